Source: an optimization exercise on an open RTL-to-GDS flow (aim: small area). Production flows keep margins and buffers that such runs may drop.
Only simulation tests tie the RTL to the original design; equivalence was not proved.
The runs stand in the order in which they began. Some may have run side by side, so a run need not build on the results above it, and the first need not be the original design.
Not every run is shown, and edits may drop behaviour that the tests do not exercise.

**config.mk**
```make
export PLATFORM = sky130hd
export DESIGN_NAME = tgb_chan_trial
export DESIGN_NICKNAME = tgb_chan_trial
export VERILOG_FILES = /design/flow/design.v
export SDC_FILE = /design/flow/constraint.sdc
export NUM_CORES = 4
export LEC_CHECK = 0
export CAP_MARGIN = 20
export CORE_MARGIN = 2
export CORE_UTILIZATION = 65
export SLEW_MARGIN = 20
export SYNTH_HIERARCHICAL = 1
export SYNTH_MINIMUM_KEEP_SIZE = 0
```
**design.v**
```verilog
module tgb_cos_rom (
    input  wire [5:0] f,
    output reg  [8:0] a,
    output reg  [8:0] b
);
    always @(*) begin
        case (f)
            6'd0: begin a = 9'd511; b = 9'd0; end
            6'd1: begin a = 9'd511; b = 9'd13; end
            6'd2: begin a = 9'd510; b = 9'd25; end
            6'd3: begin a = 9'd510; b = 9'd38; end
            6'd4: begin a = 9'd509; b = 9'd50; end
            6'd5: begin a = 9'd507; b = 9'd63; end
            6'd6: begin a = 9'd505; b = 9'd75; end
            6'd7: begin a = 9'd503; b = 9'd87; end
            6'd8: begin a = 9'd501; b = 9'd100; end
            6'd9: begin a = 9'd499; b = 9'd112; end
            6'd10: begin a = 9'd496; b = 9'd124; end
            6'd11: begin a = 9'd492; b = 9'd136; end
            6'd12: begin a = 9'd489; b = 9'd148; end
            6'd13: begin a = 9'd485; b = 9'd160; end
            6'd14: begin a = 9'd481; b = 9'd172; end
            6'd15: begin a = 9'd477; b = 9'd184; end
            6'd16: begin a = 9'd472; b = 9'd196; end
            6'd17: begin a = 9'd467; b = 9'd207; end
            6'd18: begin a = 9'd462; b = 9'd218; end
            6'd19: begin a = 9'd456; b = 9'd230; end
            6'd20: begin a = 9'd451; b = 9'd241; end
            6'd21: begin a = 9'd445; b = 9'd252; end
            6'd22: begin a = 9'd438; b = 9'd263; end
            6'd23: begin a = 9'd432; b = 9'd273; end
            6'd24: begin a = 9'd425; b = 9'd284; end
            6'd25: begin a = 9'd418; b = 9'd294; end
            6'd26: begin a = 9'd410; b = 9'd304; end
            6'd27: begin a = 9'd403; b = 9'd314; end
            6'd28: begin a = 9'd395; b = 9'd324; end
            6'd29: begin a = 9'd387; b = 9'd334; end
            6'd30: begin a = 9'd379; b = 9'd343; end
            6'd31: begin a = 9'd370; b = 9'd352; end
            6'd32: begin a = 9'd361; b = 9'd361; end
            6'd33: begin a = 9'd352; b = 9'd370; end
            6'd34: begin a = 9'd343; b = 9'd379; end
            6'd35: begin a = 9'd334; b = 9'd387; end
            6'd36: begin a = 9'd324; b = 9'd395; end
            6'd37: begin a = 9'd314; b = 9'd403; end
            6'd38: begin a = 9'd304; b = 9'd410; end
            6'd39: begin a = 9'd294; b = 9'd418; end
            6'd40: begin a = 9'd284; b = 9'd425; end
            6'd41: begin a = 9'd273; b = 9'd432; end
            6'd42: begin a = 9'd263; b = 9'd438; end
            6'd43: begin a = 9'd252; b = 9'd445; end
            6'd44: begin a = 9'd241; b = 9'd451; end
            6'd45: begin a = 9'd230; b = 9'd456; end
            6'd46: begin a = 9'd218; b = 9'd462; end
            6'd47: begin a = 9'd207; b = 9'd467; end
            6'd48: begin a = 9'd196; b = 9'd472; end
            6'd49: begin a = 9'd184; b = 9'd477; end
            6'd50: begin a = 9'd172; b = 9'd481; end
            6'd51: begin a = 9'd160; b = 9'd485; end
            6'd52: begin a = 9'd148; b = 9'd489; end
            6'd53: begin a = 9'd136; b = 9'd492; end
            6'd54: begin a = 9'd124; b = 9'd496; end
            6'd55: begin a = 9'd112; b = 9'd499; end
            6'd56: begin a = 9'd100; b = 9'd501; end
            6'd57: begin a = 9'd87; b = 9'd503; end
            6'd58: begin a = 9'd75; b = 9'd505; end
            6'd59: begin a = 9'd63; b = 9'd507; end
            6'd60: begin a = 9'd50; b = 9'd509; end
            6'd61: begin a = 9'd38; b = 9'd510; end
            6'd62: begin a = 9'd25; b = 9'd510; end
            6'd63: begin a = 9'd13; b = 9'd511; end
            default: begin a = 9'd0; b = 9'd0; end
        endcase
    end
endmodule
module tgb_chan_trial (
    input  wire               clk,
    input  wire               rst,         
    input  wire               scheme,      
    input  wire [3:0]         sps,         
    input  wire [7:0]         phase_inc,   
    input  wire [7:0]         sigma,       
    input  wire               start,       
    input  wire               s_valid,
    input  wire [1:0]         sym_i,       
    input  wire [1:0]         sym_q,       
    input  wire signed [9:0]  noise,       
    output reg                r_valid,
    output wire signed [25:0] r_stat_i,
    output wire signed [25:0] r_stat_q,
    output wire               r_dec_i,     
    output wire               r_dec_q,
    output wire [15:0]        r_errs
);
    reg        [7:0]  phase;
    reg        [3:0]  cnt;
    reg signed [24:0] acc_i;      
    reg signed [24:0] acc_q;
    reg        [15:0] errs;
    reg               e_i, e_q, e_m;    
    wire z    = rst | start;       
    wire take = s_valid & ~rst;    
    wire clr  = z | r_valid;       
    wire [3:0] cc  = cnt & {4{~z}};
    wire [3:0] cc1 = {cc[3] ^ (&cc[2:0]), cc[2] ^ (&cc[1:0]), cc[1] ^ cc[0], ~cc[0]};
    wire last = (cc1 == sps);
    wire fin  = take & last;
    wire [3:0] cnt_n = fin ? 4'd0 : (take ? cc1 : cc);
    wire t0 = phase[0] & ~z;
    wire t1 = phase_inc[0] & take;
    wire t2 = phase[1] & ~z;
    wire t3 = phase_inc[1] & take;
    wire t4 = phase[2] & ~z;
    wire t5 = phase_inc[2] & take;
    wire t6 = phase[3] & ~z;
    wire t7 = phase_inc[3] & take;
    wire t8 = phase[4] & ~z;
    wire t9 = phase_inc[4] & take;
    wire t10 = phase[5] & ~z;
    wire t11 = phase_inc[5] & take;
    wire t12 = phase[6] & ~z;
    wire t13 = phase_inc[6] & take;
    wire t14 = phase[7] & ~z;
    wire t15 = phase_inc[7] & take;
    wire t16, t17;
    tgb_ha u_t16 (.a(t0), .b(t1), .s(t16), .co(t17));
    wire t18, t19;
    tgb_fa u_t18 (.a(t2), .b(t3), .c(t17), .s(t18), .co(t19));
    wire t20, t21;
    tgb_fa u_t20 (.a(t4), .b(t5), .c(t19), .s(t20), .co(t21));
    wire t22, t23;
    tgb_fa u_t22 (.a(t6), .b(t7), .c(t21), .s(t22), .co(t23));
    wire t24, t25;
    tgb_fa u_t24 (.a(t8), .b(t9), .c(t23), .s(t24), .co(t25));
    wire t26, t27;
    tgb_fa u_t26 (.a(t10), .b(t11), .c(t25), .s(t26), .co(t27));
    wire t28, t29;
    tgb_fa u_t28 (.a(t12), .b(t13), .c(t27), .s(t28), .co(t29));
    wire t30 = t14 ^ t15 ^ t29;
    wire [7:0] phase_n = {t30, t28, t26, t24, t22, t20, t18, t16};
    wire [8:0] qa, qb;
    tgb_cos_rom u_rom (.f(phase[5:0]), .a(qa), .b(qb));
    wire [8:0] cm = (phase[6] ? qb : qa) | {9{start}};    
    wire [8:0] sm = (phase[6] ? qa : qb) & {9{~start}};   
    wire cs = (phase[6] ^ phase[7]) & ~start;             
    wire ss = phase[7] & ~start;                          
    wire xo = sym_i[0];
    wire xt = sym_i[1] & ~sym_i[0];
    wire xn = sym_i[1] ^ cs;
    wire yo = scheme & sym_q[0];
    wire yt = scheme & sym_q[1] & ~sym_q[0];
    wire yn = scheme & (sym_q[1] ^ ss);
    wire t31 = ((xo & cm[0])) ^ xn;
    wire t32 = ((xo & cm[1]) | (xt & cm[0])) ^ xn;
    wire t33 = ((xo & cm[2]) | (xt & cm[1])) ^ xn;
    wire t34 = ((xo & cm[3]) | (xt & cm[2])) ^ xn;
    wire t35 = ((xo & cm[4]) | (xt & cm[3])) ^ xn;
    wire t36 = ((xo & cm[5]) | (xt & cm[4])) ^ xn;
    wire t37 = ((xo & cm[6]) | (xt & cm[5])) ^ xn;
    wire t38 = ((xo & cm[7]) | (xt & cm[6])) ^ xn;
    wire t39 = ((xo & cm[8]) | (xt & cm[7])) ^ xn;
    wire t40 = ((xt & cm[8])) ^ xn;
    wire t41 = ((yo & sm[0])) ^ yn;
    wire t42 = ((yo & sm[1]) | (yt & sm[0])) ^ yn;
    wire t43 = ((yo & sm[2]) | (yt & sm[1])) ^ yn;
    wire t44 = ((yo & sm[3]) | (yt & sm[2])) ^ yn;
    wire t45 = ((yo & sm[4]) | (yt & sm[3])) ^ yn;
    wire t46 = ((yo & sm[5]) | (yt & sm[4])) ^ yn;
    wire t47 = ((yo & sm[6]) | (yt & sm[5])) ^ yn;
    wire t48 = ((yo & sm[7]) | (yt & sm[6])) ^ yn;
    wire t49 = ((yo & sm[8]) | (yt & sm[7])) ^ yn;
    wire t50 = ((yt & sm[8])) ^ yn;
    wire t51, t52;
    tgb_fa u_t51 (.a(xn), .b(yn), .c(t31), .s(t51), .co(t52));
    wire t53, t54;
    tgb_fa u_t53 (.a(t32), .b(t42), .c(t52), .s(t53), .co(t54));
    wire t55, t56;
    tgb_fa u_t55 (.a(t33), .b(t43), .c(t54), .s(t55), .co(t56));
    wire t57, t58;
    tgb_fa u_t57 (.a(t34), .b(t44), .c(t56), .s(t57), .co(t58));
    wire t59, t60;
    tgb_fa u_t59 (.a(t35), .b(t45), .c(t58), .s(t59), .co(t60));
    wire t61, t62;
    tgb_fa u_t61 (.a(t36), .b(t46), .c(t60), .s(t61), .co(t62));
    wire t63, t64;
    tgb_fa u_t63 (.a(t37), .b(t47), .c(t62), .s(t63), .co(t64));
    wire t65, t66;
    tgb_fa u_t65 (.a(t38), .b(t48), .c(t64), .s(t65), .co(t66));
    wire t67, t68;
    tgb_fa u_t67 (.a(t39), .b(t49), .c(t66), .s(t67), .co(t68));
    wire t69, t70;
    tgb_fa u_t69 (.a(t40), .b(t50), .c(t68), .s(t69), .co(t70));
    wire t71, t72;
    tgb_fa u_t71 (.a(xn), .b(yn), .c(t70), .s(t71), .co(t72));
    wire t73, t74;
    tgb_fa u_t73 (.a(xn), .b(yn), .c(t72), .s(t73), .co(t74));
    wire t75, t76;
    tgb_ha u_t75 (.a(t41), .b(t51), .s(t75), .co(t76));
    wire t77, t78;
    tgb_ha u_t77 (.a(t76), .b(t53), .s(t77), .co(t78));
    wire t79, t80;
    tgb_ha u_t79 (.a(t78), .b(t55), .s(t79), .co(t80));
    wire t81, t82;
    tgb_ha u_t81 (.a(t80), .b(t57), .s(t81), .co(t82));
    wire t83, t84;
    tgb_ha u_t83 (.a(t82), .b(t59), .s(t83), .co(t84));
    wire t85, t86;
    tgb_ha u_t85 (.a(t84), .b(t61), .s(t85), .co(t86));
    wire t87, t88;
    tgb_ha u_t87 (.a(t86), .b(t63), .s(t87), .co(t88));
    wire t89, t90;
    tgb_ha u_t89 (.a(t88), .b(t65), .s(t89), .co(t90));
    wire t91, t92;
    tgb_ha u_t91 (.a(t90), .b(t67), .s(t91), .co(t92));
    wire t93, t94;
    tgb_ha u_t93 (.a(t92), .b(t69), .s(t93), .co(t94));
    wire t95, t96;
    tgb_ha u_t95 (.a(t94), .b(t71), .s(t95), .co(t96));
    wire t97 = t96 ^ t73;
    wire [11:0] u = {t97, t95, t93, t91, t89, t87, t85, t83, t81, t79, t77, t75};
    wire t98 = ~u[11];
    wire t99, t100;
    tgb_fa u_t99 (.a(u[0]), .b(u[2]), .c(u[4]), .s(t99), .co(t100));
    wire t101, t102;
    tgb_fa u_t101 (.a(u[0]), .b(u[1]), .c(u[3]), .s(t101), .co(t102));
    wire t103, t104;
    tgb_fa u_t103 (.a(t101), .b(u[5]), .c(t100), .s(t103), .co(t104));
    wire t105, t106;
    tgb_fa u_t105 (.a(u[1]), .b(u[2]), .c(u[4]), .s(t105), .co(t106));
    wire t107, t108;
    tgb_fa u_t107 (.a(t102), .b(t105), .c(u[6]), .s(t107), .co(t108));
    wire t109, t110;
    tgb_fa u_t109 (.a(u[0]), .b(u[2]), .c(u[3]), .s(t109), .co(t110));
    wire t111, t112;
    tgb_fa u_t111 (.a(t109), .b(u[5]), .c(t106), .s(t111), .co(t112));
    wire t113, t114;
    tgb_fa u_t113 (.a(t111), .b(u[7]), .c(t108), .s(t113), .co(t114));
    wire t115, t116;
    tgb_fa u_t115 (.a(u[1]), .b(u[3]), .c(u[4]), .s(t115), .co(t116));
    wire t117, t118;
    tgb_fa u_t117 (.a(t110), .b(t115), .c(u[6]), .s(t117), .co(t118));
    wire t119, t120;
    tgb_fa u_t119 (.a(t112), .b(t117), .c(u[8]), .s(t119), .co(t120));
    wire t121, t122;
    tgb_fa u_t121 (.a(u[2]), .b(u[4]), .c(u[5]), .s(t121), .co(t122));
    wire t123, t124;
    tgb_fa u_t123 (.a(t116), .b(t121), .c(u[7]), .s(t123), .co(t124));
    wire t125, t126;
    tgb_fa u_t125 (.a(t118), .b(t123), .c(u[9]), .s(t125), .co(t126));
    wire t127, t128;
    tgb_fa u_t127 (.a(u[3]), .b(u[5]), .c(u[6]), .s(t127), .co(t128));
    wire t129, t130;
    tgb_fa u_t129 (.a(t122), .b(t127), .c(u[8]), .s(t129), .co(t130));
    wire t131, t132;
    tgb_fa u_t131 (.a(t124), .b(t129), .c(u[10]), .s(t131), .co(t132));
    wire t133, t134;
    tgb_fa u_t133 (.a(u[4]), .b(u[6]), .c(u[7]), .s(t133), .co(t134));
    wire t135, t136;
    tgb_fa u_t135 (.a(t128), .b(t133), .c(u[9]), .s(t135), .co(t136));
    wire t137, t138;
    tgb_fa u_t137 (.a(t130), .b(t135), .c(t132), .s(t137), .co(t138));
    wire t139 = ~(t98 ^ t137);
    wire t140 = t98 | t137;
    wire t141, t142;
    tgb_fa u_t141 (.a(u[5]), .b(u[7]), .c(u[8]), .s(t141), .co(t142));
    wire t143, t144;
    tgb_fa u_t143 (.a(t134), .b(t141), .c(u[10]), .s(t143), .co(t144));
    wire t145, t146;
    tgb_fa u_t145 (.a(t136), .b(t143), .c(t138), .s(t145), .co(t146));
    wire t147 = ~(t140 ^ t145);
    wire t148 = t140 | t145;
    wire t149, t150;
    tgb_fa u_t149 (.a(u[6]), .b(u[8]), .c(u[9]), .s(t149), .co(t150));
    wire t151, t152;
    tgb_fa u_t151 (.a(t142), .b(t149), .c(t144), .s(t151), .co(t152));
    wire t153, t154;
    tgb_fa u_t153 (.a(t98), .b(t151), .c(t146), .s(t153), .co(t154));
    wire t155, t156;
    tgb_fa u_t155 (.a(u[7]), .b(u[9]), .c(u[10]), .s(t155), .co(t156));
    wire t157, t158;
    tgb_fa u_t157 (.a(t150), .b(t155), .c(t152), .s(t157), .co(t158));
    wire t159 = ~(t157 ^ t154);
    wire t160 = t157 | t154;
    wire t161, t162;
    tgb_fa u_t161 (.a(u[8]), .b(u[10]), .c(t156), .s(t161), .co(t162));
    wire t163, t164;
    tgb_fa u_t163 (.a(t98), .b(t161), .c(t158), .s(t163), .co(t164));
    wire t165, t166;
    tgb_fa u_t165 (.a(u[9]), .b(t98), .c(t162), .s(t165), .co(t166));
    wire t167 = ~(u[10] ^ t166);
    wire t168 = u[10] | t166;
    wire t169 = u[0] & u[2];
    wire t170 = (u[1] & t169) | (u[3] & (u[1] | t169));
    wire t171 = t170 & t99;
    wire t172 = t171 & t103;
    wire t173 = (t104 & t172) | (t107 & (t104 | t172));
    wire t174 = t173 & t113;
    wire c8 = t174;
    wire t175 = sigma[0] & noise[0];
    wire t176 = sigma[0] & noise[1];
    wire t177 = sigma[0] & noise[2];
    wire t178 = sigma[0] & noise[3];
    wire t179 = sigma[0] & noise[4];
    wire t180 = sigma[0] & noise[5];
    wire t181 = sigma[0] & noise[6];
    wire t182 = sigma[0] & noise[7];
    wire t183 = sigma[0] & noise[8];
    wire t184 = ~(sigma[0] & noise[9]);
    wire t185 = sigma[1] & noise[0];
    wire t186 = sigma[1] & noise[1];
    wire t187 = sigma[1] & noise[2];
    wire t188 = sigma[1] & noise[3];
    wire t189 = sigma[1] & noise[4];
    wire t190 = sigma[1] & noise[5];
    wire t191 = sigma[1] & noise[6];
    wire t192 = sigma[1] & noise[7];
    wire t193 = sigma[1] & noise[8];
    wire t194 = ~(sigma[1] & noise[9]);
    wire t195 = sigma[2] & noise[0];
    wire t196 = sigma[2] & noise[1];
    wire t197 = sigma[2] & noise[2];
    wire t198 = sigma[2] & noise[3];
    wire t199 = sigma[2] & noise[4];
    wire t200 = sigma[2] & noise[5];
    wire t201 = sigma[2] & noise[6];
    wire t202 = sigma[2] & noise[7];
    wire t203 = sigma[2] & noise[8];
    wire t204 = ~(sigma[2] & noise[9]);
    wire t205 = sigma[3] & noise[0];
    wire t206 = sigma[3] & noise[1];
    wire t207 = sigma[3] & noise[2];
    wire t208 = sigma[3] & noise[3];
    wire t209 = sigma[3] & noise[4];
    wire t210 = sigma[3] & noise[5];
    wire t211 = sigma[3] & noise[6];
    wire t212 = sigma[3] & noise[7];
    wire t213 = sigma[3] & noise[8];
    wire t214 = ~(sigma[3] & noise[9]);
    wire t215 = sigma[4] & noise[0];
    wire t216 = sigma[4] & noise[1];
    wire t217 = sigma[4] & noise[2];
    wire t218 = sigma[4] & noise[3];
    wire t219 = sigma[4] & noise[4];
    wire t220 = sigma[4] & noise[5];
    wire t221 = sigma[4] & noise[6];
    wire t222 = sigma[4] & noise[7];
    wire t223 = sigma[4] & noise[8];
    wire t224 = ~(sigma[4] & noise[9]);
    wire t225 = sigma[5] & noise[0];
    wire t226 = sigma[5] & noise[1];
    wire t227 = sigma[5] & noise[2];
    wire t228 = sigma[5] & noise[3];
    wire t229 = sigma[5] & noise[4];
    wire t230 = sigma[5] & noise[5];
    wire t231 = sigma[5] & noise[6];
    wire t232 = sigma[5] & noise[7];
    wire t233 = sigma[5] & noise[8];
    wire t234 = ~(sigma[5] & noise[9]);
    wire t235 = sigma[6] & noise[0];
    wire t236 = sigma[6] & noise[1];
    wire t237 = sigma[6] & noise[2];
    wire t238 = sigma[6] & noise[3];
    wire t239 = sigma[6] & noise[4];
    wire t240 = sigma[6] & noise[5];
    wire t241 = sigma[6] & noise[6];
    wire t242 = sigma[6] & noise[7];
    wire t243 = sigma[6] & noise[8];
    wire t244 = ~(sigma[6] & noise[9]);
    wire t245 = sigma[7] & noise[0];
    wire t246 = sigma[7] & noise[1];
    wire t247 = sigma[7] & noise[2];
    wire t248 = sigma[7] & noise[3];
    wire t249 = sigma[7] & noise[4];
    wire t250 = sigma[7] & noise[5];
    wire t251 = sigma[7] & noise[6];
    wire t252 = sigma[7] & noise[7];
    wire t253 = sigma[7] & noise[8];
    wire t254 = ~(sigma[7] & noise[9]);
    wire t255 = scheme ? t114 : u[0];
    wire t256 = scheme & t119;
    wire t257 = scheme ? t120 : u[1];
    wire t258 = scheme & t125;
    wire t259 = scheme ? t126 : u[2];
    wire t260 = scheme & t131;
    wire t261 = scheme ? t139 : u[3];
    wire t262 = scheme ? t147 : u[4];
    wire t263 = scheme ? t148 : u[5];
    wire t264 = scheme & t153;
    wire t265 = scheme ? t159 : u[6];
    wire t266 = scheme ? t163 : u[7];
    wire t267 = scheme & t160;
    wire t268 = scheme ? t165 : u[8];
    wire t269 = scheme & t164;
    wire t270 = scheme ? t167 : u[9];
    wire t271 = scheme ? t98 : u[10];
    wire t272 = scheme & t168;
    wire t273 = scheme ? 1'b1 : u[11];
    wire t274 = scheme & c8;
    wire t275, t276;
    tgb_fa u_t275 (.a(t177), .b(t186), .c(t195), .s(t275), .co(t276));
    wire t277, t278;
    tgb_fa u_t277 (.a(t178), .b(t187), .c(t196), .s(t277), .co(t278));
    wire t279, t280;
    tgb_fa u_t279 (.a(t205), .b(t276), .c(t277), .s(t279), .co(t280));
    wire t281, t282;
    tgb_fa u_t281 (.a(t179), .b(t188), .c(t197), .s(t281), .co(t282));
    wire t283, t284;
    tgb_fa u_t283 (.a(t206), .b(t215), .c(t278), .s(t283), .co(t284));
    wire t285, t286;
    tgb_fa u_t285 (.a(t281), .b(t280), .c(t283), .s(t285), .co(t286));
    wire t287, t288;
    tgb_fa u_t287 (.a(t180), .b(t189), .c(t198), .s(t287), .co(t288));
    wire t289, t290;
    tgb_fa u_t289 (.a(t207), .b(t216), .c(t225), .s(t289), .co(t290));
    wire t291, t292;
    tgb_fa u_t291 (.a(t282), .b(t287), .c(t289), .s(t291), .co(t292));
    wire t293, t294;
    tgb_fa u_t293 (.a(t284), .b(t291), .c(t286), .s(t293), .co(t294));
    wire t295, t296;
    tgb_fa u_t295 (.a(t181), .b(t190), .c(t199), .s(t295), .co(t296));
    wire t297, t298;
    tgb_fa u_t297 (.a(t208), .b(t217), .c(t226), .s(t297), .co(t298));
    wire t299, t300;
    tgb_fa u_t299 (.a(t235), .b(t288), .c(t290), .s(t299), .co(t300));
    wire t301, t302;
    tgb_fa u_t301 (.a(t295), .b(t297), .c(t292), .s(t301), .co(t302));
    wire t303, t304;
    tgb_fa u_t303 (.a(t299), .b(t301), .c(t294), .s(t303), .co(t304));
    wire t305, t306;
    tgb_fa u_t305 (.a(t182), .b(t191), .c(t200), .s(t305), .co(t306));
    wire t307, t308;
    tgb_fa u_t307 (.a(t209), .b(t218), .c(t227), .s(t307), .co(t308));
    wire t309, t310;
    tgb_fa u_t309 (.a(t236), .b(t245), .c(t296), .s(t309), .co(t310));
    wire t311, t312;
    tgb_fa u_t311 (.a(t298), .b(t305), .c(t307), .s(t311), .co(t312));
    wire t313, t314;
    tgb_fa u_t313 (.a(t300), .b(t309), .c(t311), .s(t313), .co(t314));
    wire t315, t316;
    tgb_fa u_t315 (.a(t302), .b(t313), .c(t304), .s(t315), .co(t316));
    wire t317, t318;
    tgb_fa u_t317 (.a(t315), .b(t255), .c(t274), .s(t317), .co(t318));
    wire t319, t320;
    tgb_fa u_t319 (.a(t183), .b(t192), .c(t201), .s(t319), .co(t320));
    wire t321, t322;
    tgb_fa u_t321 (.a(t210), .b(t219), .c(t228), .s(t321), .co(t322));
    wire t323, t324;
    tgb_fa u_t323 (.a(t237), .b(t246), .c(t306), .s(t323), .co(t324));
    wire t325, t326;
    tgb_fa u_t325 (.a(t308), .b(t319), .c(t321), .s(t325), .co(t326));
    wire t327, t328;
    tgb_fa u_t327 (.a(t310), .b(t312), .c(t323), .s(t327), .co(t328));
    wire t329, t330;
    tgb_fa u_t329 (.a(t325), .b(t314), .c(t327), .s(t329), .co(t330));
    wire t331, t332;
    tgb_fa u_t331 (.a(t329), .b(t316), .c(t257), .s(t331), .co(t332));
    wire t333, t334;
    tgb_fa u_t333 (.a(t318), .b(t258), .c(t331), .s(t333), .co(t334));
    wire t335, t336;
    tgb_fa u_t335 (.a(t184), .b(t193), .c(t202), .s(t335), .co(t336));
    wire t337, t338;
    tgb_fa u_t337 (.a(t211), .b(t220), .c(t229), .s(t337), .co(t338));
    wire t339, t340;
    tgb_fa u_t339 (.a(t238), .b(t247), .c(t320), .s(t339), .co(t340));
    wire t341, t342;
    tgb_fa u_t341 (.a(t322), .b(t335), .c(t337), .s(t341), .co(t342));
    wire t343, t344;
    tgb_fa u_t343 (.a(t324), .b(t326), .c(t339), .s(t343), .co(t344));
    wire t345, t346;
    tgb_fa u_t345 (.a(t341), .b(t328), .c(t343), .s(t345), .co(t346));
    wire t347, t348;
    tgb_fa u_t347 (.a(t330), .b(t345), .c(t259), .s(t347), .co(t348));
    wire t349, t350;
    tgb_fa u_t349 (.a(t332), .b(t260), .c(t334), .s(t349), .co(t350));
    wire t351 = ~(t347 ^ t349);
    wire t352 = t347 | t349;
    wire t353, t354;
    tgb_fa u_t353 (.a(t194), .b(t203), .c(t212), .s(t353), .co(t354));
    wire t355, t356;
    tgb_fa u_t355 (.a(t221), .b(t230), .c(t239), .s(t355), .co(t356));
    wire t357, t358;
    tgb_fa u_t357 (.a(t248), .b(t336), .c(t338), .s(t357), .co(t358));
    wire t359, t360;
    tgb_fa u_t359 (.a(t353), .b(t355), .c(t340), .s(t359), .co(t360));
    wire t361, t362;
    tgb_fa u_t361 (.a(t342), .b(t357), .c(t344), .s(t361), .co(t362));
    wire t363, t364;
    tgb_fa u_t363 (.a(t359), .b(t346), .c(t361), .s(t363), .co(t364));
    wire t365, t366;
    tgb_fa u_t365 (.a(t363), .b(t348), .c(t350), .s(t365), .co(t366));
    wire t367, t368;
    tgb_fa u_t367 (.a(t261), .b(t352), .c(t365), .s(t367), .co(t368));
    wire t369, t370;
    tgb_fa u_t369 (.a(t204), .b(t213), .c(t222), .s(t369), .co(t370));
    wire t371, t372;
    tgb_fa u_t371 (.a(t231), .b(t240), .c(t249), .s(t371), .co(t372));
    wire t373, t374;
    tgb_fa u_t373 (.a(t354), .b(t356), .c(t369), .s(t373), .co(t374));
    wire t375, t376;
    tgb_fa u_t375 (.a(t371), .b(t358), .c(t373), .s(t375), .co(t376));
    wire t377, t378;
    tgb_fa u_t377 (.a(t360), .b(t375), .c(t362), .s(t377), .co(t378));
    wire t379, t380;
    tgb_fa u_t379 (.a(t364), .b(t377), .c(t366), .s(t379), .co(t380));
    wire t381, t382;
    tgb_fa u_t381 (.a(t262), .b(t368), .c(t379), .s(t381), .co(t382));
    wire t383, t384;
    tgb_fa u_t383 (.a(t214), .b(t223), .c(t232), .s(t383), .co(t384));
    wire t385, t386;
    tgb_fa u_t385 (.a(t241), .b(t250), .c(t370), .s(t385), .co(t386));
    wire t387, t388;
    tgb_fa u_t387 (.a(t372), .b(t383), .c(t374), .s(t387), .co(t388));
    wire t389, t390;
    tgb_fa u_t389 (.a(t385), .b(t376), .c(t387), .s(t389), .co(t390));
    wire t391, t392;
    tgb_fa u_t391 (.a(t389), .b(t378), .c(t263), .s(t391), .co(t392));
    wire t393, t394;
    tgb_fa u_t393 (.a(t264), .b(t380), .c(t391), .s(t393), .co(t394));
    wire t395, t396;
    tgb_fa u_t395 (.a(t224), .b(t233), .c(t242), .s(t395), .co(t396));
    wire t397, t398;
    tgb_fa u_t397 (.a(t251), .b(t384), .c(t395), .s(t397), .co(t398));
    wire t399, t400;
    tgb_fa u_t399 (.a(t386), .b(t397), .c(t388), .s(t399), .co(t400));
    wire t401, t402;
    tgb_fa u_t401 (.a(t390), .b(t399), .c(t265), .s(t401), .co(t402));
    wire t403, t404;
    tgb_fa u_t403 (.a(t392), .b(t401), .c(t394), .s(t403), .co(t404));
    wire t405, t406;
    tgb_fa u_t405 (.a(t234), .b(t243), .c(t252), .s(t405), .co(t406));
    wire t407, t408;
    tgb_fa u_t407 (.a(t396), .b(t405), .c(t398), .s(t407), .co(t408));
    wire t409, t410;
    tgb_fa u_t409 (.a(t407), .b(t400), .c(t266), .s(t409), .co(t410));
    wire t411, t412;
    tgb_fa u_t411 (.a(t267), .b(t409), .c(t402), .s(t411), .co(t412));
    wire t413, t414;
    tgb_fa u_t413 (.a(t244), .b(t253), .c(t406), .s(t413), .co(t414));
    wire t415, t416;
    tgb_fa u_t415 (.a(t413), .b(t408), .c(t268), .s(t415), .co(t416));
    wire t417, t418;
    tgb_fa u_t417 (.a(t269), .b(t415), .c(t410), .s(t417), .co(t418));
    wire t419, t420;
    tgb_fa u_t419 (.a(t254), .b(t414), .c(t270), .s(t419), .co(t420));
    wire t421, t422;
    tgb_fa u_t421 (.a(t416), .b(t419), .c(t418), .s(t421), .co(t422));
    wire t423, t424;
    tgb_fa u_t423 (.a(t271), .b(t272), .c(t420), .s(t423), .co(t424));
    wire t425 = ~(t423 ^ t422);
    wire t426 = t423 | t422;
    wire t427, t428;
    tgb_fa u_t427 (.a(t273), .b(t424), .c(t426), .s(t427), .co(t428));
    wire t429, t430;
    tgb_ha u_t429 (.a(t176), .b(t185), .s(t429), .co(t430));
    wire t431, t432;
    tgb_ha u_t431 (.a(t430), .b(t275), .s(t431), .co(t432));
    wire t433, t434;
    tgb_ha u_t433 (.a(t432), .b(t279), .s(t433), .co(t434));
    wire t435, t436;
    tgb_ha u_t435 (.a(t434), .b(t285), .s(t435), .co(t436));
    wire t437, t438;
    tgb_ha u_t437 (.a(t436), .b(t293), .s(t437), .co(t438));
    wire t439, t440;
    tgb_ha u_t439 (.a(t438), .b(t303), .s(t439), .co(t440));
    wire t441, t442;
    tgb_fa u_t441 (.a(t440), .b(t256), .c(t317), .s(t441), .co(t442));
    wire t443, t444;
    tgb_ha u_t443 (.a(t442), .b(t333), .s(t443), .co(t444));
    wire t445, t446;
    tgb_ha u_t445 (.a(t444), .b(t351), .s(t445), .co(t446));
    wire t447, t448;
    tgb_ha u_t447 (.a(t446), .b(t367), .s(t447), .co(t448));
    wire t449, t450;
    tgb_ha u_t449 (.a(t448), .b(t381), .s(t449), .co(t450));
    wire t451, t452;
    tgb_fa u_t451 (.a(t382), .b(t393), .c(t450), .s(t451), .co(t452));
    wire t453, t454;
    tgb_ha u_t453 (.a(t403), .b(t452), .s(t453), .co(t454));
    wire t455, t456;
    tgb_fa u_t455 (.a(t411), .b(t404), .c(t454), .s(t455), .co(t456));
    wire t457, t458;
    tgb_fa u_t457 (.a(t417), .b(t412), .c(t456), .s(t457), .co(t458));
    wire t459, t460;
    tgb_ha u_t459 (.a(t421), .b(t458), .s(t459), .co(t460));
    wire t461, t462;
    tgb_ha u_t461 (.a(t425), .b(t460), .s(t461), .co(t462));
    wire t463 = ~(t427 ^ t462);
    wire [11:0] rx = {t463, t461, t459, t457, t455, t453, t451, t449, t447, t445, t443, t441};
    wire [11:0] x = rx & {12{take}};
    wire t464 = cm[0] ^ 1'b0;
    wire t465 = (cm[1] & ~cm[0] & ~1'b0) | (~cm[1] & cm[0] & 1'b0);
    wire t466 = (cm[1] & ~(cm[0] & 1'b0)) ^ cs;
    wire t467 = ((t464 & x[0])) ^ t466;
    wire t468 = ((t464 & x[1]) | (t465 & x[0])) ^ t466;
    wire t469 = ((t464 & x[2]) | (t465 & x[1])) ^ t466;
    wire t470 = ((t464 & x[3]) | (t465 & x[2])) ^ t466;
    wire t471 = ((t464 & x[4]) | (t465 & x[3])) ^ t466;
    wire t472 = ((t464 & x[5]) | (t465 & x[4])) ^ t466;
    wire t473 = ((t464 & x[6]) | (t465 & x[5])) ^ t466;
    wire t474 = ((t464 & x[7]) | (t465 & x[6])) ^ t466;
    wire t475 = ((t464 & x[8]) | (t465 & x[7])) ^ t466;
    wire t476 = ((t464 & x[9]) | (t465 & x[8])) ^ t466;
    wire t477 = ((t464 & x[10]) | (t465 & x[9])) ^ t466;
    wire t478 = ((t464 & x[11]) | (t465 & x[10])) ^ t466;
    wire t479 = ~(((t464 & x[11]) | (t465 & x[11])) ^ t466);
    wire t480 = cm[2] ^ cm[1];
    wire t481 = (cm[3] & ~cm[2] & ~cm[1]) | (~cm[3] & cm[2] & cm[1]);
    wire t482 = (cm[3] & ~(cm[2] & cm[1])) ^ cs;
    wire t483 = ((t480 & x[0])) ^ t482;
    wire t484 = ((t480 & x[1]) | (t481 & x[0])) ^ t482;
    wire t485 = ((t480 & x[2]) | (t481 & x[1])) ^ t482;
    wire t486 = ((t480 & x[3]) | (t481 & x[2])) ^ t482;
    wire t487 = ((t480 & x[4]) | (t481 & x[3])) ^ t482;
    wire t488 = ((t480 & x[5]) | (t481 & x[4])) ^ t482;
    wire t489 = ((t480 & x[6]) | (t481 & x[5])) ^ t482;
    wire t490 = ((t480 & x[7]) | (t481 & x[6])) ^ t482;
    wire t491 = ((t480 & x[8]) | (t481 & x[7])) ^ t482;
    wire t492 = ((t480 & x[9]) | (t481 & x[8])) ^ t482;
    wire t493 = ((t480 & x[10]) | (t481 & x[9])) ^ t482;
    wire t494 = ((t480 & x[11]) | (t481 & x[10])) ^ t482;
    wire t495 = ~(((t480 & x[11]) | (t481 & x[11])) ^ t482);
    wire t496 = cm[4] ^ cm[3];
    wire t497 = (cm[5] & ~cm[4] & ~cm[3]) | (~cm[5] & cm[4] & cm[3]);
    wire t498 = (cm[5] & ~(cm[4] & cm[3])) ^ cs;
    wire t499 = ((t496 & x[0])) ^ t498;
    wire t500 = ((t496 & x[1]) | (t497 & x[0])) ^ t498;
    wire t501 = ((t496 & x[2]) | (t497 & x[1])) ^ t498;
    wire t502 = ((t496 & x[3]) | (t497 & x[2])) ^ t498;
    wire t503 = ((t496 & x[4]) | (t497 & x[3])) ^ t498;
    wire t504 = ((t496 & x[5]) | (t497 & x[4])) ^ t498;
    wire t505 = ((t496 & x[6]) | (t497 & x[5])) ^ t498;
    wire t506 = ((t496 & x[7]) | (t497 & x[6])) ^ t498;
    wire t507 = ((t496 & x[8]) | (t497 & x[7])) ^ t498;
    wire t508 = ((t496 & x[9]) | (t497 & x[8])) ^ t498;
    wire t509 = ((t496 & x[10]) | (t497 & x[9])) ^ t498;
    wire t510 = ((t496 & x[11]) | (t497 & x[10])) ^ t498;
    wire t511 = ~(((t496 & x[11]) | (t497 & x[11])) ^ t498);
    wire t512 = cm[6] ^ cm[5];
    wire t513 = (cm[7] & ~cm[6] & ~cm[5]) | (~cm[7] & cm[6] & cm[5]);
    wire t514 = (cm[7] & ~(cm[6] & cm[5])) ^ cs;
    wire t515 = ((t512 & x[0])) ^ t514;
    wire t516 = ((t512 & x[1]) | (t513 & x[0])) ^ t514;
    wire t517 = ((t512 & x[2]) | (t513 & x[1])) ^ t514;
    wire t518 = ((t512 & x[3]) | (t513 & x[2])) ^ t514;
    wire t519 = ((t512 & x[4]) | (t513 & x[3])) ^ t514;
    wire t520 = ((t512 & x[5]) | (t513 & x[4])) ^ t514;
    wire t521 = ((t512 & x[6]) | (t513 & x[5])) ^ t514;
    wire t522 = ((t512 & x[7]) | (t513 & x[6])) ^ t514;
    wire t523 = ((t512 & x[8]) | (t513 & x[7])) ^ t514;
    wire t524 = ((t512 & x[9]) | (t513 & x[8])) ^ t514;
    wire t525 = ((t512 & x[10]) | (t513 & x[9])) ^ t514;
    wire t526 = ((t512 & x[11]) | (t513 & x[10])) ^ t514;
    wire t527 = ~(((t512 & x[11]) | (t513 & x[11])) ^ t514);
    wire t528 = cm[8] ^ cm[7];
    wire t529 = (1'b0 & ~cm[8] & ~cm[7]) | (~1'b0 & cm[8] & cm[7]);
    wire t530 = (1'b0 & ~(cm[8] & cm[7])) ^ cs;
    wire t531 = ((t528 & x[0])) ^ t530;
    wire t532 = ((t528 & x[1]) | (t529 & x[0])) ^ t530;
    wire t533 = ((t528 & x[2]) | (t529 & x[1])) ^ t530;
    wire t534 = ((t528 & x[3]) | (t529 & x[2])) ^ t530;
    wire t535 = ((t528 & x[4]) | (t529 & x[3])) ^ t530;
    wire t536 = ((t528 & x[5]) | (t529 & x[4])) ^ t530;
    wire t537 = ((t528 & x[6]) | (t529 & x[5])) ^ t530;
    wire t538 = ((t528 & x[7]) | (t529 & x[6])) ^ t530;
    wire t539 = ((t528 & x[8]) | (t529 & x[7])) ^ t530;
    wire t540 = ((t528 & x[9]) | (t529 & x[8])) ^ t530;
    wire t541 = ((t528 & x[10]) | (t529 & x[9])) ^ t530;
    wire t542 = ((t528 & x[11]) | (t529 & x[10])) ^ t530;
    wire t543 = ~(((t528 & x[11]) | (t529 & x[11])) ^ t530);
    wire t544 = acc_i[0] & ~clr;
    wire t545 = acc_i[1] & ~clr;
    wire t546 = acc_i[2] & ~clr;
    wire t547 = acc_i[3] & ~clr;
    wire t548 = acc_i[4] & ~clr;
    wire t549 = acc_i[5] & ~clr;
    wire t550 = acc_i[6] & ~clr;
    wire t551 = acc_i[7] & ~clr;
    wire t552 = acc_i[8] & ~clr;
    wire t553 = acc_i[9] & ~clr;
    wire t554 = acc_i[10] & ~clr;
    wire t555 = acc_i[11] & ~clr;
    wire t556 = acc_i[12] & ~clr;
    wire t557 = acc_i[13] & ~clr;
    wire t558 = acc_i[14] & ~clr;
    wire t559 = acc_i[15] & ~clr;
    wire t560 = acc_i[16] & ~clr;
    wire t561 = acc_i[17] & ~clr;
    wire t562 = acc_i[18] & ~clr;
    wire t563 = acc_i[19] & ~clr;
    wire t564 = acc_i[20] & ~clr;
    wire t565 = acc_i[21] & ~clr;
    wire t566 = acc_i[22] & ~clr;
    wire t567 = acc_i[23] & ~clr;
    wire t568 = acc_i[24] & ~clr;
    wire t569, t570;
    tgb_fa u_t569 (.a(t466), .b(t544), .c(t467), .s(t569), .co(t570));
    wire t571, t572;
    tgb_fa u_t571 (.a(t545), .b(t468), .c(t570), .s(t571), .co(t572));
    wire t573, t574;
    tgb_fa u_t573 (.a(t482), .b(t546), .c(t483), .s(t573), .co(t574));
    wire t575, t576;
    tgb_fa u_t575 (.a(t573), .b(t572), .c(t469), .s(t575), .co(t576));
    wire t577, t578;
    tgb_fa u_t577 (.a(t547), .b(t484), .c(t574), .s(t577), .co(t578));
    wire t579, t580;
    tgb_fa u_t579 (.a(t577), .b(t576), .c(t470), .s(t579), .co(t580));
    wire t581, t582;
    tgb_fa u_t581 (.a(t498), .b(t548), .c(t499), .s(t581), .co(t582));
    wire t583, t584;
    tgb_fa u_t583 (.a(t581), .b(t578), .c(t485), .s(t583), .co(t584));
    wire t585, t586;
    tgb_fa u_t585 (.a(t583), .b(t471), .c(t580), .s(t585), .co(t586));
    wire t587, t588;
    tgb_fa u_t587 (.a(t549), .b(t500), .c(t582), .s(t587), .co(t588));
    wire t589, t590;
    tgb_fa u_t589 (.a(t587), .b(t584), .c(t486), .s(t589), .co(t590));
    wire t591, t592;
    tgb_fa u_t591 (.a(t589), .b(t586), .c(t472), .s(t591), .co(t592));
    wire t593, t594;
    tgb_fa u_t593 (.a(t514), .b(t550), .c(t515), .s(t593), .co(t594));
    wire t595, t596;
    tgb_fa u_t595 (.a(t593), .b(t588), .c(t501), .s(t595), .co(t596));
    wire t597, t598;
    tgb_fa u_t597 (.a(t595), .b(t487), .c(t590), .s(t597), .co(t598));
    wire t599, t600;
    tgb_fa u_t599 (.a(t597), .b(t473), .c(t592), .s(t599), .co(t600));
    wire t601, t602;
    tgb_fa u_t601 (.a(t551), .b(t516), .c(t594), .s(t601), .co(t602));
    wire t603, t604;
    tgb_fa u_t603 (.a(t601), .b(t596), .c(t502), .s(t603), .co(t604));
    wire t605, t606;
    tgb_fa u_t605 (.a(t603), .b(t598), .c(t488), .s(t605), .co(t606));
    wire t607, t608;
    tgb_fa u_t607 (.a(t605), .b(t474), .c(t600), .s(t607), .co(t608));
    wire t609, t610;
    tgb_fa u_t609 (.a(t530), .b(t552), .c(t531), .s(t609), .co(t610));
    wire t611, t612;
    tgb_fa u_t611 (.a(t609), .b(t602), .c(t517), .s(t611), .co(t612));
    wire t613, t614;
    tgb_fa u_t613 (.a(t611), .b(t503), .c(t604), .s(t613), .co(t614));
    wire t615, t616;
    tgb_fa u_t615 (.a(t613), .b(t489), .c(t606), .s(t615), .co(t616));
    wire t617, t618;
    tgb_fa u_t617 (.a(t615), .b(t475), .c(t608), .s(t617), .co(t618));
    wire t619, t620;
    tgb_fa u_t619 (.a(t553), .b(t532), .c(t610), .s(t619), .co(t620));
    wire t621, t622;
    tgb_fa u_t621 (.a(t619), .b(t612), .c(t518), .s(t621), .co(t622));
    wire t623, t624;
    tgb_fa u_t623 (.a(t621), .b(t614), .c(t504), .s(t623), .co(t624));
    wire t625, t626;
    tgb_fa u_t625 (.a(t623), .b(t490), .c(t616), .s(t625), .co(t626));
    wire t627, t628;
    tgb_fa u_t627 (.a(t476), .b(t625), .c(t618), .s(t627), .co(t628));
    wire t629, t630;
    tgb_fa u_t629 (.a(t554), .b(t620), .c(t533), .s(t629), .co(t630));
    wire t631, t632;
    tgb_fa u_t631 (.a(t629), .b(t519), .c(t622), .s(t631), .co(t632));
    wire t633, t634;
    tgb_fa u_t633 (.a(t631), .b(t505), .c(t624), .s(t633), .co(t634));
    wire t635, t636;
    tgb_fa u_t635 (.a(t633), .b(t491), .c(t626), .s(t635), .co(t636));
    wire t637, t638;
    tgb_fa u_t637 (.a(t477), .b(t635), .c(t628), .s(t637), .co(t638));
    wire t639, t640;
    tgb_fa u_t639 (.a(t555), .b(t630), .c(t534), .s(t639), .co(t640));
    wire t641, t642;
    tgb_fa u_t641 (.a(t639), .b(t632), .c(t520), .s(t641), .co(t642));
    wire t643, t644;
    tgb_fa u_t643 (.a(t641), .b(t506), .c(t634), .s(t643), .co(t644));
    wire t645, t646;
    tgb_fa u_t645 (.a(t492), .b(t643), .c(t636), .s(t645), .co(t646));
    wire t647, t648;
    tgb_fa u_t647 (.a(t478), .b(t645), .c(t638), .s(t647), .co(t648));
    wire t649, t650;
    tgb_fa u_t649 (.a(t556), .b(t535), .c(t640), .s(t649), .co(t650));
    wire t651, t652;
    tgb_fa u_t651 (.a(t649), .b(t521), .c(t642), .s(t651), .co(t652));
    wire t653, t654;
    tgb_fa u_t653 (.a(t651), .b(t507), .c(t644), .s(t653), .co(t654));
    wire t655, t656;
    tgb_fa u_t655 (.a(t493), .b(t653), .c(t479), .s(t655), .co(t656));
    wire t657, t658;
    tgb_fa u_t657 (.a(t646), .b(t655), .c(t648), .s(t657), .co(t658));
    wire t659, t660;
    tgb_fa u_t659 (.a(t557), .b(t650), .c(t536), .s(t659), .co(t660));
    wire t661, t662;
    tgb_fa u_t661 (.a(t659), .b(t522), .c(t652), .s(t661), .co(t662));
    wire t663, t664;
    tgb_fa u_t663 (.a(t508), .b(t661), .c(t654), .s(t663), .co(t664));
    wire t665, t666;
    tgb_fa u_t665 (.a(t494), .b(t663), .c(t656), .s(t665), .co(t666));
    wire t667 = ~(t665 ^ t658);
    wire t668 = t665 | t658;
    wire t669, t670;
    tgb_fa u_t669 (.a(t558), .b(t537), .c(t660), .s(t669), .co(t670));
    wire t671, t672;
    tgb_fa u_t671 (.a(t669), .b(t523), .c(t662), .s(t671), .co(t672));
    wire t673, t674;
    tgb_fa u_t673 (.a(t509), .b(t671), .c(t495), .s(t673), .co(t674));
    wire t675, t676;
    tgb_fa u_t675 (.a(t664), .b(t673), .c(t666), .s(t675), .co(t676));
    wire t677, t678;
    tgb_fa u_t677 (.a(t559), .b(t538), .c(t670), .s(t677), .co(t678));
    wire t679, t680;
    tgb_fa u_t679 (.a(t524), .b(t677), .c(t672), .s(t679), .co(t680));
    wire t681, t682;
    tgb_fa u_t681 (.a(t510), .b(t679), .c(t674), .s(t681), .co(t682));
    wire t683 = ~(t681 ^ t676);
    wire t684 = t681 | t676;
    wire t685, t686;
    tgb_fa u_t685 (.a(t560), .b(t539), .c(t678), .s(t685), .co(t686));
    wire t687, t688;
    tgb_fa u_t687 (.a(t525), .b(t685), .c(t511), .s(t687), .co(t688));
    wire t689, t690;
    tgb_fa u_t689 (.a(t680), .b(t687), .c(t682), .s(t689), .co(t690));
    wire t691, t692;
    tgb_fa u_t691 (.a(t561), .b(t540), .c(t686), .s(t691), .co(t692));
    wire t693, t694;
    tgb_fa u_t693 (.a(t526), .b(t691), .c(t688), .s(t693), .co(t694));
    wire t695 = ~(t693 ^ t690);
    wire t696 = t693 | t690;
    wire t697, t698;
    tgb_fa u_t697 (.a(t562), .b(t541), .c(t527), .s(t697), .co(t698));
    wire t699, t700;
    tgb_fa u_t699 (.a(t692), .b(t697), .c(t694), .s(t699), .co(t700));
    wire t701, t702;
    tgb_fa u_t701 (.a(t563), .b(t542), .c(t698), .s(t701), .co(t702));
    wire t703 = ~(t701 ^ t700);
    wire t704 = t701 | t700;
    wire t705, t706;
    tgb_fa u_t705 (.a(t564), .b(t543), .c(t702), .s(t705), .co(t706));
    wire t707 = ~(t565 ^ t706);
    wire t708 = t565 | t706;
    wire t709 = ~(t566 ^ t708);
    wire t710 = t566 | t708;
    wire t711 = ~(t567 ^ t710);
    wire t712 = t567 | t710;
    wire t713 = ~(t568 ^ t712);
    wire t714 = t568 | t712;
    wire t715 = ~t657;
    wire t716, t717;
    tgb_ha u_t716 (.a(t657), .b(t667), .s(t716), .co(t717));
    wire t718, t719;
    tgb_fa u_t718 (.a(t675), .b(t668), .c(t717), .s(t718), .co(t719));
    wire t720, t721;
    tgb_ha u_t720 (.a(t683), .b(t719), .s(t720), .co(t721));
    wire t722, t723;
    tgb_fa u_t722 (.a(t689), .b(t684), .c(t721), .s(t722), .co(t723));
    wire t724, t725;
    tgb_ha u_t724 (.a(t695), .b(t723), .s(t724), .co(t725));
    wire t726, t727;
    tgb_fa u_t726 (.a(t699), .b(t696), .c(t725), .s(t726), .co(t727));
    wire t728, t729;
    tgb_ha u_t728 (.a(t703), .b(t727), .s(t728), .co(t729));
    wire t730, t731;
    tgb_fa u_t730 (.a(t705), .b(t704), .c(t729), .s(t730), .co(t731));
    wire t732, t733;
    tgb_ha u_t732 (.a(t707), .b(t731), .s(t732), .co(t733));
    wire t734, t735;
    tgb_ha u_t734 (.a(t709), .b(t733), .s(t734), .co(t735));
    wire t736, t737;
    tgb_ha u_t736 (.a(t711), .b(t735), .s(t736), .co(t737));
    wire t738 = t713 ^ t737;
    wire [24:0] sum_i = {t738, t736, t734, t732, t730, t728, t726, t724, t722, t720, t718, t716, t715, t647, t637, t627, t617, t607, t599, t591, t585, t579, t575, t571, t569};
    wire t739 = sm[0] ^ 1'b0;
    wire t740 = (sm[1] & ~sm[0] & ~1'b0) | (~sm[1] & sm[0] & 1'b0);
    wire t741 = (sm[1] & ~(sm[0] & 1'b0)) ^ ss;
    wire t742 = ((t739 & x[0])) ^ t741;
    wire t743 = ((t739 & x[1]) | (t740 & x[0])) ^ t741;
    wire t744 = ((t739 & x[2]) | (t740 & x[1])) ^ t741;
    wire t745 = ((t739 & x[3]) | (t740 & x[2])) ^ t741;
    wire t746 = ((t739 & x[4]) | (t740 & x[3])) ^ t741;
    wire t747 = ((t739 & x[5]) | (t740 & x[4])) ^ t741;
    wire t748 = ((t739 & x[6]) | (t740 & x[5])) ^ t741;
    wire t749 = ((t739 & x[7]) | (t740 & x[6])) ^ t741;
    wire t750 = ((t739 & x[8]) | (t740 & x[7])) ^ t741;
    wire t751 = ((t739 & x[9]) | (t740 & x[8])) ^ t741;
    wire t752 = ((t739 & x[10]) | (t740 & x[9])) ^ t741;
    wire t753 = ((t739 & x[11]) | (t740 & x[10])) ^ t741;
    wire t754 = ~(((t739 & x[11]) | (t740 & x[11])) ^ t741);
    wire t755 = sm[2] ^ sm[1];
    wire t756 = (sm[3] & ~sm[2] & ~sm[1]) | (~sm[3] & sm[2] & sm[1]);
    wire t757 = (sm[3] & ~(sm[2] & sm[1])) ^ ss;
    wire t758 = ((t755 & x[0])) ^ t757;
    wire t759 = ((t755 & x[1]) | (t756 & x[0])) ^ t757;
    wire t760 = ((t755 & x[2]) | (t756 & x[1])) ^ t757;
    wire t761 = ((t755 & x[3]) | (t756 & x[2])) ^ t757;
    wire t762 = ((t755 & x[4]) | (t756 & x[3])) ^ t757;
    wire t763 = ((t755 & x[5]) | (t756 & x[4])) ^ t757;
    wire t764 = ((t755 & x[6]) | (t756 & x[5])) ^ t757;
    wire t765 = ((t755 & x[7]) | (t756 & x[6])) ^ t757;
    wire t766 = ((t755 & x[8]) | (t756 & x[7])) ^ t757;
    wire t767 = ((t755 & x[9]) | (t756 & x[8])) ^ t757;
    wire t768 = ((t755 & x[10]) | (t756 & x[9])) ^ t757;
    wire t769 = ((t755 & x[11]) | (t756 & x[10])) ^ t757;
    wire t770 = ~(((t755 & x[11]) | (t756 & x[11])) ^ t757);
    wire t771 = sm[4] ^ sm[3];
    wire t772 = (sm[5] & ~sm[4] & ~sm[3]) | (~sm[5] & sm[4] & sm[3]);
    wire t773 = (sm[5] & ~(sm[4] & sm[3])) ^ ss;
    wire t774 = ((t771 & x[0])) ^ t773;
    wire t775 = ((t771 & x[1]) | (t772 & x[0])) ^ t773;
    wire t776 = ((t771 & x[2]) | (t772 & x[1])) ^ t773;
    wire t777 = ((t771 & x[3]) | (t772 & x[2])) ^ t773;
    wire t778 = ((t771 & x[4]) | (t772 & x[3])) ^ t773;
    wire t779 = ((t771 & x[5]) | (t772 & x[4])) ^ t773;
    wire t780 = ((t771 & x[6]) | (t772 & x[5])) ^ t773;
    wire t781 = ((t771 & x[7]) | (t772 & x[6])) ^ t773;
    wire t782 = ((t771 & x[8]) | (t772 & x[7])) ^ t773;
    wire t783 = ((t771 & x[9]) | (t772 & x[8])) ^ t773;
    wire t784 = ((t771 & x[10]) | (t772 & x[9])) ^ t773;
    wire t785 = ((t771 & x[11]) | (t772 & x[10])) ^ t773;
    wire t786 = ~(((t771 & x[11]) | (t772 & x[11])) ^ t773);
    wire t787 = sm[6] ^ sm[5];
    wire t788 = (sm[7] & ~sm[6] & ~sm[5]) | (~sm[7] & sm[6] & sm[5]);
    wire t789 = (sm[7] & ~(sm[6] & sm[5])) ^ ss;
    wire t790 = ((t787 & x[0])) ^ t789;
    wire t791 = ((t787 & x[1]) | (t788 & x[0])) ^ t789;
    wire t792 = ((t787 & x[2]) | (t788 & x[1])) ^ t789;
    wire t793 = ((t787 & x[3]) | (t788 & x[2])) ^ t789;
    wire t794 = ((t787 & x[4]) | (t788 & x[3])) ^ t789;
    wire t795 = ((t787 & x[5]) | (t788 & x[4])) ^ t789;
    wire t796 = ((t787 & x[6]) | (t788 & x[5])) ^ t789;
    wire t797 = ((t787 & x[7]) | (t788 & x[6])) ^ t789;
    wire t798 = ((t787 & x[8]) | (t788 & x[7])) ^ t789;
    wire t799 = ((t787 & x[9]) | (t788 & x[8])) ^ t789;
    wire t800 = ((t787 & x[10]) | (t788 & x[9])) ^ t789;
    wire t801 = ((t787 & x[11]) | (t788 & x[10])) ^ t789;
    wire t802 = ~(((t787 & x[11]) | (t788 & x[11])) ^ t789);
    wire t803 = sm[8] ^ sm[7];
    wire t804 = (1'b0 & ~sm[8] & ~sm[7]) | (~1'b0 & sm[8] & sm[7]);
    wire t805 = (1'b0 & ~(sm[8] & sm[7])) ^ ss;
    wire t806 = ((t803 & x[0])) ^ t805;
    wire t807 = ((t803 & x[1]) | (t804 & x[0])) ^ t805;
    wire t808 = ((t803 & x[2]) | (t804 & x[1])) ^ t805;
    wire t809 = ((t803 & x[3]) | (t804 & x[2])) ^ t805;
    wire t810 = ((t803 & x[4]) | (t804 & x[3])) ^ t805;
    wire t811 = ((t803 & x[5]) | (t804 & x[4])) ^ t805;
    wire t812 = ((t803 & x[6]) | (t804 & x[5])) ^ t805;
    wire t813 = ((t803 & x[7]) | (t804 & x[6])) ^ t805;
    wire t814 = ((t803 & x[8]) | (t804 & x[7])) ^ t805;
    wire t815 = ((t803 & x[9]) | (t804 & x[8])) ^ t805;
    wire t816 = ((t803 & x[10]) | (t804 & x[9])) ^ t805;
    wire t817 = ((t803 & x[11]) | (t804 & x[10])) ^ t805;
    wire t818 = ~(((t803 & x[11]) | (t804 & x[11])) ^ t805);
    wire t819 = acc_q[0] & ~clr;
    wire t820 = acc_q[1] & ~clr;
    wire t821 = acc_q[2] & ~clr;
    wire t822 = acc_q[3] & ~clr;
    wire t823 = acc_q[4] & ~clr;
    wire t824 = acc_q[5] & ~clr;
    wire t825 = acc_q[6] & ~clr;
    wire t826 = acc_q[7] & ~clr;
    wire t827 = acc_q[8] & ~clr;
    wire t828 = acc_q[9] & ~clr;
    wire t829 = acc_q[10] & ~clr;
    wire t830 = acc_q[11] & ~clr;
    wire t831 = acc_q[12] & ~clr;
    wire t832 = acc_q[13] & ~clr;
    wire t833 = acc_q[14] & ~clr;
    wire t834 = acc_q[15] & ~clr;
    wire t835 = acc_q[16] & ~clr;
    wire t836 = acc_q[17] & ~clr;
    wire t837 = acc_q[18] & ~clr;
    wire t838 = acc_q[19] & ~clr;
    wire t839 = acc_q[20] & ~clr;
    wire t840 = acc_q[21] & ~clr;
    wire t841 = acc_q[22] & ~clr;
    wire t842 = acc_q[23] & ~clr;
    wire t843 = acc_q[24] & ~clr;
    wire t844, t845;
    tgb_fa u_t844 (.a(t741), .b(t819), .c(t742), .s(t844), .co(t845));
    wire t846, t847;
    tgb_fa u_t846 (.a(t820), .b(t743), .c(t845), .s(t846), .co(t847));
    wire t848, t849;
    tgb_fa u_t848 (.a(t757), .b(t821), .c(t758), .s(t848), .co(t849));
    wire t850, t851;
    tgb_fa u_t850 (.a(t848), .b(t847), .c(t744), .s(t850), .co(t851));
    wire t852, t853;
    tgb_fa u_t852 (.a(t822), .b(t759), .c(t849), .s(t852), .co(t853));
    wire t854, t855;
    tgb_fa u_t854 (.a(t852), .b(t851), .c(t745), .s(t854), .co(t855));
    wire t856, t857;
    tgb_fa u_t856 (.a(t773), .b(t823), .c(t774), .s(t856), .co(t857));
    wire t858, t859;
    tgb_fa u_t858 (.a(t856), .b(t853), .c(t760), .s(t858), .co(t859));
    wire t860, t861;
    tgb_fa u_t860 (.a(t858), .b(t746), .c(t855), .s(t860), .co(t861));
    wire t862, t863;
    tgb_fa u_t862 (.a(t824), .b(t775), .c(t857), .s(t862), .co(t863));
    wire t864, t865;
    tgb_fa u_t864 (.a(t862), .b(t859), .c(t761), .s(t864), .co(t865));
    wire t866, t867;
    tgb_fa u_t866 (.a(t864), .b(t861), .c(t747), .s(t866), .co(t867));
    wire t868, t869;
    tgb_fa u_t868 (.a(t789), .b(t825), .c(t790), .s(t868), .co(t869));
    wire t870, t871;
    tgb_fa u_t870 (.a(t868), .b(t863), .c(t776), .s(t870), .co(t871));
    wire t872, t873;
    tgb_fa u_t872 (.a(t870), .b(t762), .c(t865), .s(t872), .co(t873));
    wire t874, t875;
    tgb_fa u_t874 (.a(t872), .b(t748), .c(t867), .s(t874), .co(t875));
    wire t876, t877;
    tgb_fa u_t876 (.a(t826), .b(t791), .c(t869), .s(t876), .co(t877));
    wire t878, t879;
    tgb_fa u_t878 (.a(t876), .b(t871), .c(t777), .s(t878), .co(t879));
    wire t880, t881;
    tgb_fa u_t880 (.a(t878), .b(t873), .c(t763), .s(t880), .co(t881));
    wire t882, t883;
    tgb_fa u_t882 (.a(t880), .b(t749), .c(t875), .s(t882), .co(t883));
    wire t884, t885;
    tgb_fa u_t884 (.a(t805), .b(t827), .c(t806), .s(t884), .co(t885));
    wire t886, t887;
    tgb_fa u_t886 (.a(t884), .b(t877), .c(t792), .s(t886), .co(t887));
    wire t888, t889;
    tgb_fa u_t888 (.a(t886), .b(t778), .c(t879), .s(t888), .co(t889));
    wire t890, t891;
    tgb_fa u_t890 (.a(t888), .b(t764), .c(t881), .s(t890), .co(t891));
    wire t892, t893;
    tgb_fa u_t892 (.a(t890), .b(t750), .c(t883), .s(t892), .co(t893));
    wire t894, t895;
    tgb_fa u_t894 (.a(t828), .b(t807), .c(t885), .s(t894), .co(t895));
    wire t896, t897;
    tgb_fa u_t896 (.a(t894), .b(t887), .c(t793), .s(t896), .co(t897));
    wire t898, t899;
    tgb_fa u_t898 (.a(t896), .b(t889), .c(t779), .s(t898), .co(t899));
    wire t900, t901;
    tgb_fa u_t900 (.a(t898), .b(t765), .c(t891), .s(t900), .co(t901));
    wire t902, t903;
    tgb_fa u_t902 (.a(t751), .b(t900), .c(t893), .s(t902), .co(t903));
    wire t904, t905;
    tgb_fa u_t904 (.a(t829), .b(t895), .c(t808), .s(t904), .co(t905));
    wire t906, t907;
    tgb_fa u_t906 (.a(t904), .b(t794), .c(t897), .s(t906), .co(t907));
    wire t908, t909;
    tgb_fa u_t908 (.a(t906), .b(t780), .c(t899), .s(t908), .co(t909));
    wire t910, t911;
    tgb_fa u_t910 (.a(t908), .b(t766), .c(t901), .s(t910), .co(t911));
    wire t912, t913;
    tgb_fa u_t912 (.a(t752), .b(t910), .c(t903), .s(t912), .co(t913));
    wire t914, t915;
    tgb_fa u_t914 (.a(t830), .b(t905), .c(t809), .s(t914), .co(t915));
    wire t916, t917;
    tgb_fa u_t916 (.a(t914), .b(t907), .c(t795), .s(t916), .co(t917));
    wire t918, t919;
    tgb_fa u_t918 (.a(t916), .b(t781), .c(t909), .s(t918), .co(t919));
    wire t920, t921;
    tgb_fa u_t920 (.a(t767), .b(t918), .c(t911), .s(t920), .co(t921));
    wire t922, t923;
    tgb_fa u_t922 (.a(t753), .b(t920), .c(t913), .s(t922), .co(t923));
    wire t924, t925;
    tgb_fa u_t924 (.a(t831), .b(t810), .c(t915), .s(t924), .co(t925));
    wire t926, t927;
    tgb_fa u_t926 (.a(t924), .b(t796), .c(t917), .s(t926), .co(t927));
    wire t928, t929;
    tgb_fa u_t928 (.a(t926), .b(t782), .c(t919), .s(t928), .co(t929));
    wire t930, t931;
    tgb_fa u_t930 (.a(t768), .b(t928), .c(t754), .s(t930), .co(t931));
    wire t932, t933;
    tgb_fa u_t932 (.a(t921), .b(t930), .c(t923), .s(t932), .co(t933));
    wire t934, t935;
    tgb_fa u_t934 (.a(t832), .b(t925), .c(t811), .s(t934), .co(t935));
    wire t936, t937;
    tgb_fa u_t936 (.a(t934), .b(t797), .c(t927), .s(t936), .co(t937));
    wire t938, t939;
    tgb_fa u_t938 (.a(t783), .b(t936), .c(t929), .s(t938), .co(t939));
    wire t940, t941;
    tgb_fa u_t940 (.a(t769), .b(t938), .c(t931), .s(t940), .co(t941));
    wire t942 = ~(t940 ^ t933);
    wire t943 = t940 | t933;
    wire t944, t945;
    tgb_fa u_t944 (.a(t833), .b(t812), .c(t935), .s(t944), .co(t945));
    wire t946, t947;
    tgb_fa u_t946 (.a(t944), .b(t798), .c(t937), .s(t946), .co(t947));
    wire t948, t949;
    tgb_fa u_t948 (.a(t784), .b(t946), .c(t770), .s(t948), .co(t949));
    wire t950, t951;
    tgb_fa u_t950 (.a(t939), .b(t948), .c(t941), .s(t950), .co(t951));
    wire t952, t953;
    tgb_fa u_t952 (.a(t834), .b(t813), .c(t945), .s(t952), .co(t953));
    wire t954, t955;
    tgb_fa u_t954 (.a(t799), .b(t952), .c(t947), .s(t954), .co(t955));
    wire t956, t957;
    tgb_fa u_t956 (.a(t785), .b(t954), .c(t949), .s(t956), .co(t957));
    wire t958 = ~(t956 ^ t951);
    wire t959 = t956 | t951;
    wire t960, t961;
    tgb_fa u_t960 (.a(t835), .b(t814), .c(t953), .s(t960), .co(t961));
    wire t962, t963;
    tgb_fa u_t962 (.a(t800), .b(t960), .c(t786), .s(t962), .co(t963));
    wire t964, t965;
    tgb_fa u_t964 (.a(t955), .b(t962), .c(t957), .s(t964), .co(t965));
    wire t966, t967;
    tgb_fa u_t966 (.a(t836), .b(t815), .c(t961), .s(t966), .co(t967));
    wire t968, t969;
    tgb_fa u_t968 (.a(t801), .b(t966), .c(t963), .s(t968), .co(t969));
    wire t970 = ~(t968 ^ t965);
    wire t971 = t968 | t965;
    wire t972, t973;
    tgb_fa u_t972 (.a(t837), .b(t816), .c(t802), .s(t972), .co(t973));
    wire t974, t975;
    tgb_fa u_t974 (.a(t967), .b(t972), .c(t969), .s(t974), .co(t975));
    wire t976, t977;
    tgb_fa u_t976 (.a(t838), .b(t817), .c(t973), .s(t976), .co(t977));
    wire t978 = ~(t976 ^ t975);
    wire t979 = t976 | t975;
    wire t980, t981;
    tgb_fa u_t980 (.a(t839), .b(t818), .c(t977), .s(t980), .co(t981));
    wire t982 = ~(t840 ^ t981);
    wire t983 = t840 | t981;
    wire t984 = ~(t841 ^ t983);
    wire t985 = t841 | t983;
    wire t986 = ~(t842 ^ t985);
    wire t987 = t842 | t985;
    wire t988 = ~(t843 ^ t987);
    wire t989 = t843 | t987;
    wire t990 = ~t932;
    wire t991, t992;
    tgb_ha u_t991 (.a(t932), .b(t942), .s(t991), .co(t992));
    wire t993, t994;
    tgb_fa u_t993 (.a(t950), .b(t943), .c(t992), .s(t993), .co(t994));
    wire t995, t996;
    tgb_ha u_t995 (.a(t958), .b(t994), .s(t995), .co(t996));
    wire t997, t998;
    tgb_fa u_t997 (.a(t964), .b(t959), .c(t996), .s(t997), .co(t998));
    wire t999, t1000;
    tgb_ha u_t999 (.a(t970), .b(t998), .s(t999), .co(t1000));
    wire t1001, t1002;
    tgb_fa u_t1001 (.a(t974), .b(t971), .c(t1000), .s(t1001), .co(t1002));
    wire t1003, t1004;
    tgb_ha u_t1003 (.a(t978), .b(t1002), .s(t1003), .co(t1004));
    wire t1005, t1006;
    tgb_fa u_t1005 (.a(t980), .b(t979), .c(t1004), .s(t1005), .co(t1006));
    wire t1007, t1008;
    tgb_ha u_t1007 (.a(t982), .b(t1006), .s(t1007), .co(t1008));
    wire t1009, t1010;
    tgb_ha u_t1009 (.a(t984), .b(t1008), .s(t1009), .co(t1010));
    wire t1011, t1012;
    tgb_ha u_t1011 (.a(t986), .b(t1010), .s(t1011), .co(t1012));
    wire t1013 = t988 ^ t1012;
    wire [24:0] sum_q = {t1013, t1011, t1009, t1007, t1005, t1003, t1001, t999, t997, t995, t993, t991, t990, t922, t912, t902, t892, t882, t874, t866, t860, t854, t850, t846, t844};
    wire err_i = r_valid & (acc_i[24] ^ e_i);
    wire err_q = r_valid & e_m & (acc_q[24] ^ e_q);
    wire t1014, t1015;
    tgb_fa u_t1014 (.a(errs[0]), .b(err_i), .c(err_q), .s(t1014), .co(t1015));
    wire t1016, t1017;
    tgb_ha u_t1016 (.a(errs[1]), .b(t1015), .s(t1016), .co(t1017));
    wire t1018, t1019;
    tgb_ha u_t1018 (.a(errs[2]), .b(t1017), .s(t1018), .co(t1019));
    wire t1020, t1021;
    tgb_ha u_t1020 (.a(errs[3]), .b(t1019), .s(t1020), .co(t1021));
    wire t1022, t1023;
    tgb_ha u_t1022 (.a(errs[4]), .b(t1021), .s(t1022), .co(t1023));
    wire t1024, t1025;
    tgb_ha u_t1024 (.a(errs[5]), .b(t1023), .s(t1024), .co(t1025));
    wire t1026, t1027;
    tgb_ha u_t1026 (.a(errs[6]), .b(t1025), .s(t1026), .co(t1027));
    wire t1028, t1029;
    tgb_ha u_t1028 (.a(errs[7]), .b(t1027), .s(t1028), .co(t1029));
    wire t1030, t1031;
    tgb_ha u_t1030 (.a(errs[8]), .b(t1029), .s(t1030), .co(t1031));
    wire t1032, t1033;
    tgb_ha u_t1032 (.a(errs[9]), .b(t1031), .s(t1032), .co(t1033));
    wire t1034, t1035;
    tgb_ha u_t1034 (.a(errs[10]), .b(t1033), .s(t1034), .co(t1035));
    wire t1036, t1037;
    tgb_ha u_t1036 (.a(errs[11]), .b(t1035), .s(t1036), .co(t1037));
    wire t1038, t1039;
    tgb_ha u_t1038 (.a(errs[12]), .b(t1037), .s(t1038), .co(t1039));
    wire t1040, t1041;
    tgb_ha u_t1040 (.a(errs[13]), .b(t1039), .s(t1040), .co(t1041));
    wire t1042, t1043;
    tgb_ha u_t1042 (.a(errs[14]), .b(t1041), .s(t1042), .co(t1043));
    wire t1044 = errs[15] ^ t1043;
    wire [15:0] errs_o = {t1044, t1042, t1040, t1038, t1036, t1034, t1032, t1030, t1028, t1026, t1024, t1022, t1020, t1018, t1016, t1014};
    always @(posedge clk) begin
        r_valid <= fin;
        phase   <= phase_n;
        cnt     <= cnt_n;
        acc_i   <= sum_i;
        acc_q   <= sum_q;
        e_i     <= sym_i[1];
        e_q     <= sym_q[1];
        e_m     <= scheme;
        errs    <= errs_o & {16{~z}};
    end
    assign r_stat_i = {acc_i[24], acc_i};
    assign r_stat_q = {acc_q[24], acc_q};
    assign r_dec_i  = ~acc_i[24];
    assign r_dec_q  = ~acc_q[24];
    assign r_errs   = errs_o;
endmodule
module tgb_fa (input wire a, input wire b, input wire c, output wire s, output wire co);
    assign s  = a ^ b ^ c;
    assign co = (a & b) | (c & (a ^ b));
endmodule
module tgb_ha (input wire a, input wire b, output wire s, output wire co);
    assign s  = a ^ b;
    assign co = a & b;
endmodule
```
**run.sh**
```bash
#!/bin/bash
# synth_recipe.tcl (not shown) runs the flow's synth.tcl, then flattens the netlist and writes it again
# the make line also repeats each setting of config.mk as NAME=value (left out here)
make -C /OpenROAD-flow-scripts/flow DESIGN_CONFIG=/design/flow/config.mk WORK_HOME=/design/flow/orfs CLKGATE_MAP_FILE= SYNTH_SCRIPT=/design/flow/synth_recipe.tcl finish
```
**constraint.sdc**
```tcl
create_clock -name core_clock -period 30.0 [get_ports {clk}]
set_input_delay 6.0000 -clock core_clock [delete_from_list [all_inputs] [get_ports {clk}]]
set_output_delay 6.0000 -clock core_clock [all_outputs]
set_load 0.01 [all_outputs]
```
==> results of run 1 <==
kinds of logic after synthesis:
family,share of synthesized area [%]
fa+ha+maj,41.3
simple gates,14.6
compound gates,13.6
xor+xnor,9.10
flops,10.3
buf+inv,6.88
mux,4.28
modules after synthesis (local to each module, per instance):
module / copies in the design / cells / flip-flops and latches / cell area [µm²]
tgb_chan_trial: 1 / 1070 / 82 / 8440
tgb_cos_rom: 1 / 222 / 0 / 1530
tgb_fa: 267 / 1 / 0 / 20.0
tgb_ha: 53 / 1 / 0 / 12.5
layout make-up:
cell class	instances	area [µm²]
multi-input combinational	1304	13200
clock inverter	5	78.8
timing repair buffer	131	1250
clock buffer	10	239
inverter	88	330
tap	324	405
sequential	82	1640
fill	1919	7060
worst register-to-register path: cells and delay by family (launching register included):
kind                       cells  cell delay (ns)
DFF                            1             0.58
xor gates and xnor gates       4             0.61
and+or+nand+nor                2             0.64
AOI/OAI and AO/OA              2             0.37
muxes                          5             1.54
buffers and inverters          3             0.39
adders and majority gates     40            15.02
flip-flops by register name, summed over array words and instances, names as in the netlist:
register and cells:
acc_q 25, acc_i 25, phase 8, e_i 1, errs 16, r_valid 1
e_q 1, cnt 4, e_m 1
per-stage QoR:
stage	setup slack [ns]	hold slack [ns]	cell area, µm²	cells	utilization (%)
final	6.17	0.504	17200	1944	70.9
after global routing	5.50	0.567	17200	1944	70.9
after CTS	6.37	0.510	17200	1944	70.9
after detailed placement	6.03	0.494	16900	1929	69.6
after global placement	6.42	0.477	16900	1929	69.6
after floorplan	7.98	0.453	16000	1612	-
placed cells by master, fill, tap and decap left out, types with 4 or more instances in the layout:
master,Yosys,layout
and3_1,6,6
ha_1,100,100
mux4_2,7,7
mux2_2,15,15
o221ai_1,9,9
mux2i_1,22,22
clkdlybuf4s50_1,0,108
nor3b_1,7,7
nor3_1,11,10
nand2b_1,24,24
clkbuf_16,0,9
nand3_1,9,9
a31oi_1,6,6
inv_2,9,9
a22oi_2,5,5
nor2_2,5,5
inv_1,79,79
nand3b_1,4,4
xor2_1,39,39
fa_1,267,267
o2bb2ai_1,11,11
xnor2_1,127,127
nor2_1,76,76
nand2_1,67,67
o21ai_0,42,42
a311oi_1,4,4
a211oi_2,7,7
a22oi_1,98,98
a21oi_1,34,34
a211o_1,12,12
dfxtp_1,82,80
and2_1,175,175
o211ai_1,6,6
buf_4,24,22
a2111oi_0,4,4
mux2i_2,5,5
nor2b_1,21,21
a221oi_1,9,9
o22ai_1,9,9
a211oi_1,10,10
path summary, 6_finish.rpt:
path / startpoint / end / slack (ns) / cells past startpoint
max: start / acc_i[24] / 6.17 / 54
min: cnt[1] / cnt[1] / 0.50 / 2
min reg2reg: cnt[1] / cnt[1] / 0.50 / 2
max reg2reg: phase[0] / acc_i[24] / 10.72 / 56
per-layer routing:
metal	wire length, µm	vias to the layer above	GRT usage [%]
met5	0	-	0
met3	3130	62	5.97
met2	18400	531	50.5
li1	-	5404	-
met1	17300	5975	47.0
met4	923	0	8.16
==> run notes, run 1 <==
status finished clean; kind of critical path in2reg; count leader, synth fa_1; Final Max Tran Viols 0; maximum clock rate 42.0 MHz; io pins 110; Setup-failing EPs final 0; Vias/cell 6.16; RSZ-0062 raised after global routing no; Post-CTS Setup Bufs 0; post-DP HPWL 30,600 µm; Post-CTS Resized 0; post-route clock period utilization 79.4%; Worst Setup Start Kind input pin; EDFF count, synth 0; Main synth FF type dfxtp_1; worst hold path type reg2reg; Max Cap Viol 0; Final Net Count 2,022; Pre-antenna DRT Iters 6; IO Port Bufs 109; WP data required 30.23 ns; Die Y 161 µm; synthesis warning total 8; worst skew pair latency 0.36 ns; Cells after Synth 1,612; n_diodes 0; hold buffers post-CTS 0; maximum buffer depth of the clock tree 2; Unique masters post-synth 76; Critical Path End Type flop; Relative slew margins 34.3%; DR vias 12,000; crit-path most repeated cell fa_1; drc violations 0; chip width 161 µm; core area 24,200 µm²; H-tree Lvls 3; WL per Instance 20.5 µm; Syn Std Cell Area 16,000 µm²; Area Growth Syn to Fin 7.60%; commonest cells in the netlist 267 x fa_1, 175 x and2_1, 127 x xnor2_1; total clock sinks 82; initial antenna violation count 0; top cell family by delay on the critical path adder cells; total congestion overflow 0; first-pass GRT wire length 65,800 µm; vias in the first global route 12,200; Async S/R FF share, synth 0%; max incr delay on CP 0.94 ns; die footprint 25,800 µm²; antenna-violating nets left 0; DRT iter0 DRCs 1,082; CTS tree built; share of the synthesized area in the top cell type 33.5%; Final Skew 0.0170 ns; Total GRT Usage 32.3%; largest net degree at the start of global routing 71; endpoints failing hold 0; Worst Path Arrival 24.06 ns; critical path's slowest cell fa_1; min Tclk post-route 23.83 ns; routed wire length 39,800 µm; Initial Util 65.9%; Clock transition at path regs 0.06 ns; Buf/Inv on CP 6; root buf cell clkbuf_16; synth top area cells fa_1 33%, dfxtp_1 10%, ha_1 7.8%; row cnt 57; synthesized flop and latch total 82; RePlAce Congestion 0.914; post-synth top area cell fa_1; Max FO, Critical Path 47; syn avg cell area 9.91 µm²; Worst-Margin Slew 0.985 ns; setup TNS 0 ns; ratio of cells with drive above 1 in the final layout 6.98%; CTS buffer count 9; sequential area share after synthesis 10.3%
Power of run 1 is left out: the tool's default activity adds up to more than one toggle a clock period on the data nets, which glitch-free logic cannot reach.
==> run 2, diff against run 1 <==
--- a/design.v
+++ b/design.v
@@ -1,9 +1,9 @@
 module tgb_cos_rom (
-    input  wire [5:0] f,
+    input  wire [5:0] g,
     output reg  [8:0] a,
     output reg  [8:0] b
 );
     always @(*) begin
-        case (f)
+        case (g)
             6'd0: begin a = 9'd511; b = 9'd0; end
             6'd1: begin a = 9'd511; b = 9'd13; end
@@ -39,35 +39,4 @@
             6'd31: begin a = 9'd370; b = 9'd352; end
             6'd32: begin a = 9'd361; b = 9'd361; end
-            6'd33: begin a = 9'd352; b = 9'd370; end
-            6'd34: begin a = 9'd343; b = 9'd379; end
-            6'd35: begin a = 9'd334; b = 9'd387; end
-            6'd36: begin a = 9'd324; b = 9'd395; end
-            6'd37: begin a = 9'd314; b = 9'd403; end
-            6'd38: begin a = 9'd304; b = 9'd410; end
-            6'd39: begin a = 9'd294; b = 9'd418; end
-            6'd40: begin a = 9'd284; b = 9'd425; end
-            6'd41: begin a = 9'd273; b = 9'd432; end
-            6'd42: begin a = 9'd263; b = 9'd438; end
-            6'd43: begin a = 9'd252; b = 9'd445; end
-            6'd44: begin a = 9'd241; b = 9'd451; end
-            6'd45: begin a = 9'd230; b = 9'd456; end
-            6'd46: begin a = 9'd218; b = 9'd462; end
-            6'd47: begin a = 9'd207; b = 9'd467; end
-            6'd48: begin a = 9'd196; b = 9'd472; end
-            6'd49: begin a = 9'd184; b = 9'd477; end
-            6'd50: begin a = 9'd172; b = 9'd481; end
-            6'd51: begin a = 9'd160; b = 9'd485; end
-            6'd52: begin a = 9'd148; b = 9'd489; end
-            6'd53: begin a = 9'd136; b = 9'd492; end
-            6'd54: begin a = 9'd124; b = 9'd496; end
-            6'd55: begin a = 9'd112; b = 9'd499; end
-            6'd56: begin a = 9'd100; b = 9'd501; end
-            6'd57: begin a = 9'd87; b = 9'd503; end
-            6'd58: begin a = 9'd75; b = 9'd505; end
-            6'd59: begin a = 9'd63; b = 9'd507; end
-            6'd60: begin a = 9'd50; b = 9'd509; end
-            6'd61: begin a = 9'd38; b = 9'd510; end
-            6'd62: begin a = 9'd25; b = 9'd510; end
-            6'd63: begin a = 9'd13; b = 9'd511; end
             default: begin a = 9'd0; b = 9'd0; end
         endcase
@@ -139,10 +108,12 @@
     wire t30 = t14 ^ t15 ^ t29;
     wire [7:0] phase_n = {t30, t28, t26, t24, t22, t20, t18, t16};
+    wire [5:0] g  = phase[5] ? (6'd0 - phase[5:0]) : phase[5:0];
+    wire       sw = phase[6] ^ phase[5];
     wire [8:0] qa, qb;
-    tgb_cos_rom u_rom (.f(phase[5:0]), .a(qa), .b(qb));
-    wire [8:0] cm = (phase[6] ? qb : qa) | {9{start}};    
-    wire [8:0] sm = (phase[6] ? qa : qb) & {9{~start}};   
-    wire cs = (phase[6] ^ phase[7]) & ~start;             
-    wire ss = phase[7] & ~start;                          
+    tgb_cos_rom u_rom (.g(g), .a(qa), .b(qb));
+    wire [8:0] cm = (sw ? qb : qa) | {9{start}};      
+    wire [8:0] sm = (sw ? qa : qb) & {9{~start}};     
+    wire cs = (phase[6] ^ phase[7]) & ~start;         
+    wire ss = phase[7] & ~start;                      
     wire xo = sym_i[0];
     wire xt = sym_i[1] & ~sym_i[0];
==> flow/run.sh (new file) <==
#!/bin/bash
# The standard layout, with the port buffers that placement inserts taken as
# the smallest buffer (sky130_fd_sc_hd__buf_1); the resizer still upsizes any
# that timing or slew needs. Each step's full output stays in orfs/logs/;
# make's own output goes to make.log.
set -euo pipefail
bash standard.sh 'BUFFER_PORTS_ARGS=-buffer_cell sky130_fd_sc_hd__buf_1' finish > make.log 2>&1
==> standard.sh (new file) <==
#!/bin/bash
# synth_recipe.tcl (not shown) runs the flow's synth.tcl, then flattens the netlist and writes it again
# the make line also repeats each setting of config.mk as NAME=value (left out here)
make -C /OpenROAD-flow-scripts/flow DESIGN_CONFIG=/design/flow/config.mk WORK_HOME=/design/flow/orfs CLKGATE_MAP_FILE= SYNTH_SCRIPT=/design/flow/synth_recipe.tcl "${@:-finish}"
removed: run.sh
==> run 2 against run 1 <==
Against the previous run: sequential cell count stayed put; final cell count is 8.3% lower; critical path depth is 1 lower; synthesized cell count is 9.5% lower; setup slack better by 0.0019 ns; clock skew is 0.0053 ns lower; design area is 9.5% lower; largest cell class unchanged; sequential share of layout area is 0.99 points higher; clock-buffer cell count is 1 lower; via count is 9.7% lower; critical path type unchanged.
==> run notes, run 2 <==
Post-CTS Resized 0; maximum buffer depth of the clock tree 2; final core occ 68.9%; first-pass GRT wire length 57,600 µm; routed wire length 34,400 µm; DR vias 10,800; largest registers acc_i x25, acc_q x25, errs x16; H-tree Lvls 3; CTS buffer count 9; Setup-failing EPs final 0; endpoints failing hold 0; min Tclk post-route 23.82 ns; sequential area share after synthesis 11.0%; Cells after Synth 1,459; Final Max Tran Viols 0; post-route clock period utilization 79.4%; register area 1640 µm²; Die Y 155 µm; core area 22,600 µm²; Critical Path End Type flop; Final Net Count 1,894; initial antenna violation count 0; placed cell area 15,300 µm²; n_diodes 0; commonest cells in the netlist 267 x fa_1, 162 x and2_1, 113 x a22oi_1; post-DP HPWL 26,700 µm; syn avg cell area 10.2 µm²; setup TNS 0 ns; RePlAce Congestion 0.883; max incr delay on CP 0.71 ns; CTS tree built; Vias/cell 6.07; Worst Path Arrival 24.07 ns; share of the synthesized area in the top cell type 35.9%; Syn Std Cell Area 14,900 µm²; Unique masters post-synth 68; maximum clock rate 42.0 MHz; synthesized flop and latch total 82; most common cell after layout, fill and taps aside fa_1; Max FO, Critical Path 42; largest net degree at the start of global routing 51; design area 15,600 µm²; Post-CTS Setup Bufs 0; Final Skew 0.0117 ns; Worst-Margin Slew 0.890 ns; worst skew pair latency 0.35 ns; worst hold path type reg2reg; total congestion overflow 0; post-synth top area cell fa_1; Clock transition at path regs 0.07 ns; chip width 155 µm; critical path's slowest cell and2_1; root buf cell clkbuf_16; RSZ-0062 raised after global routing no; vias in the first global route 11,100; Multi-input gate area 12,300 µm²; FILL cells 1,812; Main synth FF type dfxtp_1; ratio of cells with drive above 1 in the final layout 6.14%; antenna-violating nets left 0; die footprint 24,100 µm²; count leader, synth fa_1; Total GRT Usage 30.2%; crit-path most repeated cell fa_1; most frequent cells in the layout 267 x fa_1, 162 x and2_1, 113 x a22oi_1; drc violations 0; EDFF count, synth 0; Max Cap Viol 0; status finished clean; kind of critical path in2reg; Async S/R FF share, synth 0%; Pre-antenna DRT Iters 6; WL per Instance 19.3 µm; synth top area cells fa_1 36%, dfxtp_1 11%, ha_1 8.0%; synthesis warning total 8; io pins 110; WP data required 30.25 ns; hold buffers post-CTS 0; Area Growth Syn to Fin 4.53%; total clock sinks 82; row cnt 55; Initial Util 65.9%; Relative slew margins 40.2%; DRT iter0 DRCs 775; IO Port Bufs 109; Worst Setup Start Kind input pin
-- run 2: through the flow --
step / hold WS, ns / setup WS, ns / cells
after global routing: 0.610 / 5.36 / 1783
after CTS: 0.589 / 6.25 / 1783
after detailed placement: 0.569 / 5.84 / 1767
after global placement: 0.562 / 6.31 / 1767
after floorplan: 0.542 / 7.88 / 1459
final: 0.586 / 6.18 / 1783
-- run 2: routing by layer --
metal | up-vias | share of wire [%] | track usage (%)
met2 | 376 | 48 | 49.4
met5 | - | 0 | 0
met3 | 71 | 5.0 | 3.31
met1 | 5476 | 44 | 43.2
li1 | 4893 | - | -
met4 | 0 | 2.5 | 8.82
-- run 2: path summary, 6_finish.rpt --
path / startpoint / to / slack (ns) / depth (start not counted)
worst max register to register: phase[0] / acc_i[24] / 10.47 / 60
worst min-delay path: acc_q[24] / acc_q[24] / 0.59 / 2
worst min register to register: acc_q[24] / acc_q[24] / 0.59 / 2
worst max-delay path: start / acc_i[24] / 6.18 / 53
-- run 2: per-module statistics from Yosys (local to each module, per instance) --
| module | flip-flops and latches | area, µm² |
|---|---|---|
| tgb_ha | 0 | 12.5 |
| tgb_cos_rom | 0 | 877 |
| tgb_chan_trial | 82 | 8000 |
| tgb_fa | 0 | 20.0 |
-- run 2: cell families after synthesis --
family	synth area share (%)
adder cells (fa/ha/maj)	43.9
AND/OR/NAND/NOR	13.5
AO/OA/AOI/OAI	11.3
buffers and inverters	6.57
XOR/XNOR	10.5
flip-flops	11.0
multiplexers	3.14
-- run 2: worst max-delay path, delay by kind of cell --
kind,cells,cell delay [ns]
multiplexers,1,0.28
AO/OA/AOI/OAI,1,0.19
buffers and inverters,5,1.41
adder cells (fa/ha/maj),39,14.00
AND/OR/NAND/NOR,3,1.33
XOR/XNOR,4,0.82
-- run 2: cell type report --
cell class / count / area share [%]
clock buffer: 9 / 1.45
tap: 285 / 2.29
clock inverter: 7 / 0.475
sequential: 82 / 10.6
inverter: 84 / 2.03
multi-input combinational: 1176 / 79.1
timing repair buffer: 140 / 4.13
Power of run 2 is left out for the same reason.
==> run 3, diff against run 2 <==
==> design.v (replaced) <==
module tgb_cos_rom (
    input  wire [5:0] g,
    output reg  [8:0] a,
    output reg  [8:0] b
);
    always @(*) begin
        case (g)
            6'd0: begin a = 9'd511; b = 9'd0; end
            6'd1: begin a = 9'd511; b = 9'd13; end
            6'd2: begin a = 9'd510; b = 9'd25; end
            6'd3: begin a = 9'd510; b = 9'd38; end
            6'd4: begin a = 9'd509; b = 9'd50; end
            6'd5: begin a = 9'd507; b = 9'd63; end
            6'd6: begin a = 9'd505; b = 9'd75; end
            6'd7: begin a = 9'd503; b = 9'd87; end
            6'd8: begin a = 9'd501; b = 9'd100; end
            6'd9: begin a = 9'd499; b = 9'd112; end
            6'd10: begin a = 9'd496; b = 9'd124; end
            6'd11: begin a = 9'd492; b = 9'd136; end
            6'd12: begin a = 9'd489; b = 9'd148; end
            6'd13: begin a = 9'd485; b = 9'd160; end
            6'd14: begin a = 9'd481; b = 9'd172; end
            6'd15: begin a = 9'd477; b = 9'd184; end
            6'd16: begin a = 9'd472; b = 9'd196; end
            6'd17: begin a = 9'd467; b = 9'd207; end
            6'd18: begin a = 9'd462; b = 9'd218; end
            6'd19: begin a = 9'd456; b = 9'd230; end
            6'd20: begin a = 9'd451; b = 9'd241; end
            6'd21: begin a = 9'd445; b = 9'd252; end
            6'd22: begin a = 9'd438; b = 9'd263; end
            6'd23: begin a = 9'd432; b = 9'd273; end
            6'd24: begin a = 9'd425; b = 9'd284; end
            6'd25: begin a = 9'd418; b = 9'd294; end
            6'd26: begin a = 9'd410; b = 9'd304; end
            6'd27: begin a = 9'd403; b = 9'd314; end
            6'd28: begin a = 9'd395; b = 9'd324; end
            6'd29: begin a = 9'd387; b = 9'd334; end
            6'd30: begin a = 9'd379; b = 9'd343; end
            6'd31: begin a = 9'd370; b = 9'd352; end
            6'd32: begin a = 9'd361; b = 9'd361; end
            default: begin a = 9'd0; b = 9'd0; end
        endcase
    end
endmodule
module tgb_chan_trial (
    input  wire               clk,
    input  wire               rst,         
    input  wire               scheme,      
    input  wire [3:0]         sps,         
    input  wire [7:0]         phase_inc,   
    input  wire [7:0]         sigma,       
    input  wire               start,       
    input  wire               s_valid,
    input  wire [1:0]         sym_i,       
    input  wire [1:0]         sym_q,       
    input  wire signed [9:0]  noise,       
    output reg                r_valid,
    output wire signed [25:0] r_stat_i,
    output wire signed [25:0] r_stat_q,
    output wire               r_dec_i,     
    output wire               r_dec_q,
    output wire [15:0]        r_errs
);
    reg        [7:0]  phase;
    reg        [3:0]  cnt;
    reg signed [24:0] acc_i;      
    reg signed [24:0] acc_q;
    reg        [15:0] errs;
    reg               e_i, e_q;         
    wire z    = rst | start;       
    wire take = s_valid & ~rst;    
    wire clr  = z | r_valid;       
    wire [3:0] cc  = cnt & {4{~z}};
    wire [3:0] cc1 = {cc[3] ^ (&cc[2:0]), cc[2] ^ (&cc[1:0]), cc[1] ^ cc[0], ~cc[0]};
    wire last = (cc1 == sps);
    wire fin  = take & last;
    wire [3:0] cnt_n = fin ? 4'd0 : (take ? cc1 : cc);
    wire t0 = phase[0] & ~z;
    wire t1 = phase_inc[0] & take;
    wire t2 = phase[1] & ~z;
    wire t3 = phase_inc[1] & take;
    wire t4 = phase[2] & ~z;
    wire t5 = phase_inc[2] & take;
    wire t6 = phase[3] & ~z;
    wire t7 = phase_inc[3] & take;
    wire t8 = phase[4] & ~z;
    wire t9 = phase_inc[4] & take;
    wire t10 = phase[5] & ~z;
    wire t11 = phase_inc[5] & take;
    wire t12 = phase[6] & ~z;
    wire t13 = phase_inc[6] & take;
    wire t14 = phase[7] & ~z;
    wire t15 = phase_inc[7] & take;
    wire t16, t17;
    tgb_ha u_t16 (.a(t0), .b(t1), .s(t16), .co(t17));
    wire t18, t19;
    tgb_fa u_t18 (.a(t2), .b(t3), .c(t17), .s(t18), .co(t19));
    wire t20, t21;
    tgb_fa u_t20 (.a(t4), .b(t5), .c(t19), .s(t20), .co(t21));
    wire t22, t23;
    tgb_fa u_t22 (.a(t6), .b(t7), .c(t21), .s(t22), .co(t23));
    wire t24, t25;
    tgb_fa u_t24 (.a(t8), .b(t9), .c(t23), .s(t24), .co(t25));
    wire t26, t27;
    tgb_fa u_t26 (.a(t10), .b(t11), .c(t25), .s(t26), .co(t27));
    wire t28, t29;
    tgb_fa u_t28 (.a(t12), .b(t13), .c(t27), .s(t28), .co(t29));
    wire t30 = t14 ^ t15 ^ t29;
    wire [7:0] phase_n = {t30, t28, t26, t24, t22, t20, t18, t16};
    wire [5:0] g  = phase[5] ? (6'd0 - phase[5:0]) : phase[5:0];
    wire       sw = phase[6] ^ phase[5];
    wire [8:0] qa, qb;
    tgb_cos_rom u_rom (.g(g), .a(qa), .b(qb));
    wire [8:0] cm = (sw ? qb : qa) | {9{start}};      
    wire [8:0] sm = (sw ? qa : qb) & {9{~start}};     
    wire cs = (phase[6] ^ phase[7]) & ~start;         
    wire ss = phase[7] & ~start;                      
    wire xo = sym_i[0];
    wire xt = sym_i[1] & ~sym_i[0];
    wire xn = sym_i[1] ^ cs;
    wire yo = scheme & sym_q[0];
    wire yt = scheme & sym_q[1] & ~sym_q[0];
    wire yn = scheme & (sym_q[1] ^ ss);
    wire t31 = ((xo & cm[0])) ^ xn;
    wire t32 = ((xo & cm[1]) | (xt & cm[0])) ^ xn;
    wire t33 = ((xo & cm[2]) | (xt & cm[1])) ^ xn;
    wire t34 = ((xo & cm[3]) | (xt & cm[2])) ^ xn;
    wire t35 = ((xo & cm[4]) | (xt & cm[3])) ^ xn;
    wire t36 = ((xo & cm[5]) | (xt & cm[4])) ^ xn;
    wire t37 = ((xo & cm[6]) | (xt & cm[5])) ^ xn;
    wire t38 = ((xo & cm[7]) | (xt & cm[6])) ^ xn;
    wire t39 = ((xo & cm[8]) | (xt & cm[7])) ^ xn;
    wire t40 = ((xt & cm[8])) ^ xn;
    wire t41 = ((yo & sm[0])) ^ yn;
    wire t42 = ((yo & sm[1]) | (yt & sm[0])) ^ yn;
    wire t43 = ((yo & sm[2]) | (yt & sm[1])) ^ yn;
    wire t44 = ((yo & sm[3]) | (yt & sm[2])) ^ yn;
    wire t45 = ((yo & sm[4]) | (yt & sm[3])) ^ yn;
    wire t46 = ((yo & sm[5]) | (yt & sm[4])) ^ yn;
    wire t47 = ((yo & sm[6]) | (yt & sm[5])) ^ yn;
    wire t48 = ((yo & sm[7]) | (yt & sm[6])) ^ yn;
    wire t49 = ((yo & sm[8]) | (yt & sm[7])) ^ yn;
    wire t50 = ((yt & sm[8])) ^ yn;
    wire t51, t52;
    tgb_fa u_t51 (.a(xn), .b(yn), .c(t31), .s(t51), .co(t52));
    wire t53, t54;
    tgb_fa u_t53 (.a(t32), .b(t42), .c(t52), .s(t53), .co(t54));
    wire t55, t56;
    tgb_fa u_t55 (.a(t33), .b(t43), .c(t54), .s(t55), .co(t56));
    wire t57, t58;
    tgb_fa u_t57 (.a(t34), .b(t44), .c(t56), .s(t57), .co(t58));
    wire t59, t60;
    tgb_fa u_t59 (.a(t35), .b(t45), .c(t58), .s(t59), .co(t60));
    wire t61, t62;
    tgb_fa u_t61 (.a(t36), .b(t46), .c(t60), .s(t61), .co(t62));
    wire t63, t64;
    tgb_fa u_t63 (.a(t37), .b(t47), .c(t62), .s(t63), .co(t64));
    wire t65, t66;
    tgb_fa u_t65 (.a(t38), .b(t48), .c(t64), .s(t65), .co(t66));
    wire t67, t68;
    tgb_fa u_t67 (.a(t39), .b(t49), .c(t66), .s(t67), .co(t68));
    wire t69, t70;
    tgb_fa u_t69 (.a(t40), .b(t50), .c(t68), .s(t69), .co(t70));
    wire t71, t72;
    tgb_fa u_t71 (.a(xn), .b(yn), .c(t70), .s(t71), .co(t72));
    wire t73, t74;
    tgb_fa u_t73 (.a(xn), .b(yn), .c(t72), .s(t73), .co(t74));
    wire t75, t76;
    tgb_ha u_t75 (.a(t41), .b(t51), .s(t75), .co(t76));
    wire t77, t78;
    tgb_ha u_t77 (.a(t76), .b(t53), .s(t77), .co(t78));
    wire t79, t80;
    tgb_ha u_t79 (.a(t78), .b(t55), .s(t79), .co(t80));
    wire t81, t82;
    tgb_ha u_t81 (.a(t80), .b(t57), .s(t81), .co(t82));
    wire t83, t84;
    tgb_ha u_t83 (.a(t82), .b(t59), .s(t83), .co(t84));
    wire t85, t86;
    tgb_ha u_t85 (.a(t84), .b(t61), .s(t85), .co(t86));
    wire t87, t88;
    tgb_ha u_t87 (.a(t86), .b(t63), .s(t87), .co(t88));
    wire t89, t90;
    tgb_ha u_t89 (.a(t88), .b(t65), .s(t89), .co(t90));
    wire t91, t92;
    tgb_ha u_t91 (.a(t90), .b(t67), .s(t91), .co(t92));
    wire t93, t94;
    tgb_ha u_t93 (.a(t92), .b(t69), .s(t93), .co(t94));
    wire t95, t96;
    tgb_ha u_t95 (.a(t94), .b(t71), .s(t95), .co(t96));
    wire t97 = t96 ^ t73;
    wire [11:0] u = {t97, t95, t93, t91, t89, t87, t85, t83, t81, t79, t77, t75};
    wire t98 = ~u[11];
    wire t99, t100;
    tgb_fa u_t99 (.a(u[0]), .b(u[2]), .c(u[4]), .s(t99), .co(t100));
    wire t101, t102;
    tgb_fa u_t101 (.a(u[0]), .b(u[1]), .c(u[3]), .s(t101), .co(t102));
    wire t103, t104;
    tgb_fa u_t103 (.a(t101), .b(u[5]), .c(t100), .s(t103), .co(t104));
    wire t105, t106;
    tgb_fa u_t105 (.a(u[1]), .b(u[2]), .c(u[4]), .s(t105), .co(t106));
    wire t107, t108;
    tgb_fa u_t107 (.a(t102), .b(t105), .c(u[6]), .s(t107), .co(t108));
    wire t109, t110;
    tgb_fa u_t109 (.a(u[0]), .b(u[2]), .c(u[3]), .s(t109), .co(t110));
    wire t111, t112;
    tgb_fa u_t111 (.a(t109), .b(u[5]), .c(t106), .s(t111), .co(t112));
    wire t113, t114;
    tgb_fa u_t113 (.a(t111), .b(u[7]), .c(t108), .s(t113), .co(t114));
    wire t115, t116;
    tgb_fa u_t115 (.a(u[1]), .b(u[3]), .c(u[4]), .s(t115), .co(t116));
    wire t117, t118;
    tgb_fa u_t117 (.a(t110), .b(t115), .c(u[6]), .s(t117), .co(t118));
    wire t119, t120;
    tgb_fa u_t119 (.a(t112), .b(t117), .c(u[8]), .s(t119), .co(t120));
    wire t121, t122;
    tgb_fa u_t121 (.a(u[2]), .b(u[4]), .c(u[5]), .s(t121), .co(t122));
    wire t123, t124;
    tgb_fa u_t123 (.a(t116), .b(t121), .c(u[7]), .s(t123), .co(t124));
    wire t125, t126;
    tgb_fa u_t125 (.a(t118), .b(t123), .c(u[9]), .s(t125), .co(t126));
    wire t127, t128;
    tgb_fa u_t127 (.a(u[3]), .b(u[5]), .c(u[6]), .s(t127), .co(t128));
    wire t129, t130;
    tgb_fa u_t129 (.a(t122), .b(t127), .c(u[8]), .s(t129), .co(t130));
    wire t131, t132;
    tgb_fa u_t131 (.a(t124), .b(t129), .c(u[10]), .s(t131), .co(t132));
    wire t133, t134;
    tgb_fa u_t133 (.a(u[4]), .b(u[6]), .c(u[7]), .s(t133), .co(t134));
    wire t135, t136;
    tgb_fa u_t135 (.a(t128), .b(t133), .c(u[9]), .s(t135), .co(t136));
    wire t137, t138;
    tgb_fa u_t137 (.a(t130), .b(t135), .c(t132), .s(t137), .co(t138));
    wire t139, t140;
    tgb_xnor2 u_t139 (.a(t98), .b(t137), .y(t139));
    tgb_or2 u_t140 (.a(t98), .b(t137), .y(t140));
    wire t141, t142;
    tgb_fa u_t141 (.a(u[5]), .b(u[7]), .c(u[8]), .s(t141), .co(t142));
    wire t143, t144;
    tgb_fa u_t143 (.a(t134), .b(t141), .c(u[10]), .s(t143), .co(t144));
    wire t145, t146;
    tgb_fa u_t145 (.a(t136), .b(t143), .c(t138), .s(t145), .co(t146));
    wire t147, t148;
    tgb_xnor2 u_t147 (.a(t140), .b(t145), .y(t147));
    tgb_or2 u_t148 (.a(t140), .b(t145), .y(t148));
    wire t149, t150;
    tgb_fa u_t149 (.a(u[6]), .b(u[8]), .c(u[9]), .s(t149), .co(t150));
    wire t151, t152;
    tgb_fa u_t151 (.a(t142), .b(t149), .c(t144), .s(t151), .co(t152));
    wire t153, t154;
    tgb_fa u_t153 (.a(t98), .b(t151), .c(t146), .s(t153), .co(t154));
    wire t155, t156;
    tgb_fa u_t155 (.a(u[7]), .b(u[9]), .c(u[10]), .s(t155), .co(t156));
    wire t157, t158;
    tgb_fa u_t157 (.a(t150), .b(t155), .c(t152), .s(t157), .co(t158));
    wire t159, t160;
    tgb_xnor2 u_t159 (.a(t157), .b(t154), .y(t159));
    tgb_or2 u_t160 (.a(t157), .b(t154), .y(t160));
    wire t161, t162;
    tgb_fa u_t161 (.a(u[8]), .b(u[10]), .c(t156), .s(t161), .co(t162));
    wire t163, t164;
    tgb_fa u_t163 (.a(t98), .b(t161), .c(t158), .s(t163), .co(t164));
    wire t165, t166;
    tgb_fa u_t165 (.a(u[9]), .b(t98), .c(t162), .s(t165), .co(t166));
    wire t167, t168;
    tgb_xnor2 u_t167 (.a(u[10]), .b(t166), .y(t167));
    tgb_or2 u_t168 (.a(u[10]), .b(t166), .y(t168));
    wire t169 = u[0] & u[2];
    wire t170 = (u[1] & t169) | (u[3] & (u[1] | t169));
    wire t171 = t170 & t99;
    wire t172 = t171 & t103;
    wire t173 = (t104 & t172) | (t107 & (t104 | t172));
    wire t174 = t173 & t113;
    wire c8 = t174;
    wire t175 = ~(sigma[0] & noise[0]);
    wire t176 = ~(sigma[0] & noise[1]);
    wire t177 = ~(sigma[0] & noise[2]);
    wire t178 = ~(sigma[0] & noise[3]);
    wire t179 = ~(sigma[0] & noise[4]);
    wire t180 = ~(sigma[0] & noise[5]);
    wire t181 = ~(sigma[0] & noise[6]);
    wire t182 = ~(sigma[0] & noise[7]);
    wire t183 = ~(sigma[0] & noise[8]);
    wire t184 = sigma[0] & noise[9];
    wire t185 = ~(sigma[1] & noise[0]);
    wire t186 = ~(sigma[1] & noise[1]);
    wire t187 = ~(sigma[1] & noise[2]);
    wire t188 = ~(sigma[1] & noise[3]);
    wire t189 = ~(sigma[1] & noise[4]);
    wire t190 = ~(sigma[1] & noise[5]);
    wire t191 = ~(sigma[1] & noise[6]);
    wire t192 = ~(sigma[1] & noise[7]);
    wire t193 = ~(sigma[1] & noise[8]);
    wire t194 = sigma[1] & noise[9];
    wire t195 = ~(sigma[2] & noise[0]);
    wire t196 = ~(sigma[2] & noise[1]);
    wire t197 = ~(sigma[2] & noise[2]);
    wire t198 = ~(sigma[2] & noise[3]);
    wire t199 = ~(sigma[2] & noise[4]);
    wire t200 = ~(sigma[2] & noise[5]);
    wire t201 = ~(sigma[2] & noise[6]);
    wire t202 = ~(sigma[2] & noise[7]);
    wire t203 = ~(sigma[2] & noise[8]);
    wire t204 = sigma[2] & noise[9];
    wire t205 = ~(sigma[3] & noise[0]);
    wire t206 = ~(sigma[3] & noise[1]);
    wire t207 = ~(sigma[3] & noise[2]);
    wire t208 = ~(sigma[3] & noise[3]);
    wire t209 = ~(sigma[3] & noise[4]);
    wire t210 = ~(sigma[3] & noise[5]);
    wire t211 = ~(sigma[3] & noise[6]);
    wire t212 = ~(sigma[3] & noise[7]);
    wire t213 = ~(sigma[3] & noise[8]);
    wire t214 = sigma[3] & noise[9];
    wire t215 = ~(sigma[4] & noise[0]);
    wire t216 = ~(sigma[4] & noise[1]);
    wire t217 = ~(sigma[4] & noise[2]);
    wire t218 = ~(sigma[4] & noise[3]);
    wire t219 = ~(sigma[4] & noise[4]);
    wire t220 = ~(sigma[4] & noise[5]);
    wire t221 = ~(sigma[4] & noise[6]);
    wire t222 = ~(sigma[4] & noise[7]);
    wire t223 = ~(sigma[4] & noise[8]);
    wire t224 = sigma[4] & noise[9];
    wire t225 = ~(sigma[5] & noise[0]);
    wire t226 = ~(sigma[5] & noise[1]);
    wire t227 = ~(sigma[5] & noise[2]);
    wire t228 = ~(sigma[5] & noise[3]);
    wire t229 = ~(sigma[5] & noise[4]);
    wire t230 = ~(sigma[5] & noise[5]);
    wire t231 = ~(sigma[5] & noise[6]);
    wire t232 = ~(sigma[5] & noise[7]);
    wire t233 = ~(sigma[5] & noise[8]);
    wire t234 = sigma[5] & noise[9];
    wire t235 = ~(sigma[6] & noise[0]);
    wire t236 = ~(sigma[6] & noise[1]);
    wire t237 = ~(sigma[6] & noise[2]);
    wire t238 = ~(sigma[6] & noise[3]);
    wire t239 = ~(sigma[6] & noise[4]);
    wire t240 = ~(sigma[6] & noise[5]);
    wire t241 = ~(sigma[6] & noise[6]);
    wire t242 = ~(sigma[6] & noise[7]);
    wire t243 = ~(sigma[6] & noise[8]);
    wire t244 = sigma[6] & noise[9];
    wire t245 = ~(sigma[7] & noise[0]);
    wire t246 = ~(sigma[7] & noise[1]);
    wire t247 = ~(sigma[7] & noise[2]);
    wire t248 = ~(sigma[7] & noise[3]);
    wire t249 = ~(sigma[7] & noise[4]);
    wire t250 = ~(sigma[7] & noise[5]);
    wire t251 = ~(sigma[7] & noise[6]);
    wire t252 = ~(sigma[7] & noise[7]);
    wire t253 = ~(sigma[7] & noise[8]);
    wire t254 = sigma[7] & noise[9];
    wire t255 = ~(scheme ? t114 : u[0]);
    wire t256 = ~(scheme & t119);
    wire t257 = ~(scheme ? t120 : u[1]);
    wire t258 = ~(scheme & t125);
    wire t259 = ~(scheme ? t126 : u[2]);
    wire t260 = ~(scheme & t131);
    wire t261 = ~(scheme ? t139 : u[3]);
    wire t262 = ~(scheme ? t147 : u[4]);
    wire t263 = ~(scheme ? t148 : u[5]);
    wire t264 = ~(scheme & t153);
    wire t265 = ~(scheme ? t159 : u[6]);
    wire t266 = ~(scheme ? t163 : u[7]);
    wire t267 = ~(scheme & t160);
    wire t268 = ~(scheme ? t165 : u[8]);
    wire t269 = ~(scheme & t164);
    wire t270 = ~(scheme ? t167 : u[9]);
    wire t271 = ~(scheme ? t98 : u[10]);
    wire t272 = ~(scheme & t168);
    wire t273 = ~(scheme ? 1'b1 : u[11]);
    wire t274 = ~(scheme & c8);
    wire t275, t276;
    tgb_xnor2 u_t275 (.a(t176), .b(t185), .y(t275));
    tgb_or2 u_t276 (.a(t176), .b(t185), .y(t276));
    wire t277, t278;
    tgb_fa u_t277 (.a(t177), .b(t186), .c(t195), .s(t277), .co(t278));
    wire t279, t280;
    tgb_xnor2 u_t279 (.a(t276), .b(t277), .y(t279));
    tgb_or2 u_t280 (.a(t276), .b(t277), .y(t280));
    wire t281, t282;
    tgb_fa u_t281 (.a(t178), .b(t187), .c(t196), .s(t281), .co(t282));
    wire t283, t284;
    tgb_fa u_t283 (.a(t205), .b(t278), .c(t281), .s(t283), .co(t284));
    wire t285, t286;
    tgb_xnor2 u_t285 (.a(t280), .b(t283), .y(t285));
    tgb_or2 u_t286 (.a(t280), .b(t283), .y(t286));
    wire t287, t288;
    tgb_fa u_t287 (.a(t179), .b(t188), .c(t197), .s(t287), .co(t288));
    wire t289, t290;
    tgb_fa u_t289 (.a(t206), .b(t215), .c(t282), .s(t289), .co(t290));
    wire t291, t292;
    tgb_fa u_t291 (.a(t287), .b(t284), .c(t289), .s(t291), .co(t292));
    wire t293, t294;
    tgb_xnor2 u_t293 (.a(t286), .b(t291), .y(t293));
    tgb_or2 u_t294 (.a(t286), .b(t291), .y(t294));
    wire t295, t296;
    tgb_fa u_t295 (.a(t180), .b(t189), .c(t198), .s(t295), .co(t296));
    wire t297, t298;
    tgb_fa u_t297 (.a(t207), .b(t216), .c(t225), .s(t297), .co(t298));
    wire t299, t300;
    tgb_fa u_t299 (.a(t288), .b(t295), .c(t297), .s(t299), .co(t300));
    wire t301, t302;
    tgb_fa u_t301 (.a(t290), .b(t299), .c(t292), .s(t301), .co(t302));
    wire t303, t304;
    tgb_xnor2 u_t303 (.a(t294), .b(t301), .y(t303));
    tgb_or2 u_t304 (.a(t294), .b(t301), .y(t304));
    wire t305, t306;
    tgb_fa u_t305 (.a(t181), .b(t190), .c(t199), .s(t305), .co(t306));
    wire t307, t308;
    tgb_fa u_t307 (.a(t208), .b(t217), .c(t226), .s(t307), .co(t308));
    wire t309, t310;
    tgb_fa u_t309 (.a(t235), .b(t296), .c(t298), .s(t309), .co(t310));
    wire t311, t312;
    tgb_fa u_t311 (.a(t305), .b(t307), .c(t300), .s(t311), .co(t312));
    wire t313, t314;
    tgb_fa u_t313 (.a(t309), .b(t311), .c(t302), .s(t313), .co(t314));
    wire t315, t316;
    tgb_xnor2 u_t315 (.a(t304), .b(t313), .y(t315));
    tgb_or2 u_t316 (.a(t304), .b(t313), .y(t316));
    wire t317, t318;
    tgb_fa u_t317 (.a(t182), .b(t191), .c(t200), .s(t317), .co(t318));
    wire t319, t320;
    tgb_fa u_t319 (.a(t209), .b(t218), .c(t227), .s(t319), .co(t320));
    wire t321, t322;
    tgb_fa u_t321 (.a(t236), .b(t245), .c(t306), .s(t321), .co(t322));
    wire t323, t324;
    tgb_fa u_t323 (.a(t308), .b(t317), .c(t319), .s(t323), .co(t324));
    wire t325, t326;
    tgb_fa u_t325 (.a(t310), .b(t321), .c(t323), .s(t325), .co(t326));
    wire t327, t328;
    tgb_fa u_t327 (.a(t312), .b(t325), .c(t314), .s(t327), .co(t328));
    wire t329, t330;
    tgb_fa u_t329 (.a(t316), .b(t327), .c(t255), .s(t329), .co(t330));
    wire t331, t332;
    tgb_fa u_t331 (.a(t274), .b(t256), .c(t329), .s(t331), .co(t332));
    wire t333, t334;
    tgb_fa u_t333 (.a(t183), .b(t192), .c(t201), .s(t333), .co(t334));
    wire t335, t336;
    tgb_fa u_t335 (.a(t210), .b(t219), .c(t228), .s(t335), .co(t336));
    wire t337, t338;
    tgb_fa u_t337 (.a(t237), .b(t246), .c(t318), .s(t337), .co(t338));
    wire t339, t340;
    tgb_fa u_t339 (.a(t320), .b(t333), .c(t335), .s(t339), .co(t340));
    wire t341, t342;
    tgb_fa u_t341 (.a(t322), .b(t324), .c(t337), .s(t341), .co(t342));
    wire t343, t344;
    tgb_fa u_t343 (.a(t339), .b(t326), .c(t341), .s(t343), .co(t344));
    wire t345, t346;
    tgb_fa u_t345 (.a(t343), .b(t328), .c(t257), .s(t345), .co(t346));
    wire t347, t348;
    tgb_fa u_t347 (.a(t330), .b(t258), .c(t332), .s(t347), .co(t348));
    wire t349, t350;
    tgb_xnor2 u_t349 (.a(t345), .b(t347), .y(t349));
    tgb_or2 u_t350 (.a(t345), .b(t347), .y(t350));
    wire t351, t352;
    tgb_fa u_t351 (.a(t184), .b(t193), .c(t202), .s(t351), .co(t352));
    wire t353, t354;
    tgb_fa u_t353 (.a(t211), .b(t220), .c(t229), .s(t353), .co(t354));
    wire t355, t356;
    tgb_fa u_t355 (.a(t238), .b(t247), .c(t334), .s(t355), .co(t356));
    wire t357, t358;
    tgb_fa u_t357 (.a(t336), .b(t351), .c(t353), .s(t357), .co(t358));
    wire t359, t360;
    tgb_fa u_t359 (.a(t338), .b(t340), .c(t355), .s(t359), .co(t360));
    wire t361, t362;
    tgb_fa u_t361 (.a(t357), .b(t342), .c(t359), .s(t361), .co(t362));
    wire t363, t364;
    tgb_fa u_t363 (.a(t344), .b(t361), .c(t259), .s(t363), .co(t364));
    wire t365, t366;
    tgb_fa u_t365 (.a(t346), .b(t260), .c(t348), .s(t365), .co(t366));
    wire t367, t368;
    tgb_fa u_t367 (.a(t363), .b(t350), .c(t365), .s(t367), .co(t368));
    wire t369, t370;
    tgb_fa u_t369 (.a(t194), .b(t203), .c(t212), .s(t369), .co(t370));
    wire t371, t372;
    tgb_fa u_t371 (.a(t221), .b(t230), .c(t239), .s(t371), .co(t372));
    wire t373, t374;
    tgb_fa u_t373 (.a(t248), .b(t352), .c(t354), .s(t373), .co(t374));
    wire t375, t376;
    tgb_fa u_t375 (.a(t369), .b(t371), .c(t356), .s(t375), .co(t376));
    wire t377, t378;
    tgb_fa u_t377 (.a(t358), .b(t373), .c(t360), .s(t377), .co(t378));
    wire t379, t380;
    tgb_fa u_t379 (.a(t375), .b(t362), .c(t377), .s(t379), .co(t380));
    wire t381, t382;
    tgb_fa u_t381 (.a(t379), .b(t364), .c(t366), .s(t381), .co(t382));
    wire t383, t384;
    tgb_fa u_t383 (.a(t261), .b(t368), .c(t381), .s(t383), .co(t384));
    wire t385, t386;
    tgb_fa u_t385 (.a(t204), .b(t213), .c(t222), .s(t385), .co(t386));
    wire t387, t388;
    tgb_fa u_t387 (.a(t231), .b(t240), .c(t249), .s(t387), .co(t388));
    wire t389, t390;
    tgb_fa u_t389 (.a(t370), .b(t372), .c(t385), .s(t389), .co(t390));
    wire t391, t392;
    tgb_fa u_t391 (.a(t387), .b(t374), .c(t389), .s(t391), .co(t392));
    wire t393, t394;
    tgb_fa u_t393 (.a(t376), .b(t391), .c(t378), .s(t393), .co(t394));
    wire t395, t396;
    tgb_fa u_t395 (.a(t380), .b(t393), .c(t382), .s(t395), .co(t396));
    wire t397, t398;
    tgb_fa u_t397 (.a(t262), .b(t384), .c(t395), .s(t397), .co(t398));
    wire t399, t400;
    tgb_fa u_t399 (.a(t214), .b(t223), .c(t232), .s(t399), .co(t400));
    wire t401, t402;
    tgb_fa u_t401 (.a(t241), .b(t250), .c(t386), .s(t401), .co(t402));
    wire t403, t404;
    tgb_fa u_t403 (.a(t388), .b(t399), .c(t390), .s(t403), .co(t404));
    wire t405, t406;
    tgb_fa u_t405 (.a(t401), .b(t392), .c(t403), .s(t405), .co(t406));
    wire t407, t408;
    tgb_fa u_t407 (.a(t405), .b(t394), .c(t263), .s(t407), .co(t408));
    wire t409, t410;
    tgb_fa u_t409 (.a(t264), .b(t396), .c(t407), .s(t409), .co(t410));
    wire t411, t412;
    tgb_fa u_t411 (.a(t224), .b(t233), .c(t242), .s(t411), .co(t412));
    wire t413, t414;
    tgb_fa u_t413 (.a(t251), .b(t400), .c(t411), .s(t413), .co(t414));
    wire t415, t416;
    tgb_fa u_t415 (.a(t402), .b(t413), .c(t404), .s(t415), .co(t416));
    wire t417, t418;
    tgb_fa u_t417 (.a(t406), .b(t415), .c(t265), .s(t417), .co(t418));
    wire t419, t420;
    tgb_fa u_t419 (.a(t408), .b(t417), .c(t410), .s(t419), .co(t420));
    wire t421, t422;
    tgb_fa u_t421 (.a(t234), .b(t243), .c(t252), .s(t421), .co(t422));
    wire t423, t424;
    tgb_fa u_t423 (.a(t412), .b(t421), .c(t414), .s(t423), .co(t424));
    wire t425, t426;
    tgb_fa u_t425 (.a(t423), .b(t416), .c(t266), .s(t425), .co(t426));
    wire t427, t428;
    tgb_fa u_t427 (.a(t267), .b(t425), .c(t418), .s(t427), .co(t428));
    wire t429, t430;
    tgb_fa u_t429 (.a(t244), .b(t253), .c(t422), .s(t429), .co(t430));
    wire t431, t432;
    tgb_fa u_t431 (.a(t429), .b(t424), .c(t268), .s(t431), .co(t432));
    wire t433, t434;
    tgb_fa u_t433 (.a(t269), .b(t431), .c(t426), .s(t433), .co(t434));
    wire t435, t436;
    tgb_fa u_t435 (.a(t254), .b(t430), .c(t270), .s(t435), .co(t436));
    wire t437, t438;
    tgb_fa u_t437 (.a(t432), .b(t435), .c(t434), .s(t437), .co(t438));
    wire t439, t440;
    tgb_fa u_t439 (.a(t271), .b(t272), .c(t436), .s(t439), .co(t440));
    wire t441, t442;
    tgb_xnor2 u_t441 (.a(t439), .b(t438), .y(t441));
    tgb_or2 u_t442 (.a(t439), .b(t438), .y(t442));
    wire t443, t444;
    tgb_fa u_t443 (.a(t273), .b(t440), .c(t442), .s(t443), .co(t444));
    wire t445 = ~t367;
    wire t446, t447;
    tgb_xnor2 u_t446 (.a(t367), .b(t383), .y(t446));
    tgb_or2 u_t447 (.a(t367), .b(t383), .y(t447));
    wire t448, t449;
    tgb_xnor2 u_t448 (.a(t447), .b(t397), .y(t448));
    tgb_or2 u_t449 (.a(t447), .b(t397), .y(t449));
    wire t450, t451;
    tgb_fa u_t450 (.a(t398), .b(t409), .c(t449), .s(t450), .co(t451));
    wire t452, t453;
    tgb_xnor2 u_t452 (.a(t419), .b(t451), .y(t452));
    tgb_or2 u_t453 (.a(t419), .b(t451), .y(t453));
    wire t454, t455;
    tgb_fa u_t454 (.a(t427), .b(t420), .c(t453), .s(t454), .co(t455));
    wire t456, t457;
    tgb_fa u_t456 (.a(t433), .b(t428), .c(t455), .s(t456), .co(t457));
    wire t458, t459;
    tgb_xnor2 u_t458 (.a(t437), .b(t457), .y(t458));
    tgb_or2 u_t459 (.a(t437), .b(t457), .y(t459));
    wire t460, t461;
    tgb_ha u_t460 (.a(t441), .b(t459), .s(t460), .co(t461));
    wire t462 = t443 ^ t461;
    wire [11:0] rxr = {t462, t460, t458, t456, t454, t452, t450, t448, t446, t445, t349, t331};
    wire [11:0] x = ~(rxr | {12{~take}});    
    wire t463 = cm[0] ^ 1'b0;
    wire t464 = (cm[1] & ~cm[0] & ~1'b0) | (~cm[1] & cm[0] & 1'b0);
    wire t465 = (cm[1] & ~(cm[0] & 1'b0)) ^ cs;
    wire t466 = ((t463 & x[0])) ^ t465;
    wire t467 = ((t463 & x[1]) | (t464 & x[0])) ^ t465;
    wire t468 = ((t463 & x[2]) | (t464 & x[1])) ^ t465;
    wire t469 = ((t463 & x[3]) | (t464 & x[2])) ^ t465;
    wire t470 = ((t463 & x[4]) | (t464 & x[3])) ^ t465;
    wire t471 = ((t463 & x[5]) | (t464 & x[4])) ^ t465;
    wire t472 = ((t463 & x[6]) | (t464 & x[5])) ^ t465;
    wire t473 = ((t463 & x[7]) | (t464 & x[6])) ^ t465;
    wire t474 = ((t463 & x[8]) | (t464 & x[7])) ^ t465;
    wire t475 = ((t463 & x[9]) | (t464 & x[8])) ^ t465;
    wire t476 = ((t463 & x[10]) | (t464 & x[9])) ^ t465;
    wire t477 = ((t463 & x[11]) | (t464 & x[10])) ^ t465;
    wire t478 = ~(((t463 & x[11]) | (t464 & x[11])) ^ t465);
    wire t479 = cm[2] ^ cm[1];
    wire t480 = (cm[3] & ~cm[2] & ~cm[1]) | (~cm[3] & cm[2] & cm[1]);
    wire t481 = (cm[3] & ~(cm[2] & cm[1])) ^ cs;
    wire t482 = ((t479 & x[0])) ^ t481;
    wire t483 = ((t479 & x[1]) | (t480 & x[0])) ^ t481;
    wire t484 = ((t479 & x[2]) | (t480 & x[1])) ^ t481;
    wire t485 = ((t479 & x[3]) | (t480 & x[2])) ^ t481;
    wire t486 = ((t479 & x[4]) | (t480 & x[3])) ^ t481;
    wire t487 = ((t479 & x[5]) | (t480 & x[4])) ^ t481;
    wire t488 = ((t479 & x[6]) | (t480 & x[5])) ^ t481;
    wire t489 = ((t479 & x[7]) | (t480 & x[6])) ^ t481;
    wire t490 = ((t479 & x[8]) | (t480 & x[7])) ^ t481;
    wire t491 = ((t479 & x[9]) | (t480 & x[8])) ^ t481;
    wire t492 = ((t479 & x[10]) | (t480 & x[9])) ^ t481;
    wire t493 = ((t479 & x[11]) | (t480 & x[10])) ^ t481;
    wire t494 = ~(((t479 & x[11]) | (t480 & x[11])) ^ t481);
    wire t495 = cm[4] ^ cm[3];
    wire t496 = (cm[5] & ~cm[4] & ~cm[3]) | (~cm[5] & cm[4] & cm[3]);
    wire t497 = (cm[5] & ~(cm[4] & cm[3])) ^ cs;
    wire t498 = ((t495 & x[0])) ^ t497;
    wire t499 = ((t495 & x[1]) | (t496 & x[0])) ^ t497;
    wire t500 = ((t495 & x[2]) | (t496 & x[1])) ^ t497;
    wire t501 = ((t495 & x[3]) | (t496 & x[2])) ^ t497;
    wire t502 = ((t495 & x[4]) | (t496 & x[3])) ^ t497;
    wire t503 = ((t495 & x[5]) | (t496 & x[4])) ^ t497;
    wire t504 = ((t495 & x[6]) | (t496 & x[5])) ^ t497;
    wire t505 = ((t495 & x[7]) | (t496 & x[6])) ^ t497;
    wire t506 = ((t495 & x[8]) | (t496 & x[7])) ^ t497;
    wire t507 = ((t495 & x[9]) | (t496 & x[8])) ^ t497;
    wire t508 = ((t495 & x[10]) | (t496 & x[9])) ^ t497;
    wire t509 = ((t495 & x[11]) | (t496 & x[10])) ^ t497;
    wire t510 = ~(((t495 & x[11]) | (t496 & x[11])) ^ t497);
    wire t511 = cm[6] ^ cm[5];
    wire t512 = (cm[7] & ~cm[6] & ~cm[5]) | (~cm[7] & cm[6] & cm[5]);
    wire t513 = (cm[7] & ~(cm[6] & cm[5])) ^ cs;
    wire t514 = ((t511 & x[0])) ^ t513;
    wire t515 = ((t511 & x[1]) | (t512 & x[0])) ^ t513;
    wire t516 = ((t511 & x[2]) | (t512 & x[1])) ^ t513;
    wire t517 = ((t511 & x[3]) | (t512 & x[2])) ^ t513;
    wire t518 = ((t511 & x[4]) | (t512 & x[3])) ^ t513;
    wire t519 = ((t511 & x[5]) | (t512 & x[4])) ^ t513;
    wire t520 = ((t511 & x[6]) | (t512 & x[5])) ^ t513;
    wire t521 = ((t511 & x[7]) | (t512 & x[6])) ^ t513;
    wire t522 = ((t511 & x[8]) | (t512 & x[7])) ^ t513;
    wire t523 = ((t511 & x[9]) | (t512 & x[8])) ^ t513;
    wire t524 = ((t511 & x[10]) | (t512 & x[9])) ^ t513;
    wire t525 = ((t511 & x[11]) | (t512 & x[10])) ^ t513;
    wire t526 = ~(((t511 & x[11]) | (t512 & x[11])) ^ t513);
    wire t527 = cm[8] ^ cm[7];
    wire t528 = (1'b0 & ~cm[8] & ~cm[7]) | (~1'b0 & cm[8] & cm[7]);
    wire t529 = (1'b0 & ~(cm[8] & cm[7])) ^ cs;
    wire t530 = ((t527 & x[0])) ^ t529;
    wire t531 = ((t527 & x[1]) | (t528 & x[0])) ^ t529;
    wire t532 = ((t527 & x[2]) | (t528 & x[1])) ^ t529;
    wire t533 = ((t527 & x[3]) | (t528 & x[2])) ^ t529;
    wire t534 = ((t527 & x[4]) | (t528 & x[3])) ^ t529;
    wire t535 = ((t527 & x[5]) | (t528 & x[4])) ^ t529;
    wire t536 = ((t527 & x[6]) | (t528 & x[5])) ^ t529;
    wire t537 = ((t527 & x[7]) | (t528 & x[6])) ^ t529;
    wire t538 = ((t527 & x[8]) | (t528 & x[7])) ^ t529;
    wire t539 = ((t527 & x[9]) | (t528 & x[8])) ^ t529;
    wire t540 = ((t527 & x[10]) | (t528 & x[9])) ^ t529;
    wire t541 = ((t527 & x[11]) | (t528 & x[10])) ^ t529;
    wire t542 = ~(((t527 & x[11]) | (t528 & x[11])) ^ t529);
    wire t543 = acc_i[0] & ~clr;
    wire t544 = acc_i[1] & ~clr;
    wire t545 = acc_i[2] & ~clr;
    wire t546 = acc_i[3] & ~clr;
    wire t547 = acc_i[4] & ~clr;
    wire t548 = acc_i[5] & ~clr;
    wire t549 = acc_i[6] & ~clr;
    wire t550 = acc_i[7] & ~clr;
    wire t551 = acc_i[8] & ~clr;
    wire t552 = acc_i[9] & ~clr;
    wire t553 = acc_i[10] & ~clr;
    wire t554 = acc_i[11] & ~clr;
    wire t555 = acc_i[12] & ~clr;
    wire t556 = acc_i[13] & ~clr;
    wire t557 = acc_i[14] & ~clr;
    wire t558 = acc_i[15] & ~clr;
    wire t559 = acc_i[16] & ~clr;
    wire t560 = acc_i[17] & ~clr;
    wire t561 = acc_i[18] & ~clr;
    wire t562 = acc_i[19] & ~clr;
    wire t563 = acc_i[20] & ~clr;
    wire t564 = acc_i[21] & ~clr;
    wire t565 = acc_i[22] & ~clr;
    wire t566 = acc_i[23] & ~clr;
    wire t567 = acc_i[24] & ~clr;
    wire t568, t569;
    tgb_fa u_t568 (.a(t465), .b(t543), .c(t466), .s(t568), .co(t569));
    wire t570, t571;
    tgb_fa u_t570 (.a(t544), .b(t569), .c(t467), .s(t570), .co(t571));
    wire t572, t573;
    tgb_fa u_t572 (.a(t481), .b(t545), .c(t482), .s(t572), .co(t573));
    wire t574, t575;
    tgb_fa u_t574 (.a(t572), .b(t571), .c(t468), .s(t574), .co(t575));
    wire t576, t577;
    tgb_fa u_t576 (.a(t546), .b(t573), .c(t483), .s(t576), .co(t577));
    wire t578, t579;
    tgb_fa u_t578 (.a(t576), .b(t575), .c(t469), .s(t578), .co(t579));
    wire t580, t581;
    tgb_fa u_t580 (.a(t497), .b(t547), .c(t498), .s(t580), .co(t581));
    wire t582, t583;
    tgb_fa u_t582 (.a(t580), .b(t577), .c(t484), .s(t582), .co(t583));
    wire t584, t585;
    tgb_fa u_t584 (.a(t582), .b(t470), .c(t579), .s(t584), .co(t585));
    wire t586, t587;
    tgb_fa u_t586 (.a(t548), .b(t581), .c(t499), .s(t586), .co(t587));
    wire t588, t589;
    tgb_fa u_t588 (.a(t586), .b(t583), .c(t485), .s(t588), .co(t589));
    wire t590, t591;
    tgb_fa u_t590 (.a(t588), .b(t585), .c(t471), .s(t590), .co(t591));
    wire t592, t593;
    tgb_fa u_t592 (.a(t513), .b(t549), .c(t514), .s(t592), .co(t593));
    wire t594, t595;
    tgb_fa u_t594 (.a(t592), .b(t587), .c(t500), .s(t594), .co(t595));
    wire t596, t597;
    tgb_fa u_t596 (.a(t594), .b(t486), .c(t589), .s(t596), .co(t597));
    wire t598, t599;
    tgb_fa u_t598 (.a(t596), .b(t472), .c(t591), .s(t598), .co(t599));
    wire t600, t601;
    tgb_fa u_t600 (.a(t550), .b(t593), .c(t515), .s(t600), .co(t601));
    wire t602, t603;
    tgb_fa u_t602 (.a(t600), .b(t595), .c(t501), .s(t602), .co(t603));
    wire t604, t605;
    tgb_fa u_t604 (.a(t602), .b(t597), .c(t487), .s(t604), .co(t605));
    wire t606, t607;
    tgb_fa u_t606 (.a(t604), .b(t473), .c(t599), .s(t606), .co(t607));
    wire t608, t609;
    tgb_fa u_t608 (.a(t529), .b(t551), .c(t530), .s(t608), .co(t609));
    wire t610, t611;
    tgb_fa u_t610 (.a(t608), .b(t601), .c(t516), .s(t610), .co(t611));
    wire t612, t613;
    tgb_fa u_t612 (.a(t610), .b(t502), .c(t603), .s(t612), .co(t613));
    wire t614, t615;
    tgb_fa u_t614 (.a(t612), .b(t488), .c(t605), .s(t614), .co(t615));
    wire t616, t617;
    tgb_fa u_t616 (.a(t614), .b(t474), .c(t607), .s(t616), .co(t617));
    wire t618, t619;
    tgb_fa u_t618 (.a(t552), .b(t609), .c(t531), .s(t618), .co(t619));
    wire t620, t621;
    tgb_fa u_t620 (.a(t618), .b(t611), .c(t517), .s(t620), .co(t621));
    wire t622, t623;
    tgb_fa u_t622 (.a(t620), .b(t613), .c(t503), .s(t622), .co(t623));
    wire t624, t625;
    tgb_fa u_t624 (.a(t622), .b(t489), .c(t615), .s(t624), .co(t625));
    wire t626, t627;
    tgb_fa u_t626 (.a(t475), .b(t624), .c(t617), .s(t626), .co(t627));
    wire t628, t629;
    tgb_fa u_t628 (.a(t553), .b(t619), .c(t532), .s(t628), .co(t629));
    wire t630, t631;
    tgb_fa u_t630 (.a(t628), .b(t518), .c(t621), .s(t630), .co(t631));
    wire t632, t633;
    tgb_fa u_t632 (.a(t630), .b(t504), .c(t623), .s(t632), .co(t633));
    wire t634, t635;
    tgb_fa u_t634 (.a(t632), .b(t490), .c(t625), .s(t634), .co(t635));
    wire t636, t637;
    tgb_fa u_t636 (.a(t476), .b(t634), .c(t627), .s(t636), .co(t637));
    wire t638, t639;
    tgb_fa u_t638 (.a(t554), .b(t629), .c(t533), .s(t638), .co(t639));
    wire t640, t641;
    tgb_fa u_t640 (.a(t638), .b(t631), .c(t519), .s(t640), .co(t641));
    wire t642, t643;
    tgb_fa u_t642 (.a(t640), .b(t505), .c(t633), .s(t642), .co(t643));
    wire t644, t645;
    tgb_fa u_t644 (.a(t491), .b(t642), .c(t635), .s(t644), .co(t645));
    wire t646, t647;
    tgb_fa u_t646 (.a(t477), .b(t644), .c(t637), .s(t646), .co(t647));
    wire t648, t649;
    tgb_fa u_t648 (.a(t555), .b(t534), .c(t639), .s(t648), .co(t649));
    wire t650, t651;
    tgb_fa u_t650 (.a(t648), .b(t520), .c(t641), .s(t650), .co(t651));
    wire t652, t653;
    tgb_fa u_t652 (.a(t650), .b(t506), .c(t643), .s(t652), .co(t653));
    wire t654, t655;
    tgb_fa u_t654 (.a(t492), .b(t478), .c(t652), .s(t654), .co(t655));
    wire t656, t657;
    tgb_fa u_t656 (.a(t645), .b(t654), .c(t647), .s(t656), .co(t657));
    wire t658, t659;
    tgb_fa u_t658 (.a(t556), .b(t649), .c(t535), .s(t658), .co(t659));
    wire t660, t661;
    tgb_fa u_t660 (.a(t658), .b(t521), .c(t651), .s(t660), .co(t661));
    wire t662, t663;
    tgb_fa u_t662 (.a(t507), .b(t660), .c(t653), .s(t662), .co(t663));
    wire t664, t665;
    tgb_fa u_t664 (.a(t493), .b(t655), .c(t662), .s(t664), .co(t665));
    wire t666, t667;
    tgb_xnor2 u_t666 (.a(t664), .b(t657), .y(t666));
    tgb_or2 u_t667 (.a(t664), .b(t657), .y(t667));
    wire t668, t669;
    tgb_fa u_t668 (.a(t557), .b(t536), .c(t659), .s(t668), .co(t669));
    wire t670, t671;
    tgb_fa u_t670 (.a(t668), .b(t522), .c(t661), .s(t670), .co(t671));
    wire t672, t673;
    tgb_fa u_t672 (.a(t508), .b(t494), .c(t670), .s(t672), .co(t673));
    wire t674, t675;
    tgb_fa u_t674 (.a(t663), .b(t672), .c(t665), .s(t674), .co(t675));
    wire t676, t677;
    tgb_fa u_t676 (.a(t558), .b(t537), .c(t669), .s(t676), .co(t677));
    wire t678, t679;
    tgb_fa u_t678 (.a(t523), .b(t676), .c(t671), .s(t678), .co(t679));
    wire t680, t681;
    tgb_fa u_t680 (.a(t509), .b(t673), .c(t678), .s(t680), .co(t681));
    wire t682, t683;
    tgb_xnor2 u_t682 (.a(t680), .b(t675), .y(t682));
    tgb_or2 u_t683 (.a(t680), .b(t675), .y(t683));
    wire t684, t685;
    tgb_fa u_t684 (.a(t559), .b(t538), .c(t677), .s(t684), .co(t685));
    wire t686, t687;
    tgb_fa u_t686 (.a(t524), .b(t510), .c(t684), .s(t686), .co(t687));
    wire t688, t689;
    tgb_fa u_t688 (.a(t679), .b(t686), .c(t681), .s(t688), .co(t689));
    wire t690, t691;
    tgb_fa u_t690 (.a(t560), .b(t539), .c(t685), .s(t690), .co(t691));
    wire t692, t693;
    tgb_fa u_t692 (.a(t525), .b(t687), .c(t690), .s(t692), .co(t693));
    wire t694, t695;
    tgb_xnor2 u_t694 (.a(t692), .b(t689), .y(t694));
    tgb_or2 u_t695 (.a(t692), .b(t689), .y(t695));
    wire t696, t697;
    tgb_fa u_t696 (.a(t561), .b(t540), .c(t526), .s(t696), .co(t697));
    wire t698, t699;
    tgb_fa u_t698 (.a(t691), .b(t696), .c(t693), .s(t698), .co(t699));
    wire t700, t701;
    tgb_fa u_t700 (.a(t562), .b(t541), .c(t697), .s(t700), .co(t701));
    wire t702, t703;
    tgb_xnor2 u_t702 (.a(t700), .b(t699), .y(t702));
    tgb_or2 u_t703 (.a(t700), .b(t699), .y(t703));
    wire t704, t705;
    tgb_fa u_t704 (.a(t563), .b(t542), .c(t701), .s(t704), .co(t705));
    wire t706, t707;
    tgb_xnor2 u_t706 (.a(t564), .b(t705), .y(t706));
    tgb_or2 u_t707 (.a(t564), .b(t705), .y(t707));
    wire t708, t709;
    tgb_xnor2 u_t708 (.a(t565), .b(t707), .y(t708));
    tgb_or2 u_t709 (.a(t565), .b(t707), .y(t709));
    wire t710, t711;
    tgb_xnor2 u_t710 (.a(t566), .b(t709), .y(t710));
    tgb_or2 u_t711 (.a(t566), .b(t709), .y(t711));
    wire t712, t713;
    tgb_xnor2 u_t712 (.a(t567), .b(t711), .y(t712));
    tgb_or2 u_t713 (.a(t567), .b(t711), .y(t713));
    wire t714 = ~t656;
    wire t715, t716;
    tgb_ha u_t715 (.a(t656), .b(t666), .s(t715), .co(t716));
    wire t717, t718;
    tgb_fa u_t717 (.a(t674), .b(t667), .c(t716), .s(t717), .co(t718));
    wire t719, t720;
    tgb_ha u_t719 (.a(t682), .b(t718), .s(t719), .co(t720));
    wire t721, t722;
    tgb_fa u_t721 (.a(t688), .b(t683), .c(t720), .s(t721), .co(t722));
    wire t723, t724;
    tgb_ha u_t723 (.a(t694), .b(t722), .s(t723), .co(t724));
    wire t725, t726;
    tgb_fa u_t725 (.a(t698), .b(t695), .c(t724), .s(t725), .co(t726));
    wire t727, t728;
    tgb_ha u_t727 (.a(t702), .b(t726), .s(t727), .co(t728));
    wire t729, t730;
    tgb_fa u_t729 (.a(t704), .b(t703), .c(t728), .s(t729), .co(t730));
    wire t731, t732;
    tgb_ha u_t731 (.a(t706), .b(t730), .s(t731), .co(t732));
    wire t733, t734;
    tgb_ha u_t733 (.a(t708), .b(t732), .s(t733), .co(t734));
    wire t735, t736;
    tgb_ha u_t735 (.a(t710), .b(t734), .s(t735), .co(t736));
    wire t737 = t712 ^ t736;
    wire [24:0] sum_i = {t737, t735, t733, t731, t729, t727, t725, t723, t721, t719, t717, t715, t714, t646, t636, t626, t616, t606, t598, t590, t584, t578, t574, t570, t568};
    wire t738 = sm[0] ^ 1'b0;
    wire t739 = (sm[1] & ~sm[0] & ~1'b0) | (~sm[1] & sm[0] & 1'b0);
    wire t740 = (sm[1] & ~(sm[0] & 1'b0)) ^ ss;
    wire t741 = ((t738 & x[0])) ^ t740;
    wire t742 = ((t738 & x[1]) | (t739 & x[0])) ^ t740;
    wire t743 = ((t738 & x[2]) | (t739 & x[1])) ^ t740;
    wire t744 = ((t738 & x[3]) | (t739 & x[2])) ^ t740;
    wire t745 = ((t738 & x[4]) | (t739 & x[3])) ^ t740;
    wire t746 = ((t738 & x[5]) | (t739 & x[4])) ^ t740;
    wire t747 = ((t738 & x[6]) | (t739 & x[5])) ^ t740;
    wire t748 = ((t738 & x[7]) | (t739 & x[6])) ^ t740;
    wire t749 = ((t738 & x[8]) | (t739 & x[7])) ^ t740;
    wire t750 = ((t738 & x[9]) | (t739 & x[8])) ^ t740;
    wire t751 = ((t738 & x[10]) | (t739 & x[9])) ^ t740;
    wire t752 = ((t738 & x[11]) | (t739 & x[10])) ^ t740;
    wire t753 = ~(((t738 & x[11]) | (t739 & x[11])) ^ t740);
    wire t754 = sm[2] ^ sm[1];
    wire t755 = (sm[3] & ~sm[2] & ~sm[1]) | (~sm[3] & sm[2] & sm[1]);
    wire t756 = (sm[3] & ~(sm[2] & sm[1])) ^ ss;
    wire t757 = ((t754 & x[0])) ^ t756;
    wire t758 = ((t754 & x[1]) | (t755 & x[0])) ^ t756;
    wire t759 = ((t754 & x[2]) | (t755 & x[1])) ^ t756;
    wire t760 = ((t754 & x[3]) | (t755 & x[2])) ^ t756;
    wire t761 = ((t754 & x[4]) | (t755 & x[3])) ^ t756;
    wire t762 = ((t754 & x[5]) | (t755 & x[4])) ^ t756;
    wire t763 = ((t754 & x[6]) | (t755 & x[5])) ^ t756;
    wire t764 = ((t754 & x[7]) | (t755 & x[6])) ^ t756;
    wire t765 = ((t754 & x[8]) | (t755 & x[7])) ^ t756;
    wire t766 = ((t754 & x[9]) | (t755 & x[8])) ^ t756;
    wire t767 = ((t754 & x[10]) | (t755 & x[9])) ^ t756;
    wire t768 = ((t754 & x[11]) | (t755 & x[10])) ^ t756;
    wire t769 = ~(((t754 & x[11]) | (t755 & x[11])) ^ t756);
    wire t770 = sm[4] ^ sm[3];
    wire t771 = (sm[5] & ~sm[4] & ~sm[3]) | (~sm[5] & sm[4] & sm[3]);
    wire t772 = (sm[5] & ~(sm[4] & sm[3])) ^ ss;
    wire t773 = ((t770 & x[0])) ^ t772;
    wire t774 = ((t770 & x[1]) | (t771 & x[0])) ^ t772;
    wire t775 = ((t770 & x[2]) | (t771 & x[1])) ^ t772;
    wire t776 = ((t770 & x[3]) | (t771 & x[2])) ^ t772;
    wire t777 = ((t770 & x[4]) | (t771 & x[3])) ^ t772;
    wire t778 = ((t770 & x[5]) | (t771 & x[4])) ^ t772;
    wire t779 = ((t770 & x[6]) | (t771 & x[5])) ^ t772;
    wire t780 = ((t770 & x[7]) | (t771 & x[6])) ^ t772;
    wire t781 = ((t770 & x[8]) | (t771 & x[7])) ^ t772;
    wire t782 = ((t770 & x[9]) | (t771 & x[8])) ^ t772;
    wire t783 = ((t770 & x[10]) | (t771 & x[9])) ^ t772;
    wire t784 = ((t770 & x[11]) | (t771 & x[10])) ^ t772;
    wire t785 = ~(((t770 & x[11]) | (t771 & x[11])) ^ t772);
    wire t786 = sm[6] ^ sm[5];
    wire t787 = (sm[7] & ~sm[6] & ~sm[5]) | (~sm[7] & sm[6] & sm[5]);
    wire t788 = (sm[7] & ~(sm[6] & sm[5])) ^ ss;
    wire t789 = ((t786 & x[0])) ^ t788;
    wire t790 = ((t786 & x[1]) | (t787 & x[0])) ^ t788;
    wire t791 = ((t786 & x[2]) | (t787 & x[1])) ^ t788;
    wire t792 = ((t786 & x[3]) | (t787 & x[2])) ^ t788;
    wire t793 = ((t786 & x[4]) | (t787 & x[3])) ^ t788;
    wire t794 = ((t786 & x[5]) | (t787 & x[4])) ^ t788;
    wire t795 = ((t786 & x[6]) | (t787 & x[5])) ^ t788;
    wire t796 = ((t786 & x[7]) | (t787 & x[6])) ^ t788;
    wire t797 = ((t786 & x[8]) | (t787 & x[7])) ^ t788;
    wire t798 = ((t786 & x[9]) | (t787 & x[8])) ^ t788;
    wire t799 = ((t786 & x[10]) | (t787 & x[9])) ^ t788;
    wire t800 = ((t786 & x[11]) | (t787 & x[10])) ^ t788;
    wire t801 = ~(((t786 & x[11]) | (t787 & x[11])) ^ t788);
    wire t802 = sm[8] ^ sm[7];
    wire t803 = (1'b0 & ~sm[8] & ~sm[7]) | (~1'b0 & sm[8] & sm[7]);
    wire t804 = (1'b0 & ~(sm[8] & sm[7])) ^ ss;
    wire t805 = ((t802 & x[0])) ^ t804;
    wire t806 = ((t802 & x[1]) | (t803 & x[0])) ^ t804;
    wire t807 = ((t802 & x[2]) | (t803 & x[1])) ^ t804;
    wire t808 = ((t802 & x[3]) | (t803 & x[2])) ^ t804;
    wire t809 = ((t802 & x[4]) | (t803 & x[3])) ^ t804;
    wire t810 = ((t802 & x[5]) | (t803 & x[4])) ^ t804;
    wire t811 = ((t802 & x[6]) | (t803 & x[5])) ^ t804;
    wire t812 = ((t802 & x[7]) | (t803 & x[6])) ^ t804;
    wire t813 = ((t802 & x[8]) | (t803 & x[7])) ^ t804;
    wire t814 = ((t802 & x[9]) | (t803 & x[8])) ^ t804;
    wire t815 = ((t802 & x[10]) | (t803 & x[9])) ^ t804;
    wire t816 = ((t802 & x[11]) | (t803 & x[10])) ^ t804;
    wire t817 = ~(((t802 & x[11]) | (t803 & x[11])) ^ t804);
    wire t818 = acc_q[0] & ~clr;
    wire t819 = acc_q[1] & ~clr;
    wire t820 = acc_q[2] & ~clr;
    wire t821 = acc_q[3] & ~clr;
    wire t822 = acc_q[4] & ~clr;
    wire t823 = acc_q[5] & ~clr;
    wire t824 = acc_q[6] & ~clr;
    wire t825 = acc_q[7] & ~clr;
    wire t826 = acc_q[8] & ~clr;
    wire t827 = acc_q[9] & ~clr;
    wire t828 = acc_q[10] & ~clr;
    wire t829 = acc_q[11] & ~clr;
    wire t830 = acc_q[12] & ~clr;
    wire t831 = acc_q[13] & ~clr;
    wire t832 = acc_q[14] & ~clr;
    wire t833 = acc_q[15] & ~clr;
    wire t834 = acc_q[16] & ~clr;
    wire t835 = acc_q[17] & ~clr;
    wire t836 = acc_q[18] & ~clr;
    wire t837 = acc_q[19] & ~clr;
    wire t838 = acc_q[20] & ~clr;
    wire t839 = acc_q[21] & ~clr;
    wire t840 = acc_q[22] & ~clr;
    wire t841 = acc_q[23] & ~clr;
    wire t842 = acc_q[24] & ~clr;
    wire t843, t844;
    tgb_fa u_t843 (.a(t740), .b(t818), .c(t741), .s(t843), .co(t844));
    wire t845, t846;
    tgb_fa u_t845 (.a(t819), .b(t844), .c(t742), .s(t845), .co(t846));
    wire t847, t848;
    tgb_fa u_t847 (.a(t756), .b(t820), .c(t757), .s(t847), .co(t848));
    wire t849, t850;
    tgb_fa u_t849 (.a(t847), .b(t846), .c(t743), .s(t849), .co(t850));
    wire t851, t852;
    tgb_fa u_t851 (.a(t821), .b(t848), .c(t758), .s(t851), .co(t852));
    wire t853, t854;
    tgb_fa u_t853 (.a(t851), .b(t850), .c(t744), .s(t853), .co(t854));
    wire t855, t856;
    tgb_fa u_t855 (.a(t772), .b(t822), .c(t773), .s(t855), .co(t856));
    wire t857, t858;
    tgb_fa u_t857 (.a(t855), .b(t852), .c(t759), .s(t857), .co(t858));
    wire t859, t860;
    tgb_fa u_t859 (.a(t857), .b(t745), .c(t854), .s(t859), .co(t860));
    wire t861, t862;
    tgb_fa u_t861 (.a(t823), .b(t856), .c(t774), .s(t861), .co(t862));
    wire t863, t864;
    tgb_fa u_t863 (.a(t861), .b(t858), .c(t760), .s(t863), .co(t864));
    wire t865, t866;
    tgb_fa u_t865 (.a(t863), .b(t860), .c(t746), .s(t865), .co(t866));
    wire t867, t868;
    tgb_fa u_t867 (.a(t788), .b(t824), .c(t789), .s(t867), .co(t868));
    wire t869, t870;
    tgb_fa u_t869 (.a(t867), .b(t862), .c(t775), .s(t869), .co(t870));
    wire t871, t872;
    tgb_fa u_t871 (.a(t869), .b(t761), .c(t864), .s(t871), .co(t872));
    wire t873, t874;
    tgb_fa u_t873 (.a(t871), .b(t747), .c(t866), .s(t873), .co(t874));
    wire t875, t876;
    tgb_fa u_t875 (.a(t825), .b(t868), .c(t790), .s(t875), .co(t876));
    wire t877, t878;
    tgb_fa u_t877 (.a(t875), .b(t870), .c(t776), .s(t877), .co(t878));
    wire t879, t880;
    tgb_fa u_t879 (.a(t877), .b(t872), .c(t762), .s(t879), .co(t880));
    wire t881, t882;
    tgb_fa u_t881 (.a(t879), .b(t748), .c(t874), .s(t881), .co(t882));
    wire t883, t884;
    tgb_fa u_t883 (.a(t804), .b(t826), .c(t805), .s(t883), .co(t884));
    wire t885, t886;
    tgb_fa u_t885 (.a(t883), .b(t876), .c(t791), .s(t885), .co(t886));
    wire t887, t888;
    tgb_fa u_t887 (.a(t885), .b(t777), .c(t878), .s(t887), .co(t888));
    wire t889, t890;
    tgb_fa u_t889 (.a(t887), .b(t763), .c(t880), .s(t889), .co(t890));
    wire t891, t892;
    tgb_fa u_t891 (.a(t889), .b(t749), .c(t882), .s(t891), .co(t892));
    wire t893, t894;
    tgb_fa u_t893 (.a(t827), .b(t884), .c(t806), .s(t893), .co(t894));
    wire t895, t896;
    tgb_fa u_t895 (.a(t893), .b(t886), .c(t792), .s(t895), .co(t896));
    wire t897, t898;
    tgb_fa u_t897 (.a(t895), .b(t888), .c(t778), .s(t897), .co(t898));
    wire t899, t900;
    tgb_fa u_t899 (.a(t897), .b(t764), .c(t890), .s(t899), .co(t900));
    wire t901, t902;
    tgb_fa u_t901 (.a(t750), .b(t899), .c(t892), .s(t901), .co(t902));
    wire t903, t904;
    tgb_fa u_t903 (.a(t828), .b(t894), .c(t807), .s(t903), .co(t904));
    wire t905, t906;
    tgb_fa u_t905 (.a(t903), .b(t793), .c(t896), .s(t905), .co(t906));
    wire t907, t908;
    tgb_fa u_t907 (.a(t905), .b(t779), .c(t898), .s(t907), .co(t908));
    wire t909, t910;
    tgb_fa u_t909 (.a(t907), .b(t765), .c(t900), .s(t909), .co(t910));
    wire t911, t912;
    tgb_fa u_t911 (.a(t751), .b(t909), .c(t902), .s(t911), .co(t912));
    wire t913, t914;
    tgb_fa u_t913 (.a(t829), .b(t904), .c(t808), .s(t913), .co(t914));
    wire t915, t916;
    tgb_fa u_t915 (.a(t913), .b(t906), .c(t794), .s(t915), .co(t916));
    wire t917, t918;
    tgb_fa u_t917 (.a(t915), .b(t780), .c(t908), .s(t917), .co(t918));
    wire t919, t920;
    tgb_fa u_t919 (.a(t766), .b(t917), .c(t910), .s(t919), .co(t920));
    wire t921, t922;
    tgb_fa u_t921 (.a(t752), .b(t919), .c(t912), .s(t921), .co(t922));
    wire t923, t924;
    tgb_fa u_t923 (.a(t830), .b(t809), .c(t914), .s(t923), .co(t924));
    wire t925, t926;
    tgb_fa u_t925 (.a(t923), .b(t795), .c(t916), .s(t925), .co(t926));
    wire t927, t928;
    tgb_fa u_t927 (.a(t925), .b(t781), .c(t918), .s(t927), .co(t928));
    wire t929, t930;
    tgb_fa u_t929 (.a(t767), .b(t753), .c(t927), .s(t929), .co(t930));
    wire t931, t932;
    tgb_fa u_t931 (.a(t920), .b(t929), .c(t922), .s(t931), .co(t932));
    wire t933, t934;
    tgb_fa u_t933 (.a(t831), .b(t924), .c(t810), .s(t933), .co(t934));
    wire t935, t936;
    tgb_fa u_t935 (.a(t933), .b(t796), .c(t926), .s(t935), .co(t936));
    wire t937, t938;
    tgb_fa u_t937 (.a(t782), .b(t935), .c(t928), .s(t937), .co(t938));
    wire t939, t940;
    tgb_fa u_t939 (.a(t768), .b(t930), .c(t937), .s(t939), .co(t940));
    wire t941, t942;
    tgb_xnor2 u_t941 (.a(t939), .b(t932), .y(t941));
    tgb_or2 u_t942 (.a(t939), .b(t932), .y(t942));
    wire t943, t944;
    tgb_fa u_t943 (.a(t832), .b(t811), .c(t934), .s(t943), .co(t944));
    wire t945, t946;
    tgb_fa u_t945 (.a(t943), .b(t797), .c(t936), .s(t945), .co(t946));
    wire t947, t948;
    tgb_fa u_t947 (.a(t783), .b(t769), .c(t945), .s(t947), .co(t948));
    wire t949, t950;
    tgb_fa u_t949 (.a(t938), .b(t947), .c(t940), .s(t949), .co(t950));
    wire t951, t952;
    tgb_fa u_t951 (.a(t833), .b(t812), .c(t944), .s(t951), .co(t952));
    wire t953, t954;
    tgb_fa u_t953 (.a(t798), .b(t951), .c(t946), .s(t953), .co(t954));
    wire t955, t956;
    tgb_fa u_t955 (.a(t784), .b(t948), .c(t953), .s(t955), .co(t956));
    wire t957, t958;
    tgb_xnor2 u_t957 (.a(t955), .b(t950), .y(t957));
    tgb_or2 u_t958 (.a(t955), .b(t950), .y(t958));
    wire t959, t960;
    tgb_fa u_t959 (.a(t834), .b(t813), .c(t952), .s(t959), .co(t960));
    wire t961, t962;
    tgb_fa u_t961 (.a(t799), .b(t785), .c(t959), .s(t961), .co(t962));
    wire t963, t964;
    tgb_fa u_t963 (.a(t954), .b(t961), .c(t956), .s(t963), .co(t964));
    wire t965, t966;
    tgb_fa u_t965 (.a(t835), .b(t814), .c(t960), .s(t965), .co(t966));
    wire t967, t968;
    tgb_fa u_t967 (.a(t800), .b(t962), .c(t965), .s(t967), .co(t968));
    wire t969, t970;
    tgb_xnor2 u_t969 (.a(t967), .b(t964), .y(t969));
    tgb_or2 u_t970 (.a(t967), .b(t964), .y(t970));
    wire t971, t972;
    tgb_fa u_t971 (.a(t836), .b(t815), .c(t801), .s(t971), .co(t972));
    wire t973, t974;
    tgb_fa u_t973 (.a(t966), .b(t971), .c(t968), .s(t973), .co(t974));
    wire t975, t976;
    tgb_fa u_t975 (.a(t837), .b(t816), .c(t972), .s(t975), .co(t976));
    wire t977, t978;
    tgb_xnor2 u_t977 (.a(t975), .b(t974), .y(t977));
    tgb_or2 u_t978 (.a(t975), .b(t974), .y(t978));
    wire t979, t980;
    tgb_fa u_t979 (.a(t838), .b(t817), .c(t976), .s(t979), .co(t980));
    wire t981, t982;
    tgb_xnor2 u_t981 (.a(t839), .b(t980), .y(t981));
    tgb_or2 u_t982 (.a(t839), .b(t980), .y(t982));
    wire t983, t984;
    tgb_xnor2 u_t983 (.a(t840), .b(t982), .y(t983));
    tgb_or2 u_t984 (.a(t840), .b(t982), .y(t984));
    wire t985, t986;
    tgb_xnor2 u_t985 (.a(t841), .b(t984), .y(t985));
    tgb_or2 u_t986 (.a(t841), .b(t984), .y(t986));
    wire t987, t988;
    tgb_xnor2 u_t987 (.a(t842), .b(t986), .y(t987));
    tgb_or2 u_t988 (.a(t842), .b(t986), .y(t988));
    wire t989 = ~t931;
    wire t990, t991;
    tgb_ha u_t990 (.a(t931), .b(t941), .s(t990), .co(t991));
    wire t992, t993;
    tgb_fa u_t992 (.a(t949), .b(t942), .c(t991), .s(t992), .co(t993));
    wire t994, t995;
    tgb_ha u_t994 (.a(t957), .b(t993), .s(t994), .co(t995));
    wire t996, t997;
    tgb_fa u_t996 (.a(t963), .b(t958), .c(t995), .s(t996), .co(t997));
    wire t998, t999;
    tgb_ha u_t998 (.a(t969), .b(t997), .s(t998), .co(t999));
    wire t1000, t1001;
    tgb_fa u_t1000 (.a(t973), .b(t970), .c(t999), .s(t1000), .co(t1001));
    wire t1002, t1003;
    tgb_ha u_t1002 (.a(t977), .b(t1001), .s(t1002), .co(t1003));
    wire t1004, t1005;
    tgb_fa u_t1004 (.a(t979), .b(t978), .c(t1003), .s(t1004), .co(t1005));
    wire t1006, t1007;
    tgb_ha u_t1006 (.a(t981), .b(t1005), .s(t1006), .co(t1007));
    wire t1008, t1009;
    tgb_ha u_t1008 (.a(t983), .b(t1007), .s(t1008), .co(t1009));
    wire t1010, t1011;
    tgb_ha u_t1010 (.a(t985), .b(t1009), .s(t1010), .co(t1011));
    wire t1012 = t987 ^ t1011;
    wire [24:0] sum_q = {t1012, t1010, t1008, t1006, t1004, t1002, t1000, t998, t996, t994, t992, t990, t989, t921, t911, t901, t891, t881, t873, t865, t859, t853, t849, t845, t843};
    wire err_i = r_valid & e_i;
    wire err_q = r_valid & e_q;
    wire t1013, t1014;
    tgb_fa u_t1013 (.a(errs[0]), .b(err_i), .c(err_q), .s(t1013), .co(t1014));
    wire t1015, t1016;
    tgb_ha u_t1015 (.a(errs[1]), .b(t1014), .s(t1015), .co(t1016));
    wire t1017, t1018;
    tgb_ha u_t1017 (.a(errs[2]), .b(t1016), .s(t1017), .co(t1018));
    wire t1019, t1020;
    tgb_ha u_t1019 (.a(errs[3]), .b(t1018), .s(t1019), .co(t1020));
    wire t1021, t1022;
    tgb_ha u_t1021 (.a(errs[4]), .b(t1020), .s(t1021), .co(t1022));
    wire t1023, t1024;
    tgb_ha u_t1023 (.a(errs[5]), .b(t1022), .s(t1023), .co(t1024));
    wire t1025, t1026;
    tgb_ha u_t1025 (.a(errs[6]), .b(t1024), .s(t1025), .co(t1026));
    wire t1027, t1028;
    tgb_ha u_t1027 (.a(errs[7]), .b(t1026), .s(t1027), .co(t1028));
    wire t1029, t1030;
    tgb_ha u_t1029 (.a(errs[8]), .b(t1028), .s(t1029), .co(t1030));
    wire t1031, t1032;
    tgb_ha u_t1031 (.a(errs[9]), .b(t1030), .s(t1031), .co(t1032));
    wire t1033, t1034;
    tgb_ha u_t1033 (.a(errs[10]), .b(t1032), .s(t1033), .co(t1034));
    wire t1035, t1036;
    tgb_ha u_t1035 (.a(errs[11]), .b(t1034), .s(t1035), .co(t1036));
    wire t1037, t1038;
    tgb_ha u_t1037 (.a(errs[12]), .b(t1036), .s(t1037), .co(t1038));
    wire t1039, t1040;
    tgb_ha u_t1039 (.a(errs[13]), .b(t1038), .s(t1039), .co(t1040));
    wire t1041, t1042;
    tgb_ha u_t1041 (.a(errs[14]), .b(t1040), .s(t1041), .co(t1042));
    wire t1043 = errs[15] ^ t1042;
    wire [15:0] errs_o = {t1043, t1041, t1039, t1037, t1035, t1033, t1031, t1029, t1027, t1025, t1023, t1021, t1019, t1017, t1015, t1013};
    always @(posedge clk) begin
        r_valid <= fin;
        phase   <= phase_n;
        cnt     <= cnt_n;
        acc_i   <= sum_i;
        acc_q   <= sum_q;
        e_i     <= sum_i[24] ^ sym_i[1];
        e_q     <= scheme & (sum_q[24] ^ sym_q[1]);
        errs    <= errs_o & {16{~z}};
    end
    assign r_stat_i = {acc_i[24], acc_i};
    assign r_stat_q = {acc_q[24], acc_q};
    assign r_dec_i  = ~acc_i[24];
    assign r_dec_q  = ~acc_q[24];
    assign r_errs   = errs_o;
endmodule
module tgb_fa (input wire a, input wire b, input wire c, output wire s, output wire co);
    assign s  = a ^ b ^ c;
    assign co = (a & b) | (c & (a ^ b));
endmodule
module tgb_ha (input wire a, input wire b, output wire s, output wire co);
    assign s  = a ^ b;
    assign co = a & b;
endmodule
module tgb_xnor2 (input wire a, input wire b, output wire y);
    assign y = ~(a ^ b);
endmodule
module tgb_or2 (input wire a, input wire b, output wire y);
    assign y = a | b;
endmodule
==> run 3 against run 2 <==
Against the previous run: area after synthesis fell by 2.2%; clock skew increased by 0.0024 ns; core utilization rose by 0.39 points; routed wire length decreased by 2.9%; setup slack better by 0.51 ns; synthesized cell count fell by 1.6%; hold slack worse by 0.0016 ns; non-clock buffer count unchanged.
==> run notes, run 3 <==
Area Growth Syn to Fin 4.21%; synthesis warning total 8; Final Net Count 1,825; RePlAce Congestion 0.916; Main synth FF type dfxtp_1; Critical Path End Type flop; Buf/Inv on CP 4; WL per Instance 19.2 µm; n_diodes 0; largest net degree at the start of global routing 51; DR vias 10,500; Worst-Margin Slew 1.09 ns; first-pass GRT wire length 56,300 µm; core area 21,900 µm²; WP data required 30.24 ns; io pins 110; Post-Place Cells 1,724; Vias/cell 6.06; share of the synthesized area in the top cell type 36.8%; worst hold path type reg2reg; syn avg cell area 10.1 µm²; status finished clean; most common cell after layout, fill and taps aside fa_1; RSZ-0062 raised after global routing no; Clock transition at path regs 0.07 ns; Worst Setup Start Kind input pin; Pre-antenna DRT Iters 6; Non-Filler Instances 1,740; count leader, synth fa_1; largest registers acc_i x25, acc_q x25, errs x16; EDFF count, synth 0; kind of critical path in2reg; root buf cell clkbuf_16; vias in the first global route 10,900; sequential area share after synthesis 11.1%; routed wire length 33,400 µm; Final Skew 0.0141 ns; initial antenna violation count 0; Hold Crit Start errs[6]; Post-CTS Resized 0; Final Max Tran Viols 0; Max FO, Critical Path 42; chip width 154 µm; total clock sinks 81; Syn Std Cell Area 14,600 µm²; min Tclk post-route 23.32 ns; ratio of cells with drive above 1 in the final layout 6.03%; endpoints failing hold 0; crit-path most repeated cell fa_1; Hold WS 0.584 ns; maximum buffer depth of the clock tree 2; CTS buffer count 9; DRT iter0 DRCs 815; top cell family by delay on the critical path adder cells; reg2reg start phase[0]; antenna-violating nets left 0; row cnt 54; post-synth top area cell fa_1; critical path's slowest cell and2_1; Initial Util 66.5%; post-DP HPWL 26,400 µm; Relative slew margins 27.1%; most frequent cells in the layout 268 x fa_1, 116 x nand2_1, 113 x a22oi_1; maximum clock rate 42.9 MHz; Setup-failing EPs final 0; worst skew pair latency 0.36 ns; Worst Path Arrival 23.56 ns; drc violations 0; post-route clock period utilization 77.7%; Post-CTS Setup Bufs 0; crit path from start; Max Cap Viol 0; max incr delay on CP 0.70 ns; synthesized flop and latch total 81; total congestion overflow 0; H-tree Lvls 3; Async S/R FF share, synth 0%; Die Y 154 µm; Total GRT Usage 29.6%; die footprint 23,600 µm²; Unique masters post-synth 70; hold buffers post-CTS 0; setup TNS 0 ns; CTS tree built; Cells after Synth 1,436; synth top area cells fa_1 37%, dfxtp_1 11%, xnor2_1 6.2%; commonest cells in the netlist 268 x fa_1, 116 x nand2_1, 113 x a22oi_1; IO Port Bufs 109
run 3: changes by cell type in the layout (fill, tap and decap cells not counted), moves of 5 or more:
| cell | change |
|---|---|
| or2_1 | +29 |
| ha_1 | -32 |
| mux2i_1 | +10 |
| xor2_1 | -13 |
| nand2_1 | +54 |
| and2_1 | -69 |
| inv_1 | -56 |
| o21ai_0 | -5 |
| xnor2_1 | +36 |
| nor2_1 | +12 |
run 3: layout make-up:
class                           count  area [µm²]
Clock inverter                      7        73.8
Timing Repair Buffer              140         643
Inverter                           29         114
Fill cell                        1740        6720
Multi-Input combinational cell   1194       12100
Tap cell                          280         350
Clock buffer                        9         225
Sequential cell                    81        1620
run 3: final timing paths:
kind	to	slack, ns	cells past startpoint
worst max-delay path	e_q	6.68	52
worst min-delay path	errs[6]	0.58	2
worst max register to register	e_q	10.63	58
worst min register to register	errs[6]	0.58	2
run 3: per-stage QoR:
| stage | utilization (%) | instance area, µm² | worst slack (ns) |
|---|---|---|---|
| after global routing | 69.3 | 15200 | 5.72 |
| after global placement | 67.9 | 14900 | 6.76 |
| after CTS | 69.3 | 15200 | 6.72 |
| after detailed placement | 67.9 | 14900 | 6.40 |
| final | 69.3 | 15200 | 6.68 |
| after floorplan | - | 14600 | 8.11 |
run 3: layer usage:
metal,track usage [%],wire length (µm),vias to the layer above
met3,3.64,1750,55
met5,0,0,-
li1,-,-,4799
met2,49.5,16700,341
met4,9.00,838,0
met1,40.8,14100,5343
run 3: Yosys stat by module, one instance, submodules excluded:
| module | cell area, µm² | flip-flops and latches | times used | cells inside |
|---|---|---|---|---|
| tgb_or2 | 6.26 | 0 | 30 | 1 |
| tgb_cos_rom | 877 | 0 | 1 | 128 |
| tgb_chan_trial | 7390 | 81 | 1 | 943 |
| tgb_ha | 12.5 | 0 | 41 | 1 |
| tgb_xnor2 | 8.76 | 0 | 26 | 1 |
| tgb_fa | 20.0 | 0 | 268 | 1 |
run 3: cells by family (layout without fill, tap and decap cells):
group	Yosys count	in the layout	share of synthesized area, %
simple gates	386	386	13.8
fa+ha+maj	331	331	42.3
compound gates	240	240	11.5
xor+xnor	192	192	12.2
buf+inv	161	185	5.66
flops	81	81	11.1
mux	45	45	3.48
run 3: worst reg2reg max path: cells and delay by family, from the launching register on:
kind,cells,cell delay (ns)
AOI/OAI and AO/OA,3,0.58
muxes,3,0.91
xor gates and xnor gates,5,0.90
adders and majority gates,39,14.27
and+or+nand+nor,5,1.50
DFF,1,0.59
buffers and inverters,3,0.48
Power of run 3 is left out for the same reason.
==> run 4, diff against run 3 <==
--- a/config.mk
+++ b/config.mk
@@ -9,4 +9,7 @@
 export CORE_MARGIN = 2
 export CORE_UTILIZATION = 65
+export CTS_BUF_LIST = sky130_fd_sc_hd__clkbuf_16 sky130_fd_sc_hd__clkbuf_8
+export CTS_CLUSTER_DIAMETER = 300
+export CTS_CLUSTER_SIZE = 50
 export SLEW_MARGIN = 20
 export SYNTH_HIERARCHICAL = 1
==> run 4 against run 3 <==
Against the previous run: global-route usage did not move; die area did not move; still clean on timing, DRC and antenna; hold slack did not move; design area did not move.
==> run notes, run 4 <==
Setup-failing EPs final 0; max incr delay on CP 0.70 ns; WL per Instance 19.2 µm; sequential area share after synthesis 11.1%; FF-to-FF path depth 58; FILL cells 1,740; Hold Path End errs[6]; Relative slew margins 27.1%; kind of critical path in2reg; Total GRT Usage 29.6%; CTS tree built; routed wire length 33,400 µm; Pre-antenna DRT Iters 6; maximum buffer depth of the clock tree 2; most common cell after layout, fill and taps aside fa_1; synthesis warning total 8; critical path's slowest cell and2_1; min Tclk post-route 23.32 ns; root buf cell clkbuf_16; top cell family by delay on the critical path adder cells; chip width 154 µm; post-synth top area cell fa_1; share of the synthesized area in the top cell type 36.8%; DR vias 10,500; design area 15,200 µm²; Vias/cell 6.06; row cnt 54; ratio of cells with drive above 1 in the final layout 6.03%; RR Endpoint e_q; setup TNS 0 ns; crit-path most repeated cell fa_1; Initial Util 66.5%; Main synth FF type dfxtp_1; core area 21,900 µm²; register area 1620 µm²; endpoints failing hold 0; Area Growth Syn to Fin 4.21%; Max Cap Viol 0; largest registers acc_i x25, acc_q x25, errs x16; Worst Setup Start Kind input pin; die footprint 23,600 µm²; Worst-Margin Slew 1.09 ns; RSZ-0062 raised after global routing no; post-DP HPWL 26,400 µm; Post-CTS Setup Bufs 0; Multi-input gate area 12,100 µm²; worst hold path cell count 2; initial antenna violation count 0; antenna-violating nets left 0; Die Y 154 µm; Final Skew 0.0141 ns; hold buffers post-CTS 0; IO Port Bufs 109; drc violations 0; Syn Std Cell Area 14,600 µm²; Post-CTS Resized 0; post-route clock period utilization 77.7%; Final Max Tran Viols 0; flop2flop setup slack 10.63 ns; maximum clock rate 42.9 MHz; first-pass GRT wire length 56,300 µm; total clock sinks 81; synth top area cells fa_1 37%, dfxtp_1 11%, xnor2_1 6.2%; Unique masters post-synth 70; Worst Path Arrival 23.56 ns; placed cell area 14,900 µm²; reg2reg start phase[0]; Critical Path End Type flop; RePlAce Congestion 0.916; most frequent cells in the layout 268 x fa_1, 116 x nand2_1, 113 x a22oi_1; commonest cells in the netlist 268 x fa_1, 116 x nand2_1, 113 x a22oi_1; Async S/R FF share, synth 0%; count leader, synth fa_1; worst hold path type reg2reg; status finished clean; syn avg cell area 10.1 µm²; EDFF count, synth 0; total congestion overflow 0; worst skew pair latency 0.36 ns; CTS buffer count 9; Final Net Count 1,825; largest net degree at the start of global routing 51; Buf/Inv on CP 4; synthesized flop and latch total 81; io pins 110; vias in the first global route 10,900; Cells after Synth 1,436; WP data required 30.24 ns; Max FO, Critical Path 42; H-tree Lvls 3; n_diodes 0; Hold Crit Start errs[6]; DRT iter0 DRCs 815; Clock transition at path regs 0.07 ns
==> run 4: final cells by class <==
type                       instances  share of cell area, %
inverter                          29                  0.750
timing repair buffer             140                   4.24
clock buffer                       9                   1.48
multi-input combinational       1194                   80.0
sequential                        81                   10.7
clock inverter                     7                  0.487
tap                              280                   2.31
==> run 4: worst min-delay path, delay by kind of cell (launching register included) <==
kind / cells / cell delay [ns]
flip-flops: 1 / 0.32
adder cells (fa/ha/maj): 1 / 0.13
AND/OR/NAND/NOR: 1 / 0.11
==> run 4: cells by family (layout without fill, tap and decap cells) <==
logic type                 after synthesis  in the layout  share of synthesized area, %
and+or+nand+nor                        386            386                          13.8
adders and majority gates              331            331                          42.3
AOI/OAI and AO/OA                      240            240                          11.5
xor gates and xnor gates               192            192                          12.2
buffers and inverters                  161            185                          5.66
DFF                                     81             81                          11.1
muxes                                   45             45                          3.48
==> run 4: worst max-delay path by stage <==
stage,slack (ns),startpoint,end,cells past startpoint
finish,6.68,start,e_q,52
global route,5.72,start,e_i,53
global placement,6.76,start,e_q,52
floorplan,8.11,start,e_q,51
detailed placement,6.40,start,e_q,52
CTS,6.72,start,e_q,52
==> run 4: per-stage QoR <==
stage	hold WS (ns)	worst slack, ns	instances	utilization [%]
floorplan	0.554	8.11	1436	-
global placement	0.559	6.76	1724	67.9
detailed placement	0.573	6.40	1724	67.9
CTS	0.591	6.72	1740	69.3
global route	0.610	5.72	1740	69.3
finish	0.584	6.68	1740	69.3
==> run 4: routing by layer <==
layer	GRT usage, %	routed length, µm	vias to the layer above
met2	49.5	16700	341
met3	3.64	1750	55
li1	-	-	4799
met4	9.00	838	0
met5	0	0	-
met1	40.8	14100	5343
==> run 4: Yosys stat by module (local to each module, per instance) <==
module          copies in the design  flops+latches  cell area (µm²)
tgb_ha                            41              0             12.5
tgb_or2                           30              0             6.26
tgb_cos_rom                        1              0              877
tgb_chan_trial                     1             81             7390
tgb_fa                           268              0             20.0
tgb_xnor2                         26              0             8.76
Power of run 4 is left out for the same reason.
==> run 5, diff against run 4 <==
==> flow/run.sh (replaced) <==
#!/bin/bash
# The standard layout, with two changes that only affect how buffers are chosen:
#  - the port buffers that placement inserts are the smallest buffer
#    (sky130_fd_sc_hd__buf_1); the resizer still upsizes any that need it;
#  - clock tree synthesis uses sky130_fd_sc_hd__clkbuf_8 and no dummy loads.
# Each step's full output stays in orfs/logs/; make's own output goes to make.log.
set -euo pipefail
bash standard.sh \
  'BUFFER_PORTS_ARGS=-buffer_cell sky130_fd_sc_hd__buf_1' \
  'CTS_ARGS=-sink_clustering_enable -repair_clock_nets -buf_list sky130_fd_sc_hd__clkbuf_8 -dont_use_dummy_load' \
  finish > make.log 2>&1
--- a/config.mk
+++ b/config.mk
@@ -9,7 +9,4 @@
 export CORE_MARGIN = 2
 export CORE_UTILIZATION = 65
-export CTS_BUF_LIST = sky130_fd_sc_hd__clkbuf_16 sky130_fd_sc_hd__clkbuf_8
-export CTS_CLUSTER_DIAMETER = 300
-export CTS_CLUSTER_SIZE = 50
 export SLEW_MARGIN = 20
 export SYNTH_HIERARCHICAL = 1
==> run 5 against run 4 <==
Against the previous run: still clean on timing, DRC and antenna; sequential share of layout area grew 0.12 points; sequential cell count is the same; setup slack lost 0.0027 ns; area after synthesis is the same; first-iteration DRC count shrank 1.2%; routed wire length shrank 0.69%; clock-buffer cell count is the same; design area shrank 1.2%; critical path type unchanged.
==> run notes, run 5 <==
total congestion overflow 0; Max FO, Critical Path 42; FILL cells 1,762; most frequent cells in the layout 268 x fa_1, 116 x nand2_1, 113 x a22oi_1; kind of critical path in2reg; Cells after Synth 1,436; Async S/R FF share, synth 0%; sequential area share after synthesis 11.1%; hold buffers post-CTS 0; min Tclk post-route 23.32 ns; WP data required 30.24 ns; Pre-antenna DRT Iters 5; setup TNS 0 ns; Final Skew 0.0378 ns; core area 21,900 µm²; ratio of cells with drive above 1 in the final layout 5.57%; worst skew pair latency 0.39 ns; Area Growth Syn to Fin 3.01%; RR Endpoint e_q; Syn Std Cell Area 14,600 µm²; Clock transition at path regs 0.09 ns; RSZ-0062 raised after global routing no; register area 1620 µm²; n_diodes 0; row cnt 54; H-tree Lvls 3; post-DP HPWL 26,400 µm; Vias/cell 6.07; most common cell after layout, fill and taps aside fa_1; max incr delay on CP 0.71 ns; DR vias 10,500; FF-to-FF path depth 58; critical path endpoint e_q; Post-CTS Setup Bufs 0; synthesis warning total 8; share of the synthesized area in the top cell type 36.8%; CTS tree built; chip width 154 µm; post-route clock period utilization 77.7%; endpoints failing hold 0; drc violations 0; reg2reg start phase[0]; antenna-violating nets left 0; Relative slew margins 27.7%; crit path from start; die footprint 23,600 µm²; Initial Util 66.5%; Post-CTS Resized 0; Die Y 154 µm; CTS buffer count 9; flop2flop setup slack 10.58 ns; post-synth top area cell fa_1; Final Max Tran Viols 0; RePlAce Congestion 0.916; status finished clean; io pins 110; Main synth FF type dfxtp_1; total clock sinks 81; critical path's slowest cell and2_1; Final Net Count 1,825; maximum buffer depth of the clock tree 2; count leader, synth fa_1; Worst-Margin Slew 1.08 ns; Multi-input gate area 12,100 µm²; initial antenna violation count 0; Setup-failing EPs final 0; EDFF count, synth 0; root buf cell clkbuf_8; IO Port Bufs 109; synthesized flop and latch total 81; largest net degree at the start of global routing 51; maximum clock rate 42.9 MHz; worst hold path type reg2reg; synth top area cells fa_1 37%, dfxtp_1 11%, xnor2_1 6.2%; vias in the first global route 10,900; Worst Setup Start Kind input pin; WL per Instance 19.1 µm; Total GRT Usage 29.5%; first-pass GRT wire length 56,100 µm; Worst Path Arrival 23.57 ns; largest registers acc_i x25, acc_q x25, errs x16; Critical Path End Type flop; DRT iter0 DRCs 805; syn avg cell area 10.1 µm²; Unique masters post-synth 70; commonest cells in the netlist 268 x fa_1, 116 x nand2_1, 113 x a22oi_1; Max Cap Viol 0; routed wire length 33,200 µm; crit-path most repeated cell fa_1
## run 5: per-stage QoR
stage                     worst slack (ns)  hold WS (ns)  area, µm²  utilization, %  instances
after global routing                  5.76         0.614      15000            68.5       1733
after CTS                             6.73         0.590      15000            68.5       1733
final                                 6.68         0.587      15000            68.5       1733
after floorplan                       8.11         0.554      14600               -       1436
after detailed placement              6.40         0.573      14900            67.9       1724
after global placement                6.76         0.559      14900            67.9       1724
## run 5: area by class of cell
cell class / count / share of cell area [%]
clock buffers: 9 / 0.826
multi-input cells: 1194 / 81.0
inverters: 29 / 0.759
repair buffers: 140 / 4.29
flip-flops and latches: 81 / 10.8
well taps: 280 / 2.34
## run 5: worst min-delay path by stage
stage                  start       end  slack, ns  depth (start not counted)
floorplan           errs[10]  errs[10]       0.55                          2
global placement     errs[9]   errs[9]       0.56                          2
detailed placement  errs[13]  errs[13]       0.57                          2
CTS                  errs[1]   errs[1]       0.59                          2
global route         errs[2]   errs[2]       0.61                          2
finish               errs[6]   errs[6]       0.59                          2
## run 5: cells by family after synthesis
| family | share of synthesized area, % |
|---|---|
| AO/OA/AOI/OAI | 11.5 |
| XOR/XNOR | 12.2 |
| adder cells (fa/ha/maj) | 42.3 |
| buffers and inverters | 5.66 |
| flip-flops | 11.1 |
| multiplexers | 3.48 |
| AND/OR/NAND/NOR | 13.8 |
## run 5: layer usage
layer | up-vias | routed length [µm] | GRT usage (%)
met5 | - | 0 | 0
met4 | 0 | 871 | 9.39
met3 | 51 | 1700 | 3.44
met2 | 332 | 16500 | 49.2
met1 | 5343 | 14100 | 40.7
li1 | 4792 | - | -
## run 5: Yosys stat by module, one instance, submodules excluded
module          cells  flops+latches  area (µm²)
tgb_xnor2           1              0        8.76
tgb_cos_rom       128              0         877
tgb_or2             1              0        6.26
tgb_chan_trial    943             81        7390
tgb_fa              1              0        20.0
tgb_ha              1              0        12.5
## run 5: critical path, delay by kind of cell
family | cells | cell delay [ns]
buf+inv | 4 | 1.11
fa+ha+maj | 37 | 13.55
mux | 1 | 0.22
compound gates | 1 | 0.23
simple gates | 4 | 1.36
xor+xnor | 5 | 1.04
Power of run 5 is left out for the same reason.
==> run 6, diff against run 5 <==
==> design.v (replaced) <==
module tgb_cos_rom (
    input  wire [5:0] g,
    output reg  [8:0] a,
    output reg  [8:0] b
);
    always @(*) begin
        case (g)
            6'd0: begin a = 9'd511; b = 9'd0; end
            6'd1: begin a = 9'd511; b = 9'd13; end
            6'd2: begin a = 9'd510; b = 9'd25; end
            6'd3: begin a = 9'd510; b = 9'd38; end
            6'd4: begin a = 9'd509; b = 9'd50; end
            6'd5: begin a = 9'd507; b = 9'd63; end
            6'd6: begin a = 9'd505; b = 9'd75; end
            6'd7: begin a = 9'd503; b = 9'd87; end
            6'd8: begin a = 9'd501; b = 9'd100; end
            6'd9: begin a = 9'd499; b = 9'd112; end
            6'd10: begin a = 9'd496; b = 9'd124; end
            6'd11: begin a = 9'd492; b = 9'd136; end
            6'd12: begin a = 9'd489; b = 9'd148; end
            6'd13: begin a = 9'd485; b = 9'd160; end
            6'd14: begin a = 9'd481; b = 9'd172; end
            6'd15: begin a = 9'd477; b = 9'd184; end
            6'd16: begin a = 9'd472; b = 9'd196; end
            6'd17: begin a = 9'd467; b = 9'd207; end
            6'd18: begin a = 9'd462; b = 9'd218; end
            6'd19: begin a = 9'd456; b = 9'd230; end
            6'd20: begin a = 9'd451; b = 9'd241; end
            6'd21: begin a = 9'd445; b = 9'd252; end
            6'd22: begin a = 9'd438; b = 9'd263; end
            6'd23: begin a = 9'd432; b = 9'd273; end
            6'd24: begin a = 9'd425; b = 9'd284; end
            6'd25: begin a = 9'd418; b = 9'd294; end
            6'd26: begin a = 9'd410; b = 9'd304; end
            6'd27: begin a = 9'd403; b = 9'd314; end
            6'd28: begin a = 9'd395; b = 9'd324; end
            6'd29: begin a = 9'd387; b = 9'd334; end
            6'd30: begin a = 9'd379; b = 9'd343; end
            6'd31: begin a = 9'd370; b = 9'd352; end
            6'd32: begin a = 9'd361; b = 9'd361; end
            default: begin a = 9'd0; b = 9'd0; end
        endcase
    end
endmodule
module tgb_chan_trial (
    input  wire               clk,
    input  wire               rst,         
    input  wire               scheme,      
    input  wire [3:0]         sps,         
    input  wire [7:0]         phase_inc,   
    input  wire [7:0]         sigma,       
    input  wire               start,       
    input  wire               s_valid,
    input  wire [1:0]         sym_i,       
    input  wire [1:0]         sym_q,       
    input  wire signed [9:0]  noise,       
    output reg                r_valid,
    output wire signed [25:0] r_stat_i,
    output wire signed [25:0] r_stat_q,
    output wire               r_dec_i,     
    output wire               r_dec_q,
    output wire [15:0]        r_errs
);
    reg        [7:0]  phase;
    reg        [3:0]  cnt;
    reg signed [24:0] acc_i;      
    reg signed [24:0] acc_q;
    reg        [15:0] errs;
    reg               e_i, e_q;         
    wire z    = rst | start;       
    wire take = s_valid & ~rst;    
    wire clr  = z | r_valid;       
    wire [3:0] cc  = cnt & {4{~z}};
    wire [3:0] cc1 = {cc[3] ^ (&cc[2:0]), cc[2] ^ (&cc[1:0]), cc[1] ^ cc[0], ~cc[0]};
    wire last = (cc1 == sps);
    wire fin  = take & last;
    wire [3:0] cnt_n = fin ? 4'd0 : (take ? cc1 : cc);
    wire t0 = phase[0] & ~z;
    wire t1 = phase_inc[0] & take;
    wire t2 = phase[1] & ~z;
    wire t3 = phase_inc[1] & take;
    wire t4 = phase[2] & ~z;
    wire t5 = phase_inc[2] & take;
    wire t6 = phase[3] & ~z;
    wire t7 = phase_inc[3] & take;
    wire t8 = phase[4] & ~z;
    wire t9 = phase_inc[4] & take;
    wire t10 = phase[5] & ~z;
    wire t11 = phase_inc[5] & take;
    wire t12 = phase[6] & ~z;
    wire t13 = phase_inc[6] & take;
    wire t14 = phase[7] & ~z;
    wire t15 = phase_inc[7] & take;
    wire t16, t17;
    tgb_ha u_t16 (.a(t0), .b(t1), .s(t16), .co(t17));
    wire t18, t19;
    tgb_fa u_t18 (.a(t2), .b(t3), .c(t17), .s(t18), .co(t19));
    wire t20, t21;
    tgb_fa u_t20 (.a(t4), .b(t5), .c(t19), .s(t20), .co(t21));
    wire t22, t23;
    tgb_fa u_t22 (.a(t6), .b(t7), .c(t21), .s(t22), .co(t23));
    wire t24, t25;
    tgb_fa u_t24 (.a(t8), .b(t9), .c(t23), .s(t24), .co(t25));
    wire t26, t27;
    tgb_fa u_t26 (.a(t10), .b(t11), .c(t25), .s(t26), .co(t27));
    wire t28, t29;
    tgb_fa u_t28 (.a(t12), .b(t13), .c(t27), .s(t28), .co(t29));
    wire t30 = t14 ^ t15 ^ t29;
    wire [7:0] phase_n = {t30, t28, t26, t24, t22, t20, t18, t16};
    wire [5:0] g  = phase[5] ? (6'd0 - phase[5:0]) : phase[5:0];
    wire       sw = phase[6] ^ phase[5];
    wire [8:0] qa, qb;
    tgb_cos_rom u_rom (.g(g), .a(qa), .b(qb));
    wire [8:0] cm = (sw ? qb : qa) | {9{start}};      
    wire [8:0] sm = (sw ? qa : qb) & {9{~start}};     
    wire cs = (phase[6] ^ phase[7]) & ~start;         
    wire ss = phase[7] & ~start;                      
    wire xo = sym_i[0];
    wire xt = sym_i[1] & ~sym_i[0];
    wire xn = sym_i[1] ^ cs;
    wire yo = scheme & sym_q[0];
    wire yt = scheme & sym_q[1] & ~sym_q[0];
    wire yn = scheme & (sym_q[1] ^ ss);
    wire t31 = ((xo & cm[0])) ^ xn;
    wire t32 = ((xo & cm[1]) | (xt & cm[0])) ^ xn;
    wire t33 = ((xo & cm[2]) | (xt & cm[1])) ^ xn;
    wire t34 = ((xo & cm[3]) | (xt & cm[2])) ^ xn;
    wire t35 = ((xo & cm[4]) | (xt & cm[3])) ^ xn;
    wire t36 = ((xo & cm[5]) | (xt & cm[4])) ^ xn;
    wire t37 = ((xo & cm[6]) | (xt & cm[5])) ^ xn;
    wire t38 = ((xo & cm[7]) | (xt & cm[6])) ^ xn;
    wire t39 = ((xo & cm[8]) | (xt & cm[7])) ^ xn;
    wire t40 = ((xt & cm[8])) ^ xn;
    wire t41 = ((yo & sm[0])) ^ yn;
    wire t42 = ((yo & sm[1]) | (yt & sm[0])) ^ yn;
    wire t43 = ((yo & sm[2]) | (yt & sm[1])) ^ yn;
    wire t44 = ((yo & sm[3]) | (yt & sm[2])) ^ yn;
    wire t45 = ((yo & sm[4]) | (yt & sm[3])) ^ yn;
    wire t46 = ((yo & sm[5]) | (yt & sm[4])) ^ yn;
    wire t47 = ((yo & sm[6]) | (yt & sm[5])) ^ yn;
    wire t48 = ((yo & sm[7]) | (yt & sm[6])) ^ yn;
    wire t49 = ((yo & sm[8]) | (yt & sm[7])) ^ yn;
    wire t50 = ((yt & sm[8])) ^ yn;
    wire t51, t52;
    tgb_fa u_t51 (.a(xn), .b(yn), .c(t31), .s(t51), .co(t52));
    wire t53, t54;
    tgb_fa u_t53 (.a(t32), .b(t42), .c(t52), .s(t53), .co(t54));
    wire t55, t56;
    tgb_fa u_t55 (.a(t33), .b(t43), .c(t54), .s(t55), .co(t56));
    wire t57, t58;
    tgb_fa u_t57 (.a(t34), .b(t44), .c(t56), .s(t57), .co(t58));
    wire t59, t60;
    tgb_fa u_t59 (.a(t35), .b(t45), .c(t58), .s(t59), .co(t60));
    wire t61, t62;
    tgb_fa u_t61 (.a(t36), .b(t46), .c(t60), .s(t61), .co(t62));
    wire t63, t64;
    tgb_fa u_t63 (.a(t37), .b(t47), .c(t62), .s(t63), .co(t64));
    wire t65, t66;
    tgb_fa u_t65 (.a(t38), .b(t48), .c(t64), .s(t65), .co(t66));
    wire t67, t68;
    tgb_fa u_t67 (.a(t39), .b(t49), .c(t66), .s(t67), .co(t68));
    wire t69, t70;
    tgb_fa u_t69 (.a(t40), .b(t50), .c(t68), .s(t69), .co(t70));
    wire t71, t72;
    tgb_fa u_t71 (.a(xn), .b(yn), .c(t70), .s(t71), .co(t72));
    wire t73, t74;
    tgb_fa u_t73 (.a(xn), .b(yn), .c(t72), .s(t73), .co(t74));
    wire t75, t76;
    tgb_ha u_t75 (.a(t41), .b(t51), .s(t75), .co(t76));
    wire t77, t78;
    tgb_ha u_t77 (.a(t76), .b(t53), .s(t77), .co(t78));
    wire t79, t80;
    tgb_ha u_t79 (.a(t78), .b(t55), .s(t79), .co(t80));
    wire t81, t82;
    tgb_ha u_t81 (.a(t80), .b(t57), .s(t81), .co(t82));
    wire t83, t84;
    tgb_ha u_t83 (.a(t82), .b(t59), .s(t83), .co(t84));
    wire t85, t86;
    tgb_ha u_t85 (.a(t84), .b(t61), .s(t85), .co(t86));
    wire t87, t88;
    tgb_ha u_t87 (.a(t86), .b(t63), .s(t87), .co(t88));
    wire t89, t90;
    tgb_ha u_t89 (.a(t88), .b(t65), .s(t89), .co(t90));
    wire t91, t92;
    tgb_ha u_t91 (.a(t90), .b(t67), .s(t91), .co(t92));
    wire t93, t94;
    tgb_ha u_t93 (.a(t92), .b(t69), .s(t93), .co(t94));
    wire t95, t96;
    tgb_ha u_t95 (.a(t94), .b(t71), .s(t95), .co(t96));
    wire t97 = t96 ^ t73;
    wire [11:0] u = {t97, t95, t93, t91, t89, t87, t85, t83, t81, t79, t77, t75};
    wire t98 = ~u[11];
    wire t99, t100;
    tgb_xnor2 u_t99 (.a(u[9]), .b(t98), .y(t99));
    tgb_or2 u_t100 (.a(u[9]), .b(t98), .y(t100));
    wire t101, t102;
    tgb_xnor2 u_t101 (.a(u[10]), .b(t100), .y(t101));
    tgb_or2 u_t102 (.a(u[10]), .b(t100), .y(t102));
    wire t103, t104;
    tgb_ha u_t103 (.a(u[0]), .b(u[2]), .s(t103), .co(t104));
    wire t105, t106;
    tgb_fa u_t105 (.a(u[1]), .b(t104), .c(u[3]), .s(t105), .co(t106));
    wire t107, t108;
    tgb_fa u_t107 (.a(u[2]), .b(u[4]), .c(t106), .s(t107), .co(t108));
    wire t109, t110;
    tgb_fa u_t109 (.a(u[3]), .b(u[5]), .c(t108), .s(t109), .co(t110));
    wire t111, t112;
    tgb_fa u_t111 (.a(u[4]), .b(u[6]), .c(t110), .s(t111), .co(t112));
    wire t113, t114;
    tgb_fa u_t113 (.a(u[5]), .b(u[7]), .c(t112), .s(t113), .co(t114));
    wire t115, t116;
    tgb_fa u_t115 (.a(u[6]), .b(u[8]), .c(t114), .s(t115), .co(t116));
    wire t117, t118;
    tgb_fa u_t117 (.a(u[7]), .b(u[9]), .c(t116), .s(t117), .co(t118));
    wire t119, t120;
    tgb_fa u_t119 (.a(u[8]), .b(u[10]), .c(t118), .s(t119), .co(t120));
    wire t121, t122;
    tgb_ha u_t121 (.a(t120), .b(t99), .s(t121), .co(t122));
    wire t123, t124;
    tgb_ha u_t123 (.a(t101), .b(t122), .s(t123), .co(t124));
    wire t125 = t98 ^ t102 ^ t124;
    wire [13:0] v5 = {t125, t123, t121, t119, t117, t115, t113, t111, t109, t107, t105, t103, u[1], u[0]};
    wire t126 = ~v5[13];
    wire t127, t128;
    tgb_fa u_t127 (.a(v5[0]), .b(v5[3]), .c(u[5]), .s(t127), .co(t128));
    wire t129, t130;
    tgb_fa u_t129 (.a(v5[1]), .b(v5[4]), .c(u[6]), .s(t129), .co(t130));
    wire t131, t132;
    tgb_fa u_t131 (.a(v5[2]), .b(v5[5]), .c(u[7]), .s(t131), .co(t132));
    wire t133, t134;
    tgb_fa u_t133 (.a(v5[3]), .b(v5[6]), .c(u[8]), .s(t133), .co(t134));
    wire t135, t136;
    tgb_fa u_t135 (.a(v5[4]), .b(v5[7]), .c(u[9]), .s(t135), .co(t136));
    wire t137, t138;
    tgb_fa u_t137 (.a(v5[5]), .b(v5[8]), .c(u[10]), .s(t137), .co(t138));
    wire t139, t140;
    tgb_fa u_t139 (.a(v5[6]), .b(v5[9]), .c(t138), .s(t139), .co(t140));
    wire t141, t142;
    tgb_xnor2 u_t141 (.a(t98), .b(t139), .y(t141));
    tgb_or2 u_t142 (.a(t98), .b(t139), .y(t142));
    wire t143, t144;
    tgb_fa u_t143 (.a(v5[7]), .b(v5[10]), .c(t140), .s(t143), .co(t144));
    wire t145, t146;
    tgb_xnor2 u_t145 (.a(t142), .b(t143), .y(t145));
    tgb_or2 u_t146 (.a(t142), .b(t143), .y(t146));
    wire t147, t148;
    tgb_fa u_t147 (.a(v5[8]), .b(v5[11]), .c(t144), .s(t147), .co(t148));
    wire t149, t150;
    tgb_xnor2 u_t149 (.a(t146), .b(t147), .y(t149));
    tgb_or2 u_t150 (.a(t146), .b(t147), .y(t150));
    wire t151, t152;
    tgb_fa u_t151 (.a(v5[9]), .b(v5[12]), .c(t148), .s(t151), .co(t152));
    wire t153, t154;
    tgb_xnor2 u_t153 (.a(t150), .b(t151), .y(t153));
    tgb_or2 u_t154 (.a(t150), .b(t151), .y(t154));
    wire t155, t156;
    tgb_fa u_t155 (.a(v5[10]), .b(t126), .c(t152), .s(t155), .co(t156));
    wire t157, t158;
    tgb_xnor2 u_t157 (.a(v5[11]), .b(t156), .y(t157));
    tgb_or2 u_t158 (.a(v5[11]), .b(t156), .y(t158));
    wire t159, t160;
    tgb_xnor2 u_t159 (.a(v5[12]), .b(t158), .y(t159));
    tgb_or2 u_t160 (.a(v5[12]), .b(t158), .y(t160));
    wire t161 = v5[0] & u[2];
    wire t162 = (v5[1] & t161) | (u[3] & (v5[1] | t161));
    wire t163 = (v5[2] & t162) | (u[4] & (v5[2] | t162));
    wire t164 = t163 & t127;
    wire t165 = (t128 & t164) | (t129 & (t128 | t164));
    wire t166 = (t130 & t165) | (t131 & (t130 | t165));
    wire c8 = t166;
    wire t167 = ~(sigma[0] & noise[0]);
    wire t168 = ~(sigma[0] & noise[1]);
    wire t169 = ~(sigma[0] & noise[2]);
    wire t170 = ~(sigma[0] & noise[3]);
    wire t171 = ~(sigma[0] & noise[4]);
    wire t172 = ~(sigma[0] & noise[5]);
    wire t173 = ~(sigma[0] & noise[6]);
    wire t174 = ~(sigma[0] & noise[7]);
    wire t175 = ~(sigma[0] & noise[8]);
    wire t176 = sigma[0] & noise[9];
    wire t177 = ~(sigma[1] & noise[0]);
    wire t178 = ~(sigma[1] & noise[1]);
    wire t179 = ~(sigma[1] & noise[2]);
    wire t180 = ~(sigma[1] & noise[3]);
    wire t181 = ~(sigma[1] & noise[4]);
    wire t182 = ~(sigma[1] & noise[5]);
    wire t183 = ~(sigma[1] & noise[6]);
    wire t184 = ~(sigma[1] & noise[7]);
    wire t185 = ~(sigma[1] & noise[8]);
    wire t186 = sigma[1] & noise[9];
    wire t187 = ~(sigma[2] & noise[0]);
    wire t188 = ~(sigma[2] & noise[1]);
    wire t189 = ~(sigma[2] & noise[2]);
    wire t190 = ~(sigma[2] & noise[3]);
    wire t191 = ~(sigma[2] & noise[4]);
    wire t192 = ~(sigma[2] & noise[5]);
    wire t193 = ~(sigma[2] & noise[6]);
    wire t194 = ~(sigma[2] & noise[7]);
    wire t195 = ~(sigma[2] & noise[8]);
    wire t196 = sigma[2] & noise[9];
    wire t197 = ~(sigma[3] & noise[0]);
    wire t198 = ~(sigma[3] & noise[1]);
    wire t199 = ~(sigma[3] & noise[2]);
    wire t200 = ~(sigma[3] & noise[3]);
    wire t201 = ~(sigma[3] & noise[4]);
    wire t202 = ~(sigma[3] & noise[5]);
    wire t203 = ~(sigma[3] & noise[6]);
    wire t204 = ~(sigma[3] & noise[7]);
    wire t205 = ~(sigma[3] & noise[8]);
    wire t206 = sigma[3] & noise[9];
    wire t207 = ~(sigma[4] & noise[0]);
    wire t208 = ~(sigma[4] & noise[1]);
    wire t209 = ~(sigma[4] & noise[2]);
    wire t210 = ~(sigma[4] & noise[3]);
    wire t211 = ~(sigma[4] & noise[4]);
    wire t212 = ~(sigma[4] & noise[5]);
    wire t213 = ~(sigma[4] & noise[6]);
    wire t214 = ~(sigma[4] & noise[7]);
    wire t215 = ~(sigma[4] & noise[8]);
    wire t216 = sigma[4] & noise[9];
    wire t217 = ~(sigma[5] & noise[0]);
    wire t218 = ~(sigma[5] & noise[1]);
    wire t219 = ~(sigma[5] & noise[2]);
    wire t220 = ~(sigma[5] & noise[3]);
    wire t221 = ~(sigma[5] & noise[4]);
    wire t222 = ~(sigma[5] & noise[5]);
    wire t223 = ~(sigma[5] & noise[6]);
    wire t224 = ~(sigma[5] & noise[7]);
    wire t225 = ~(sigma[5] & noise[8]);
    wire t226 = sigma[5] & noise[9];
    wire t227 = ~(sigma[6] & noise[0]);
    wire t228 = ~(sigma[6] & noise[1]);
    wire t229 = ~(sigma[6] & noise[2]);
    wire t230 = ~(sigma[6] & noise[3]);
    wire t231 = ~(sigma[6] & noise[4]);
    wire t232 = ~(sigma[6] & noise[5]);
    wire t233 = ~(sigma[6] & noise[6]);
    wire t234 = ~(sigma[6] & noise[7]);
    wire t235 = ~(sigma[6] & noise[8]);
    wire t236 = sigma[6] & noise[9];
    wire t237 = ~(sigma[7] & noise[0]);
    wire t238 = ~(sigma[7] & noise[1]);
    wire t239 = ~(sigma[7] & noise[2]);
    wire t240 = ~(sigma[7] & noise[3]);
    wire t241 = ~(sigma[7] & noise[4]);
    wire t242 = ~(sigma[7] & noise[5]);
    wire t243 = ~(sigma[7] & noise[6]);
    wire t244 = ~(sigma[7] & noise[7]);
    wire t245 = ~(sigma[7] & noise[8]);
    wire t246 = sigma[7] & noise[9];
    wire t247 = ~(scheme ? t132 : u[0]);
    wire t248 = ~(scheme & t133);
    wire t249 = ~(scheme ? t134 : u[1]);
    wire t250 = ~(scheme & t135);
    wire t251 = ~(scheme ? t136 : u[2]);
    wire t252 = ~(scheme & t137);
    wire t253 = ~(scheme ? t141 : u[3]);
    wire t254 = ~(scheme ? t145 : u[4]);
    wire t255 = ~(scheme ? t149 : u[5]);
    wire t256 = ~(scheme ? t153 : u[6]);
    wire t257 = ~(scheme ? t154 : u[7]);
    wire t258 = ~(scheme & t155);
    wire t259 = ~(scheme ? t157 : u[8]);
    wire t260 = ~(scheme ? t159 : u[9]);
    wire t261 = ~(scheme ? t126 : u[10]);
    wire t262 = ~(scheme & t160);
    wire t263 = ~(scheme ? 1'b1 : u[11]);
    wire t264 = ~(scheme & c8);
    wire t265, t266;
    tgb_xnor2 u_t265 (.a(t168), .b(t177), .y(t265));
    tgb_or2 u_t266 (.a(t168), .b(t177), .y(t266));
    wire t267, t268;
    tgb_fa u_t267 (.a(t169), .b(t178), .c(t187), .s(t267), .co(t268));
    wire t269, t270;
    tgb_xnor2 u_t269 (.a(t266), .b(t267), .y(t269));
    tgb_or2 u_t270 (.a(t266), .b(t267), .y(t270));
    wire t271, t272;
    tgb_fa u_t271 (.a(t170), .b(t179), .c(t188), .s(t271), .co(t272));
    wire t273, t274;
    tgb_fa u_t273 (.a(t197), .b(t268), .c(t271), .s(t273), .co(t274));
    wire t275, t276;
    tgb_xnor2 u_t275 (.a(t270), .b(t273), .y(t275));
    tgb_or2 u_t276 (.a(t270), .b(t273), .y(t276));
    wire t277, t278;
    tgb_fa u_t277 (.a(t171), .b(t180), .c(t189), .s(t277), .co(t278));
    wire t279, t280;
    tgb_fa u_t279 (.a(t198), .b(t207), .c(t272), .s(t279), .co(t280));
    wire t281, t282;
    tgb_fa u_t281 (.a(t277), .b(t274), .c(t279), .s(t281), .co(t282));
    wire t283, t284;
    tgb_xnor2 u_t283 (.a(t276), .b(t281), .y(t283));
    tgb_or2 u_t284 (.a(t276), .b(t281), .y(t284));
    wire t285, t286;
    tgb_fa u_t285 (.a(t172), .b(t181), .c(t190), .s(t285), .co(t286));
    wire t287, t288;
    tgb_fa u_t287 (.a(t199), .b(t208), .c(t217), .s(t287), .co(t288));
    wire t289, t290;
    tgb_fa u_t289 (.a(t278), .b(t285), .c(t287), .s(t289), .co(t290));
    wire t291, t292;
    tgb_fa u_t291 (.a(t280), .b(t289), .c(t282), .s(t291), .co(t292));
    wire t293, t294;
    tgb_xnor2 u_t293 (.a(t284), .b(t291), .y(t293));
    tgb_or2 u_t294 (.a(t284), .b(t291), .y(t294));
    wire t295, t296;
    tgb_fa u_t295 (.a(t173), .b(t182), .c(t191), .s(t295), .co(t296));
    wire t297, t298;
    tgb_fa u_t297 (.a(t200), .b(t209), .c(t218), .s(t297), .co(t298));
    wire t299, t300;
    tgb_fa u_t299 (.a(t227), .b(t286), .c(t288), .s(t299), .co(t300));
    wire t301, t302;
    tgb_fa u_t301 (.a(t295), .b(t297), .c(t290), .s(t301), .co(t302));
    wire t303, t304;
    tgb_fa u_t303 (.a(t299), .b(t301), .c(t292), .s(t303), .co(t304));
    wire t305, t306;
    tgb_xnor2 u_t305 (.a(t294), .b(t303), .y(t305));
    tgb_or2 u_t306 (.a(t294), .b(t303), .y(t306));
    wire t307, t308;
    tgb_fa u_t307 (.a(t174), .b(t183), .c(t192), .s(t307), .co(t308));
    wire t309, t310;
    tgb_fa u_t309 (.a(t201), .b(t210), .c(t219), .s(t309), .co(t310));
    wire t311, t312;
    tgb_fa u_t311 (.a(t228), .b(t237), .c(t296), .s(t311), .co(t312));
    wire t313, t314;
    tgb_fa u_t313 (.a(t298), .b(t307), .c(t309), .s(t313), .co(t314));
    wire t315, t316;
    tgb_fa u_t315 (.a(t300), .b(t311), .c(t313), .s(t315), .co(t316));
    wire t317, t318;
    tgb_fa u_t317 (.a(t302), .b(t315), .c(t304), .s(t317), .co(t318));
    wire t319, t320;
    tgb_fa u_t319 (.a(t306), .b(t317), .c(t247), .s(t319), .co(t320));
    wire t321, t322;
    tgb_fa u_t321 (.a(t264), .b(t248), .c(t319), .s(t321), .co(t322));
    wire t323, t324;
    tgb_fa u_t323 (.a(t175), .b(t184), .c(t193), .s(t323), .co(t324));
    wire t325, t326;
    tgb_fa u_t325 (.a(t202), .b(t211), .c(t220), .s(t325), .co(t326));
    wire t327, t328;
    tgb_fa u_t327 (.a(t229), .b(t238), .c(t308), .s(t327), .co(t328));
    wire t329, t330;
    tgb_fa u_t329 (.a(t310), .b(t323), .c(t325), .s(t329), .co(t330));
    wire t331, t332;
    tgb_fa u_t331 (.a(t312), .b(t314), .c(t327), .s(t331), .co(t332));
    wire t333, t334;
    tgb_fa u_t333 (.a(t329), .b(t316), .c(t331), .s(t333), .co(t334));
    wire t335, t336;
    tgb_fa u_t335 (.a(t333), .b(t318), .c(t249), .s(t335), .co(t336));
    wire t337, t338;
    tgb_fa u_t337 (.a(t320), .b(t250), .c(t322), .s(t337), .co(t338));
    wire t339, t340;
    tgb_xnor2 u_t339 (.a(t335), .b(t337), .y(t339));
    tgb_or2 u_t340 (.a(t335), .b(t337), .y(t340));
    wire t341, t342;
    tgb_fa u_t341 (.a(t176), .b(t185), .c(t194), .s(t341), .co(t342));
    wire t343, t344;
    tgb_fa u_t343 (.a(t203), .b(t212), .c(t221), .s(t343), .co(t344));
    wire t345, t346;
    tgb_fa u_t345 (.a(t230), .b(t239), .c(t324), .s(t345), .co(t346));
    wire t347, t348;
    tgb_fa u_t347 (.a(t326), .b(t341), .c(t343), .s(t347), .co(t348));
    wire t349, t350;
    tgb_fa u_t349 (.a(t328), .b(t330), .c(t345), .s(t349), .co(t350));
    wire t351, t352;
    tgb_fa u_t351 (.a(t347), .b(t332), .c(t349), .s(t351), .co(t352));
    wire t353, t354;
    tgb_fa u_t353 (.a(t334), .b(t351), .c(t251), .s(t353), .co(t354));
    wire t355, t356;
    tgb_fa u_t355 (.a(t336), .b(t252), .c(t338), .s(t355), .co(t356));
    wire t357, t358;
    tgb_fa u_t357 (.a(t353), .b(t340), .c(t355), .s(t357), .co(t358));
    wire t359, t360;
    tgb_fa u_t359 (.a(t186), .b(t195), .c(t204), .s(t359), .co(t360));
    wire t361, t362;
    tgb_fa u_t361 (.a(t213), .b(t222), .c(t231), .s(t361), .co(t362));
    wire t363, t364;
    tgb_fa u_t363 (.a(t240), .b(t342), .c(t344), .s(t363), .co(t364));
    wire t365, t366;
    tgb_fa u_t365 (.a(t359), .b(t361), .c(t346), .s(t365), .co(t366));
    wire t367, t368;
    tgb_fa u_t367 (.a(t348), .b(t363), .c(t350), .s(t367), .co(t368));
    wire t369, t370;
    tgb_fa u_t369 (.a(t365), .b(t352), .c(t367), .s(t369), .co(t370));
    wire t371, t372;
    tgb_fa u_t371 (.a(t369), .b(t354), .c(t356), .s(t371), .co(t372));
    wire t373, t374;
    tgb_fa u_t373 (.a(t253), .b(t358), .c(t371), .s(t373), .co(t374));
    wire t375, t376;
    tgb_fa u_t375 (.a(t196), .b(t205), .c(t214), .s(t375), .co(t376));
    wire t377, t378;
    tgb_fa u_t377 (.a(t223), .b(t232), .c(t241), .s(t377), .co(t378));
    wire t379, t380;
    tgb_fa u_t379 (.a(t360), .b(t362), .c(t375), .s(t379), .co(t380));
    wire t381, t382;
    tgb_fa u_t381 (.a(t377), .b(t364), .c(t379), .s(t381), .co(t382));
    wire t383, t384;
    tgb_fa u_t383 (.a(t366), .b(t381), .c(t368), .s(t383), .co(t384));
    wire t385, t386;
    tgb_fa u_t385 (.a(t370), .b(t383), .c(t372), .s(t385), .co(t386));
    wire t387, t388;
    tgb_fa u_t387 (.a(t254), .b(t374), .c(t385), .s(t387), .co(t388));
    wire t389, t390;
    tgb_fa u_t389 (.a(t206), .b(t215), .c(t224), .s(t389), .co(t390));
    wire t391, t392;
    tgb_fa u_t391 (.a(t233), .b(t242), .c(t376), .s(t391), .co(t392));
    wire t393, t394;
    tgb_fa u_t393 (.a(t378), .b(t389), .c(t380), .s(t393), .co(t394));
    wire t395, t396;
    tgb_fa u_t395 (.a(t391), .b(t382), .c(t393), .s(t395), .co(t396));
    wire t397, t398;
    tgb_fa u_t397 (.a(t395), .b(t384), .c(t386), .s(t397), .co(t398));
    wire t399, t400;
    tgb_fa u_t399 (.a(t255), .b(t388), .c(t397), .s(t399), .co(t400));
    wire t401, t402;
    tgb_fa u_t401 (.a(t216), .b(t225), .c(t234), .s(t401), .co(t402));
    wire t403, t404;
    tgb_fa u_t403 (.a(t243), .b(t390), .c(t401), .s(t403), .co(t404));
    wire t405, t406;
    tgb_fa u_t405 (.a(t392), .b(t403), .c(t394), .s(t405), .co(t406));
    wire t407, t408;
    tgb_fa u_t407 (.a(t396), .b(t405), .c(t398), .s(t407), .co(t408));
    wire t409, t410;
    tgb_fa u_t409 (.a(t256), .b(t400), .c(t407), .s(t409), .co(t410));
    wire t411, t412;
    tgb_fa u_t411 (.a(t226), .b(t235), .c(t244), .s(t411), .co(t412));
    wire t413, t414;
    tgb_fa u_t413 (.a(t402), .b(t411), .c(t404), .s(t413), .co(t414));
    wire t415, t416;
    tgb_fa u_t415 (.a(t413), .b(t406), .c(t257), .s(t415), .co(t416));
    wire t417, t418;
    tgb_fa u_t417 (.a(t258), .b(t408), .c(t415), .s(t417), .co(t418));
    wire t419, t420;
    tgb_fa u_t419 (.a(t236), .b(t245), .c(t412), .s(t419), .co(t420));
    wire t421, t422;
    tgb_fa u_t421 (.a(t419), .b(t414), .c(t259), .s(t421), .co(t422));
    wire t423, t424;
    tgb_fa u_t423 (.a(t416), .b(t421), .c(t418), .s(t423), .co(t424));
    wire t425, t426;
    tgb_fa u_t425 (.a(t246), .b(t420), .c(t260), .s(t425), .co(t426));
    wire t427, t428;
    tgb_fa u_t427 (.a(t422), .b(t425), .c(t424), .s(t427), .co(t428));
    wire t429, t430;
    tgb_fa u_t429 (.a(t261), .b(t262), .c(t426), .s(t429), .co(t430));
    wire t431, t432;
    tgb_xnor2 u_t431 (.a(t429), .b(t428), .y(t431));
    tgb_or2 u_t432 (.a(t429), .b(t428), .y(t432));
    wire t433, t434;
    tgb_fa u_t433 (.a(t263), .b(t430), .c(t432), .s(t433), .co(t434));
    wire t435 = ~t357;
    wire t436, t437;
    tgb_xnor2 u_t436 (.a(t357), .b(t373), .y(t436));
    tgb_or2 u_t437 (.a(t357), .b(t373), .y(t437));
    wire t438, t439;
    tgb_xnor2 u_t438 (.a(t437), .b(t387), .y(t438));
    tgb_or2 u_t439 (.a(t437), .b(t387), .y(t439));
    wire t440, t441;
    tgb_xnor2 u_t440 (.a(t439), .b(t399), .y(t440));
    tgb_or2 u_t441 (.a(t439), .b(t399), .y(t441));
    wire t442, t443;
    tgb_xnor2 u_t442 (.a(t441), .b(t409), .y(t442));
    tgb_or2 u_t443 (.a(t441), .b(t409), .y(t443));
    wire t444, t445;
    tgb_fa u_t444 (.a(t410), .b(t417), .c(t443), .s(t444), .co(t445));
    wire t446, t447;
    tgb_xnor2 u_t446 (.a(t423), .b(t445), .y(t446));
    tgb_or2 u_t447 (.a(t423), .b(t445), .y(t447));
    wire t448, t449;
    tgb_xnor2 u_t448 (.a(t447), .b(t427), .y(t448));
    tgb_or2 u_t449 (.a(t447), .b(t427), .y(t449));
    wire t450, t451;
    tgb_ha u_t450 (.a(t431), .b(t449), .s(t450), .co(t451));
    wire t452 = t451 ^ t433;
    wire [11:0] rxr = {t452, t450, t448, t446, t444, t442, t440, t438, t436, t435, t339, t321};
    wire [11:0] x = ~(rxr | {12{~take}});    
    wire t453 = cm[0] ^ 1'b0;
    wire t454 = (cm[1] & ~cm[0] & ~1'b0) | (~cm[1] & cm[0] & 1'b0);
    wire t455 = (cm[1] & ~(cm[0] & 1'b0)) ^ cs;
    wire t456 = ((t453 & x[0])) ^ t455;
    wire t457 = ((t453 & x[1]) | (t454 & x[0])) ^ t455;
    wire t458 = ((t453 & x[2]) | (t454 & x[1])) ^ t455;
    wire t459 = ((t453 & x[3]) | (t454 & x[2])) ^ t455;
    wire t460 = ((t453 & x[4]) | (t454 & x[3])) ^ t455;
    wire t461 = ((t453 & x[5]) | (t454 & x[4])) ^ t455;
    wire t462 = ((t453 & x[6]) | (t454 & x[5])) ^ t455;
    wire t463 = ((t453 & x[7]) | (t454 & x[6])) ^ t455;
    wire t464 = ((t453 & x[8]) | (t454 & x[7])) ^ t455;
    wire t465 = ((t453 & x[9]) | (t454 & x[8])) ^ t455;
    wire t466 = ((t453 & x[10]) | (t454 & x[9])) ^ t455;
    wire t467 = ((t453 & x[11]) | (t454 & x[10])) ^ t455;
    wire t468 = ~(((t453 & x[11]) | (t454 & x[11])) ^ t455);
    wire t469 = cm[2] ^ cm[1];
    wire t470 = (cm[3] & ~cm[2] & ~cm[1]) | (~cm[3] & cm[2] & cm[1]);
    wire t471 = (cm[3] & ~(cm[2] & cm[1])) ^ cs;
    wire t472 = ((t469 & x[0])) ^ t471;
    wire t473 = ((t469 & x[1]) | (t470 & x[0])) ^ t471;
    wire t474 = ((t469 & x[2]) | (t470 & x[1])) ^ t471;
    wire t475 = ((t469 & x[3]) | (t470 & x[2])) ^ t471;
    wire t476 = ((t469 & x[4]) | (t470 & x[3])) ^ t471;
    wire t477 = ((t469 & x[5]) | (t470 & x[4])) ^ t471;
    wire t478 = ((t469 & x[6]) | (t470 & x[5])) ^ t471;
    wire t479 = ((t469 & x[7]) | (t470 & x[6])) ^ t471;
    wire t480 = ((t469 & x[8]) | (t470 & x[7])) ^ t471;
    wire t481 = ((t469 & x[9]) | (t470 & x[8])) ^ t471;
    wire t482 = ((t469 & x[10]) | (t470 & x[9])) ^ t471;
    wire t483 = ((t469 & x[11]) | (t470 & x[10])) ^ t471;
    wire t484 = ~(((t469 & x[11]) | (t470 & x[11])) ^ t471);
    wire t485 = cm[4] ^ cm[3];
    wire t486 = (cm[5] & ~cm[4] & ~cm[3]) | (~cm[5] & cm[4] & cm[3]);
    wire t487 = (cm[5] & ~(cm[4] & cm[3])) ^ cs;
    wire t488 = ((t485 & x[0])) ^ t487;
    wire t489 = ((t485 & x[1]) | (t486 & x[0])) ^ t487;
    wire t490 = ((t485 & x[2]) | (t486 & x[1])) ^ t487;
    wire t491 = ((t485 & x[3]) | (t486 & x[2])) ^ t487;
    wire t492 = ((t485 & x[4]) | (t486 & x[3])) ^ t487;
    wire t493 = ((t485 & x[5]) | (t486 & x[4])) ^ t487;
    wire t494 = ((t485 & x[6]) | (t486 & x[5])) ^ t487;
    wire t495 = ((t485 & x[7]) | (t486 & x[6])) ^ t487;
    wire t496 = ((t485 & x[8]) | (t486 & x[7])) ^ t487;
    wire t497 = ((t485 & x[9]) | (t486 & x[8])) ^ t487;
    wire t498 = ((t485 & x[10]) | (t486 & x[9])) ^ t487;
    wire t499 = ((t485 & x[11]) | (t486 & x[10])) ^ t487;
    wire t500 = ~(((t485 & x[11]) | (t486 & x[11])) ^ t487);
    wire t501 = cm[6] ^ cm[5];
    wire t502 = (cm[7] & ~cm[6] & ~cm[5]) | (~cm[7] & cm[6] & cm[5]);
    wire t503 = (cm[7] & ~(cm[6] & cm[5])) ^ cs;
    wire t504 = ((t501 & x[0])) ^ t503;
    wire t505 = ((t501 & x[1]) | (t502 & x[0])) ^ t503;
    wire t506 = ((t501 & x[2]) | (t502 & x[1])) ^ t503;
    wire t507 = ((t501 & x[3]) | (t502 & x[2])) ^ t503;
    wire t508 = ((t501 & x[4]) | (t502 & x[3])) ^ t503;
    wire t509 = ((t501 & x[5]) | (t502 & x[4])) ^ t503;
    wire t510 = ((t501 & x[6]) | (t502 & x[5])) ^ t503;
    wire t511 = ((t501 & x[7]) | (t502 & x[6])) ^ t503;
    wire t512 = ((t501 & x[8]) | (t502 & x[7])) ^ t503;
    wire t513 = ((t501 & x[9]) | (t502 & x[8])) ^ t503;
    wire t514 = ((t501 & x[10]) | (t502 & x[9])) ^ t503;
    wire t515 = ((t501 & x[11]) | (t502 & x[10])) ^ t503;
    wire t516 = ~(((t501 & x[11]) | (t502 & x[11])) ^ t503);
    wire t517 = cm[8] ^ cm[7];
    wire t518 = (1'b0 & ~cm[8] & ~cm[7]) | (~1'b0 & cm[8] & cm[7]);
    wire t519 = (1'b0 & ~(cm[8] & cm[7])) ^ cs;
    wire t520 = ((t517 & x[0])) ^ t519;
    wire t521 = ((t517 & x[1]) | (t518 & x[0])) ^ t519;
    wire t522 = ((t517 & x[2]) | (t518 & x[1])) ^ t519;
    wire t523 = ((t517 & x[3]) | (t518 & x[2])) ^ t519;
    wire t524 = ((t517 & x[4]) | (t518 & x[3])) ^ t519;
    wire t525 = ((t517 & x[5]) | (t518 & x[4])) ^ t519;
    wire t526 = ((t517 & x[6]) | (t518 & x[5])) ^ t519;
    wire t527 = ((t517 & x[7]) | (t518 & x[6])) ^ t519;
    wire t528 = ((t517 & x[8]) | (t518 & x[7])) ^ t519;
    wire t529 = ((t517 & x[9]) | (t518 & x[8])) ^ t519;
    wire t530 = ((t517 & x[10]) | (t518 & x[9])) ^ t519;
    wire t531 = ((t517 & x[11]) | (t518 & x[10])) ^ t519;
    wire t532 = ~(((t517 & x[11]) | (t518 & x[11])) ^ t519);
    wire t533 = acc_i[0] & ~clr;
    wire t534 = acc_i[1] & ~clr;
    wire t535 = acc_i[2] & ~clr;
    wire t536 = acc_i[3] & ~clr;
    wire t537 = acc_i[4] & ~clr;
    wire t538 = acc_i[5] & ~clr;
    wire t539 = acc_i[6] & ~clr;
    wire t540 = acc_i[7] & ~clr;
    wire t541 = acc_i[8] & ~clr;
    wire t542 = acc_i[9] & ~clr;
    wire t543 = acc_i[10] & ~clr;
    wire t544 = acc_i[11] & ~clr;
    wire t545 = acc_i[12] & ~clr;
    wire t546 = acc_i[13] & ~clr;
    wire t547 = acc_i[14] & ~clr;
    wire t548 = acc_i[15] & ~clr;
    wire t549 = acc_i[16] & ~clr;
    wire t550 = acc_i[17] & ~clr;
    wire t551 = acc_i[18] & ~clr;
    wire t552 = acc_i[19] & ~clr;
    wire t553 = acc_i[20] & ~clr;
    wire t554 = acc_i[21] & ~clr;
    wire t555 = acc_i[22] & ~clr;
    wire t556 = acc_i[23] & ~clr;
    wire t557 = acc_i[24] & ~clr;
    wire t558, t559;
    tgb_fa u_t558 (.a(t455), .b(t533), .c(t456), .s(t558), .co(t559));
    wire t560, t561;
    tgb_fa u_t560 (.a(t534), .b(t559), .c(t457), .s(t560), .co(t561));
    wire t562, t563;
    tgb_fa u_t562 (.a(t471), .b(t535), .c(t472), .s(t562), .co(t563));
    wire t564, t565;
    tgb_fa u_t564 (.a(t562), .b(t561), .c(t458), .s(t564), .co(t565));
    wire t566, t567;
    tgb_fa u_t566 (.a(t536), .b(t563), .c(t473), .s(t566), .co(t567));
    wire t568, t569;
    tgb_fa u_t568 (.a(t566), .b(t565), .c(t459), .s(t568), .co(t569));
    wire t570, t571;
    tgb_fa u_t570 (.a(t487), .b(t537), .c(t488), .s(t570), .co(t571));
    wire t572, t573;
    tgb_fa u_t572 (.a(t570), .b(t567), .c(t474), .s(t572), .co(t573));
    wire t574, t575;
    tgb_fa u_t574 (.a(t572), .b(t460), .c(t569), .s(t574), .co(t575));
    wire t576, t577;
    tgb_fa u_t576 (.a(t538), .b(t571), .c(t489), .s(t576), .co(t577));
    wire t578, t579;
    tgb_fa u_t578 (.a(t576), .b(t573), .c(t475), .s(t578), .co(t579));
    wire t580, t581;
    tgb_fa u_t580 (.a(t578), .b(t461), .c(t575), .s(t580), .co(t581));
    wire t582, t583;
    tgb_fa u_t582 (.a(t503), .b(t539), .c(t504), .s(t582), .co(t583));
    wire t584, t585;
    tgb_fa u_t584 (.a(t582), .b(t577), .c(t490), .s(t584), .co(t585));
    wire t586, t587;
    tgb_fa u_t586 (.a(t584), .b(t476), .c(t579), .s(t586), .co(t587));
    wire t588, t589;
    tgb_fa u_t588 (.a(t586), .b(t462), .c(t581), .s(t588), .co(t589));
    wire t590, t591;
    tgb_fa u_t590 (.a(t540), .b(t583), .c(t505), .s(t590), .co(t591));
    wire t592, t593;
    tgb_fa u_t592 (.a(t590), .b(t585), .c(t491), .s(t592), .co(t593));
    wire t594, t595;
    tgb_fa u_t594 (.a(t592), .b(t477), .c(t587), .s(t594), .co(t595));
    wire t596, t597;
    tgb_fa u_t596 (.a(t594), .b(t589), .c(t463), .s(t596), .co(t597));
    wire t598, t599;
    tgb_fa u_t598 (.a(t519), .b(t541), .c(t520), .s(t598), .co(t599));
    wire t600, t601;
    tgb_fa u_t600 (.a(t598), .b(t591), .c(t506), .s(t600), .co(t601));
    wire t602, t603;
    tgb_fa u_t602 (.a(t600), .b(t492), .c(t593), .s(t602), .co(t603));
    wire t604, t605;
    tgb_fa u_t604 (.a(t602), .b(t478), .c(t595), .s(t604), .co(t605));
    wire t606, t607;
    tgb_fa u_t606 (.a(t604), .b(t464), .c(t597), .s(t606), .co(t607));
    wire t608, t609;
    tgb_fa u_t608 (.a(t542), .b(t599), .c(t521), .s(t608), .co(t609));
    wire t610, t611;
    tgb_fa u_t610 (.a(t608), .b(t601), .c(t507), .s(t610), .co(t611));
    wire t612, t613;
    tgb_fa u_t612 (.a(t610), .b(t493), .c(t603), .s(t612), .co(t613));
    wire t614, t615;
    tgb_fa u_t614 (.a(t612), .b(t605), .c(t479), .s(t614), .co(t615));
    wire t616, t617;
    tgb_fa u_t616 (.a(t614), .b(t465), .c(t607), .s(t616), .co(t617));
    wire t618, t619;
    tgb_fa u_t618 (.a(t543), .b(t609), .c(t522), .s(t618), .co(t619));
    wire t620, t621;
    tgb_fa u_t620 (.a(t618), .b(t508), .c(t611), .s(t620), .co(t621));
    wire t622, t623;
    tgb_fa u_t622 (.a(t620), .b(t494), .c(t613), .s(t622), .co(t623));
    wire t624, t625;
    tgb_fa u_t624 (.a(t622), .b(t480), .c(t615), .s(t624), .co(t625));
    wire t626, t627;
    tgb_fa u_t626 (.a(t466), .b(t624), .c(t617), .s(t626), .co(t627));
    wire t628, t629;
    tgb_fa u_t628 (.a(t544), .b(t619), .c(t523), .s(t628), .co(t629));
    wire t630, t631;
    tgb_fa u_t630 (.a(t628), .b(t509), .c(t621), .s(t630), .co(t631));
    wire t632, t633;
    tgb_fa u_t632 (.a(t630), .b(t623), .c(t495), .s(t632), .co(t633));
    wire t634, t635;
    tgb_fa u_t634 (.a(t632), .b(t481), .c(t625), .s(t634), .co(t635));
    wire t636, t637;
    tgb_fa u_t636 (.a(t467), .b(t634), .c(t627), .s(t636), .co(t637));
    wire t638, t639;
    tgb_fa u_t638 (.a(t545), .b(t524), .c(t629), .s(t638), .co(t639));
    wire t640, t641;
    tgb_fa u_t640 (.a(t638), .b(t510), .c(t631), .s(t640), .co(t641));
    wire t642, t643;
    tgb_fa u_t642 (.a(t640), .b(t496), .c(t633), .s(t642), .co(t643));
    wire t644, t645;
    tgb_fa u_t644 (.a(t482), .b(t642), .c(t468), .s(t644), .co(t645));
    wire t646, t647;
    tgb_fa u_t646 (.a(t635), .b(t644), .c(t637), .s(t646), .co(t647));
    wire t648, t649;
    tgb_fa u_t648 (.a(t546), .b(t525), .c(t639), .s(t648), .co(t649));
    wire t650, t651;
    tgb_fa u_t650 (.a(t648), .b(t641), .c(t511), .s(t650), .co(t651));
    wire t652, t653;
    tgb_fa u_t652 (.a(t650), .b(t497), .c(t643), .s(t652), .co(t653));
    wire t654, t655;
    tgb_fa u_t654 (.a(t483), .b(t652), .c(t645), .s(t654), .co(t655));
    wire t656, t657;
    tgb_xnor2 u_t656 (.a(t654), .b(t647), .y(t656));
    tgb_or2 u_t657 (.a(t654), .b(t647), .y(t657));
    wire t658, t659;
    tgb_fa u_t658 (.a(t547), .b(t526), .c(t649), .s(t658), .co(t659));
    wire t660, t661;
    tgb_fa u_t660 (.a(t658), .b(t512), .c(t651), .s(t660), .co(t661));
    wire t662, t663;
    tgb_fa u_t662 (.a(t498), .b(t660), .c(t484), .s(t662), .co(t663));
    wire t664, t665;
    tgb_fa u_t664 (.a(t653), .b(t662), .c(t655), .s(t664), .co(t665));
    wire t666, t667;
    tgb_fa u_t666 (.a(t548), .b(t659), .c(t527), .s(t666), .co(t667));
    wire t668, t669;
    tgb_fa u_t668 (.a(t666), .b(t513), .c(t661), .s(t668), .co(t669));
    wire t670, t671;
    tgb_fa u_t670 (.a(t499), .b(t668), .c(t663), .s(t670), .co(t671));
    wire t672, t673;
    tgb_xnor2 u_t672 (.a(t670), .b(t665), .y(t672));
    tgb_or2 u_t673 (.a(t670), .b(t665), .y(t673));
    wire t674, t675;
    tgb_fa u_t674 (.a(t549), .b(t528), .c(t667), .s(t674), .co(t675));
    wire t676, t677;
    tgb_fa u_t676 (.a(t514), .b(t674), .c(t500), .s(t676), .co(t677));
    wire t678, t679;
    tgb_fa u_t678 (.a(t669), .b(t676), .c(t671), .s(t678), .co(t679));
    wire t680, t681;
    tgb_fa u_t680 (.a(t550), .b(t529), .c(t675), .s(t680), .co(t681));
    wire t682, t683;
    tgb_fa u_t682 (.a(t515), .b(t680), .c(t677), .s(t682), .co(t683));
    wire t684, t685;
    tgb_xnor2 u_t684 (.a(t682), .b(t679), .y(t684));
    tgb_or2 u_t685 (.a(t682), .b(t679), .y(t685));
    wire t686, t687;
    tgb_fa u_t686 (.a(t551), .b(t530), .c(t516), .s(t686), .co(t687));
    wire t688, t689;
    tgb_fa u_t688 (.a(t681), .b(t686), .c(t683), .s(t688), .co(t689));
    wire t690, t691;
    tgb_fa u_t690 (.a(t552), .b(t531), .c(t687), .s(t690), .co(t691));
    wire t692, t693;
    tgb_xnor2 u_t692 (.a(t690), .b(t689), .y(t692));
    tgb_or2 u_t693 (.a(t690), .b(t689), .y(t693));
    wire t694, t695;
    tgb_fa u_t694 (.a(t553), .b(t532), .c(t691), .s(t694), .co(t695));
    wire t696, t697;
    tgb_xnor2 u_t696 (.a(t554), .b(t695), .y(t696));
    tgb_or2 u_t697 (.a(t554), .b(t695), .y(t697));
    wire t698, t699;
    tgb_xnor2 u_t698 (.a(t555), .b(t697), .y(t698));
    tgb_or2 u_t699 (.a(t555), .b(t697), .y(t699));
    wire t700, t701;
    tgb_xnor2 u_t700 (.a(t556), .b(t699), .y(t700));
    tgb_or2 u_t701 (.a(t556), .b(t699), .y(t701));
    wire t702, t703;
    tgb_xnor2 u_t702 (.a(t557), .b(t701), .y(t702));
    tgb_or2 u_t703 (.a(t557), .b(t701), .y(t703));
    wire t704 = ~t646;
    wire t705, t706;
    tgb_ha u_t705 (.a(t646), .b(t656), .s(t705), .co(t706));
    wire t707, t708;
    tgb_fa u_t707 (.a(t664), .b(t657), .c(t706), .s(t707), .co(t708));
    wire t709, t710;
    tgb_ha u_t709 (.a(t672), .b(t708), .s(t709), .co(t710));
    wire t711, t712;
    tgb_fa u_t711 (.a(t678), .b(t673), .c(t710), .s(t711), .co(t712));
    wire t713, t714;
    tgb_ha u_t713 (.a(t684), .b(t712), .s(t713), .co(t714));
    wire t715, t716;
    tgb_fa u_t715 (.a(t688), .b(t685), .c(t714), .s(t715), .co(t716));
    wire t717, t718;
    tgb_ha u_t717 (.a(t692), .b(t716), .s(t717), .co(t718));
    wire t719, t720;
    tgb_fa u_t719 (.a(t694), .b(t693), .c(t718), .s(t719), .co(t720));
    wire t721, t722;
    tgb_ha u_t721 (.a(t696), .b(t720), .s(t721), .co(t722));
    wire t723, t724;
    tgb_ha u_t723 (.a(t698), .b(t722), .s(t723), .co(t724));
    wire t725, t726;
    tgb_ha u_t725 (.a(t700), .b(t724), .s(t725), .co(t726));
    wire t727 = t702 ^ t726;
    wire [24:0] sum_i = {t727, t725, t723, t721, t719, t717, t715, t713, t711, t709, t707, t705, t704, t636, t626, t616, t606, t596, t588, t580, t574, t568, t564, t560, t558};
    wire t728 = sm[0] ^ 1'b0;
    wire t729 = (sm[1] & ~sm[0] & ~1'b0) | (~sm[1] & sm[0] & 1'b0);
    wire t730 = (sm[1] & ~(sm[0] & 1'b0)) ^ ss;
    wire t731 = ((t728 & x[0])) ^ t730;
    wire t732 = ((t728 & x[1]) | (t729 & x[0])) ^ t730;
    wire t733 = ((t728 & x[2]) | (t729 & x[1])) ^ t730;
    wire t734 = ((t728 & x[3]) | (t729 & x[2])) ^ t730;
    wire t735 = ((t728 & x[4]) | (t729 & x[3])) ^ t730;
    wire t736 = ((t728 & x[5]) | (t729 & x[4])) ^ t730;
    wire t737 = ((t728 & x[6]) | (t729 & x[5])) ^ t730;
    wire t738 = ((t728 & x[7]) | (t729 & x[6])) ^ t730;
    wire t739 = ((t728 & x[8]) | (t729 & x[7])) ^ t730;
    wire t740 = ((t728 & x[9]) | (t729 & x[8])) ^ t730;
    wire t741 = ((t728 & x[10]) | (t729 & x[9])) ^ t730;
    wire t742 = ((t728 & x[11]) | (t729 & x[10])) ^ t730;
    wire t743 = ~(((t728 & x[11]) | (t729 & x[11])) ^ t730);
    wire t744 = sm[2] ^ sm[1];
    wire t745 = (sm[3] & ~sm[2] & ~sm[1]) | (~sm[3] & sm[2] & sm[1]);
    wire t746 = (sm[3] & ~(sm[2] & sm[1])) ^ ss;
    wire t747 = ((t744 & x[0])) ^ t746;
    wire t748 = ((t744 & x[1]) | (t745 & x[0])) ^ t746;
    wire t749 = ((t744 & x[2]) | (t745 & x[1])) ^ t746;
    wire t750 = ((t744 & x[3]) | (t745 & x[2])) ^ t746;
    wire t751 = ((t744 & x[4]) | (t745 & x[3])) ^ t746;
    wire t752 = ((t744 & x[5]) | (t745 & x[4])) ^ t746;
    wire t753 = ((t744 & x[6]) | (t745 & x[5])) ^ t746;
    wire t754 = ((t744 & x[7]) | (t745 & x[6])) ^ t746;
    wire t755 = ((t744 & x[8]) | (t745 & x[7])) ^ t746;
    wire t756 = ((t744 & x[9]) | (t745 & x[8])) ^ t746;
    wire t757 = ((t744 & x[10]) | (t745 & x[9])) ^ t746;
    wire t758 = ((t744 & x[11]) | (t745 & x[10])) ^ t746;
    wire t759 = ~(((t744 & x[11]) | (t745 & x[11])) ^ t746);
    wire t760 = sm[4] ^ sm[3];
    wire t761 = (sm[5] & ~sm[4] & ~sm[3]) | (~sm[5] & sm[4] & sm[3]);
    wire t762 = (sm[5] & ~(sm[4] & sm[3])) ^ ss;
    wire t763 = ((t760 & x[0])) ^ t762;
    wire t764 = ((t760 & x[1]) | (t761 & x[0])) ^ t762;
    wire t765 = ((t760 & x[2]) | (t761 & x[1])) ^ t762;
    wire t766 = ((t760 & x[3]) | (t761 & x[2])) ^ t762;
    wire t767 = ((t760 & x[4]) | (t761 & x[3])) ^ t762;
    wire t768 = ((t760 & x[5]) | (t761 & x[4])) ^ t762;
    wire t769 = ((t760 & x[6]) | (t761 & x[5])) ^ t762;
    wire t770 = ((t760 & x[7]) | (t761 & x[6])) ^ t762;
    wire t771 = ((t760 & x[8]) | (t761 & x[7])) ^ t762;
    wire t772 = ((t760 & x[9]) | (t761 & x[8])) ^ t762;
    wire t773 = ((t760 & x[10]) | (t761 & x[9])) ^ t762;
    wire t774 = ((t760 & x[11]) | (t761 & x[10])) ^ t762;
    wire t775 = ~(((t760 & x[11]) | (t761 & x[11])) ^ t762);
    wire t776 = sm[6] ^ sm[5];
    wire t777 = (sm[7] & ~sm[6] & ~sm[5]) | (~sm[7] & sm[6] & sm[5]);
    wire t778 = (sm[7] & ~(sm[6] & sm[5])) ^ ss;
    wire t779 = ((t776 & x[0])) ^ t778;
    wire t780 = ((t776 & x[1]) | (t777 & x[0])) ^ t778;
    wire t781 = ((t776 & x[2]) | (t777 & x[1])) ^ t778;
    wire t782 = ((t776 & x[3]) | (t777 & x[2])) ^ t778;
    wire t783 = ((t776 & x[4]) | (t777 & x[3])) ^ t778;
    wire t784 = ((t776 & x[5]) | (t777 & x[4])) ^ t778;
    wire t785 = ((t776 & x[6]) | (t777 & x[5])) ^ t778;
    wire t786 = ((t776 & x[7]) | (t777 & x[6])) ^ t778;
    wire t787 = ((t776 & x[8]) | (t777 & x[7])) ^ t778;
    wire t788 = ((t776 & x[9]) | (t777 & x[8])) ^ t778;
    wire t789 = ((t776 & x[10]) | (t777 & x[9])) ^ t778;
    wire t790 = ((t776 & x[11]) | (t777 & x[10])) ^ t778;
    wire t791 = ~(((t776 & x[11]) | (t777 & x[11])) ^ t778);
    wire t792 = sm[8] ^ sm[7];
    wire t793 = (1'b0 & ~sm[8] & ~sm[7]) | (~1'b0 & sm[8] & sm[7]);
    wire t794 = (1'b0 & ~(sm[8] & sm[7])) ^ ss;
    wire t795 = ((t792 & x[0])) ^ t794;
    wire t796 = ((t792 & x[1]) | (t793 & x[0])) ^ t794;
    wire t797 = ((t792 & x[2]) | (t793 & x[1])) ^ t794;
    wire t798 = ((t792 & x[3]) | (t793 & x[2])) ^ t794;
    wire t799 = ((t792 & x[4]) | (t793 & x[3])) ^ t794;
    wire t800 = ((t792 & x[5]) | (t793 & x[4])) ^ t794;
    wire t801 = ((t792 & x[6]) | (t793 & x[5])) ^ t794;
    wire t802 = ((t792 & x[7]) | (t793 & x[6])) ^ t794;
    wire t803 = ((t792 & x[8]) | (t793 & x[7])) ^ t794;
    wire t804 = ((t792 & x[9]) | (t793 & x[8])) ^ t794;
    wire t805 = ((t792 & x[10]) | (t793 & x[9])) ^ t794;
    wire t806 = ((t792 & x[11]) | (t793 & x[10])) ^ t794;
    wire t807 = ~(((t792 & x[11]) | (t793 & x[11])) ^ t794);
    wire t808 = acc_q[0] & ~clr;
    wire t809 = acc_q[1] & ~clr;
    wire t810 = acc_q[2] & ~clr;
    wire t811 = acc_q[3] & ~clr;
    wire t812 = acc_q[4] & ~clr;
    wire t813 = acc_q[5] & ~clr;
    wire t814 = acc_q[6] & ~clr;
    wire t815 = acc_q[7] & ~clr;
    wire t816 = acc_q[8] & ~clr;
    wire t817 = acc_q[9] & ~clr;
    wire t818 = acc_q[10] & ~clr;
    wire t819 = acc_q[11] & ~clr;
    wire t820 = acc_q[12] & ~clr;
    wire t821 = acc_q[13] & ~clr;
    wire t822 = acc_q[14] & ~clr;
    wire t823 = acc_q[15] & ~clr;
    wire t824 = acc_q[16] & ~clr;
    wire t825 = acc_q[17] & ~clr;
    wire t826 = acc_q[18] & ~clr;
    wire t827 = acc_q[19] & ~clr;
    wire t828 = acc_q[20] & ~clr;
    wire t829 = acc_q[21] & ~clr;
    wire t830 = acc_q[22] & ~clr;
    wire t831 = acc_q[23] & ~clr;
    wire t832 = acc_q[24] & ~clr;
    wire t833, t834;
    tgb_fa u_t833 (.a(t730), .b(t808), .c(t731), .s(t833), .co(t834));
    wire t835, t836;
    tgb_fa u_t835 (.a(t809), .b(t834), .c(t732), .s(t835), .co(t836));
    wire t837, t838;
    tgb_fa u_t837 (.a(t746), .b(t810), .c(t747), .s(t837), .co(t838));
    wire t839, t840;
    tgb_fa u_t839 (.a(t837), .b(t836), .c(t733), .s(t839), .co(t840));
    wire t841, t842;
    tgb_fa u_t841 (.a(t811), .b(t838), .c(t748), .s(t841), .co(t842));
    wire t843, t844;
    tgb_fa u_t843 (.a(t841), .b(t840), .c(t734), .s(t843), .co(t844));
    wire t845, t846;
    tgb_fa u_t845 (.a(t762), .b(t812), .c(t763), .s(t845), .co(t846));
    wire t847, t848;
    tgb_fa u_t847 (.a(t845), .b(t842), .c(t749), .s(t847), .co(t848));
    wire t849, t850;
    tgb_fa u_t849 (.a(t847), .b(t735), .c(t844), .s(t849), .co(t850));
    wire t851, t852;
    tgb_fa u_t851 (.a(t813), .b(t846), .c(t764), .s(t851), .co(t852));
    wire t853, t854;
    tgb_fa u_t853 (.a(t851), .b(t848), .c(t750), .s(t853), .co(t854));
    wire t855, t856;
    tgb_fa u_t855 (.a(t853), .b(t736), .c(t850), .s(t855), .co(t856));
    wire t857, t858;
    tgb_fa u_t857 (.a(t778), .b(t814), .c(t779), .s(t857), .co(t858));
    wire t859, t860;
    tgb_fa u_t859 (.a(t857), .b(t852), .c(t765), .s(t859), .co(t860));
    wire t861, t862;
    tgb_fa u_t861 (.a(t859), .b(t751), .c(t854), .s(t861), .co(t862));
    wire t863, t864;
    tgb_fa u_t863 (.a(t861), .b(t737), .c(t856), .s(t863), .co(t864));
    wire t865, t866;
    tgb_fa u_t865 (.a(t815), .b(t858), .c(t780), .s(t865), .co(t866));
    wire t867, t868;
    tgb_fa u_t867 (.a(t865), .b(t860), .c(t766), .s(t867), .co(t868));
    wire t869, t870;
    tgb_fa u_t869 (.a(t867), .b(t752), .c(t862), .s(t869), .co(t870));
    wire t871, t872;
    tgb_fa u_t871 (.a(t869), .b(t864), .c(t738), .s(t871), .co(t872));
    wire t873, t874;
    tgb_fa u_t873 (.a(t794), .b(t816), .c(t795), .s(t873), .co(t874));
    wire t875, t876;
    tgb_fa u_t875 (.a(t873), .b(t866), .c(t781), .s(t875), .co(t876));
    wire t877, t878;
    tgb_fa u_t877 (.a(t875), .b(t767), .c(t868), .s(t877), .co(t878));
    wire t879, t880;
    tgb_fa u_t879 (.a(t877), .b(t753), .c(t870), .s(t879), .co(t880));
    wire t881, t882;
    tgb_fa u_t881 (.a(t879), .b(t739), .c(t872), .s(t881), .co(t882));
    wire t883, t884;
    tgb_fa u_t883 (.a(t817), .b(t874), .c(t796), .s(t883), .co(t884));
    wire t885, t886;
    tgb_fa u_t885 (.a(t883), .b(t876), .c(t782), .s(t885), .co(t886));
    wire t887, t888;
    tgb_fa u_t887 (.a(t885), .b(t768), .c(t878), .s(t887), .co(t888));
    wire t889, t890;
    tgb_fa u_t889 (.a(t887), .b(t880), .c(t754), .s(t889), .co(t890));
    wire t891, t892;
    tgb_fa u_t891 (.a(t889), .b(t740), .c(t882), .s(t891), .co(t892));
    wire t893, t894;
    tgb_fa u_t893 (.a(t818), .b(t884), .c(t797), .s(t893), .co(t894));
    wire t895, t896;
    tgb_fa u_t895 (.a(t893), .b(t783), .c(t886), .s(t895), .co(t896));
    wire t897, t898;
    tgb_fa u_t897 (.a(t895), .b(t769), .c(t888), .s(t897), .co(t898));
    wire t899, t900;
    tgb_fa u_t899 (.a(t897), .b(t755), .c(t890), .s(t899), .co(t900));
    wire t901, t902;
    tgb_fa u_t901 (.a(t741), .b(t899), .c(t892), .s(t901), .co(t902));
    wire t903, t904;
    tgb_fa u_t903 (.a(t819), .b(t894), .c(t798), .s(t903), .co(t904));
    wire t905, t906;
    tgb_fa u_t905 (.a(t903), .b(t784), .c(t896), .s(t905), .co(t906));
    wire t907, t908;
    tgb_fa u_t907 (.a(t905), .b(t898), .c(t770), .s(t907), .co(t908));
    wire t909, t910;
    tgb_fa u_t909 (.a(t907), .b(t756), .c(t900), .s(t909), .co(t910));
    wire t911, t912;
    tgb_fa u_t911 (.a(t742), .b(t909), .c(t902), .s(t911), .co(t912));
    wire t913, t914;
    tgb_fa u_t913 (.a(t820), .b(t799), .c(t904), .s(t913), .co(t914));
    wire t915, t916;
    tgb_fa u_t915 (.a(t913), .b(t785), .c(t906), .s(t915), .co(t916));
    wire t917, t918;
    tgb_fa u_t917 (.a(t915), .b(t771), .c(t908), .s(t917), .co(t918));
    wire t919, t920;
    tgb_fa u_t919 (.a(t757), .b(t917), .c(t743), .s(t919), .co(t920));
    wire t921, t922;
    tgb_fa u_t921 (.a(t910), .b(t919), .c(t912), .s(t921), .co(t922));
    wire t923, t924;
    tgb_fa u_t923 (.a(t821), .b(t800), .c(t914), .s(t923), .co(t924));
    wire t925, t926;
    tgb_fa u_t925 (.a(t923), .b(t916), .c(t786), .s(t925), .co(t926));
    wire t927, t928;
    tgb_fa u_t927 (.a(t925), .b(t772), .c(t918), .s(t927), .co(t928));
    wire t929, t930;
    tgb_fa u_t929 (.a(t758), .b(t927), .c(t920), .s(t929), .co(t930));
    wire t931, t932;
    tgb_xnor2 u_t931 (.a(t929), .b(t922), .y(t931));
    tgb_or2 u_t932 (.a(t929), .b(t922), .y(t932));
    wire t933, t934;
    tgb_fa u_t933 (.a(t822), .b(t801), .c(t924), .s(t933), .co(t934));
    wire t935, t936;
    tgb_fa u_t935 (.a(t933), .b(t787), .c(t926), .s(t935), .co(t936));
    wire t937, t938;
    tgb_fa u_t937 (.a(t773), .b(t935), .c(t759), .s(t937), .co(t938));
    wire t939, t940;
    tgb_fa u_t939 (.a(t928), .b(t937), .c(t930), .s(t939), .co(t940));
    wire t941, t942;
    tgb_fa u_t941 (.a(t823), .b(t934), .c(t802), .s(t941), .co(t942));
    wire t943, t944;
    tgb_fa u_t943 (.a(t941), .b(t788), .c(t936), .s(t943), .co(t944));
    wire t945, t946;
    tgb_fa u_t945 (.a(t774), .b(t943), .c(t938), .s(t945), .co(t946));
    wire t947, t948;
    tgb_xnor2 u_t947 (.a(t945), .b(t940), .y(t947));
    tgb_or2 u_t948 (.a(t945), .b(t940), .y(t948));
    wire t949, t950;
    tgb_fa u_t949 (.a(t824), .b(t803), .c(t942), .s(t949), .co(t950));
    wire t951, t952;
    tgb_fa u_t951 (.a(t789), .b(t949), .c(t775), .s(t951), .co(t952));
    wire t953, t954;
    tgb_fa u_t953 (.a(t944), .b(t951), .c(t946), .s(t953), .co(t954));
    wire t955, t956;
    tgb_fa u_t955 (.a(t825), .b(t804), .c(t950), .s(t955), .co(t956));
    wire t957, t958;
    tgb_fa u_t957 (.a(t790), .b(t955), .c(t952), .s(t957), .co(t958));
    wire t959, t960;
    tgb_xnor2 u_t959 (.a(t957), .b(t954), .y(t959));
    tgb_or2 u_t960 (.a(t957), .b(t954), .y(t960));
    wire t961, t962;
    tgb_fa u_t961 (.a(t826), .b(t805), .c(t791), .s(t961), .co(t962));
    wire t963, t964;
    tgb_fa u_t963 (.a(t956), .b(t961), .c(t958), .s(t963), .co(t964));
    wire t965, t966;
    tgb_fa u_t965 (.a(t827), .b(t806), .c(t962), .s(t965), .co(t966));
    wire t967, t968;
    tgb_xnor2 u_t967 (.a(t965), .b(t964), .y(t967));
    tgb_or2 u_t968 (.a(t965), .b(t964), .y(t968));
    wire t969, t970;
    tgb_fa u_t969 (.a(t828), .b(t807), .c(t966), .s(t969), .co(t970));
    wire t971, t972;
    tgb_xnor2 u_t971 (.a(t829), .b(t970), .y(t971));
    tgb_or2 u_t972 (.a(t829), .b(t970), .y(t972));
    wire t973, t974;
    tgb_xnor2 u_t973 (.a(t830), .b(t972), .y(t973));
    tgb_or2 u_t974 (.a(t830), .b(t972), .y(t974));
    wire t975, t976;
    tgb_xnor2 u_t975 (.a(t831), .b(t974), .y(t975));
    tgb_or2 u_t976 (.a(t831), .b(t974), .y(t976));
    wire t977, t978;
    tgb_xnor2 u_t977 (.a(t832), .b(t976), .y(t977));
    tgb_or2 u_t978 (.a(t832), .b(t976), .y(t978));
    wire t979 = ~t921;
    wire t980, t981;
    tgb_ha u_t980 (.a(t921), .b(t931), .s(t980), .co(t981));
    wire t982, t983;
    tgb_fa u_t982 (.a(t939), .b(t932), .c(t981), .s(t982), .co(t983));
    wire t984, t985;
    tgb_ha u_t984 (.a(t947), .b(t983), .s(t984), .co(t985));
    wire t986, t987;
    tgb_fa u_t986 (.a(t953), .b(t948), .c(t985), .s(t986), .co(t987));
    wire t988, t989;
    tgb_ha u_t988 (.a(t959), .b(t987), .s(t988), .co(t989));
    wire t990, t991;
    tgb_fa u_t990 (.a(t963), .b(t960), .c(t989), .s(t990), .co(t991));
    wire t992, t993;
    tgb_ha u_t992 (.a(t967), .b(t991), .s(t992), .co(t993));
    wire t994, t995;
    tgb_fa u_t994 (.a(t969), .b(t968), .c(t993), .s(t994), .co(t995));
    wire t996, t997;
    tgb_ha u_t996 (.a(t971), .b(t995), .s(t996), .co(t997));
    wire t998, t999;
    tgb_ha u_t998 (.a(t973), .b(t997), .s(t998), .co(t999));
    wire t1000, t1001;
    tgb_ha u_t1000 (.a(t975), .b(t999), .s(t1000), .co(t1001));
    wire t1002 = t977 ^ t1001;
    wire [24:0] sum_q = {t1002, t1000, t998, t996, t994, t992, t990, t988, t986, t984, t982, t980, t979, t911, t901, t891, t881, t871, t863, t855, t849, t843, t839, t835, t833};
    wire err_i = r_valid & e_i;
    wire err_q = r_valid & e_q;
    wire t1003, t1004;
    tgb_fa u_t1003 (.a(errs[0]), .b(err_i), .c(err_q), .s(t1003), .co(t1004));
    wire t1005, t1006;
    tgb_ha u_t1005 (.a(errs[1]), .b(t1004), .s(t1005), .co(t1006));
    wire t1007, t1008;
    tgb_ha u_t1007 (.a(errs[2]), .b(t1006), .s(t1007), .co(t1008));
    wire t1009, t1010;
    tgb_ha u_t1009 (.a(errs[3]), .b(t1008), .s(t1009), .co(t1010));
    wire t1011, t1012;
    tgb_ha u_t1011 (.a(errs[4]), .b(t1010), .s(t1011), .co(t1012));
    wire t1013, t1014;
    tgb_ha u_t1013 (.a(errs[5]), .b(t1012), .s(t1013), .co(t1014));
    wire t1015, t1016;
    tgb_ha u_t1015 (.a(errs[6]), .b(t1014), .s(t1015), .co(t1016));
    wire t1017, t1018;
    tgb_ha u_t1017 (.a(errs[7]), .b(t1016), .s(t1017), .co(t1018));
    wire t1019, t1020;
    tgb_ha u_t1019 (.a(errs[8]), .b(t1018), .s(t1019), .co(t1020));
    wire t1021, t1022;
    tgb_ha u_t1021 (.a(errs[9]), .b(t1020), .s(t1021), .co(t1022));
    wire t1023, t1024;
    tgb_ha u_t1023 (.a(errs[10]), .b(t1022), .s(t1023), .co(t1024));
    wire t1025, t1026;
    tgb_ha u_t1025 (.a(errs[11]), .b(t1024), .s(t1025), .co(t1026));
    wire t1027, t1028;
    tgb_ha u_t1027 (.a(errs[12]), .b(t1026), .s(t1027), .co(t1028));
    wire t1029, t1030;
    tgb_ha u_t1029 (.a(errs[13]), .b(t1028), .s(t1029), .co(t1030));
    wire t1031, t1032;
    tgb_ha u_t1031 (.a(errs[14]), .b(t1030), .s(t1031), .co(t1032));
    wire t1033 = errs[15] ^ t1032;
    wire [15:0] errs_o = {t1033, t1031, t1029, t1027, t1025, t1023, t1021, t1019, t1017, t1015, t1013, t1011, t1009, t1007, t1005, t1003};
    always @(posedge clk) begin
        r_valid <= fin;
        phase   <= phase_n;
        cnt     <= cnt_n;
        acc_i   <= sum_i;
        acc_q   <= sum_q;
        e_i     <= sum_i[24] ^ sym_i[1];
        e_q     <= scheme & (sum_q[24] ^ sym_q[1]);
        errs    <= errs_o & {16{~z}};
    end
    assign r_stat_i = {acc_i[24], acc_i};
    assign r_stat_q = {acc_q[24], acc_q};
    assign r_dec_i  = ~acc_i[24];
    assign r_dec_q  = ~acc_q[24];
    assign r_errs   = errs_o;
endmodule
module tgb_fa (input wire a, input wire b, input wire c, output wire s, output wire co);
    assign s  = a ^ b ^ c;
    assign co = (a & b) | (c & (a ^ b));
endmodule
module tgb_ha (input wire a, input wire b, output wire s, output wire co);
    assign s  = a ^ b;
    assign co = a & b;
endmodule
module tgb_xnor2 (input wire a, input wire b, output wire y);
    assign y = ~(a ^ b);
endmodule
module tgb_or2 (input wire a, input wire b, output wire y);
    assign y = a | b;
endmodule
==> flow/run.sh (replaced) <==
#!/bin/bash
# The standard layout, with the port buffers that placement inserts taken as
# the smallest buffer (sky130_fd_sc_hd__buf_1); the resizer still upsizes any
# that timing or slew needs. Each step's full output stays in orfs/logs/;
# make's own output goes to make.log.
set -euo pipefail
bash standard.sh 'BUFFER_PORTS_ARGS=-buffer_cell sky130_fd_sc_hd__buf_1' finish > make.log 2>&1
--- a/config.mk
+++ b/config.mk
@@ -8,5 +8,5 @@
 export CAP_MARGIN = 20
 export CORE_MARGIN = 2
-export CORE_UTILIZATION = 65
+export CORE_UTILIZATION = 75
 export SLEW_MARGIN = 20
 export SYNTH_HIERARCHICAL = 1
==> run 6 against run 5 <==
Against the previous run: still clean; register-to-register slack got worse by 0.10 ns; clock skew decreased by 0.014 ns; sequential cell count unchanged; area after synthesis decreased by 0.46%; critical endpoint is now e_i.
==> run notes, run 6 <==
status finished clean; commonest cells in the netlist 254 x fa_1, 115 x nand2_1, 114 x a22oi_1; synth top area cells fa_1 35%, dfxtp_1 11%, xnor2_1 6.0%; Final Skew 0.0242 ns; kind of critical path in2reg; Final Net Count 1,828; EDFF count, synth 0; root buf cell clkbuf_16; synthesis warning total 8; maximum buffer depth of the clock tree 2; drc violations 0; vias in the first global route 11,200; post-DP HPWL 26,100 µm; max incr delay on CP 0.55 ns; flop2flop setup slack 10.48 ns; Initial Util 77.0%; H-tree Lvls 3; sequential area share after synthesis 11.2%; Worst Path Arrival 23.57 ns; Setup-failing EPs final 0; worst hold path cell count 2; WP data required 30.22 ns; post-synth top area cell fa_1; IO Port Bufs 109; Hold Path End errs[6]; hold buffers post-CTS 0; Pre-antenna DRT Iters 6; row cnt 50; count leader, synth fa_1; maximum clock rate 42.8 MHz; first-pass GRT wire length 56,300 µm; Clock transition at path regs 0.07 ns; largest registers acc_i x25, acc_q x25, errs x16; Worst-Margin Slew 0.903 ns; Relative slew margins 39.6%; Post-Place Cells 1,718; CTS tree built; min Tclk post-route 23.35 ns; Worst Setup Start Kind input pin; initial antenna violation count 0; RSZ-0062 raised after global routing no; top cell family by delay on the critical path adder cells; most common cell after layout, fill and taps aside fa_1; worst skew pair latency 0.36 ns; DR vias 11,000; worst hold path type reg2reg; Buf/Inv on CP 5; ratio of cells with drive above 1 in the final layout 6.11%; final core occ 80.0%; Syn Std Cell Area 14,500 µm²; crit path from start; most frequent cells in the layout 254 x fa_1, 115 x nand2_1, 114 x a22oi_1; Die Y 143 µm; RePlAce Congestion 0.930; largest net degree at the start of global routing 51; antenna-violating nets left 0; CTS buffer count 9; Unique masters post-synth 73; syn avg cell area 9.99 µm²; Hold WS 0.585 ns; Total GRT Usage 35.1%; Post-CTS Setup Bufs 0; Max FO, Critical Path 44; Vias/cell 6.35; n_diodes 0; crit-path most repeated cell fa_1; Hold Crit Start errs[6]; die footprint 20,500 µm²; DRT iter0 DRCs 968; total clock sinks 81; Critical Path End Type flop; Final Max Tran Viols 0; setup TNS 0 ns; Max Cap Viol 0; Async S/R FF share, synth 0%; post-route clock period utilization 77.8%; io pins 110; WL per Instance 19.7 µm; Cells after Synth 1,450; RR Endpoint e_i; Non-Filler Instances 1,734; chip width 143 µm; core area 18,800 µm²; Area Growth Syn to Fin 3.99%; synthesized flop and latch total 81; Main synth FF type dfxtp_1; critical path's slowest cell fa_1; endpoints failing hold 0; routed wire length 34,200 µm; FF-to-FF path depth 59; total congestion overflow 0; share of the synthesized area in the top cell type 35.1%; Post-CTS Resized 0; reg2reg start phase[0]
==> run 6: worst min-delay path, stage by stage (launching register included) <==
cell and delay (ns):
dfxtp_1 0.32, ha_1 0.13, and2_1 0.11
==> run 6: kinds of logic (layout without fill, tap and decap cells) <==
kind of cell             count (synthesis)  count (layout)  synth area share, %
AO/OA/AOI/OAI                          244             244                 11.8
XOR/XNOR                               198             198                 12.6
adder cells (fa/ha/maj)                321             321                 40.9
buffers and inverters                  166             190                 5.90
flip-flops                              81              81                 11.2
multiplexers                            46              46                 3.58
AND/OR/NAND/NOR                        394             394                 14.1
==> run 6: worst max path at each step <==
stage	slack (ns)	cells past startpoint	end
after global routing	6.02	53	e_i
after detailed placement	6.45	53	e_i
after global placement	7.06	53	e_i
after floorplan	8.04	55	e_q
final	6.65	53	e_i
after CTS	6.81	53	e_i
==> run 6: Yosys stat by module, one instance, submodules excluded <==
module	cell area (µm²)	flops+latches	copies in the design
tgb_chan_trial	7470	81	1
tgb_fa	20.0	0	254
tgb_or2	6.26	0	36
tgb_ha	12.5	0	44
tgb_cos_rom	877	0	1
tgb_xnor2	8.76	0	32
==> run 6: final cells by class <==
cell class	instances	area, µm²
clock buffers	9	225
clock inverters	7	73.8
fillers	1275	3760
inverters	32	123
multi-input cells	1203	12000
flip-flops and latches	81	1620
well taps	260	325
repair buffers	142	658
==> run 6: through the flow <==
stage | worst slack (ns) | area (µm²)
floorplan | 8.04 | 14500
global placement | 7.06 | 14800
global route | 6.02 | 15100
detailed placement | 6.45 | 14800
finish | 6.65 | 15100
CTS | 6.81 | 15100
==> run 6: layer usage <==
metal,track usage (%),part of all wire (%),vias up
met5,0,0,-
met4,10.7,2.8,0
met3,5.00,7.2,78
met2,58.8,50,547
met1,48.0,40,5513
li1,-,-,4879
Power of run 6 is left out for the same reason.
==> run 7, diff against run 6 <==
==> flow/run.sh (replaced) <==
#!/bin/bash
# The standard layout, with two changes that only affect how buffers are chosen:
#  - the port buffers that placement inserts are the smallest buffer
#    (sky130_fd_sc_hd__buf_1); the resizer still upsizes any that need it;
#  - clock tree synthesis clusters up to 41 sinks per clock buffer, uses
#    sky130_fd_sc_hd__clkbuf_16 and no dummy loads.
# Each step's full output stays in orfs/logs/; make's own output goes to make.log.
set -euo pipefail
bash standard.sh \
  'BUFFER_PORTS_ARGS=-buffer_cell sky130_fd_sc_hd__buf_1' \
  'CTS_ARGS=-sink_clustering_enable -sink_clustering_size 41 -sink_clustering_max_diameter 250 -repair_clock_nets -buf_list sky130_fd_sc_hd__clkbuf_16 -dont_use_dummy_load' \
  finish > make.log 2>&1
==> run 7 against run 6 <==
Against the previous run: register-to-register slack improved by 0.02 ns; die area unchanged; non-clock buffer count unchanged; design area is 0.49% lower; area after synthesis is the same; clock-buffer cell count unchanged; final cell count shrank 0.40%.
==> run notes, run 7 <==
critical path's slowest cell fa_1; Clock transition at path regs 0.06 ns; setup TNS 0 ns; Worst-Margin Slew 0.906 ns; largest net degree at the start of global routing 51; antenna-violating nets left 0; worst skew pair latency 0.36 ns; DRT iter0 DRCs 1,044; sequential area share after synthesis 11.2%; Async S/R FF share, synth 0%; Die Y 143 µm; worst hold path type reg2reg; Final Skew 0.0267 ns; total clock sinks 81; hold buffers post-CTS 0; DR WL met2 16,900 µm; chip width 143 µm; status finished clean; synthesis warning total 8; Setup-failing EPs final 0; die footprint 20,500 µm²; maximum buffer depth of the clock tree 2; n_diodes 0; maximum clock rate 42.8 MHz; Max Cap Viol 0; WP data required 30.21 ns; min Tclk post-route 23.37 ns; Pre-antenna DRT Iters 6; Worst Setup Start Kind input pin; CTS tree built; synthesized flop and latch total 81; routed wl met3 2500 µm; DR vias 10,900; max incr delay on CP 0.52 ns; row cnt 50; syn avg cell area 9.99 µm²; Final Max Tran Viols 0; IO Port Bufs 109; post-synth top area cell fa_1; synth top area cells fa_1 35%, dfxtp_1 11%, xnor2_1 6.0%; commonest cells in the netlist 254 x fa_1, 115 x nand2_1, 114 x a22oi_1; Post-CTS Resized 0; routed wire length 33,900 µm; Max FO, Critical Path 44; placed cell area 14,800 µm²; crit-path most repeated cell fa_1; design area 15,000 µm²; core area 18,800 µm²; initial antenna violation count 0; endpoints failing hold 0; Main synth FF type dfxtp_1; Multi-input gate area 12,000 µm²; count leader, synth fa_1; RePlAce Congestion 0.930; Initial Util 77.0%; DRT met1 WL 13,600 µm; drc violations 0; FILL cells 1,281; Vias/cell 6.33; io pins 110; Post-CTS Setup Bufs 0; most frequent cells in the layout 254 x fa_1, 115 x nand2_1, 114 x a22oi_1; RSZ-0062 raised after global routing no; root buf cell clkbuf_16; Final Net Count 1,828; post-DP HPWL 26,100 µm; Cells after Synth 1,450; H-tree Lvls 3; Critical Path End Type flop; share of the synthesized area in the top cell type 35.1%; ratio of cells with drive above 1 in the final layout 5.66%; Hold WS 0.582 ns; first-pass GRT wire length 56,300 µm; WL per Instance 19.7 µm; Area Growth Syn to Fin 3.48%; most common cell after layout, fill and taps aside fa_1; Unique masters post-synth 73; register area 1620 µm²; total congestion overflow 0; EDFF count, synth 0; Relative slew margins 39.4%; Syn Std Cell Area 14,500 µm²; post-route clock period utilization 77.9%; Worst Path Arrival 23.58 ns; uppermost layer routed met4; largest registers acc_i x25, acc_q x25, errs x16; vias in the first global route 11,200; Total GRT Usage 35.2%; kind of critical path in2reg; CTS buffer count 9
[run 7: changes by cell type in the layout (fill, tap and decap cells not counted), sizes merged]
cell	delta
inv	-3
clkinv	-2
clkinvlp	-2
[run 7: per-layer routing]
metal | vias up | global-route usage [%]
met3 | 79 | 4.49
met5 | - | 0
met4 | 0 | 11.0
met2 | 519 | 58.8
met1 | 5457 | 48.2
li1 | 4870 | -
[run 7: cell families after synthesis]
logic type | synth area share, %
flops | 11.2
buf+inv | 5.90
fa+ha+maj | 40.9
simple gates | 14.1
xor+xnor | 12.6
compound gates | 11.8
mux | 3.58
[run 7: worst paths after layout]
path / startpoint / end / slack [ns] / depth (start not counted)
setup / recovery: start / e_i / 6.63 / 53
hold / removal: errs[6] / errs[6] / 0.58 / 2
setup reg to reg: phase[0] / e_i / 10.50 / 59
hold reg to reg: errs[6] / errs[6] / 0.58 / 2
[run 7: stage by stage]
stage                     utilization, %  worst slack [ns]  cells
after floorplan                        -              8.04   1450
after global routing                79.6              5.99   1727
after global placement              78.4              7.06   1718
final                               79.6              6.63   1727
after CTS                           79.6              6.79   1727
after detailed placement            78.4              6.45   1718
[run 7: final cells by class]
class | count | area share (%)
tap | 260 | 2.17
multi-input combinational | 1203 | 80.3
sequential | 81 | 10.8
timing repair buffer | 142 | 4.39
inverter | 32 | 0.818
clock buffer | 9 | 1.50
[run 7: critical path, delay by kind of cell]
family	cells	cell delay, ns
buf+inv	5	1.30
mux	1	0.19
compound gates	1	0.12
xor+xnor	5	1.03
fa+ha+maj	37	13.89
simple gates	4	0.99
[run 7: per-module statistics from Yosys, one instance, submodules excluded]
module,flops+latches,cell area [µm²]
tgb_fa,0,20.0
tgb_xnor2,0,8.76
tgb_ha,0,12.5
tgb_or2,0,6.26
tgb_chan_trial,81,7470
tgb_cos_rom,0,877
Power of run 7 is left out for the same reason.
==> run 8, diff against run 7 <==
==> flow/run.sh (replaced) <==
#!/bin/bash
# The standard layout, with changes that only affect which buffers are used:
#  - the port buffers that placement inserts are the smallest buffer
#    (sky130_fd_sc_hd__buf_1); the resizer still upsizes any that need it;
#  - the buffers that synthesis (abc) inserted are removed at floorplan, and
#    repair_design adds back only those that slew and capacitance limits need;
#  - clock tree synthesis uses sky130_fd_sc_hd__clkbuf_8 and no dummy loads.
# Each step's full output stays in orfs/logs/; make's own output goes to make.log.
set -euo pipefail
bash standard.sh \
  'BUFFER_PORTS_ARGS=-buffer_cell sky130_fd_sc_hd__buf_1' \
  'REMOVE_ABC_BUFFERS=1' \
  'CTS_ARGS=-sink_clustering_enable -repair_clock_nets -buf_list sky130_fd_sc_hd__clkbuf_8 -dont_use_dummy_load' \
  finish > make.log 2>&1
--- a/config.mk
+++ b/config.mk
@@ -6,8 +6,9 @@
 export NUM_CORES = 4
 export LEC_CHECK = 0
-export CAP_MARGIN = 20
+export CAP_MARGIN = 0
 export CORE_MARGIN = 2
 export CORE_UTILIZATION = 75
-export SLEW_MARGIN = 20
+export GPL_TIMING_DRIVEN = 0
+export SLEW_MARGIN = 0
 export SYNTH_HIERARCHICAL = 1
 export SYNTH_MINIMUM_KEEP_SIZE = 0
==> run 8 against run 7 <==
Against the previous run: die area stayed put; design area is 1.1% lower; core utilization decreased by 0.90 points; synthesized cell count unchanged; sequential share of layout area is 0.12 points higher; non-clock buffer count shrank 20; critical path type unchanged; clock skew increased by 0.013 ns; final cell count decreased by 1.2%.
==> run notes, run 8 <==
count leader, synth fa_1; ratio of cells with drive above 1 in the final layout 5.04%; setup ws final 5.57 ns; root buf cell clkbuf_8; worst hold path type reg2reg; hold buffers post-CTS 0; RR Endpoint e_i; CTS buffer count 9; Cells after Synth 1,450; initial antenna violation count 1; Die Y 143 µm; synthesis warning total 8; vias in the first global route 10,800; synth top area cells fa_1 35%, dfxtp_1 11%, xnor2_1 6.0%; Syn Std Cell Area 14,500 µm²; most frequent cells in the layout 254 x fa_1, 115 x nand2_1, 114 x a22oi_1; Setup WS pre-CTS 5.32 ns; Max Cap Viol 0; CTS tree built; synthesized flop and latch total 81; largest registers acc_i x25, acc_q x25, errs x16; Relative slew margins 11.8%; setup TNS 0 ns; post-synth top area cell fa_1; chip width 143 µm; routed wl met3 2310 µm; design area 14,800 µm²; Final Max Tran Viols 0; WP data required 30.25 ns; Max FO, Critical Path 44; uppermost layer routed met4; Unique masters post-synth 73; Worst Path Arrival 24.68 ns; Worst Setup Start Kind input pin; WL per Instance 19.1 µm; RePlAce Congestion 0.942; die footprint 20,500 µm²; maximum buffer depth of the clock tree 2; status finished clean; kind of critical path in2reg; DRT met1 WL 13,700 µm; Area Growth Syn to Fin 2.30%; Pre-antenna DRT Iters 6; n_diodes 0; drc violations 0; Main synth FF type dfxtp_1; Setup-failing EPs final 0; Final Skew 0.0400 ns; DR WL met2 15,600 µm; reg2reg start phase[0]; DRT iter0 DRCs 903; total congestion overflow 0; crit-path most repeated cell fa_1; syn avg cell area 9.99 µm²; H-tree Lvls 3; core area 18,800 µm²; Critical Path End Type flop; critical path endpoint e_i; io pins 110; IO Port Bufs 109; Post-CTS Resized 0; placed cell area 14,700 µm²; DR vias 10,700; Worst-Margin Slew 1.32 ns; Total GRT Usage 33.9%; Vias/cell 6.29; sequential area share after synthesis 11.2%; worst skew pair latency 0.39 ns; Async S/R FF share, synth 0%; endpoints failing hold 0; Post-CTS Setup Bufs 0; min Tclk post-route 24.43 ns; Final Net Count 1,808; total clock sinks 81; EDFF count, synth 0; maximum clock rate 40.9 MHz; flop2flop setup slack 9.77 ns; FF-to-FF path depth 58; share of the synthesized area in the top cell type 35.1%; antenna-violating nets left 0; first-pass GRT wire length 54,500 µm; Initial Util 77.0%; max incr delay on CP 0.83 ns; Clock transition at path regs 0.10 ns; post-DP HPWL 25,400 µm; critical path's slowest cell nor2_2; routed wire length 32,600 µm; crit path from start; post-route clock period utilization 81.4%; commonest cells in the netlist 254 x fa_1, 115 x nand2_1, 114 x a22oi_1; row cnt 50; largest net degree at the start of global routing 45; RSZ-0062 raised after global routing no; most common cell after layout, fill and taps aside fa_1
[run 8: cell types whose count changed in the layout (fill, tap and decap cells not counted), sizes merged]
cell	delta
buf	-19
clkbuf	-1
[run 8: layer usage]
metal | GRT usage (%) | vias up
met4 | 10.0 | 0
met2 | 54.1 | 458
li1 | - | 4814
met1 | 49.0 | 5405
met3 | 4.49 | 53
met5 | 0 | -
[run 8: worst min-delay path by stage]
stage,startpoint,depth (start not counted),slack [ns],to
after floorplan,cnt[3],2,0.56,cnt[3]
after global placement,errs[7],2,0.56,errs[7]
after detailed placement,errs[8],2,0.57,errs[8]
after CTS,errs[8],2,0.59,errs[8]
after global routing,cnt[3],2,0.61,cnt[3]
final,errs[8],2,0.59,errs[8]
[run 8: layout make-up]
class / instances / area (µm²)
clock buffers: 9 / 124
fillers: 1312 / 4000
inverters: 32 / 123
multi-input cells: 1203 / 12100
flip-flops and latches: 81 / 1620
well taps: 260 / 325
repair buffers: 122 / 564
[run 8: through the flow]
step | std cells | utilization, % | hold WS, ns
2_1_floorplan | 1316 | - | 0.558
3_3_place_gp | 1685 | 77.0 | 0.558
3_5_place_dp | 1698 | 78.1 | 0.572
4_1_cts | 1707 | 78.7 | 0.592
5_1_grt | 1707 | 78.7 | 0.611
6_report | 1707 | 78.7 | 0.586
[run 8: worst max-delay path, delay by kind of cell]
kind | cells | cell delay (ns)
buffers and inverters | 3 | 1.24
and+or+nand+nor | 4 | 1.58
xor gates and xnor gates | 6 | 1.68
adders and majority gates | 37 | 13.88
AOI/OAI and AO/OA | 1 | 0.23
[run 8: logic make-up (layout without fill, tap and decap cells)]
| logic type | Yosys count | in the layout | share of synthesized area [%] |
|---|---|---|---|
| compound gates | 244 | 244 | 11.8 |
| xor+xnor | 198 | 198 | 12.6 |
| fa+ha+maj | 321 | 321 | 40.9 |
| buf+inv | 166 | 163 | 5.90 |
| flops | 81 | 81 | 11.2 |
| mux | 46 | 46 | 3.58 |
| simple gates | 394 | 394 | 14.1 |
[run 8: per-module statistics from Yosys (local to each module, per instance)]
module          area [µm²]  flip-flops and latches  copies in the design  cells inside
tgb_chan_trial        7470                      81                     1           956
tgb_fa                20.0                       0                   254             1
tgb_cos_rom            877                       0                     1           128
tgb_ha                12.5                       0                    44             1
tgb_xnor2             8.76                       0                    32             1
tgb_or2               6.26                       0                    36             1
Power of run 8 is left out for the same reason.
==> run 9, diff against run 8 <==
--- a/config.mk
+++ b/config.mk
@@ -8,5 +8,5 @@
 export CAP_MARGIN = 0
 export CORE_MARGIN = 2
-export CORE_UTILIZATION = 75
+export CORE_UTILIZATION = 85
 export GPL_TIMING_DRIVEN = 0
 export SLEW_MARGIN = 0
==> run 9 against run 8 <==
Against the previous run: sequential share of layout area about the same; hold slack improved by 0.0024 ns; design area decreased by 0.30%; fmax decreased by 0.58%; routed wire length increased by 13%; via count increased by 6.3%; global-route usage increased by 8.8 points; clock-buffer cell count unchanged; synthesized cell count unchanged.
==> run notes, run 9 <==
share of the synthesized area in the top cell type 35.1%; Worst Setup Start Kind input pin; min Tclk post-route 24.57 ns; worst hold path cell count 2; hold buffers post-CTS 0; first-pass GRT wire length 60,200 µm; Total GRT Usage 42.7%; routed wire length 36,700 µm; vias in the first global route 12,000; total congestion overflow 0; root buf cell clkbuf_8; DRT iter0 DRCs 1,084; sequential area share after synthesis 11.2%; final core occ 88.8%; synthesis warning total 8; CTS buffer count 9; largest net degree at the start of global routing 45; die footprint 18,100 µm²; Max Cap Viol 0; WP data required 30.26 ns; Worst Path Arrival 24.83 ns; Buf/Inv on CP 3; crit-path most repeated cell fa_1; main combinational cell family by area after synthesis adder cells; initial antenna violation count 0; Post-CTS Resized 0; Compound-Gate Fraction of Synth Area 11.8%; Post-Place Cells 1,658; WP depth 52; mux share of post-synthesis cell area 3.58%; status finished clean; Max FO, Critical Path 44; largest registers acc_i x25, acc_q x25, errs x16; RePlAce Congestion 0.975; Relative slew margins 10.4%; post-synthesis adder-cell area fraction 40.9%; Vias/cell 6.84; RSZ-0062 raised after global routing no; crit path from start; IO Port Bufs 109; antenna-violating nets left 0; Post-CTS Setup Bufs 0; worst skew pair latency 0.39 ns; FF-to-FF path depth 59; critical path's slowest cell nor2_2; endpoints failing hold 0; Critical Path End Type flop; maximum clock rate 40.7 MHz; Clock transition at path regs 0.09 ns; commonest cells in the netlist 254 x fa_1, 115 x nand2_1, 114 x a22oi_1; Final Net Count 1,808; reg2reg start phase[0]; XOR/XNOR Fraction of Synth Area 12.6%; Hold WS 0.589 ns; Die Y 135 µm; synth top area cells fa_1 35%, dfxtp_1 11%, xnor2_1 6.0%; ratio of cells with drive above 1 in the final layout 5.04%; drc violations 0; Async S/R FF share, synth 0%; Cells after Synth 1,450; Non-Filler Instances 1,667; synthesized flop and latch total 81; io pins 110; WL per Instance 22.0 µm; Main synth FF type dfxtp_1; post-route clock period utilization 81.9%; Worst-Margin Slew 1.34 ns; worst hold path type reg2reg; CTS tree built; Setup-failing EPs final 0; Simple-Gate Fraction of Synth Area 14.1%; post-DP HPWL 28,800 µm; n_diodes 0; most frequent cells in the layout 254 x fa_1, 115 x nand2_1, 114 x a22oi_1; maximum buffer depth of the clock tree 2; core area 16,600 µm²; setup TNS 0 ns; Pre-antenna DRT Iters 6; max incr delay on CP 0.90 ns; Final Skew 0.0345 ns; Area Growth Syn to Fin 1.99%; Hold Crit Start errs[9]; row cnt 47; syn avg cell area 9.99 µm²; Initial Util 87.1%; post-synth top area cell fa_1; top cell family by delay on the critical path adder cells; Syn Std Cell Area 14,500 µm²; Unique masters post-synth 73; DR vias 11,400; most common cell after layout, fill and taps aside fa_1; count leader, synth fa_1; EDFF count, synth 0; H-tree Lvls 3; chip width 135 µm; total clock sinks 81; kind of critical path in2reg; Final Max Tran Viols 0
[run 9: cell type report]
type	instances	area, µm²
timing repair buffer	122	569
sequential	81	1620
clock buffer	9	124
inverter	32	123
fill	807	1860
multi-input combinational	1203	12100
tap	220	275
[run 9: logic make-up after synthesis]
kind of cell	after synthesis
mux	46
fa+ha+maj	321
buf+inv	166
flops	81
compound gates	244
xor+xnor	198
simple gates	394
[run 9: through the flow]
step	instance area [µm²]	setup WS [ns]
6_report	14800	5.43
5_1_grt	14800	4.86
4_1_cts	14800	5.77
3_5_place_dp	14700	5.35
3_3_place_gp	14400	4.49
2_1_floorplan	13800	7.70
[run 9: path summary, 6_finish.rpt]
kind | end | slack [ns]
worst max-delay path | e_q | 5.43
worst min-delay path | errs[9] | 0.59
worst max register to register | e_q | 9.57
worst min register to register | errs[9] | 0.59
[run 9: worst reg2reg max path: cells and delay by family (launching register included)]
kind / cells / cell delay, ns
AO/OA/AOI/OAI: 3 / 0.67
flip-flops: 1 / 0.60
adder cells (fa/ha/maj): 39 / 14.90
AND/OR/NAND/NOR: 6 / 1.79
XOR/XNOR: 6 / 1.14
buffers and inverters: 3 / 0.50
multiplexers: 2 / 0.69
[run 9: Yosys stat by module, one instance, submodules excluded]
module	copies in the design	flip-flops and latches
tgb_or2	36	0
tgb_cos_rom	1	0
tgb_fa	254	0
tgb_xnor2	32	0
tgb_ha	44	0
tgb_chan_trial	1	81
[run 9: routing by layer]
layer	track usage [%]	part of all wire (%)	routed length (µm)	vias up
li1	-	-	-	4816
met1	54.2	36	13200	5646
met2	69.3	49	17900	775
met3	9.98	9.9	3620	172
met4	22.0	5.4	1980	0
met5	0	0	0	-
Power of run 9 is left out for the same reason.
==> run 10, diff against run 9 <==
==> flow/run.sh (replaced) <==
#!/bin/bash
# The standard layout, with changes that only affect which buffers are used:
#  - the port buffers that placement inserts are the smallest buffer
#    (sky130_fd_sc_hd__buf_1); the resizer still upsizes any that need it;
#  - the buffers that synthesis (abc) inserted are removed at floorplan, and
#    repair_design adds back only those that slew and capacitance limits need;
#  - clock tree synthesis uses sky130_fd_sc_hd__clkbuf_4 and _8 and no dummy loads.
# Each step's full output stays in orfs/logs/; make's own output goes to make.log.
set -euo pipefail
bash standard.sh \
  'BUFFER_PORTS_ARGS=-buffer_cell sky130_fd_sc_hd__buf_1' \
  'REMOVE_ABC_BUFFERS=1' \
  'CTS_ARGS=-sink_clustering_enable -repair_clock_nets -buf_list "sky130_fd_sc_hd__clkbuf_4 sky130_fd_sc_hd__clkbuf_8" -dont_use_dummy_load' \
  finish > make.log 2>&1
--- a/config.mk
+++ b/config.mk
@@ -8,5 +8,5 @@
 export CAP_MARGIN = 0
 export CORE_MARGIN = 2
-export CORE_UTILIZATION = 85
+export CORE_UTILIZATION = 75
 export GPL_TIMING_DRIVEN = 0
 export SLEW_MARGIN = 0
==> run 10 against run 9 <==
Against the previous run: the run now fails in 4_1_cts; synthesized cell count is the same; area after synthesis is the same.
==> run notes, run 10 <==
Syn Std Cell Area 14,500 µm²; post-synth top area cell fa_1; stopping stage 4_1_cts; share of the synthesized area in the top cell type 35.1%; commonest cells in the netlist 254 x fa_1, 115 x nand2_1, 114 x a22oi_1; post-synthesis adder-cell area fraction 40.9%; Simple-Gate Fraction of Synth Area 14.1%; Main synth FF type dfxtp_1; Initial Util 77.0%; post-DP HPWL 25,400 µm; XOR/XNOR Fraction of Synth Area 12.6%; synthesized flop and latch total 81; Async S/R FF share, synth 0%; synth top area cells fa_1 35%, dfxtp_1 11%, xnor2_1 6.0%; Die Y 143 µm; EDFF count, synth 0; io pins 110; count leader, synth fa_1; Unique masters post-synth 73; synthesis warning total 8; tool error [ERROR STA-0564] clock_tree_synthesis positional arguments not supported.; IO Port Bufs 109; mux share of post-synthesis cell area 3.58%; Compound-Gate Fraction of Synth Area 11.8%; Cells after Synth 1,450; syn avg cell area 9.99 µm²; row cnt 50; chip width 143 µm; status stopped before the end; main combinational cell family by area after synthesis adder cells; sequential area share after synthesis 11.2%; RePlAce Congestion 0.942
==> run 10: worst max path at each step <==
stage / slack, ns / to / from / cells after the start
2_1_floorplan: 7.70 / e_q / start / 51
3_3_place_gp: 4.08 / e_i / start / 51
3_5_place_dp: 5.32 / e_i / start / 51
==> run 10: logic make-up after synthesis <==
group                    count (synthesis)
AND/OR/NAND/NOR                        394
adder cells (fa/ha/maj)                321
AO/OA/AOI/OAI                          244
XOR/XNOR                               198
buffers and inverters                  166
flip-flops                              81
multiplexers                            46
==> run 10: Yosys stat by module (local to each module, per instance) <==
module	cells	copies in the design	flops+latches
tgb_xnor2	1	32	0
tgb_ha	1	44	0
tgb_fa	1	254	0
tgb_or2	1	36	0
tgb_chan_trial	956	1	81
tgb_cos_rom	128	1	0
==> run 10: stage by stage <==
stage          area, µm²  utilization, %  cells  setup WS, ns
3_3_place_gp       14500            77.0   1685          4.08
3_5_place_dp       14700            78.1   1698          5.32
2_1_floorplan      13800               -   1316          7.70
==> run 11, diff against run 10 <==
--- a/flow/run.sh
+++ b/flow/run.sh
@@ -11,4 +11,4 @@
   'BUFFER_PORTS_ARGS=-buffer_cell sky130_fd_sc_hd__buf_1' \
   'REMOVE_ABC_BUFFERS=1' \
-  'CTS_ARGS=-sink_clustering_enable -repair_clock_nets -buf_list "sky130_fd_sc_hd__clkbuf_4 sky130_fd_sc_hd__clkbuf_8" -dont_use_dummy_load' \
+  'CTS_ARGS=-sink_clustering_enable -repair_clock_nets -buf_list {sky130_fd_sc_hd__clkbuf_4 sky130_fd_sc_hd__clkbuf_8} -dont_use_dummy_load' \
   finish > make.log 2>&1
==> run 11 against run 10 <==
Against the previous run: now clean on timing, DRC and antenna; synthesized cell count stayed put; area after synthesis stayed put.
==> run notes, run 11 <==
Worst-Margin Slew 1.32 ns; Compound-Gate Fraction of Synth Area 11.8%; WL per Instance 19.1 µm; Area Growth Syn to Fin 2.30%; setup TNS 0 ns; Post-CTS Resized 0; final core occ 78.7%; sequential area share after synthesis 11.2%; routed wire length 32,600 µm; Total GRT Usage 33.9%; Final Max Tran Viols 0; maximum buffer depth of the clock tree 2; synthesis warning total 8; Non-Filler Instances 1,707; Syn Std Cell Area 14,500 µm²; synth top area cells fa_1 35%, dfxtp_1 11%, xnor2_1 6.0%; flop2flop setup slack 9.77 ns; synthesized flop and latch total 81; max incr delay on CP 0.83 ns; first-pass GRT wire length 54,500 µm; endpoints failing hold 0; Max Cap Viol 0; Unique masters post-synth 73; post-route clock period utilization 81.4%; n_diodes 0; RSZ-0062 raised after global routing no; chip width 143 µm; largest registers acc_i x25, acc_q x25, errs x16; Hold WS 0.586 ns; Clock transition at path regs 0.10 ns; share of the synthesized area in the top cell type 35.1%; kind of critical path in2reg; DRT iter0 DRCs 903; min Tclk post-route 24.43 ns; io pins 110; Max FO, Critical Path 44; Worst Setup Start Kind input pin; status finished clean; die footprint 20,500 µm²; Relative slew margins 11.8%; IO Port Bufs 109; Main synth FF type dfxtp_1; Final Net Count 1,808; H-tree Lvls 3; CTS tree built; WP data required 30.25 ns; maximum clock rate 40.9 MHz; Post-Place Cells 1,698; Post-CTS Setup Bufs 0; Initial Util 77.0%; core area 18,800 µm²; post-DP HPWL 25,400 µm; total clock sinks 81; Cells after Synth 1,450; root buf cell clkbuf_8; RePlAce Congestion 0.942; Die Y 143 µm; row cnt 50; Critical Path End Type flop; crit-path most repeated cell fa_1; CTS buffer count 9; antenna-violating nets left 0; mux share of post-synthesis cell area 3.58%; Setup-failing EPs final 0; largest net degree at the start of global routing 45; critical path's slowest cell nor2_2; most frequent cells in the layout 254 x fa_1, 115 x nand2_1, 114 x a22oi_1; post-synthesis adder-cell area fraction 40.9%; Simple-Gate Fraction of Synth Area 14.1%; post-synth top area cell fa_1; total congestion overflow 0; Async S/R FF share, synth 0%; vias in the first global route 10,800; Buf/Inv on CP 3; Vias/cell 6.29; most common cell after layout, fill and taps aside fa_1; commonest cells in the netlist 254 x fa_1, 115 x nand2_1, 114 x a22oi_1; initial antenna violation count 1; XOR/XNOR Fraction of Synth Area 12.6%; hold buffers post-CTS 0; top cell family by delay on the critical path adder cells; drc violations 0; worst skew pair latency 0.39 ns; main combinational cell family by area after synthesis adder cells; EDFF count, synth 0; worst hold path type reg2reg; ratio of cells with drive above 1 in the final layout 5.04%; Worst Path Arrival 24.68 ns; Pre-antenna DRT Iters 6; Final Skew 0.0400 ns; DR vias 10,700; syn avg cell area 9.99 µm²; count leader, synth fa_1
## run 11: stage by stage
stage          cell area, µm²  setup slack (ns)
6_report                14800              5.57
5_1_grt                 14800              4.89
4_1_cts                 14800              5.71
3_5_place_dp            14700              5.32
3_3_place_gp            14500              4.08
2_1_floorplan           13800              7.70
## run 11: kinds of logic after synthesis
| logic type | after synthesis |
|---|---|
| and+or+nand+nor | 394 |
| adders and majority gates | 321 |
| muxes | 46 |
| AOI/OAI and AO/OA | 244 |
| buffers and inverters | 166 |
| DFF | 81 |
| xor gates and xnor gates | 198 |
## run 11: per-module statistics from Yosys, one instance, submodules excluded
module,cells inside,times used,flops+latches
tgb_xnor2,1,32,0
tgb_fa,1,254,0
tgb_cos_rom,128,1,0
tgb_or2,1,36,0
tgb_ha,1,44,0
tgb_chan_trial,956,1,81
## run 11: worst register-to-register path, delay by kind of cell, from the launching register on
family                   cells  cell delay, ns
AO/OA/AOI/OAI                3            0.64
buffers and inverters        3            0.47
AND/OR/NAND/NOR              5            1.58
adder cells (fa/ha/maj)     39           14.62
flip-flops                   1            0.61
XOR/XNOR                     6            1.49
multiplexers                 2            0.69
## run 11: final timing paths
path,startpoint,endpoint,cells past startpoint
worst max-delay path,start,e_i,51
worst min-delay path,errs[8],errs[8],2
worst max register to register,phase[0],e_i,58
worst min register to register,errs[8],errs[8],2
## run 11: layout make-up
| class | instances | area (µm²) |
|---|---|---|
| tap | 260 | 325 |
| fill | 1312 | 4000 |
| timing repair buffer | 122 | 564 |
| sequential | 81 | 1620 |
| inverter | 32 | 123 |
| clock buffer | 9 | 124 |
| multi-input combinational | 1203 | 12100 |
## run 11: per-layer routing
| metal | up-vias | share of wire, % | wire (µm) | global-route usage [%] |
|---|---|---|---|---|
| li1 | 4814 | - | - | - |
| met1 | 5405 | 42 | 13700 | 49.0 |
| met2 | 458 | 48 | 15600 | 54.1 |
| met3 | 53 | 7.1 | 2310 | 4.49 |
| met4 | 0 | 2.8 | 899 | 10.0 |
| met5 | - | 0 | 0 | 0 |
Power of run 11 is left out for the same reason.

afterwards: timing with drivers on the ports:
How much do the figures lean on ideal ports? The routed layouts below were timed once more, with nothing changed but the port constraints.
Step 1, drivers: a clkbuf_16 drives clk and a buf_2 each remaining input, both assumed.
Step 2 moves the port delays by t, midway between the first and last clock arrival at a register: inputs arrive t later, outputs are due t later. That takes back most of the time a late clock gives input paths.
Three values: ideal, step 1, step 2; two values: the first two.
| run | shift t [ns] | setup slack, ns | hold WS [ns] | latest minus earliest clock arrival (ns) | cell pins on the clock port's net |
|---|---|---|---|---|---|
| run 1 | 0.398 | 6.174 / 6.170 / 5.771 | 0.504 / 0.504 / 0.504 | 0.019 / 0.019 | 1 |
| run 2 | 0.390 | 6.176 / 6.184 / 5.795 | 0.586 / 0.586 / 0.586 | 0.013 / 0.013 | 1 |
| run 3 | 0.408 | 6.682 / 6.702 / 6.294 | 0.584 / 0.584 / 0.584 | 0.014 / 0.014 | 1 |
| run 4 | 0.408 | 6.682 / 6.702 / 6.294 | 0.584 / 0.584 / 0.584 | 0.014 / 0.014 | 1 |
| run 5 | 0.412 | 6.679 / 6.687 / 6.275 | 0.587 / 0.587 / 0.587 | 0.045 / 0.044 | 1 |
| run 6 | 0.395 | 6.648 / 6.659 / 6.264 | 0.585 / 0.585 / 0.585 | 0.025 / 0.025 | 1 |
| run 7 | 0.391 | 6.634 / 6.646 / 6.255 | 0.582 / 0.582 / 0.582 | 0.027 / 0.027 | 1 |
| run 8 | 0.417 | 5.569 / 5.588 / 5.171 | 0.586 / 0.586 / 0.586 | 0.040 / 0.040 | 1 |
| run 9 | 0.420 | 5.428 / 5.445 / 5.025 | 0.589 / 0.589 / 0.589 | 0.035 / 0.035 | 1 |
| run 11 | 0.417 | 5.569 / 5.588 / 5.171 | 0.586 / 0.586 / 0.586 | 0.040 / 0.040 | 1 |
After both steps setup and hold are still met in every run listed. For run 5, which loses most, drivers alone change the setup slack by +0.008 ns; drivers and shift together by -0.404 ns.
